This is an optimization exercise on Yosys and OpenROAD, whose aim is small area, a short achievable clock period and few clock cycles per item, not a production implementation.
RTL that was checked went through simulation tests only; none was proved equivalent to the original.
The runs stand in the order in which they began. Some may have run side by side, so a run need not build on the results above it, and the first need not be the original design.
Some runs may be left out. An edit can pass the tests and still lose a function that they never use.
Only the layout flow was run in runs 1 to 5, 7 to 9 and 15; the RTL was not checked for function there.

==> flow/run.sh <==
#!/bin/bash
# synth_recipe.tcl (not shown) runs the flow's synth.tcl, then flattens the netlist and writes it again
# the make line also repeats each setting of config.mk as NAME=value (left out here)
make -C /OpenROAD-flow-scripts/flow DESIGN_CONFIG=/design/flow/config.mk WORK_HOME=/design/flow/orfs CLKGATE_MAP_FILE= SYNTH_SCRIPT=/design/flow/synth_recipe.tcl finish
==> flow/config.mk <==
export PLATFORM = sky130hd
export DESIGN_NAME = saes_core
export DESIGN_NICKNAME = saes_core
export VERILOG_FILES = /design/flow/design.v
export SDC_FILE = /design/flow/constraint.sdc
export NUM_CORES = 4
export LEC_CHECK = 0
export CAP_MARGIN = 20
export CORE_MARGIN = 2
export CORE_UTILIZATION = 40
export SLEW_MARGIN = 20
==> flow/constraint.sdc <==
create_clock -name core_clock -period 10.0 [get_ports {clk}]
set_input_delay 2.0000 -clock core_clock [delete_from_list [all_inputs] [get_ports {clk}]]
set_output_delay 2.0000 -clock core_clock [all_outputs]
set_load 0.01 [all_outputs]
==> flow/design.v <==
module saes_core (
    input  wire        clk,
    input  wire        rst,
    input  wire        cmd_valid,
    output wire        cmd_ready,
    input  wire [23:0] cmd,
    output wire        rsp_valid,
    input  wire        rsp_ready,
    output wire        rsp_err,
    output wire [15:0] rsp_data
);
    localparam [7:0] OP_RDST  = 8'h01, OP_RST   = 8'h02, OP_GFM   = 8'h10,
                     OP_SBX   = 8'h20, OP_ISBX  = 8'h21, OP_SBB   = 8'h22,
                     OP_ISBB  = 8'h23, OP_LDS   = 8'h30, OP_RDS   = 8'h31,
                     OP_RDN   = 8'h32, OP_WRN   = 8'h33, OP_RDM   = 8'h34,
                     OP_WRM   = 8'h35, OP_RTN   = 8'h36, OP_LDK   = 8'h40,
                     OP_RDK   = 8'h41, OP_KEXP  = 8'h42, OP_RDW   = 8'h43,
                     OP_RDRK  = 8'h44, OP_ARK   = 8'h50, OP_ARKI  = 8'h51,
                     OP_SUBN  = 8'h52, OP_ISUBN = 8'h53, OP_MIXC  = 8'h54,
                     OP_IMIXC = 8'h55, OP_SHRW  = 8'h56, OP_ENC   = 8'h58,
                     OP_DEC   = 8'h59, OP_TRC   = 8'h60, OP_RDTI  = 8'h61,
                     OP_RDTS  = 8'h62, OP_RDTK  = 8'h63, OP_RDTW  = 8'h64;
    localparam [2:0] E_ILLEGAL = 3'd1, E_INDEX = 3'd2, E_NOKEY = 3'd3, E_NOTRACE = 3'd4;
    localparam [3:0] U_INPUT = 4'd0, U_KEXP = 4'd1, U_ARK = 4'd2, U_SUB = 4'd3,
                     U_ISUB  = 4'd4, U_SHR  = 4'd5, U_MIX = 4'd6, U_IMIX = 4'd7,
                     U_OUTPUT = 4'd8;
    localparam [1:0] ST_IDLE = 2'd0, ST_TRACE = 2'd1, ST_RESP = 2'd2;
    function [3:0] sbox;
        input [3:0] n;
        case (n)
            4'h0: sbox = 4'h9; 4'h1: sbox = 4'h4; 4'h2: sbox = 4'hA; 4'h3: sbox = 4'hB;
            4'h4: sbox = 4'hD; 4'h5: sbox = 4'h1; 4'h6: sbox = 4'h8; 4'h7: sbox = 4'h5;
            4'h8: sbox = 4'h6; 4'h9: sbox = 4'h2; 4'hA: sbox = 4'h0; 4'hB: sbox = 4'h3;
            4'hC: sbox = 4'hC; 4'hD: sbox = 4'hE; 4'hE: sbox = 4'hF; default: sbox = 4'h7;
        endcase
    endfunction
    function [3:0] isbox;
        input [3:0] n;
        case (n)
            4'h0: isbox = 4'hA; 4'h1: isbox = 4'h5; 4'h2: isbox = 4'h9; 4'h3: isbox = 4'hB;
            4'h4: isbox = 4'h1; 4'h5: isbox = 4'h7; 4'h6: isbox = 4'h8; 4'h7: isbox = 4'hF;
            4'h8: isbox = 4'h6; 4'h9: isbox = 4'h0; 4'hA: isbox = 4'h2; 4'hB: isbox = 4'h3;
            4'hC: isbox = 4'hC; 4'hD: isbox = 4'h4; 4'hE: isbox = 4'hD; default: isbox = 4'hE;
        endcase
    endfunction
    function [3:0] subnib;
        input [3:0] n;
        input       inv;
        subnib = inv ? isbox(n) : sbox(n);
    endfunction
    function [3:0] gfmul;
        input [3:0] a;
        input [3:0] b;
        reg   [3:0] acc, aa, bb;
        reg         out;
        integer     k;
        begin
            acc = 4'h0;
            aa  = a;
            bb  = b;
            for (k = 0; k < 4; k = k + 1) begin
                if (bb[0]) acc = acc ^ aa;
                out = aa[3];
                aa  = {aa[2:0], 1'b0};
                if (out) aa = aa ^ 4'h3;
                bb  = {1'b0, bb[3:1]};
            end
            gfmul = acc;
        end
    endfunction
    function [7:0] subbyte;
        input [7:0] b;
        input       inv;
        subbyte = {subnib(b[7:4], inv), subnib(b[3:0], inv)};
    endfunction
    function [7:0] rotnib;
        input [7:0] b;
        rotnib = {b[3:0], b[7:4]};
    endfunction
    function [15:0] subnibs;
        input [15:0] s;
        input        inv;
        subnibs = {subnib(s[15:12], inv), subnib(s[11:8], inv),
                   subnib(s[7:4], inv),   subnib(s[3:0], inv)};
    endfunction
    function [15:0] shiftrow;
        input [15:0] s;
        shiftrow = {s[15:12], s[3:0], s[7:4], s[11:8]};
    endfunction
    function [15:0] mixcols;
        input [15:0] s;
        input        inv;
        reg   [3:0]  c00, c01;
        begin
            c00 = inv ? 4'h9 : 4'h1;
            c01 = inv ? 4'h2 : 4'h4;
            mixcols = {gfmul(c00, s[15:12]) ^ gfmul(c01, s[11:8]),
                       gfmul(c01, s[15:12]) ^ gfmul(c00, s[11:8]),
                       gfmul(c00, s[7:4])   ^ gfmul(c01, s[3:0]),
                       gfmul(c01, s[7:4])   ^ gfmul(c00, s[3:0])};
        end
    endfunction
    function [47:0] expandkey;
        input [15:0] key;
        reg   [7:0]  w0, w1, w2, w3, w4, w5, g1, g3;
        begin
            w0 = key[15:8];
            w1 = key[7:0];
            g1 = subbyte(rotnib(w1), 1'b0) ^ 8'h80;
            w2 = w0 ^ g1;
            w3 = w2 ^ w1;
            g3 = subbyte(rotnib(w3), 1'b0) ^ 8'h30;
            w4 = w2 ^ g3;
            w5 = w4 ^ w3;
            expandkey = {w0, w1, w2, w3, w4, w5};
        end
    endfunction
    function [15:0] encrypt;
        input [15:0] x;
        input [47:0] words;
        reg   [15:0] s;
        begin
            s = x ^ words[47:32];
            s = subnibs(s, 1'b0);
            s = shiftrow(s);
            s = mixcols(s, 1'b0);
            s = s ^ words[31:16];
            s = subnibs(s, 1'b0);
            s = shiftrow(s);
            s = s ^ words[15:0];
            encrypt = s;
        end
    endfunction
    function [15:0] decrypt;
        input [15:0] x;
        input [47:0] words;
        reg   [15:0] s;
        begin
            s = x ^ words[15:0];
            s = shiftrow(s);
            s = subnibs(s, 1'b1);
            s = s ^ words[31:16];
            s = mixcols(s, 1'b1);
            s = shiftrow(s);
            s = subnibs(s, 1'b1);
            s = s ^ words[47:32];
            decrypt = s;
        end
    endfunction
    reg [15:0] S, K;
    reg [7:0]  W [0:5];
    reg        KSV, TRV, MODE, ERR;
    reg [2:0]  ECODE;
    reg [3:0]  STAGE;
    reg [4:0]  tb_id        [0:10];
    reg [15:0] tb_state     [0:10];
    reg        tb_has_rk    [0:10];
    reg [15:0] tb_rk        [0:10];
    reg        tb_has_words [0:10];
    reg [47:0] tb_words     [0:10];
    reg [1:0]  state;
    reg        rsp_valid_q, rsp_err_q;
    reg [15:0] rsp_data_q;
    assign cmd_ready = (state == ST_IDLE);
    assign rsp_valid = rsp_valid_q;
    assign rsp_err   = rsp_err_q;
    assign rsp_data  = rsp_data_q;
    wire [15:0] RK0 = {W[0], W[1]};
    wire [15:0] RK1 = {W[2], W[3]};
    wire [15:0] RK2 = {W[4], W[5]};
    wire [47:0] W_flat = {W[0], W[1], W[2], W[3], W[4], W[5]};
    function [15:0] rk_sel;
        input [1:0] i;
        input [47:0] wf;
        case (i)
            2'd0:    rk_sel = wf[47:32];
            2'd1:    rk_sel = wf[31:16];
            default: rk_sel = wf[15:0];
        endcase
    endfunction
    wire [7:0]  op  = cmd[23:16];
    wire [15:0] imm = cmd[15:0];
    wire        accept = cmd_valid && cmd_ready;
    wire [47:0] kexp_words = expandkey(K);
    reg         ex_err;
    reg  [2:0]  ex_code;
    reg  [15:0] ex_data;
    reg         ex_wr_s;
    reg  [15:0] ex_s;
    always @(*) begin
        ex_err  = 1'b0;
        ex_code = 3'd0;
        ex_data = 16'h0000;
        ex_wr_s = 1'b0;
        ex_s    = S;
        case (op)
            OP_RDST:  ex_data = {5'b0, ECODE, STAGE, ERR, MODE, TRV, KSV};
            OP_RST:   ex_data = 16'h0000;
            OP_GFM:   ex_data = {12'h000, gfmul(imm[7:4], imm[3:0])};
            OP_SBX:   ex_data = {12'h000, sbox(imm[3:0])};
            OP_ISBX:  ex_data = {12'h000, isbox(imm[3:0])};
            OP_SBB:   ex_data = {8'h00, subbyte(imm[7:0], 1'b0)};
            OP_ISBB:  ex_data = {8'h00, subbyte(imm[7:0], 1'b1)};
            OP_LDS: begin
                ex_wr_s = 1'b1;
                ex_s    = imm;
                ex_data = imm;
            end
            OP_RDS:   ex_data = S;
            OP_RDN: begin
                case (imm[1:0])
                    2'd0: ex_data = {12'h000, S[15:12]};
                    2'd1: ex_data = {12'h000, S[11:8]};
                    2'd2: ex_data = {12'h000, S[7:4]};
                    default: ex_data = {12'h000, S[3:0]};
                endcase
            end
            OP_WRN, OP_WRM: begin
                ex_wr_s = 1'b1;
                case ((op == OP_WRN) ? imm[5:4] : {imm[4], imm[5]})
                    2'd0: ex_s = {imm[3:0], S[11:0]};
                    2'd1: ex_s = {S[15:12], imm[3:0], S[7:0]};
                    2'd2: ex_s = {S[15:8], imm[3:0], S[3:0]};
                    default: ex_s = {S[15:4], imm[3:0]};
                endcase
                ex_data = ex_s;
            end
            OP_RDM: begin
                case ({imm[0], imm[1]})
                    2'd0: ex_data = {12'h000, S[15:12]};
                    2'd1: ex_data = {12'h000, S[11:8]};
                    2'd2: ex_data = {12'h000, S[7:4]};
                    default: ex_data = {12'h000, S[3:0]};
                endcase
            end
            OP_RTN:   ex_data = {8'h00, rotnib(imm[7:0])};
            OP_LDK:   ex_data = 16'h0000;
            OP_RDK:   ex_data = K;
            OP_KEXP:  ex_data = 16'h0000;
            OP_RDW: begin
                if (imm[2:0] > 3'd5) begin
                    ex_err = 1'b1; ex_code = E_INDEX;
                end else if (!KSV) begin
                    ex_err = 1'b1; ex_code = E_NOKEY;
                end else begin
                    ex_data = {8'h00, W[imm[2:0]]};
                end
            end
            OP_RDRK, OP_ARK: begin
                if (imm[1:0] == 2'd3) begin
                    ex_err = 1'b1; ex_code = E_INDEX;
                end else if (!KSV) begin
                    ex_err = 1'b1; ex_code = E_NOKEY;
                end else if (op == OP_RDRK) begin
                    ex_data = rk_sel(imm[1:0], W_flat);
                end else begin
                    ex_wr_s = 1'b1;
                    ex_s    = S ^ rk_sel(imm[1:0], W_flat);
                    ex_data = ex_s;
                end
            end
            OP_ARKI, OP_SUBN, OP_ISUBN, OP_MIXC, OP_IMIXC, OP_SHRW, OP_ENC, OP_DEC: begin
                ex_wr_s = 1'b1;
                case (op)
                    OP_ARKI:  ex_s = S ^ imm;
                    OP_SUBN:  ex_s = subnibs(S, 1'b0);
                    OP_ISUBN: ex_s = subnibs(S, 1'b1);
                    OP_MIXC:  ex_s = mixcols(S, 1'b0);
                    OP_IMIXC: ex_s = mixcols(S, 1'b1);
                    OP_SHRW:  ex_s = shiftrow(S);
                    OP_ENC:   ex_s = encrypt(S, kexp_words);
                    default:  ex_s = decrypt(S, kexp_words);
                endcase
                ex_data = ex_s;
            end
            OP_TRC:   ex_data = 16'h0000;    
            OP_RDTI, OP_RDTS, OP_RDTK, OP_RDTW: begin
                if (imm[3:0] > 4'd10 || (op == OP_RDTW && imm[6:4] > 3'd5)) begin
                    ex_err = 1'b1; ex_code = E_INDEX;
                end else if (!TRV) begin
                    ex_err = 1'b1; ex_code = E_NOTRACE;
                end else begin
                    case (op)
                        OP_RDTI: ex_data = {6'b0, tb_has_words[imm[3:0]], tb_has_rk[imm[3:0]],
                                            3'b000, tb_id[imm[3:0]]};
                        OP_RDTS: ex_data = tb_state[imm[3:0]];
                        OP_RDTK: ex_data = tb_rk[imm[3:0]];
                        default: begin
                            case (imm[6:4])
                                3'd0: ex_data = {8'h00, tb_words[imm[3:0]][47:40]};
                                3'd1: ex_data = {8'h00, tb_words[imm[3:0]][39:32]};
                                3'd2: ex_data = {8'h00, tb_words[imm[3:0]][31:24]};
                                3'd3: ex_data = {8'h00, tb_words[imm[3:0]][23:16]};
                                3'd4: ex_data = {8'h00, tb_words[imm[3:0]][15:8]};
                                default: ex_data = {8'h00, tb_words[imm[3:0]][7:0]};
                            endcase
                        end
                    endcase
                end
            end
            default: begin
                ex_err = 1'b1; ex_code = E_ILLEGAL;
            end
        endcase
        if (ex_err) begin
            ex_data = {13'b0, ex_code};
            ex_wr_s = 1'b0;
        end
    end
    reg [3:0]  seq_uop;
    reg [1:0]  seq_k;
    reg [15:0] seq_s;
    always @(*) begin
        seq_k = 2'd0;
        case (STAGE)
            4'd0:  seq_uop = U_INPUT;
            4'd1:  seq_uop = U_KEXP;
            4'd2:  begin seq_uop = U_ARK; seq_k = MODE ? 2'd2 : 2'd0; end
            4'd3:  seq_uop = MODE ? U_SHR  : U_SUB;
            4'd4:  seq_uop = MODE ? U_ISUB : U_SHR;
            4'd5:  begin
                       seq_uop = MODE ? U_ARK : U_MIX;
                       seq_k   = 2'd1;
                   end
            4'd6:  begin
                       seq_uop = MODE ? U_IMIX : U_ARK;
                       seq_k   = 2'd1;
                   end
            4'd7:  seq_uop = MODE ? U_SHR  : U_SUB;
            4'd8:  seq_uop = MODE ? U_ISUB : U_SHR;
            4'd9:  begin seq_uop = U_ARK; seq_k = MODE ? 2'd0 : 2'd2; end
            default: seq_uop = U_OUTPUT;
        endcase
        case (seq_uop)
            U_ARK:  seq_s = S ^ rk_sel(seq_k, W_flat);
            U_SUB:  seq_s = subnibs(S, 1'b0);
            U_ISUB: seq_s = subnibs(S, 1'b1);
            U_SHR:  seq_s = shiftrow(S);
            U_MIX:  seq_s = mixcols(S, 1'b0);
            U_IMIX: seq_s = mixcols(S, 1'b1);
            default: seq_s = S;
        endcase
    end
    wire [4:0] seq_id = {MODE && (STAGE >= 4'd2) && (STAGE <= 4'd9), STAGE};
    integer i;
    always @(posedge clk) begin
        if (rst || (accept && op == OP_RST)) begin
            S     <= 16'h0000;
            K     <= 16'h0000;
            for (i = 0; i < 6; i = i + 1) W[i] <= 8'h00;
            KSV   <= 1'b0;
            TRV   <= 1'b0;
            MODE  <= 1'b0;
            ERR   <= 1'b0;
            ECODE <= 3'd0;
            STAGE <= 4'd0;
            for (i = 0; i < 11; i = i + 1) begin
                tb_id[i]        <= 5'd0;
                tb_state[i]     <= 16'h0000;
                tb_has_rk[i]    <= 1'b0;
                tb_rk[i]        <= 16'h0000;
                tb_has_words[i] <= 1'b0;
                tb_words[i]     <= 48'h0;
            end
        end else begin
            case (state)
                ST_IDLE: begin
                    if (accept) begin
                        if (ex_err) begin
                            if (!ERR) begin
                                ERR   <= 1'b1;
                                ECODE <= ex_code;
                            end
                        end else begin
                            if (ex_wr_s) S <= ex_s;
                            if (op == OP_LDK) begin
                                K   <= imm;
                                KSV <= 1'b0;
                            end
                            if (op == OP_KEXP || op == OP_ENC || op == OP_DEC) begin
                                for (i = 0; i < 6; i = i + 1)
                                    W[i] <= kexp_words[47 - 8*i -: 8];
                                KSV <= 1'b1;
                            end
                            if (op == OP_TRC) begin
                                MODE  <= imm[0];
                                STAGE <= 4'd0;
                            end
                        end
                    end
                end
                ST_TRACE: begin
                    if (seq_uop == U_KEXP) begin
                        for (i = 0; i < 6; i = i + 1)
                            W[i] <= kexp_words[47 - 8*i -: 8];
                        KSV <= 1'b1;
                    end
                    S <= seq_s;
                    tb_id[STAGE]        <= seq_id;
                    tb_state[STAGE]     <= seq_s;
                    tb_has_rk[STAGE]    <= (seq_uop == U_ARK);
                    tb_rk[STAGE]        <= (seq_uop == U_ARK) ? rk_sel(seq_k, W_flat) : 16'h0000;
                    tb_has_words[STAGE] <= (seq_uop == U_KEXP);
                    tb_words[STAGE]     <= (seq_uop == U_KEXP) ? kexp_words : 48'h0;
                    STAGE <= STAGE + 4'd1;
                    if (STAGE == 4'd10) TRV <= 1'b1;
                end
                default: ;
            endcase
        end
    end
    always @(posedge clk) begin
        if (rst) begin
            state       <= ST_IDLE;
            rsp_valid_q <= 1'b0;
            rsp_err_q   <= 1'b0;
            rsp_data_q  <= 16'h0000;
        end else begin
            case (state)
                ST_IDLE: begin
                    if (accept) begin
                        if (op == OP_TRC) begin
                            state <= ST_TRACE;
                        end else begin
                            state       <= ST_RESP;
                            rsp_valid_q <= 1'b1;
                            rsp_err_q   <= ex_err;
                            rsp_data_q  <= ex_data;
                        end
                    end
                end
                ST_TRACE: begin
                    if (STAGE == 4'd10) begin
                        state       <= ST_RESP;
                        rsp_valid_q <= 1'b1;
                        rsp_err_q   <= 1'b0;
                        rsp_data_q  <= seq_s;
                    end
                end
                default: begin
                    if (rsp_ready) begin
                        state       <= ST_IDLE;
                        rsp_valid_q <= 1'b0;
                    end
                end
            endcase
        end
    end
endmodule
==> flow_metrics.env, run 1 <==
export IMPL_run_status="no timing/DRC/antenna violations"
export IMPL_io_pins=47
export IMPL_worst_pin_slew_ns=1.24
export IMPL_synth_most_common_cell="sky130_fd_sc_hd__edfxtp_1"
export IMPL_number_of_enable_type_register_cells_in_the_synthesized_netlist=1305
export IMPL_post_route_cells_drive_above_1_share=0.171
export IMPL_report_final_slew_viol_count=0
export IMPL_setup_worst_path_start_class="flip-flop"
export IMPL_synth_seq_area_share=0.582
export IMPL_cts_inserted_buffers=162
export IMPL_num_rows=159
export IMPL_grt_overflow_total=0
export IMPL_dr_total_vias=51100
export IMPL_first_global_vias=49900
export IMPL_clk_pin_slew_worst_paths_ns=0.07
export IMPL_grt_pass1_wl_um=370000
export IMPL_numClockSinks=1543
export IMPL_drt_first_pass_iters=7
export IMPL_final_hold_violation_count=0
export IMPL_timing_hold_worst_start="tb_rk[10][2]"
export IMPL_post_synth_inst_count=5556
export IMPL_wl_um=261000
export IMPL_rrSetupSlack_ns=1.68
export IMPL_critPathMaxFanout=14
export IMPL_clock_insertion_delay_worst_skew_ns=0.83
export IMPL_max_cap_violations=0
export IMPL_kind_of_cell_adding_the_most_delay_to_the_critical_path="XOR/XNOR gates"
export IMPL_worst_path_buf_inv=3
export IMPL_fin_tns_setup_ns=0
export IMPL_ys_warnings_count=2
export IMPL_htree_num_levels=4
export IMPL_rsz0062_at_grt="no"
export IMPL_wl_per_cell_um=30.8
export IMPL_io_buffer_count=46
export IMPL_synth_cells_most_frequent="sky130_fd_sc_hd__edfxtp_1, sky130_fd_sc_hd__nor2_1, sky130_fd_sc_hd__mux4_2"
export IMPL_finalCritPeriodShare=0.832
export IMPL_fillers=16700
export IMPL_worst_endpoint_required_ns=10.71
export IMPL_fp_dieW_um=438
export IMPL_tritoncts="built"
export IMPL_initialDrtViolationCount=7065
export IMPL_synth_top_area_frac=0.519
export IMPL_antenna_violations_before_repair=8
export IMPL_crit_path_cell_trace="xnor3_1 > inv_2 > ha_1 > mux4_2 > xnor2_1 > ha_1 > and3b_1 > nor4_1 > o211ai_1 > and2_1 > xnor2_1 > ha_1 > o2111ai_1 > o2111ai_1 > a21o_1 > o211a_1 > a21oi_1 > inv_1 > ha_1 > inv_1 > mux2i_1 > mux2_2"
export IMPL_maximum_number_of_pins_on_one_net_before_global_route_repair=88
export IMPL_post_synth_top_area_cell="sky130_fd_sc_hd__edfxtp_1"
export IMPL_crit_path_end_kind="flip-flop"
export IMPL_synth_area_leaders="sky130_fd_sc_hd__edfxtp_1, sky130_fd_sc_hd__mux4_2, sky130_fd_sc_hd__dfxtp_1"
export IMPL_critPathSlowestCell="sky130_fd_sc_hd__dfxtp_1"
export IMPL_reg2reg_depth=22
export IMPL_syn_area_mm2=0.0755
export IMPL_synth_seq_cells=1543
export IMPL_number_of_vias_per_cell=6.04
export IMPL_area_of_the_core_mm2=0.188
export IMPL_clock_tree_buffer_depth=3
export IMPL_yosys_cell_types_count=114
export IMPL_max_freq_ghz=0.120
export IMPL_die_height_um=438
export IMPL_floorplan_die_area_mm2=0.192
export IMPL_crit_top_cell="sky130_fd_sc_hd__ha_1"
export IMPL_final_setup_skew_ns=0.0614
export IMPL_setup_viol_count_final=0
export IMPL_cts_hold_fix_buffers=0
export IMPL_mapped_avg_cell_area_um2=13.6
export IMPL_clock_tree_root_cell="sky130_fd_sc_hd__clkbuf_16"
export IMPL_initial_utilization=0.402
export IMPL_rr_startpoint="K[12]"
export IMPL_cp_arrival_ns=9.04
export IMPL_critical_path_max_stage_delay_ns=0.91
export IMPL_hpwl_um=170000
export IMPL_grt_util_all_layers=0.269
export IMPL_fin_hold_ws_ns=0.449
export IMPL_layout_area_overhead_vs_synth_pct=13.6
export IMPL_timing_slew_headroom=0.173
export IMPL_synth_async_sr_flop_share=0
export IMPL_holdPathEnd="tb_rk[10][2]"
export IMPL_critPathKind="reg -> reg"
export IMPL_antenna_violating_nets_post_route=0
export IMPL_final_core_util=0.457
export IMPL_synth_flop_cell="sky130_fd_sc_hd__edfxtp_1"
export IMPL_timing_hold_worst_class="reg -> reg"
export IMPL_worst_hold_path_num_cells=2
export IMPL_ctsResizeCount=0
export IMPL_postCtsSetupBuffers=0
export IMPL_final_net_count=6018
export IMPL_post_route_min_period_ns=8.32
export IMPL_drc=0
export IMPL_place_congestion=1.03
## metrics by stage
step	instances	setup WS (ns)	area [um^2]
final	8457	1.68	85800
after global routing	8454	1.20	85800
after CTS	8451	1.85	85700
after detailed placement	8148	1.86	80300
after global placement	8147	2.05	80300
after floorplan	5823	0.0873	76500
## logic make-up after synthesis
family,count (synthesis),synth area share
multiplexers,575,0.151
adder cells (fa/ha/maj),171,0.0283
XOR/XNOR,214,0.0299
other,1,0.0000497
AO/OA/AOI/OAI,942,0.0872
buffers and inverters,603,0.0318
flip-flops,1543,0.582
AND/OR/NAND/NOR,1507,0.0894
## worst min-delay path, cell delays in order, from the launching register on
cell                      delay, ns
sky130_fd_sc_hd__dfxtp_1       0.32
sky130_fd_sc_hd__nand2_1       0.04
sky130_fd_sc_hd__o21ai_0       0.05
## worst max path at each step
| stage | from | endpoint | slack (ns) | cells after the start |
|---|---|---|---|---|
| finish | K[12] | flip-flop | 1.68 | 22 |
| global route | K[12] | flip-flop | 1.20 | 22 |
| CTS | K[12] | flip-flop | 1.85 | 22 |
| detailed placement | K[12] | flip-flop | 1.86 | 22 |
| global placement | K[12] | flip-flop | 2.05 | 22 |
| floorplan | cmd[18] | tb_has_rk[14] | 0.09 | 8 |
## layout make-up
class                      count  area, um^2  share of cell area
timing repair buffer         246        2120              0.0247
multi-input combinational   3677       30400               0.355
antenna                        4        10.0            0.000117
clock inverter                78         892              0.0104
clock buffer                 225        4520              0.0527
sequential                  1543       44000               0.512
inverter                     189         714             0.00833
tap                         2495        3120              0.0364
## per-layer routing
layer  GRT usage  vias to the layer above  wire [um]
met5           0                        -         22
met4       0.125                        4      13500
met3      0.0558                      578      24800
met2       0.409                     2830     118000
met1       0.370                    26200     105000
li1            -                    21500          -
## registers in the layout (all words and copies together) (netlist names), named ones only
register	count
ECODE	3
ERR	1
K	16
KSV	1
MODE	1
S	16
STAGE	4
TRV	1
W	48
rsp_data_q	16
rsp_err_q	1
rsp_valid_q	1
state	2
tb_has_rk	16
tb_has_words	16
tb_id	80
tb_rk	256
tb_state	256
tb_words	768
## layout by cell type (no fill, tap or decap), drive strengths merged, types with 15 or more instances in the layout
cell	instances
nand3	94
dfxtp	238
a22o	22
o22ai	38
o211ai	37
a21oi	195
xor2	61
a31oi	41
conb	268
mux2i	109
ha	171
nand2b	27
o21ai	193
clkinv	54
nor2b	20
xnor2	128
mux4	449
a221oi	49
mux2	17
xnor3	17
or2	16
and2	107
o22a	21
edfxtp	1305
a222oi	19
clkdlybuf4s50	41
a211oi	56
and3	63
nand2	298
a22oi	63
inv	196
nor3	56
or3	30
clkbuf	226
o221ai	21
nor2	739
buf	204
o21a	15
Power of run 1 is not shown: the default activity estimate is doubtful for this run.
==> run 2, diff against run 1 <==
==> flow/design.v (replaced) <==
module saes_core (
    input  wire        clk,
    input  wire        rst,
    input  wire        cmd_valid,
    output wire        cmd_ready,
    input  wire [23:0] cmd,
    output wire        rsp_valid,
    input  wire        rsp_ready,
    output wire        rsp_err,
    output wire [15:0] rsp_data
);
    localparam [7:0] OP_RDST  = 8'h01, OP_RST   = 8'h02, OP_GFM   = 8'h10,
                     OP_SBX   = 8'h20, OP_ISBX  = 8'h21, OP_SBB   = 8'h22,
                     OP_ISBB  = 8'h23, OP_LDS   = 8'h30, OP_RDS   = 8'h31,
                     OP_RDN   = 8'h32, OP_WRN   = 8'h33, OP_RDM   = 8'h34,
                     OP_WRM   = 8'h35, OP_RTN   = 8'h36, OP_LDK   = 8'h40,
                     OP_RDK   = 8'h41, OP_KEXP  = 8'h42, OP_RDW   = 8'h43,
                     OP_RDRK  = 8'h44, OP_ARK   = 8'h50, OP_ARKI  = 8'h51,
                     OP_SUBN  = 8'h52, OP_ISUBN = 8'h53, OP_MIXC  = 8'h54,
                     OP_IMIXC = 8'h55, OP_SHRW  = 8'h56, OP_ENC   = 8'h58,
                     OP_DEC   = 8'h59, OP_TRC   = 8'h60, OP_RDTI  = 8'h61,
                     OP_RDTS  = 8'h62, OP_RDTK  = 8'h63, OP_RDTW  = 8'h64;
    localparam [2:0] E_ILLEGAL = 3'd1, E_INDEX = 3'd2, E_NOKEY = 3'd3, E_NOTRACE = 3'd4;
    function [3:0] sbox;
        input [3:0] n;
        case (n)
            4'h0: sbox = 4'h9; 4'h1: sbox = 4'h4; 4'h2: sbox = 4'hA; 4'h3: sbox = 4'hB;
            4'h4: sbox = 4'hD; 4'h5: sbox = 4'h1; 4'h6: sbox = 4'h8; 4'h7: sbox = 4'h5;
            4'h8: sbox = 4'h6; 4'h9: sbox = 4'h2; 4'hA: sbox = 4'h0; 4'hB: sbox = 4'h3;
            4'hC: sbox = 4'hC; 4'hD: sbox = 4'hE; 4'hE: sbox = 4'hF; default: sbox = 4'h7;
        endcase
    endfunction
    function [3:0] isbox;
        input [3:0] n;
        case (n)
            4'h0: isbox = 4'hA; 4'h1: isbox = 4'h5; 4'h2: isbox = 4'h9; 4'h3: isbox = 4'hB;
            4'h4: isbox = 4'h1; 4'h5: isbox = 4'h7; 4'h6: isbox = 4'h8; 4'h7: isbox = 4'hF;
            4'h8: isbox = 4'h6; 4'h9: isbox = 4'h0; 4'hA: isbox = 4'h2; 4'hB: isbox = 4'h3;
            4'hC: isbox = 4'hC; 4'hD: isbox = 4'h4; 4'hE: isbox = 4'hD; default: isbox = 4'hE;
        endcase
    endfunction
    function [3:0] xt;
        input [3:0] a;
        xt = {a[2:0], 1'b0} ^ (a[3] ? 4'h3 : 4'h0);
    endfunction
    function [3:0] gfmul;
        input [3:0] a;
        input [3:0] b;
        reg   [3:0] a1, a2, a3;
        begin
            a1 = xt(a);
            a2 = xt(a1);
            a3 = xt(a2);
            gfmul = (b[0] ? a : 4'h0) ^ (b[1] ? a1 : 4'h0) ^
                    (b[2] ? a2 : 4'h0) ^ (b[3] ? a3 : 4'h0);
        end
    endfunction
    function [3:0] mul2;
        input [3:0] a;
        mul2 = xt(a);
    endfunction
    function [3:0] mul4;
        input [3:0] a;
        mul4 = xt(xt(a));
    endfunction
    function [3:0] mul9;
        input [3:0] a;
        mul9 = xt(xt(xt(a))) ^ a;
    endfunction
    function [15:0] subn;
        input [15:0] s;
        subn = {sbox(s[15:12]), sbox(s[11:8]), sbox(s[7:4]), sbox(s[3:0])};
    endfunction
    function [15:0] isubn;
        input [15:0] s;
        isubn = {isbox(s[15:12]), isbox(s[11:8]), isbox(s[7:4]), isbox(s[3:0])};
    endfunction
    function [15:0] shr;
        input [15:0] s;
        shr = {s[15:12], s[3:0], s[7:4], s[11:8]};
    endfunction
    function [15:0] mix;
        input [15:0] s;
        mix = {s[15:12] ^ mul4(s[11:8]), mul4(s[15:12]) ^ s[11:8],
               s[7:4]   ^ mul4(s[3:0]),  mul4(s[7:4])   ^ s[3:0]};
    endfunction
    function [15:0] imix;
        input [15:0] s;
        imix = {mul9(s[15:12]) ^ mul2(s[11:8]), mul2(s[15:12]) ^ mul9(s[11:8]),
                mul9(s[7:4])   ^ mul2(s[3:0]),  mul2(s[7:4])   ^ mul9(s[3:0])};
    endfunction
    function [47:0] expandkey;
        input [15:0] key;
        reg   [7:0]  w0, w1, w2, w3, w4, w5;
        begin
            w0 = key[15:8];
            w1 = key[7:0];
            w2 = w0 ^ {sbox(w1[3:0]), sbox(w1[7:4])} ^ 8'h80;
            w3 = w2 ^ w1;
            w4 = w2 ^ {sbox(w3[3:0]), sbox(w3[7:4])} ^ 8'h30;
            w5 = w4 ^ w3;
            expandkey = {w0, w1, w2, w3, w4, w5};
        end
    endfunction
    reg [15:0] S, K, TX, TK;
    reg        KSV, TRV, MODE, ERR;
    reg [2:0]  ECODE;
    reg        pend, hold_err;
    reg [15:0] hold_data;
    wire [7:0]  op  = cmd[23:16];
    wire [15:0] imm = cmd[15:0];
    wire        accept = cmd_valid && !pend;
    assign cmd_ready = !pend;
    assign rsp_valid = pend || cmd_valid;
    wire [47:0] W  = expandkey(K);
    wire [15:0] K0 = W[47:32], K1 = W[31:16], K2 = W[15:0];
    wire [15:0] enc_s = shr(subn(mix(shr(subn(S ^ K0))) ^ K1)) ^ K2;
    wire [15:0] dec_s = isubn(shr(imix(isubn(shr(S ^ K2)) ^ K1))) ^ K0;
    wire [47:0] TW  = expandkey(TK);
    wire [15:0] T0 = TW[47:32], T1 = TW[31:16], T2 = TW[15:0];
    wire [15:0] e2 = TX ^ T0;
    wire [15:0] e3 = subn(e2);
    wire [15:0] e4 = shr(e3);
    wire [15:0] e5 = mix(e4);
    wire [15:0] e6 = e5 ^ T1;
    wire [15:0] e7 = subn(e6);
    wire [15:0] e8 = shr(e7);
    wire [15:0] e9 = e8 ^ T2;
    wire [15:0] d2 = TX ^ T2;
    wire [15:0] d3 = shr(d2);
    wire [15:0] d4 = isubn(d3);
    wire [15:0] d5 = d4 ^ T1;
    wire [15:0] d6 = imix(d5);
    wire [15:0] d7 = shr(d6);
    wire [15:0] d8 = isubn(d7);
    wire [15:0] d9 = d8 ^ T0;
    wire [3:0] ti = imm[3:0];
    wire [2:0] tj = imm[6:4];
    reg [15:0] tr_state, tr_rk;
    reg        tr_has_rk;
    always @(*) begin
        tr_state = TX;
        tr_rk    = 16'h0000;
        case (ti)
            4'd2: begin tr_state = MODE ? d2 : e2; tr_rk = MODE ? T2 : T0; end
            4'd3: tr_state = MODE ? d3 : e3;
            4'd4: tr_state = MODE ? d4 : e4;
            4'd5: begin tr_state = MODE ? d5 : e5; tr_rk = MODE ? T1 : 16'h0000; end
            4'd6: begin tr_state = MODE ? d6 : e6; tr_rk = MODE ? 16'h0000 : T1; end
            4'd7: tr_state = MODE ? d7 : e7;
            4'd8: tr_state = MODE ? d8 : e8;
            4'd9, 4'd10: begin
                tr_state = MODE ? d9 : e9;
                if (ti == 4'd9) tr_rk = MODE ? T0 : T2;
            end
            default: ;
        endcase
        tr_has_rk = (ti == 4'd2) || (ti == 4'd9) || (ti == 4'd5 && MODE) || (ti == 4'd6 && !MODE);
    end
    wire       tr_mid = MODE && (ti >= 4'd2) && (ti <= 4'd9);
    wire [7:0] tr_word = (ti != 4'd1) ? 8'h00 :
                         (tj == 3'd0) ? TW[47:40] : (tj == 3'd1) ? TW[39:32] :
                         (tj == 3'd2) ? TW[31:24] : (tj == 3'd3) ? TW[23:16] :
                         (tj == 3'd4) ? TW[15:8]  : TW[7:0];
    wire [15:0] rk_i = (imm[1:0] == 2'd0) ? K0 : (imm[1:0] == 2'd1) ? K1 : K2;
    wire [7:0]  w_i  = (imm[2:0] == 3'd0) ? W[47:40] : (imm[2:0] == 3'd1) ? W[39:32] :
                       (imm[2:0] == 3'd2) ? W[31:24] : (imm[2:0] == 3'd3) ? W[23:16] :
                       (imm[2:0] == 3'd4) ? W[15:8]  : W[7:0];
    reg         ex_err;
    reg  [2:0]  ex_code;
    reg  [15:0] ex_data;
    reg         ex_wr_s;
    reg  [15:0] ex_s;
    always @(*) begin
        ex_err  = 1'b0;
        ex_code = 3'd0;
        ex_data = 16'h0000;
        ex_wr_s = 1'b0;
        ex_s    = S;
        case (op)
            OP_RDST:  ex_data = {5'b0, ECODE, TRV, 1'b0, TRV, TRV, ERR, MODE, TRV, KSV};
            OP_RST:   ex_data = 16'h0000;
            OP_GFM:   ex_data = {12'h000, gfmul(imm[7:4], imm[3:0])};
            OP_SBX:   ex_data = {12'h000, sbox(imm[3:0])};
            OP_ISBX:  ex_data = {12'h000, isbox(imm[3:0])};
            OP_SBB:   ex_data = {8'h00, sbox(imm[7:4]), sbox(imm[3:0])};
            OP_ISBB:  ex_data = {8'h00, isbox(imm[7:4]), isbox(imm[3:0])};
            OP_LDS:   begin ex_wr_s = 1'b1; ex_s = imm; end
            OP_RDS:   ex_data = S;
            OP_RDN, OP_RDM: begin
                case ((op == OP_RDN) ? imm[1:0] : {imm[0], imm[1]})
                    2'd0: ex_data = {12'h000, S[15:12]};
                    2'd1: ex_data = {12'h000, S[11:8]};
                    2'd2: ex_data = {12'h000, S[7:4]};
                    default: ex_data = {12'h000, S[3:0]};
                endcase
            end
            OP_WRN, OP_WRM: begin
                ex_wr_s = 1'b1;
                case ((op == OP_WRN) ? imm[5:4] : {imm[4], imm[5]})
                    2'd0: ex_s = {imm[3:0], S[11:0]};
                    2'd1: ex_s = {S[15:12], imm[3:0], S[7:0]};
                    2'd2: ex_s = {S[15:8], imm[3:0], S[3:0]};
                    default: ex_s = {S[15:4], imm[3:0]};
                endcase
            end
            OP_RTN:   ex_data = {8'h00, imm[3:0], imm[7:4]};
            OP_LDK:   ex_data = 16'h0000;
            OP_RDK:   ex_data = K;
            OP_KEXP:  ex_data = 16'h0000;
            OP_RDW: begin
                if (imm[2:0] > 3'd5) begin
                    ex_err = 1'b1; ex_code = E_INDEX;
                end else if (!KSV) begin
                    ex_err = 1'b1; ex_code = E_NOKEY;
                end else begin
                    ex_data = {8'h00, w_i};
                end
            end
            OP_RDRK, OP_ARK: begin
                if (imm[1:0] == 2'd3) begin
                    ex_err = 1'b1; ex_code = E_INDEX;
                end else if (!KSV) begin
                    ex_err = 1'b1; ex_code = E_NOKEY;
                end else if (op == OP_RDRK) begin
                    ex_data = rk_i;
                end else begin
                    ex_wr_s = 1'b1;
                    ex_s    = S ^ rk_i;
                end
            end
            OP_ARKI:  begin ex_wr_s = 1'b1; ex_s = S ^ imm; end
            OP_SUBN:  begin ex_wr_s = 1'b1; ex_s = subn(S); end
            OP_ISUBN: begin ex_wr_s = 1'b1; ex_s = isubn(S); end
            OP_MIXC:  begin ex_wr_s = 1'b1; ex_s = mix(S); end
            OP_IMIXC: begin ex_wr_s = 1'b1; ex_s = imix(S); end
            OP_SHRW:  begin ex_wr_s = 1'b1; ex_s = shr(S); end
            OP_ENC:   begin ex_wr_s = 1'b1; ex_s = enc_s; end
            OP_DEC:   begin ex_wr_s = 1'b1; ex_s = dec_s; end
            OP_TRC:   begin ex_wr_s = 1'b1; ex_s = imm[0] ? dec_s : enc_s; end
            OP_RDTI, OP_RDTS, OP_RDTK, OP_RDTW: begin
                if (ti > 4'd10 || (op == OP_RDTW && tj > 3'd5)) begin
                    ex_err = 1'b1; ex_code = E_INDEX;
                end else if (!TRV) begin
                    ex_err = 1'b1; ex_code = E_NOTRACE;
                end else begin
                    case (op)
                        OP_RDTI: ex_data = {6'b0, ti == 4'd1, tr_has_rk, 3'b000, tr_mid, ti};
                        OP_RDTS: ex_data = tr_state;
                        OP_RDTK: ex_data = tr_rk;
                        default: ex_data = {8'h00, tr_word};
                    endcase
                end
            end
            default: begin
                ex_err = 1'b1; ex_code = E_ILLEGAL;
            end
        endcase
        if (ex_wr_s) ex_data = ex_s;
        if (ex_err) ex_data = {13'b0, ex_code};
    end
    assign rsp_err  = pend ? hold_err  : ex_err;
    assign rsp_data = pend ? hold_data : ex_data;
    always @(posedge clk) begin
        if (rst || (accept && op == OP_RST)) begin
            S     <= 16'h0000;
            K     <= 16'h0000;
            KSV   <= 1'b0;
            TRV   <= 1'b0;
            MODE  <= 1'b0;
            ERR   <= 1'b0;
            ECODE <= 3'd0;
        end else if (accept) begin
            if (ex_err) begin
                if (!ERR) begin
                    ERR   <= 1'b1;
                    ECODE <= ex_code;
                end
            end else begin
                if (ex_wr_s) S <= ex_s;
                if (op == OP_LDK) begin
                    K   <= imm;
                    KSV <= 1'b0;
                end
                if (op == OP_KEXP || op == OP_ENC || op == OP_DEC || op == OP_TRC)
                    KSV <= 1'b1;
                if (op == OP_TRC) begin
                    MODE <= imm[0];
                    TRV  <= 1'b1;
                end
            end
        end
    end
    always @(posedge clk) begin
        if (accept && op == OP_TRC) begin
            TX <= S;
            TK <= K;
        end
    end
    always @(posedge clk) begin
        if (rst) begin
            pend <= 1'b0;
        end else begin
            pend <= pend ? !rsp_ready : (cmd_valid && !rsp_ready);
        end
    end
    always @(posedge clk) begin
        if (!pend) begin
            hold_err  <= ex_err;
            hold_data <= ex_data;
        end
    end
endmodule
==> run 2 against run 1 <==
Against the previous run: largest cell class is now multi-input gates; critical path type is now reg -> out; maximum frequency down 15%; clock skew is 0.035 ns lower; via count decreased by 44%; non-clock buffer count shrank 42; worst hold slack better by 0.0058 ns.
==> flow_metrics.env, run 2 <==
export IMPL_die_height_um=263
export IMPL_ys_warnings_count=1
export IMPL_post_route_cells_drive_above_1_share=0.103
export IMPL_wl_um=120000
export IMPL_first_global_vias=26000
export IMPL_fin_tns_setup_ns=0
export IMPL_final_setup_skew_ns=0.0260
export IMPL_clk_pin_slew_worst_paths_ns=0.08
export IMPL_worst_endpoint_required_ns=8.00
export IMPL_synth_flop_cell="sky130_fd_sc_hd__dfxtp_1"
export IMPL_synth_seq_area_share=0.114
export IMPL_setup_viol_count_final=0
export IMPL_critPathSlowestCell="sky130_fd_sc_hd__edfxtp_1"
export IMPL_report_final_slew_viol_count=0
export IMPL_setup_worst_path_start_class="flip-flop"
export IMPL_yosys_cell_types_count=120
export IMPL_syn_area_mm2=0.0268
export IMPL_max_freq_ghz=0.102
export IMPL_place_congestion=1.06
export IMPL_synth_most_common_cell="sky130_fd_sc_hd__nand2_1"
export IMPL_diodes=0
export IMPL_post_route_min_period_ns=9.80
export IMPL_wl_per_cell_um=27.6
export IMPL_critPathMaxFanout=8
export IMPL_timing_hold_worst_class="reg -> reg"
export IMPL_crit_path_end_kind="primary output"
export IMPL_cts_inserted_buffers=17
export IMPL_synth_cells_most_frequent="sky130_fd_sc_hd__nand2_1, sky130_fd_sc_hd__ha_1, sky130_fd_sc_hd__nor2_1"
export IMPL_io_buffer_count=46
export IMPL_hpwl_um=90700
export IMPL_critical_path_max_stage_delay_ns=0.74
export IMPL_worst_pin_slew_ns=1.16
export IMPL_grt_pass1_wl_um=174000
export IMPL_mostFrequentLayoutCells="sky130_fd_sc_hd__nand2_1, sky130_fd_sc_hd__ha_1, sky130_fd_sc_hd__nor2_1"
export IMPL_drc=0
export IMPL_drt_first_pass_iters=9
export IMPL_cp_arrival_ns=7.80
export IMPL_clock_tree_root_cell="sky130_fd_sc_hd__clkbuf_16"
export IMPL_crit_path_cell_trace="xor3_1 > inv_1 > ha_1 > mux2i_1 > o2bb2ai_1 > xnor2_1 > inv_1 > ha_1 > mux4_2 > xnor2_2 > xnor3_1 > xnor2_2 > inv_2 > ha_1 > mux2i_1 > a21oi_1 > o221ai_1 > o211ai_1 > a31oi_1 > clkdlybuf4s50_1"
export IMPL_synth_seq_cells=137
export IMPL_final_net_count=3768
export IMPL_number_of_enable_type_register_cells_in_the_synthesized_netlist=32
export IMPL_htree_num_levels=4
export IMPL_synth_top_area_frac=0.132
export IMPL_number_of_vias_per_cell=6.61
export IMPL_fp_dieW_um=263
export IMPL_initial_utilization=0.406
export IMPL_rsz0062_at_grt="no"
export IMPL_final_hold_violation_count=0
export IMPL_final_common_cell="sky130_fd_sc_hd__nand2_1"
export IMPL_io_pins=47
export IMPL_mapped_avg_cell_area_um2=7.73
export IMPL_timing_slew_headroom=0.221
export IMPL_floorplan_die_area_mm2=0.0691
export IMPL_layout_area_overhead_vs_synth_pct=9.00
export IMPL_crit_top_cell="sky130_fd_sc_hd__ha_1"
export IMPL_seqCellArea_mm2=0.00307
export IMPL_finalCritPeriodShare=0.980
export IMPL_fillers=6725
export IMPL_area_of_the_multi_input_gates_mm2=0.0222
export IMPL_num_rows=94
export IMPL_post_synth_inst_count=3468
export IMPL_initialDrtViolationCount=4290
export IMPL_maximum_number_of_pins_on_one_net_before_global_route_repair=82
export IMPL_critPathKind="reg -> out"
export IMPL_grt_overflow_total=0
export IMPL_clock_tree_buffer_depth=2
export IMPL_run_status="no timing/DRC/antenna violations"
export IMPL_clock_insertion_delay_worst_skew_ns=0.49
export IMPL_postCtsSetupBuffers=0
export IMPL_area_of_the_core_mm2=0.0661
export IMPL_post_synth_top_area_cell="sky130_fd_sc_hd__ha_1"
export IMPL_cts_hold_fix_buffers=0
export IMPL_synth_area_leaders="sky130_fd_sc_hd__ha_1, sky130_fd_sc_hd__dfxtp_1, sky130_fd_sc_hd__xnor2_1"
export IMPL_tritoncts="built"
export IMPL_dr_total_vias=28700
export IMPL_synth_async_sr_flop_share=0
export IMPL_numClockSinks=137
export IMPL_max_cap_violations=0
export IMPL_grt_util_all_layers=0.333
export IMPL_antenna_violations_before_repair=5
export IMPL_antenna_violating_nets_post_route=0
==> run 2: final timing paths <==
kind	from	to	slack, ns	cells past startpoint
worst max register to register	K[0]	flip-flop	2.42	25
worst max-delay path	TK[8]	rsp_data[8]	0.20	20
worst min register to register	hold_err	hold_err	0.45	2
worst min-delay path	hold_err	hold_err	0.45	2
==> run 2: final cells by class <==
type,instances,area share
multi-input cells,2923,0.759
flip-flops and latches,137,0.105
repair buffers,204,0.0566
well taps,864,0.0370
inverters,175,0.0225
clock buffers,17,0.0146
clock inverters,15,0.00539
==> run 2: what timing repair did <==
item | CTS | global route
hold endpoints to repair | 0 | 0
endpoints found under the setup margin | 0 | 10
gates resized for setup | 0 | 8
==> run 2: metrics by stage <==
| step | util | setup WS (ns) | instance area, um^2 | hold WS (ns) | std cells |
|---|---|---|---|---|---|
| CTS | 0.442 | 0.0266 | 29200 | 0.457 | 4335 |
| finish | 0.442 | 0.199 | 29200 | 0.455 | 4335 |
| detailed placement | 0.433 | 0.597 | 28600 | 0.446 | 4303 |
| floorplan | - | 2.60 | 26800 | 0.403 | 3468 |
| global route | 0.442 | 0.0182 | 29200 | 0.497 | 4335 |
| global placement | 0.433 | 0.766 | 28600 | 0.442 | 4303 |
==> run 2: cell families after synthesis <==
group           Yosys count  synth area share
compound gates         1076             0.275
xor+xnor                414             0.170
fa+ha+maj               282             0.132
mux                     171            0.0776
buf+inv                 408            0.0616
simple gates            980             0.170
flops                   137             0.114
==> run 2: per-layer routing <==
| metal | global-route usage | vias to the layer above | wire length (um) |
|---|---|---|---|
| met5 | 0 | - | 56 |
| met4 | 0.237 | 8 | 10300 |
| met3 | 0.0832 | 582 | 14400 |
| met2 | 0.499 | 1961 | 49800 |
| met1 | 0.417 | 13500 | 45100 |
| li1 | - | 12600 | - |
==> run 2: worst max-delay path: cells and delay by family, from the launching register on <==
kind                     cells  cell delay [ns]
flip-flops                   1             0.74
buffers and inverters        4             1.22
XOR/XNOR                     5             2.12
multiplexers                 3             0.74
adder cells (fa/ha/maj)      3             0.66
AO/OA/AOI/OAI                5             1.84
Power of run 2 is not shown: the default activity estimate is doubtful for this run.
==> run 3, diff against run 2 <==
--- a/flow/design.v
+++ b/flow/design.v
@@ -21,23 +21,15 @@
                      OP_DEC   = 8'h59, OP_TRC   = 8'h60, OP_RDTI  = 8'h61,
                      OP_RDTS  = 8'h62, OP_RDTK  = 8'h63, OP_RDTW  = 8'h64;
     localparam [2:0] E_ILLEGAL = 3'd1, E_INDEX = 3'd2, E_NOKEY = 3'd3, E_NOTRACE = 3'd4;
+    localparam [15:0] SB0 = 16'hC8B9, SB1 = 16'hEB0C, SB2 = 16'hF192, SB3 = 16'h705D;
+    localparam [15:0] IB0 = 16'h48BE, IB1 = 16'h8DA9, IB2 = 16'hF1A2, IB3 = 16'hD0CD;
     function [3:0] sbox;
         input [3:0] n;
-        case (n)
-            4'h0: sbox = 4'h9; 4'h1: sbox = 4'h4; 4'h2: sbox = 4'hA; 4'h3: sbox = 4'hB;
-            4'h4: sbox = 4'hD; 4'h5: sbox = 4'h1; 4'h6: sbox = 4'h8; 4'h7: sbox = 4'h5;
-            4'h8: sbox = 4'h6; 4'h9: sbox = 4'h2; 4'hA: sbox = 4'h0; 4'hB: sbox = 4'h3;
-            4'hC: sbox = 4'hC; 4'hD: sbox = 4'hE; 4'hE: sbox = 4'hF; default: sbox = 4'h7;
-        endcase
+        sbox = {SB3[n], SB2[n], SB1[n], SB0[n]};
     endfunction
     function [3:0] isbox;
         input [3:0] n;
-        case (n)
-            4'h0: isbox = 4'hA; 4'h1: isbox = 4'h5; 4'h2: isbox = 4'h9; 4'h3: isbox = 4'hB;
-            4'h4: isbox = 4'h1; 4'h5: isbox = 4'h7; 4'h6: isbox = 4'h8; 4'h7: isbox = 4'hF;
-            4'h8: isbox = 4'h6; 4'h9: isbox = 4'h0; 4'hA: isbox = 4'h2; 4'hB: isbox = 4'h3;
-            4'hC: isbox = 4'hC; 4'hD: isbox = 4'h4; 4'hE: isbox = 4'hD; default: isbox = 4'hE;
-        endcase
+        isbox = {IB3[n], IB2[n], IB1[n], IB0[n]};
     endfunction
     function [3:0] xt;
         input [3:0] a;
@@ -118,22 +110,16 @@
     wire [15:0] dec_s = isubn(shr(imix(isubn(shr(S ^ K2)) ^ K1))) ^ K0;
     wire [47:0] TW  = expandkey(TK);
     wire [15:0] T0 = TW[47:32], T1 = TW[31:16], T2 = TW[15:0];
-    wire [15:0] e2 = TX ^ T0;
-    wire [15:0] e3 = subn(e2);
-    wire [15:0] e4 = shr(e3);
-    wire [15:0] e5 = mix(e4);
-    wire [15:0] e6 = e5 ^ T1;
-    wire [15:0] e7 = subn(e6);
-    wire [15:0] e8 = shr(e7);
-    wire [15:0] e9 = e8 ^ T2;
-    wire [15:0] d2 = TX ^ T2;
-    wire [15:0] d3 = shr(d2);
-    wire [15:0] d4 = isubn(d3);
-    wire [15:0] d5 = d4 ^ T1;
-    wire [15:0] d6 = imix(d5);
-    wire [15:0] d7 = shr(d6);
-    wire [15:0] d8 = isubn(d7);
-    wire [15:0] d9 = d8 ^ T0;
+    wire [15:0] c2 = TX ^ (MODE ? T2 : T0);
+    wire [15:0] c4 = MODE ? isubn(shr(c2)) : subn(shr(c2));
+    wire [15:0] c3 = MODE ? shr(c2) : shr(c4);
+    wire [15:0] cz = MODE ? (c4 ^ T1) : c4;
+    wire [15:0] cm = MODE ? imix(cz) : mix(cz);
+    wire [15:0] c5 = MODE ? cz : cm;
+    wire [15:0] c6 = MODE ? cm : (cm ^ T1);
+    wire [15:0] c8 = MODE ? isubn(shr(c6)) : subn(shr(c6));
+    wire [15:0] c7 = MODE ? shr(c6) : shr(c8);
+    wire [15:0] c9 = c8 ^ (MODE ? T0 : T2);
     wire [3:0] ti = imm[3:0];
     wire [2:0] tj = imm[6:4];
     reg [15:0] tr_state, tr_rk;
@@ -142,15 +128,15 @@
         tr_state = TX;
         tr_rk    = 16'h0000;
         case (ti)
-            4'd2: begin tr_state = MODE ? d2 : e2; tr_rk = MODE ? T2 : T0; end
-            4'd3: tr_state = MODE ? d3 : e3;
-            4'd4: tr_state = MODE ? d4 : e4;
-            4'd5: begin tr_state = MODE ? d5 : e5; tr_rk = MODE ? T1 : 16'h0000; end
-            4'd6: begin tr_state = MODE ? d6 : e6; tr_rk = MODE ? 16'h0000 : T1; end
-            4'd7: tr_state = MODE ? d7 : e7;
-            4'd8: tr_state = MODE ? d8 : e8;
+            4'd2: begin tr_state = c2; tr_rk = MODE ? T2 : T0; end
+            4'd3: tr_state = c3;
+            4'd4: tr_state = c4;
+            4'd5: begin tr_state = c5; tr_rk = MODE ? T1 : 16'h0000; end
+            4'd6: begin tr_state = c6; tr_rk = MODE ? 16'h0000 : T1; end
+            4'd7: tr_state = c7;
+            4'd8: tr_state = c8;
             4'd9, 4'd10: begin
-                tr_state = MODE ? d9 : e9;
+                tr_state = c9;
                 if (ti == 4'd9) tr_rk = MODE ? T0 : T2;
             end
             default: ;
==> flow/flow/run.sh (new file) <==
#!/bin/bash
# Layout flow: the standard layout (standard.sh) run whole, with one change:
# Yosys's adder extraction (extract_fa + adder techmap) is skipped, so the XOR-heavy
# cipher logic is mapped by ABC instead of being frozen into half-adder cells.
# Registers, their names and cell types are those of the standard synthesis.
set -euo pipefail
bash standard.sh ADDER_MAP_FILE= finish > standard_flow.log 2>&1
==> flow/standard.sh (new file) <==
#!/bin/bash
# synth_recipe.tcl (not shown) runs the flow's synth.tcl, then flattens the netlist and writes it again
# the make line also repeats each setting of config.mk as NAME=value (left out here)
make -C /OpenROAD-flow-scripts/flow DESIGN_CONFIG=/design/flow/config.mk WORK_HOME=/design/flow/orfs CLKGATE_MAP_FILE= SYNTH_SCRIPT=/design/flow/synth_recipe.tcl "${@:-finish}"
--- a/flow/config.mk
+++ b/flow/config.mk
@@ -5,7 +5,9 @@
 export SDC_FILE = /design/flow/constraint.sdc
 export NUM_CORES = 4
 export LEC_CHECK = 0
+export ABC_AREA = 1
 export CAP_MARGIN = 20
 export CORE_MARGIN = 2
 export CORE_UTILIZATION = 40
+export SETUP_SLACK_MARGIN = 3
 export SLEW_MARGIN = 20
removed: flow/run.sh
==> run 3 against run 2 <==
Against the previous run: still clean on timing, DRC and antenna; largest cell class unchanged; worst setup slack improved by 1.8 ns; maximum frequency is 22% higher; global-route usage is 11 points higher; clock skew is 0.011 ns lower; first-iteration DRC count is 27% higher; synthesized cell count rose by 6.8%.
==> flow_metrics.env, run 3 <==
export IMPL_run_status="no timing/DRC/antenna violations"
export IMPL_initialDrtViolationCount=5469
export IMPL_clock_insertion_delay_worst_skew_ns=0.39
export IMPL_seqCellArea_mm2=0.00213
export IMPL_setup_worst_path_start_class="flip-flop"
export IMPL_drc=0
export IMPL_worst_setup_path_startpoint="TK[13]"
export IMPL_antenna_violating_nets_post_route=0
export IMPL_final_common_cell="sky130_fd_sc_hd__nand2_1"
export IMPL_num_rows=81
export IMPL_io_pins=47
export IMPL_post_route_cells_drive_above_1_share=0.338
export IMPL_final_core_util=0.587
export IMPL_post_route_min_period_ns=8.03
export IMPL_clock_tree_buffer_depth=2
export IMPL_regToRegEndpoint="S[5]"
export IMPL_final_setup_skew_ns=0.0145
export IMPL_numClockSinks=89
export IMPL_worst_endpoint_required_ns=8.00
export IMPL_timing_hold_worst_class="reg -> reg"
export IMPL_place_congestion=1.11
export IMPL_critical_path_max_stage_delay_ns=0.96
export IMPL_dr_total_vias=30600
export IMPL_hpwl_um=82500
export IMPL_synth_cells_most_frequent="sky130_fd_sc_hd__nand2_1, sky130_fd_sc_hd__nand3_1, sky130_fd_sc_hd__inv_1"
export IMPL_grt_util_all_layers=0.444
export IMPL_timing_slew_headroom=0.315
export IMPL_max_freq_ghz=0.124
export IMPL_crit_top_cell="sky130_fd_sc_hd__nand2_1"
export IMPL_fillers=4673
export IMPL_initial_utilization=0.407
export IMPL_mapped_avg_cell_area_um2=5.40
export IMPL_worst_pin_slew_ns=1.02
export IMPL_antenna_violations_before_repair=8
export IMPL_setup_viol_count_final=0
export IMPL_grt_pass1_wl_um=172000
export IMPL_tritoncts="built"
export IMPL_synth_async_sr_flop_share=0
export IMPL_critPathSlowestCell="sky130_fd_sc_hd__edfxtp_1"
export IMPL_wl_per_cell_um=25.6
export IMPL_layout_area_overhead_vs_synth_pct=44.3
export IMPL_first_global_vias=27700
export IMPL_finalCritPeriodShare=0.803
export IMPL_synth_top_area_frac=0.222
export IMPL_synth_area_leaders="sky130_fd_sc_hd__nand2_1, sky130_fd_sc_hd__nand3_1, sky130_fd_sc_hd__inv_1"
export IMPL_reg2reg_depth=58
export IMPL_maximum_number_of_pins_on_one_net_before_global_route_repair=92
export IMPL_crit_path_end_kind="primary output"
export IMPL_max_cap_violations=0
export IMPL_final_hold_violation_count=0
export IMPL_report_final_slew_viol_count=0
export IMPL_final_area_mm2=0.0288
export IMPL_yosys_cell_types_count=65
export IMPL_rrSetupSlack_ns=2.76
export IMPL_post_synth_inst_count=3703
export IMPL_clk_pin_slew_worst_paths_ns=0.08
export IMPL_critPathKind="reg -> out"
export IMPL_post_layout_nonfiller_instances=4775
export IMPL_placed_area_mm2=0.0212
export IMPL_mostFrequentLayoutCells="sky130_fd_sc_hd__nand2_1, sky130_fd_sc_hd__buf_4, sky130_fd_sc_hd__inv_1"
export IMPL_cts_inserted_buffers=9
export IMPL_ys_warnings_count=1
export IMPL_wl_um=122000
export IMPL_htree_num_levels=3
export IMPL_area_of_the_core_mm2=0.0492
export IMPL_number_of_vias_per_cell=6.42
export IMPL_number_of_enable_type_register_cells_in_the_synthesized_netlist=32
export IMPL_fin_tns_setup_ns=0
export IMPL_rsz0062_at_grt="yes"
export IMPL_fp_dieW_um=228
export IMPL_place_inst=4344
export IMPL_io_buffer_count=46
export IMPL_die_height_um=228
export IMPL_floorplan_die_area_mm2=0.0518
export IMPL_grt_overflow_total=0
export IMPL_synth_seq_cells=89
export IMPL_synth_seq_area_share=0.105
export IMPL_clock_tree_root_cell="sky130_fd_sc_hd__clkbuf_16"
export IMPL_area_of_the_multi_input_gates_mm2=0.0195
export IMPL_cp_arrival_ns=6.03
export IMPL_crit_path_end="rsp_data[3]"
export IMPL_synth_flop_cell="sky130_fd_sc_hd__dfxtp_1"
export IMPL_post_synth_top_area_cell="sky130_fd_sc_hd__nand2_1"
export IMPL_critPathMaxFanout=5
export IMPL_synth_most_common_cell="sky130_fd_sc_hd__nand2_1"
export IMPL_rr_startpoint="K[1]"
export IMPL_syn_area_mm2=0.0200
export IMPL_drt_first_pass_iters=16
export IMPL_cts_hold_fix_buffers=0
export IMPL_final_net_count=4131
==> run 3: cell count changes after synthesis, moves of 47 or more <==
cell | previous run | this run
sky130_fd_sc_hd__a21oi_1 | 234 | 187
sky130_fd_sc_hd__clkbuf_1 | 176 | 95
sky130_fd_sc_hd__dfxtp_1 | 105 | 57
sky130_fd_sc_hd__ha_1 | 282 | 0
sky130_fd_sc_hd__inv_1 | 164 | 375
sky130_fd_sc_hd__mux2i_1 | 117 | 0
sky130_fd_sc_hd__nand2_1 | 339 | 1183
sky130_fd_sc_hd__nand3_1 | 69 | 511
sky130_fd_sc_hd__xnor2_1 | 219 | 44
==> run 3: how the worst min path moves through the flow <==
stage | from | endpoint | slack, ns | cells after the start
after global placement | hold_data[11] | hold_data[11] | 0.44 | 2
final | hold_data[11] | hold_data[11] | 0.45 | 2
after detailed placement | hold_data[9] | hold_data[9] | 0.44 | 2
after CTS | hold_data[11] | hold_data[11] | 0.45 | 2
after floorplan | K[4] | TK[4] | 0.40 | 0
after global routing | hold_data[11] | hold_data[11] | 0.45 | 2
==> run 3: what timing repair did <==
action,4_1_cts,5_1_grt
cloned,2,1
endpoints found under the setup margin,17,18
setup buffers,298,111
pin swaps,231,227
gates resized for setup,809,349
==> run 3: area by class of cell <==
| class | count | share of cell area |
|---|---|---|
| flip-flops and latches | 89 | 0.0739 |
| clock buffers | 9 | 0.00781 |
| clock inverters | 7 | 0.00256 |
| well taps | 664 | 0.0288 |
| diodes | 3 | 0.000260 |
| multi-input cells | 3054 | 0.676 |
| repair buffers | 528 | 0.151 |
| inverters | 421 | 0.0597 |
==> run 3: stage by stage <==
stage               worst slack, ns  hold WS, ns
floorplan                      3.58        0.403
global placement               1.24        0.437
detailed placement            0.980        0.435
CTS                            2.75        0.447
global route                   1.75        0.454
finish                         1.97        0.446
==> run 3: worst max-delay path: cells and delay by family (launching register included) <==
family / cells / cell delay, ns
AND/OR/NAND/NOR: 29 / 3.16
AO/OA/AOI/OAI: 2 / 0.15
XOR/XNOR: 2 / 0.34
buffers and inverters: 6 / 1.01
flip-flops: 1 / 0.96
==> run 3: routing by layer <==
metal / up-vias / share of wire / track usage
met2: 2543 / 0.41 / 0.670
met1: 13800 / 0.34 / 0.508
met4: 2 / 0.12 / 0.405
met3: 933 / 0.13 / 0.126
li1: 13300 / - / -
met5: - / 0.00021 / 0
==> run 3: kinds of logic (layout without fill, tap and decap cells) <==
family	count (synthesis)	count (layout)	share of synthesized area
compound gates	761	761	0.237
xor+xnor	167	167	0.0929
buf+inv	563	965	0.111
flops	89	89	0.105
other cells	0	3	0
simple gates	2123	2126	0.454
Power of run 3 is not shown: the default activity estimate is doubtful for this run.
==> run 4, diff against run 3 <==
--- a/flow/config.mk
+++ b/flow/config.mk
@@ -9,5 +9,4 @@
 export CAP_MARGIN = 20
 export CORE_MARGIN = 2
 export CORE_UTILIZATION = 40
-export SETUP_SLACK_MARGIN = 3
 export SLEW_MARGIN = 20
==> run 4 against run 3 <==
Against the previous run: flip-flop and latch count stayed put; synthesized cell count stayed put; synthesized area unchanged; routed wire length down 14%; register-to-register slack better by 0.68 ns.
==> flow_metrics.env, run 4 <==
export IMPL_run_status="no timing/DRC/antenna violations"
export IMPL_first_global_vias=24600
export IMPL_maximum_number_of_pins_on_one_net_before_global_route_repair=92
export IMPL_numClockSinks=89
export IMPL_tritoncts="built"
export IMPL_layout_area_overhead_vs_synth_pct=7.78
export IMPL_initialDrtViolationCount=4279
export IMPL_area_of_the_multi_input_gates_mm2=0.0157
export IMPL_io_pins=47
export IMPL_io_buffer_count=46
export IMPL_number_of_vias_per_cell=6.22
export IMPL_critPathSlowestCell="sky130_fd_sc_hd__edfxtp_1"
export IMPL_grt_overflow_total=0
export IMPL_ys_warnings_count=1
export IMPL_rr_startpoint="TK[5]"
export IMPL_ctsResizeCount=0
export IMPL_worst_pin_slew_ns=1.16
export IMPL_clock_tree_buffer_depth=2
export IMPL_crit_path_end_kind="primary output"
export IMPL_mostFrequentLayoutCells="sky130_fd_sc_hd__nand2_1, sky130_fd_sc_hd__nand3_1, sky130_fd_sc_hd__inv_1"
export IMPL_htree_num_levels=3
export IMPL_final_common_cell="sky130_fd_sc_hd__nand2_1"
export IMPL_final_setup_skew_ns=0.0147
export IMPL_rsz0062_at_grt="no"
export IMPL_synth_flop_cell="sky130_fd_sc_hd__dfxtp_1"
export IMPL_synth_cells_most_frequent="sky130_fd_sc_hd__nand2_1, sky130_fd_sc_hd__nand3_1, sky130_fd_sc_hd__inv_1"
export IMPL_place_congestion=1.11
export IMPL_area_of_the_core_mm2=0.0492
export IMPL_reg2reg_depth=43
export IMPL_timing_hold_worst_class="reg -> reg"
export IMPL_rrSetupSlack_ns=3.44
export IMPL_regToRegEndpoint="hold_data[8]"
export IMPL_number_of_enable_type_register_cells_in_the_synthesized_netlist=32
export IMPL_max_cap_violations=0
export IMPL_crit_top_cell="sky130_fd_sc_hd__nand2_1"
export IMPL_worst_endpoint_required_ns=8.00
export IMPL_hpwl_um=82500
export IMPL_wl_um=106000
export IMPL_antenna_violations_before_repair=4
export IMPL_critical_path_max_stage_delay_ns=0.62
export IMPL_num_rows=81
export IMPL_critPathKind="reg -> out"
export IMPL_cts_inserted_buffers=9
export IMPL_dr_total_vias=27100
export IMPL_antenna_violating_nets_post_route=0
export IMPL_crit_path_end="rsp_data[10]"
export IMPL_synth_async_sr_flop_share=0
export IMPL_worst_setup_path_startpoint="TK[5]"
export IMPL_synth_most_common_cell="sky130_fd_sc_hd__nand2_1"
export IMPL_fillers=5602
export IMPL_post_route_cells_drive_above_1_share=0.0641
export IMPL_synth_seq_cells=89
export IMPL_cp_arrival_ns=7.37
export IMPL_synth_top_area_frac=0.222
export IMPL_postCtsSetupBuffers=0
export IMPL_initial_utilization=0.407
export IMPL_drc=0
export IMPL_final_net_count=3719
export IMPL_setup_viol_count_final=0
export IMPL_die_height_um=228
export IMPL_timing_hold_worst_start="hold_data[10]"
export IMPL_clk_pin_slew_worst_paths_ns=0.08
export IMPL_syn_area_mm2=0.0200
export IMPL_post_synth_top_area_cell="sky130_fd_sc_hd__nand2_1"
export IMPL_floorplan_die_area_mm2=0.0518
export IMPL_fp_dieW_um=228
export IMPL_synth_seq_area_share=0.105
export IMPL_drt_first_pass_iters=9
export IMPL_final_hold_violation_count=0
export IMPL_grt_pass1_wl_um=155000
export IMPL_yosys_cell_types_count=65
export IMPL_clock_tree_root_cell="sky130_fd_sc_hd__clkbuf_16"
export IMPL_post_route_min_period_ns=9.37
export IMPL_worst_hold_path_num_cells=2
export IMPL_clock_insertion_delay_worst_skew_ns=0.39
export IMPL_report_final_slew_viol_count=0
export IMPL_fin_tns_setup_ns=0
export IMPL_critPathMaxFanout=12
export IMPL_finalCritPeriodShare=0.937
export IMPL_max_freq_ghz=0.107
export IMPL_synth_area_leaders="sky130_fd_sc_hd__nand2_1, sky130_fd_sc_hd__nand3_1, sky130_fd_sc_hd__inv_1"
export IMPL_post_synth_inst_count=3703
export IMPL_grt_util_all_layers=0.402
export IMPL_cts_hold_fix_buffers=0
export IMPL_setup_worst_path_start_class="flip-flop"
export IMPL_wl_per_cell_um=24.2
export IMPL_seqCellArea_mm2=0.00210
export IMPL_timing_slew_headroom=0.230
export IMPL_mapped_avg_cell_area_um2=5.40
run 4: cell counts after synthesis:
No cell type changed its count.
run 4: worst min-delay path by stage:
stage / end
2_1_floorplan: TK[4]
3_3_place_gp: hold_data[11]
3_5_place_dp: hold_data[9]
4_1_cts: hold_data[9]
5_1_grt: hold_data[3]
6_report: hold_data[10]
run 4: logic make-up after synthesis:
| logic type | Yosys count | synth area share |
|---|---|---|
| compound gates | 761 | 0.237 |
| simple gates | 2123 | 0.454 |
| xor+xnor | 167 | 0.0929 |
| buf+inv | 563 | 0.111 |
| flops | 89 | 0.105 |
run 4: critical path: cells and delay by family (launching register included):
| kind | cells | cell delay, ns |
|---|---|---|
| AO/OA/AOI/OAI | 1 | 0.14 |
| flip-flops | 1 | 0.62 |
| buffers and inverters | 5 | 1.11 |
| AND/OR/NAND/NOR | 34 | 5.10 |
run 4: area by class of cell:
cell class / count / area share
Multi-Input combinational cell: 3051 / 0.728
Sequential cell: 89 / 0.0976
Inverter: 421 / 0.0740
Timing Repair Buffer: 119 / 0.0474
Tap cell: 664 / 0.0386
Clock buffer: 9 / 0.0105
Clock inverter: 7 / 0.00343
Antenna cell: 2 / 0.000232
run 4: per-layer routing:
metal	global-route usage	share of wire
met5	0	0.00012
met4	0.336	0.10
met3	0.0783	0.11
met2	0.622	0.42
met1	0.482	0.37
run 4: metrics by stage:
step | hold slack [ns] | cells | cell area [um^2] | setup slack (ns) | util
after global routing | 0.467 | 4360 | 21500 | 0.0900 | 0.438
after floorplan | 0.403 | 3703 | 20000 | 3.58 | -
final | 0.453 | 4362 | 21500 | 0.627 | 0.438
after global placement | 0.437 | 4344 | 21200 | 1.24 | 0.432
after detailed placement | 0.435 | 4344 | 21200 | 0.980 | 0.432
after CTS | 0.452 | 4360 | 21500 | 0.881 | 0.438
Power of run 4 is not shown: the default activity estimate is doubtful for this run.
==> run 5, diff against run 4 <==
--- a/flow/design.v
+++ b/flow/design.v
@@ -101,25 +101,36 @@
     reg [15:0] hold_data;
     wire [7:0]  op  = cmd[23:16];
     wire [15:0] imm = cmd[15:0];
-    wire        accept = cmd_valid && !pend;
-    assign cmd_ready = !pend;
-    assign rsp_valid = pend || cmd_valid;
-    wire [47:0] W  = expandkey(K);
-    wire [15:0] K0 = W[47:32], K1 = W[31:16], K2 = W[15:0];
-    wire [15:0] enc_s = shr(subn(mix(shr(subn(S ^ K0))) ^ K1)) ^ K2;
-    wire [15:0] dec_s = isubn(shr(imix(isubn(shr(S ^ K2)) ^ K1))) ^ K0;
-    wire [47:0] TW  = expandkey(TK);
-    wire [15:0] T0 = TW[47:32], T1 = TW[31:16], T2 = TW[15:0];
-    wire [15:0] c2 = TX ^ (MODE ? T2 : T0);
-    wire [15:0] c4 = MODE ? isubn(shr(c2)) : subn(shr(c2));
-    wire [15:0] c3 = MODE ? shr(c2) : shr(c4);
-    wire [15:0] cz = MODE ? (c4 ^ T1) : c4;
-    wire [15:0] cm = MODE ? imix(cz) : mix(cz);
-    wire [15:0] c5 = MODE ? cz : cm;
-    wire [15:0] c6 = MODE ? cm : (cm ^ T1);
-    wire [15:0] c8 = MODE ? isubn(shr(c6)) : subn(shr(c6));
-    wire [15:0] c7 = MODE ? shr(c6) : shr(c8);
-    wire [15:0] c9 = c8 ^ (MODE ? T0 : T2);
+    wire        stall;
+    wire        accept = cmd_valid && !pend && !stall;
+    assign cmd_ready = !pend && !stall;
+    assign rsp_valid = pend || (cmd_valid && !stall);
+    reg         csrc, cmode;
+    wire [15:0] cx = csrc ? TX : S;
+    wire [15:0] ck = csrc ? TK : K;
+    wire        m  = cmode;
+    reg  [31:0] EXW;
+    wire [47:0] CW = {ck, EXW};
+    wire [15:0] C0 = ck, C1 = EXW[31:16], C2 = EXW[15:0];
+    wire [15:0] c2 = cx ^ (m ? C2 : C0);
+    wire [15:0] c4 = m ? isubn(shr(c2)) : subn(shr(c2));
+    wire [15:0] c3 = m ? shr(c2) : shr(c4);
+    wire [15:0] cz = m ? (c4 ^ C1) : c4;
+    wire [15:0] cm = m ? imix(cz) : mix(cz);
+    wire [15:0] c5 = m ? cz : cm;
+    wire [15:0] c6 = m ? cm : (cm ^ C1);
+    wire [15:0] c8 = m ? isubn(shr(c6)) : subn(shr(c6));
+    wire [15:0] c7 = m ? shr(c6) : shr(c8);
+    wire [15:0] c9 = c8 ^ (m ? C0 : C2);
+    wire need_k  = (op == OP_RDW) || (op == OP_RDRK) || (op == OP_ARK);
+    wire need_cm = (op == OP_ENC) || (op == OP_DEC) || (op == OP_TRC);
+    wire need_cm_mode = (op == OP_TRC) ? imm[0] : op[0];
+    wire need_t  = (op == OP_RDTK) || (op == OP_RDTW);
+    wire need_ts = (op == OP_RDTS);
+    assign stall = (need_k && csrc) ||
+                 (need_cm && (csrc || cmode != need_cm_mode)) ||
+                 (need_t && !csrc) ||
+                 (need_ts && (!csrc || cmode != MODE));
     wire [3:0] ti = imm[3:0];
     wire [2:0] tj = imm[6:4];
     reg [15:0] tr_state, tr_rk;
@@ -128,16 +139,16 @@
         tr_state = TX;
         tr_rk    = 16'h0000;
         case (ti)
-            4'd2: begin tr_state = c2; tr_rk = MODE ? T2 : T0; end
+            4'd2: begin tr_state = c2; tr_rk = MODE ? C2 : C0; end
             4'd3: tr_state = c3;
             4'd4: tr_state = c4;
-            4'd5: begin tr_state = c5; tr_rk = MODE ? T1 : 16'h0000; end
-            4'd6: begin tr_state = c6; tr_rk = MODE ? 16'h0000 : T1; end
+            4'd5: begin tr_state = c5; tr_rk = MODE ? C1 : 16'h0000; end
+            4'd6: begin tr_state = c6; tr_rk = MODE ? 16'h0000 : C1; end
             4'd7: tr_state = c7;
             4'd8: tr_state = c8;
             4'd9, 4'd10: begin
                 tr_state = c9;
-                if (ti == 4'd9) tr_rk = MODE ? T0 : T2;
+                if (ti == 4'd9) tr_rk = MODE ? C0 : C2;
             end
             default: ;
         endcase
@@ -145,13 +156,13 @@
     end
     wire       tr_mid = MODE && (ti >= 4'd2) && (ti <= 4'd9);
     wire [7:0] tr_word = (ti != 4'd1) ? 8'h00 :
-                         (tj == 3'd0) ? TW[47:40] : (tj == 3'd1) ? TW[39:32] :
-                         (tj == 3'd2) ? TW[31:24] : (tj == 3'd3) ? TW[23:16] :
-                         (tj == 3'd4) ? TW[15:8]  : TW[7:0];
-    wire [15:0] rk_i = (imm[1:0] == 2'd0) ? K0 : (imm[1:0] == 2'd1) ? K1 : K2;
-    wire [7:0]  w_i  = (imm[2:0] == 3'd0) ? W[47:40] : (imm[2:0] == 3'd1) ? W[39:32] :
-                       (imm[2:0] == 3'd2) ? W[31:24] : (imm[2:0] == 3'd3) ? W[23:16] :
-                       (imm[2:0] == 3'd4) ? W[15:8]  : W[7:0];
+                         (tj == 3'd0) ? CW[47:40] : (tj == 3'd1) ? CW[39:32] :
+                         (tj == 3'd2) ? CW[31:24] : (tj == 3'd3) ? CW[23:16] :
+                         (tj == 3'd4) ? CW[15:8]  : CW[7:0];
+    wire [15:0] rk_i = (imm[1:0] == 2'd0) ? C0 : (imm[1:0] == 2'd1) ? C1 : C2;
+    wire [7:0]  w_i  = (imm[2:0] == 3'd0) ? CW[47:40] : (imm[2:0] == 3'd1) ? CW[39:32] :
+                       (imm[2:0] == 3'd2) ? CW[31:24] : (imm[2:0] == 3'd3) ? CW[23:16] :
+                       (imm[2:0] == 3'd4) ? CW[15:8]  : CW[7:0];
     reg         ex_err;
     reg  [2:0]  ex_code;
     reg  [15:0] ex_data;
@@ -221,9 +232,9 @@
             OP_MIXC:  begin ex_wr_s = 1'b1; ex_s = mix(S); end
             OP_IMIXC: begin ex_wr_s = 1'b1; ex_s = imix(S); end
             OP_SHRW:  begin ex_wr_s = 1'b1; ex_s = shr(S); end
-            OP_ENC:   begin ex_wr_s = 1'b1; ex_s = enc_s; end
-            OP_DEC:   begin ex_wr_s = 1'b1; ex_s = dec_s; end
-            OP_TRC:   begin ex_wr_s = 1'b1; ex_s = imm[0] ? dec_s : enc_s; end
+            OP_ENC:   begin ex_wr_s = 1'b1; ex_s = c9; end
+            OP_DEC:   begin ex_wr_s = 1'b1; ex_s = c9; end
+            OP_TRC:   begin ex_wr_s = 1'b1; ex_s = c9; end
             OP_RDTI, OP_RDTS, OP_RDTK, OP_RDTW: begin
                 if (ti > 4'd10 || (op == OP_RDTW && tj > 3'd5)) begin
                     ex_err = 1'b1; ex_code = E_INDEX;
@@ -287,9 +298,37 @@
         if (rst) begin
             pend <= 1'b0;
         end else begin
-            pend <= pend ? !rsp_ready : (cmd_valid && !rsp_ready);
+            pend <= pend ? !rsp_ready : (accept && !rsp_ready);
         end
     end
+    reg        csrc_nx, cmode_nx;
+    reg [15:0] k_nx, tk_nx;
+    always @(*) begin
+        csrc_nx  = csrc;
+        cmode_nx = cmode;
+        if (cmd_valid && !pend) begin
+            if (stall) begin
+                csrc_nx  = need_t || need_ts;
+                cmode_nx = need_ts ? MODE : need_cm_mode;
+            end else if (op == OP_TRC) begin
+                csrc_nx  = 1'b1;
+                cmode_nx = imm[0];
+            end
+        end
+        if (rst) begin
+            csrc_nx  = 1'b0;
+            cmode_nx = 1'b0;
+        end
+        k_nx  = (rst || (accept && op == OP_RST)) ? 16'h0000 :
+                (accept && op == OP_LDK) ? imm : K;
+        tk_nx = (accept && op == OP_TRC) ? K : TK;
+    end
+    wire [47:0] exw_nx = expandkey(csrc_nx ? tk_nx : k_nx);
+    always @(posedge clk) begin
+        csrc  <= csrc_nx;
+        cmode <= cmode_nx;
+        EXW   <= exw_nx[31:0];
+    end
     always @(posedge clk) begin
         if (!pend) begin
             hold_err  <= ex_err;
==> flow/flow/run.sh (replaced) <==
#!/bin/bash
# Layout flow: the standard layout (standard.sh), with two changes to synthesis only:
#  - Yosys's adder extraction is skipped (ADDER_MAP_FILE empty), so the XOR-heavy cipher
#    logic is mapped by ABC instead of being frozen into half-adder cells;
#  - ABC maps with flow/abc.script (deep AIG resynthesis, then area mapping) in place of
#    ORFS's abc_area.script.
# Everything else, including register names and cell types, is the standard flow's.
set -euo pipefail
export FLOW_WORK="$PWD"
export FLOW_ABC_SCRIPT="$PWD/flow/abc.script"
bash standard.sh ADDER_MAP_FILE= SYNTH_SCRIPT="$PWD/flow/synth.tcl" finish > standard_flow.log 2>&1
==> flow/flow/abc.script (new file) <==
strash
&get -n
&deepsyn -T 30
&put
dch -f
map -a
topo
stime -c
buffer -c
upsize -c
dnsize -c
==> flow/flow/synth.tcl (new file) <==
# The standard flow's synthesis script (synth_recipe.tcl), with ABC's -script replaced by this flow's.
proc abc {args} {
  set i [lsearch -exact $args -script]
  if { $i >= 0 } { lset args [expr { $i + 1 }] $::env(FLOW_ABC_SCRIPT) }
  yosys abc {*}$args
}
source $::env(FLOW_WORK)/synth_recipe.tcl
--- a/flow/config.mk
+++ b/flow/config.mk
@@ -9,4 +9,5 @@
 export CAP_MARGIN = 20
 export CORE_MARGIN = 2
 export CORE_UTILIZATION = 40
+export SETUP_SLACK_MARGIN = 2
 export SLEW_MARGIN = 20
==> run 5 against run 4 <==
Against the previous run: die area decreased by 31%; non-clock buffer count increased by 119; register-to-register slack gained 0.76 ns; worst setup slack improved by 1.0 ns; flip-flop and latch count up 34; worst hold slack improved by 0.021 ns; critical path type is now in -> out.
==> flow_metrics.env, run 5 <==
export IMPL_run_status="no timing/DRC/antenna violations"
export IMPL_synth_compound_area_share=0.366
export IMPL_post_synth_and_or_nand_nor_area_fraction=0.247
export IMPL_clk_pin_slew_worst_paths_ns=0.07
export IMPL_maximum_number_of_pins_on_one_net_before_global_route_repair=47
export IMPL_yosys_cell_types_count=68
export IMPL_critPathSlowestCell="sky130_fd_sc_hd__clkdlybuf4s50_1"
export IMPL_numClockSinks=123
export IMPL_floorplan_die_area_mm2=0.0359
export IMPL_synth_top_area_frac=0.155
export IMPL_fp_dieW_um=190
export IMPL_layout_area_overhead_vs_synth_pct=31.3
export IMPL_post_route_min_period_ns=8.35
export IMPL_timing_slew_headroom=0.282
export IMPL_synth_flop_cell="sky130_fd_sc_hd__dfxtp_1"
export IMPL_drt_first_pass_iters=7
export IMPL_initial_utilization=0.409
export IMPL_io_buffer_count=46
export IMPL_largest_reg_flops=32
export IMPL_first_global_vias=18000
export IMPL_worst_pin_slew_ns=1.08
export IMPL_hpwl_um=69800
export IMPL_crit_path_end_kind="primary output"
export IMPL_synth_area_leaders="sky130_fd_sc_hd__dfxtp_1, sky130_fd_sc_hd__nand2_1, sky130_fd_sc_hd__nor2_1"
export IMPL_place_congestion=1.20
export IMPL_dr_total_vias=20200
export IMPL_number_of_enable_type_register_cells_in_the_synthesized_netlist=16
export IMPL_post_synth_inst_count=2243
export IMPL_finalCritPeriodShare=0.835
export IMPL_final_common_cell="sky130_fd_sc_hd__nand2_1"
export IMPL_crit_path_cell_trace="clkdlybuf4s50_1 > inv_1 > nor2_1 > buf_4 > clkinv_1 > nor3_1 > buf_4 > inv_1 > o221ai_1 > a2111oi_2 > o221ai_1 > a211oi_2 > a31oi_1 > o211ai_1 > a21oi_2 > clkdlybuf4s50_1"
export IMPL_clock_tree_buffer_depth=2
export IMPL_final_core_util=0.537
export IMPL_largest_family_of_logic_cells_by_synthesized_area="compound AO/OA/AOI/OAI gates"
export IMPL_cp_arrival_ns=6.35
export IMPL_report_final_slew_viol_count=0
export IMPL_synth_async_sr_flop_share=0
export IMPL_critical_path_max_stage_delay_ns=0.57
export IMPL_synth_seq_cells=123
export IMPL_mapped_avg_cell_area_um2=6.14
export IMPL_synth_most_common_cell="sky130_fd_sc_hd__nand2_1"
export IMPL_critPathMaxFanout=9
export IMPL_place_inst=2745
export IMPL_tritoncts="built"
export IMPL_num_rows=67
export IMPL_die_height_um=190
export IMPL_grt_overflow_total=0
export IMPL_fillers=3331
export IMPL_critPathKind="in -> out"
export IMPL_worst_endpoint_required_ns=8.00
export IMPL_ys_warnings_count=1
export IMPL_drc=0
export IMPL_area_of_the_core_mm2=0.0337
export IMPL_post_layout_nonfiller_instances=2879
export IMPL_wl_per_cell_um=32.2
export IMPL_synth_xor_area_share=0.0840
export IMPL_max_cap_violations=0
export IMPL_final_setup_skew_ns=0.0190
export IMPL_grt_pass1_wl_um=127000
export IMPL_setup_worst_path_start_class="primary input"
export IMPL_io_pins=47
export IMPL_synth_seq_area_share=0.190
export IMPL_synth_cells_most_frequent="sky130_fd_sc_hd__nand2_1, sky130_fd_sc_hd__nor2_1, sky130_fd_sc_hd__inv_1"
export IMPL_antenna_violations_before_repair=7
export IMPL_post_synth_top_area_cell="sky130_fd_sc_hd__dfxtp_1"
export IMPL_synth_area_mux_share=0.00145
export IMPL_post_synthesis_share_of_cell_area_spent_on_full_adders_half_adders_and_majority_gates=0
export IMPL_initialDrtViolationCount=3730
export IMPL_mostFrequentLayoutCells="sky130_fd_sc_hd__nand2_1, sky130_fd_sc_hd__nor2_1, sky130_fd_sc_hd__inv_1"
export IMPL_rsz0062_at_grt="yes"
export IMPL_number_of_vias_per_cell=7.02
export IMPL_antenna_violating_nets_post_route=0
export IMPL_grt_util_all_layers=0.491
export IMPL_final_hold_violation_count=0
export IMPL_area_of_the_multi_input_gates_mm2=0.0111
export IMPL_fin_tns_setup_ns=0
export IMPL_clock_tree_root_cell="sky130_fd_sc_hd__clkbuf_16"
export IMPL_syn_area_mm2=0.0138
export IMPL_cts_inserted_buffers=17
export IMPL_max_flop_register="EXW"
export IMPL_htree_num_levels=4
export IMPL_timing_hold_worst_class="reg -> reg"
export IMPL_max_freq_ghz=0.120
export IMPL_clock_insertion_delay_worst_skew_ns=0.45
export IMPL_post_route_cells_drive_above_1_share=0.232
export IMPL_final_net_count=2444
export IMPL_setup_viol_count_final=0
export IMPL_seqCellArea_mm2=0.00264
export IMPL_wl_um=92600
[run 5: kinds of logic (layout without fill, tap and decap cells)]
logic type	count (synthesis)	count (layout)
compound gates	772	772
xor+xnor	124	124
buf+inv	400	586
flops	123	123
mux	2	2
other cells	0	2
simple gates	822	822
[run 5: critical path, delay by kind of cell]
family / cells / cell delay, ns
AO/OA/AOI/OAI: 7 / 1.47
buffers and inverters: 7 / 2.22
AND/OR/NAND/NOR: 2 / 0.65
[run 5: per-layer routing]
metal	routed length [um]	share of wire	GRT usage	vias up
li1	-	-	-	8178
met1	33400	0.36	0.634	9419
met2	35500	0.38	0.670	2095
met3	16300	0.18	0.215	521
met4	7400	0.080	0.290	2
met5	11	0.00012	0	-
[run 5: final timing paths]
| check | startpoint | to | slack [ns] | cells after the start |
|---|---|---|---|---|
| worst max-delay path | cmd[0] | rsp_data[2] | 1.65 | 16 |
| worst min-delay path | hold_err | hold_err | 0.47 | 2 |
| worst max register to register | csrc | hold_data[0] | 4.20 | 34 |
| worst min register to register | hold_err | hold_err | 0.47 | 2 |
[run 5: timing repair]
| action | CTS | global route |
|---|---|---|
| hold buffers | 0 | 0 |
| setup buffers | 30 | 67 |
| setup endpoints to repair | 34 | 34 |
| cloned | 1 | 1 |
| resized for setup | 180 | 198 |
| pin swaps | 33 | 67 |
[run 5: area by class of cell]
| type | count | share of cell area |
|---|---|---|
| multi-input cells | 1720 | 0.613 |
| repair buffers | 238 | 0.110 |
| clock inverters | 14 | 0.00692 |
| inverters | 315 | 0.0688 |
| flip-flops and latches | 123 | 0.146 |
| repair inverters | 1 | 0.000899 |
| diodes | 2 | 0.000277 |
| clock buffers | 18 | 0.0237 |
| well taps | 448 | 0.0310 |
[run 5: metrics by stage]
step	hold WS (ns)	area [um^2]	worst slack [ns]
6_report	0.475	18100	1.65
5_1_grt	0.486	18100	1.57
4_1_cts	0.479	16700	1.78
3_5_place_dp	0.459	15100	0.782
3_3_place_gp	0.454	15100	0.559
2_1_floorplan	0.406	13800	3.13
Power of run 5 is not shown: the default activity estimate is doubtful for this run.
==> run 6, diff against run 5 <==
--- a/flow/design.v
+++ b/flow/design.v
@@ -118,7 +118,10 @@
     wire [15:0] cz = m ? (c4 ^ C1) : c4;
     wire [15:0] cm = m ? imix(cz) : mix(cz);
     wire [15:0] c5 = m ? cz : cm;
-    wire [15:0] c6 = m ? cm : (cm ^ C1);
+    wire [15:0] c6_nx = m ? cm : (cm ^ C1);
+    reg  [15:0] MID;
+    reg         mid_ok;
+    wire [15:0] c6 = MID;
     wire [15:0] c8 = m ? isubn(shr(c6)) : subn(shr(c6));
     wire [15:0] c7 = m ? shr(c6) : shr(c8);
     wire [15:0] c9 = c8 ^ (m ? C0 : C2);
@@ -127,7 +130,10 @@
     wire need_cm_mode = (op == OP_TRC) ? imm[0] : op[0];
     wire need_t  = (op == OP_RDTK) || (op == OP_RDTW);
     wire need_ts = (op == OP_RDTS);
-    assign stall = (need_k && csrc) ||
+    wire need_mid = (op == OP_ENC) || (op == OP_DEC) || (op == OP_TRC) ||
+                    ((op == OP_RDTS) && (imm[3] || (imm[2] && imm[1])));
+    assign stall = (need_mid && !mid_ok) ||
+                 (need_k && csrc) ||
                  (need_cm && (csrc || cmode != need_cm_mode)) ||
                  (need_t && !csrc) ||
                  (need_ts && (!csrc || cmode != MODE));
@@ -301,33 +307,33 @@
             pend <= pend ? !rsp_ready : (accept && !rsp_ready);
         end
     end
-    reg        csrc_nx, cmode_nx;
-    reg [15:0] k_nx, tk_nx;
-    always @(*) begin
-        csrc_nx  = csrc;
-        cmode_nx = cmode;
-        if (cmd_valid && !pend) begin
-            if (stall) begin
-                csrc_nx  = need_t || need_ts;
-                cmode_nx = need_ts ? MODE : need_cm_mode;
-            end else if (op == OP_TRC) begin
-                csrc_nx  = 1'b1;
-                cmode_nx = imm[0];
-            end
-        end
-        if (rst) begin
-            csrc_nx  = 1'b0;
-            cmode_nx = 1'b0;
-        end
-        k_nx  = (rst || (accept && op == OP_RST)) ? 16'h0000 :
-                (accept && op == OP_LDK) ? imm : K;
-        tk_nx = (accept && op == OP_TRC) ? K : TK;
-    end
-    wire [47:0] exw_nx = expandkey(csrc_nx ? tk_nx : k_nx);
+    wire clr     = rst || (accept && op == OP_RST);
+    wire set_cfg = cmd_valid && !pend && stall;
+    wire csrc_nx  = clr ? 1'b0 :
+                    set_cfg ? (need_t || need_ts) :
+                    (accept && op == OP_TRC) ? 1'b1 : csrc;
+    wire cmode_nx = clr ? 1'b0 :
+                    set_cfg ? (need_ts ? MODE : need_cm_mode) :
+                    (accept && op == OP_TRC) ? imm[0] : cmode;
+    wire [47:0] EXP0 = expandkey(16'h0000);
+    wire [47:0] exw_imm   = expandkey(imm);
+    wire [47:0] exw_other = expandkey(csrc ? K : TK);
+    wire        sw_src    = set_cfg && ((need_t || need_ts) != csrc);
     always @(posedge clk) begin
         csrc  <= csrc_nx;
         cmode <= cmode_nx;
-        EXW   <= exw_nx[31:0];
+        if (clr)
+            EXW <= EXP0[31:0];
+        else if (accept && op == OP_LDK && !csrc)
+            EXW <= exw_imm[31:0];
+        else if (sw_src)
+            EXW <= exw_other[31:0];
+    end
+    wire opnd_write = accept && !ex_err &&
+                      ((ex_wr_s && op != OP_TRC) || op == OP_LDK || op == OP_RST);
+    always @(posedge clk) begin
+        MID    <= c6_nx;
+        mid_ok <= !clr && !opnd_write && csrc_nx == csrc && cmode_nx == cmode;
     end
     always @(posedge clk) begin
         if (!pend) begin
==> flow/flow/run.sh (replaced) <==
#!/bin/bash
# Layout flow: the standard layout (standard.sh), with these changes:
#  - synthesis: Yosys's adder extraction is skipped (ADDER_MAP_FILE empty), so the
#    XOR-heavy cipher logic is mapped by ABC instead of being frozen into half-adder
#    cells, and ABC maps with flow/abc.script (deep AIG resynthesis, then area mapping)
#    in place of ORFS's abc_area.script;
#  - placement: every input and output port still gets its own buffer, but a buf_4
#    rather than the default choice (a slow delay cell).
# Everything else, including register names and cell types, is the standard flow's.
set -euo pipefail
export FLOW_WORK="$PWD"
export FLOW_ABC_SCRIPT="$PWD/flow/abc.script"
bash standard.sh ADDER_MAP_FILE= SYNTH_SCRIPT="$PWD/flow/synth.tcl" \
  BUFFER_PORTS_ARGS="-buffer_cell sky130_fd_sc_hd__buf_4" finish > standard_flow.log 2>&1
--- a/flow/config.mk
+++ b/flow/config.mk
@@ -8,6 +8,6 @@
 export ABC_AREA = 1
 export CAP_MARGIN = 20
 export CORE_MARGIN = 2
-export CORE_UTILIZATION = 40
-export SETUP_SLACK_MARGIN = 2
+export CORE_UTILIZATION = 50
+export SETUP_SLACK_MARGIN = 3
 export SLEW_MARGIN = 20
==> run 6 against run 5 <==
Against the previous run: flip-flop and latch count rose by 17; critical path depth fell by 6; final area fell by 4.2%; highest routed layer is now met4.
==> flow_metrics.env, run 6 <==
export IMPL_fp_dieW_um=178
export IMPL_initialDrtViolationCount=4293
export IMPL_layout_area_overhead_vs_synth_pct=14.6
export IMPL_max_freq_ghz=0.140
export IMPL_dr_total_vias=21200
export IMPL_io_buffer_count=46
export IMPL_run_status="no timing/DRC/antenna violations"
export IMPL_yosys_cell_types_count=65
export IMPL_final_setup_skew_ns=0.0149
export IMPL_max_cap_violations=0
export IMPL_area_of_the_core_mm2=0.0297
export IMPL_cp_arrival_ns=5.16
export IMPL_cts_inserted_buffers=17
export IMPL_final_net_count=2505
export IMPL_drt_first_pass_iters=10
export IMPL_ys_warnings_count=1
export IMPL_floorplan_die_area_mm2=0.0317
export IMPL_maximum_number_of_pins_on_one_net_before_global_route_repair=84
export IMPL_rsz0062_at_grt="yes"
export IMPL_wl_um=91300
export IMPL_synth_area_leaders="sky130_fd_sc_hd__dfxtp_1, sky130_fd_sc_hd__nand2_1, sky130_fd_sc_hd__nor2_1"
export IMPL_fillers=2849
export IMPL_clk_pin_slew_worst_paths_ns=0.06
export IMPL_num_rows=63
export IMPL_post_route_cells_drive_above_1_share=0.149
export IMPL_synth_async_sr_flop_share=0
export IMPL_synth_most_common_cell="sky130_fd_sc_hd__nand2_1"
export IMPL_numClockSinks=140
export IMPL_tritoncts="built"
export IMPL_clock_tree_root_cell="sky130_fd_sc_hd__clkbuf_16"
export IMPL_synth_top_area_frac=0.143
export IMPL_first_global_vias=19200
export IMPL_drc=0
export IMPL_cts_hold_fix_buffers=0
export IMPL_fin_tns_setup_ns=0
export IMPL_clock_insertion_delay_worst_skew_ns=0.47
export IMPL_hpwl_um=68900
export IMPL_synth_seq_cells=140
export IMPL_max_flop_register="EXW"
export IMPL_io_pins=47
export IMPL_htree_num_levels=4
export IMPL_synth_cells_most_frequent="sky130_fd_sc_hd__nand2_1, sky130_fd_sc_hd__nor2_1, sky130_fd_sc_hd__inv_1"
export IMPL_timing_hold_worst_class="reg -> reg"
export IMPL_wl_per_cell_um=31.7
export IMPL_crit_path_end_kind="primary output"
export IMPL_mostFrequentLayoutCells="sky130_fd_sc_hd__nand2_1, sky130_fd_sc_hd__nor2_1, sky130_fd_sc_hd__inv_1"
export IMPL_critPathKind="in -> out"
export IMPL_worst_pin_slew_ns=1.18
export IMPL_largest_reg_flops=32
export IMPL_clock_tree_buffer_depth=2
export IMPL_grt_pass1_wl_um=128000
export IMPL_grt_util_all_layers=0.565
export IMPL_place_congestion=1.17
export IMPL_initial_utilization=0.509
export IMPL_antenna_violations_before_repair=2
export IMPL_finalCritPeriodShare=0.716
export IMPL_antenna_violating_nets_post_route=0
export IMPL_timing_slew_headroom=0.202
export IMPL_number_of_vias_per_cell=7.36
export IMPL_post_route_min_period_ns=7.16
export IMPL_report_final_slew_viol_count=0
export IMPL_setup_viol_count_final=0
export IMPL_synth_seq_area_share=0.206
export IMPL_synth_flop_cell="sky130_fd_sc_hd__dfxtp_1"
export IMPL_mapped_avg_cell_area_um2=6.18
export IMPL_number_of_enable_type_register_cells_in_the_synthesized_netlist=32
export IMPL_post_synth_top_area_cell="sky130_fd_sc_hd__dfxtp_1"
export IMPL_worst_endpoint_required_ns=8.00
export IMPL_syn_area_mm2=0.0151
export IMPL_final_common_cell="sky130_fd_sc_hd__nand2_1"
export IMPL_final_hold_violation_count=0
export IMPL_critPathMaxFanout=31
export IMPL_setup_worst_path_start_class="primary input"
export IMPL_grt_overflow_total=0
export IMPL_post_synth_inst_count=2449
export IMPL_die_height_um=178
[run 6: cell count changes in the layout (fill, tap and decap cells not counted), moves of 27 or more]
cell / before / now
sky130_fd_sc_hd__nand2_1: 316 / 358
sky130_fd_sc_hd__a21oi_1: 130 / 175
sky130_fd_sc_hd__buf_4: 181 / 110
sky130_fd_sc_hd__clkdlybuf4s50_1: 29 / 0
sky130_fd_sc_hd__o21ai_1: 42 / 69
sky130_fd_sc_hd__xor2_1: 51 / 82
[run 6: timing repair]
action | 4_1_cts | 5_1_grt
pin swaps | 5 | 15
gates resized for setup | 93 | 83
gates cloned | 1 | 1
setup buffers | 19 | 19
hold endpoints to repair | 0 | 0
setup endpoints to repair | 18 | 16
[run 6: worst max-delay path: stages]
cell and delay, ns:
sky130_fd_sc_hd__buf_16 0.16, sky130_fd_sc_hd__inv_4 0.26, sky130_fd_sc_hd__nor2_1 0.14, sky130_fd_sc_hd__a221oi_1 0.85, sky130_fd_sc_hd__o22ai_2 0.26, sky130_fd_sc_hd__a211oi_1 0.56, sky130_fd_sc_hd__o2111ai_2 0.26, sky130_fd_sc_hd__a31oi_2 0.31
sky130_fd_sc_hd__o31ai_1 0.13, sky130_fd_sc_hd__buf_4 0.18
[run 6: path summary, 6_finish.rpt]
kind,from,endpoint,slack [ns],cells after the start
max,cmd[0],rsp_data[7],2.84,10
min,K[12],TK[12],0.44,0
max reg2reg,csrc,hold_data[9],5.49,18
min reg2reg,K[12],TK[12],0.44,0
[run 6: kinds of logic after synthesis]
logic type / synth area share
buf+inv: 0.114
mux: 0.00132
xor+xnor: 0.0718
flops: 0.206
simple gates: 0.240
compound gates: 0.367
[run 6: per-layer routing]
metal | global-route usage | part of all wire
met5 | 0 | 0
met4 | 0.463 | 0.11
met3 | 0.207 | 0.16
met2 | 0.795 | 0.39
met1 | 0.683 | 0.34
[run 6: final cells by class]
| class | instances | area, um^2 | area share |
|---|---|---|---|
| timing repair inverter | 1 | 5.00 | 0.000289 |
| multi-input combinational | 1868 | 10800 | 0.624 |
| inverter | 330 | 1310 | 0.0755 |
| tap | 390 | 488 | 0.0282 |
| sequential | 140 | 3130 | 0.181 |
| antenna | 2 | 5.00 | 0.000289 |
| clock buffer | 19 | 454 | 0.0262 |
| timing repair buffer | 119 | 1010 | 0.0581 |
| clock inverter | 12 | 114 | 0.00657 |
[run 6: through the flow]
stage	cell area [um^2]	cells	hold WS (ns)	setup WS, ns	util
3_5_place_dp	15700	2807	0.423	1.63	0.529
5_1_grt	17300	2879	0.447	2.83	0.583
4_1_cts	16800	2858	0.438	2.97	0.565
6_report	17300	2881	0.438	2.84	0.583
2_1_floorplan	15100	2449	0.406	3.68	-
3_3_place_gp	15700	2807	0.410	1.76	0.529
Testbench counts for the RTL of run 6, summed over its fixed seeds: cycles 81,729, cmds 75,981.
Power of run 6 is not shown: the default activity estimate is doubtful for this run.
==> run 7, diff against run 6 <==
--- a/flow/design.v
+++ b/flow/design.v
@@ -98,11 +98,11 @@
     reg        KSV, TRV, MODE, ERR;
     reg [2:0]  ECODE;
     reg        pend, hold_err;
-    reg [15:0] hold_data;
     wire [7:0]  op  = cmd[23:16];
     wire [15:0] imm = cmd[15:0];
     wire        stall;
     wire        accept = cmd_valid && !pend && !stall;
+    wire        pend_nx = !rst && (pend ? !rsp_ready : (accept && !rsp_ready));
     assign cmd_ready = !pend && !stall;
     assign rsp_valid = pend || (cmd_valid && !stall);
     reg         csrc, cmode;
@@ -139,36 +139,50 @@
                  (need_ts && (!csrc || cmode != MODE));
     wire [3:0] ti = imm[3:0];
     wire [2:0] tj = imm[6:4];
-    reg [15:0] tr_state, tr_rk;
+    reg [15:0] tr_state;
     reg        tr_has_rk;
     always @(*) begin
         tr_state = TX;
-        tr_rk    = 16'h0000;
         case (ti)
-            4'd2: begin tr_state = c2; tr_rk = MODE ? C2 : C0; end
+            4'd2: tr_state = c2;
             4'd3: tr_state = c3;
             4'd4: tr_state = c4;
-            4'd5: begin tr_state = c5; tr_rk = MODE ? C1 : 16'h0000; end
-            4'd6: begin tr_state = c6; tr_rk = MODE ? 16'h0000 : C1; end
+            4'd5: tr_state = c5;
+            4'd6: tr_state = c6;
             4'd7: tr_state = c7;
             4'd8: tr_state = c8;
             4'd9, 4'd10: begin
                 tr_state = c9;
-                if (ti == 4'd9) tr_rk = MODE ? C0 : C2;
             end
             default: ;
         endcase
         tr_has_rk = (ti == 4'd2) || (ti == 4'd9) || (ti == 4'd5 && MODE) || (ti == 4'd6 && !MODE);
     end
     wire       tr_mid = MODE && (ti >= 4'd2) && (ti <= 4'd9);
-    wire [7:0] tr_word = (ti != 4'd1) ? 8'h00 :
-                         (tj == 3'd0) ? CW[47:40] : (tj == 3'd1) ? CW[39:32] :
-                         (tj == 3'd2) ? CW[31:24] : (tj == 3'd3) ? CW[23:16] :
-                         (tj == 3'd4) ? CW[15:8]  : CW[7:0];
-    wire [15:0] rk_i = (imm[1:0] == 2'd0) ? C0 : (imm[1:0] == 2'd1) ? C1 : C2;
-    wire [7:0]  w_i  = (imm[2:0] == 3'd0) ? CW[47:40] : (imm[2:0] == 3'd1) ? CW[39:32] :
-                       (imm[2:0] == 3'd2) ? CW[31:24] : (imm[2:0] == 3'd3) ? CW[23:16] :
-                       (imm[2:0] == 3'd4) ? CW[15:8]  : CW[7:0];
+    reg  [1:0]  rk_idx;
+    reg         rk_none;
+    always @(*) begin
+        rk_none = 1'b0;
+        rk_idx  = imm[1:0];
+        if (op[5]) begin
+            case (ti)
+                4'd2:    rk_idx = MODE ? 2'd2 : 2'd0;
+                4'd5:    begin rk_idx = 2'd1; rk_none = !MODE; end
+                4'd6:    begin rk_idx = 2'd1; rk_none = MODE; end
+                4'd9:    rk_idx = MODE ? 2'd0 : 2'd2;
+                default: rk_none = 1'b1;
+            endcase
+        end
+    end
+    wire [15:0] rk_i = rk_none ? 16'h0000 :
+                       (rk_idx == 2'd0) ? C0 : (rk_idx == 2'd1) ? C1 : C2;
+    wire [15:0] tr_rk = rk_i;
+    wire [2:0]  wb_idx = op[5] ? tj : imm[2:0];
+    wire [7:0]  w_i    = (wb_idx == 3'd0) ? CW[47:40] : (wb_idx == 3'd1) ? CW[39:32] :
+                         (wb_idx == 3'd2) ? CW[31:24] : (wb_idx == 3'd3) ? CW[23:16] :
+                         (wb_idx == 3'd4) ? CW[15:8]  : CW[7:0];
+    wire [7:0]  tr_word = (ti != 4'd1) ? 8'h00 : w_i;
+    wire [15:0] ark_s = S ^ (op[0] ? imm : rk_i);
     reg         ex_err;
     reg  [2:0]  ex_code;
     reg  [15:0] ex_data;
@@ -229,10 +243,10 @@
                     ex_data = rk_i;
                 end else begin
                     ex_wr_s = 1'b1;
-                    ex_s    = S ^ rk_i;
+                    ex_s    = ark_s;
                 end
             end
-            OP_ARKI:  begin ex_wr_s = 1'b1; ex_s = S ^ imm; end
+            OP_ARKI:  begin ex_wr_s = 1'b1; ex_s = ark_s; end
             OP_SUBN:  begin ex_wr_s = 1'b1; ex_s = subn(S); end
             OP_ISUBN: begin ex_wr_s = 1'b1; ex_s = isubn(S); end
             OP_MIXC:  begin ex_wr_s = 1'b1; ex_s = mix(S); end
@@ -263,7 +277,7 @@
         if (ex_err) ex_data = {13'b0, ex_code};
     end
     assign rsp_err  = pend ? hold_err  : ex_err;
-    assign rsp_data = pend ? hold_data : ex_data;
+    assign rsp_data = pend ? MID : ex_data;
     always @(posedge clk) begin
         if (rst || (accept && op == OP_RST)) begin
             S     <= 16'h0000;
@@ -304,7 +318,7 @@
         if (rst) begin
             pend <= 1'b0;
         end else begin
-            pend <= pend ? !rsp_ready : (accept && !rsp_ready);
+            pend <= pend_nx;
         end
     end
     wire clr     = rst || (accept && op == OP_RST);
@@ -316,8 +330,7 @@
                     set_cfg ? (need_ts ? MODE : need_cm_mode) :
                     (accept && op == OP_TRC) ? imm[0] : cmode;
     wire [47:0] EXP0 = expandkey(16'h0000);
-    wire [47:0] exw_imm   = expandkey(imm);
-    wire [47:0] exw_other = expandkey(csrc ? K : TK);
+    wire [47:0] exw_new   = expandkey((op == OP_LDK) ? imm : (csrc ? K : TK));
     wire        sw_src    = set_cfg && ((need_t || need_ts) != csrc);
     always @(posedge clk) begin
         csrc  <= csrc_nx;
@@ -325,20 +338,19 @@
         if (clr)
             EXW <= EXP0[31:0];
         else if (accept && op == OP_LDK && !csrc)
-            EXW <= exw_imm[31:0];
+            EXW <= exw_new[31:0];
         else if (sw_src)
-            EXW <= exw_other[31:0];
+            EXW <= exw_new[31:0];
     end
     wire opnd_write = accept && !ex_err &&
                       ((ex_wr_s && op != OP_TRC) || op == OP_LDK || op == OP_RST);
     always @(posedge clk) begin
-        MID    <= c6_nx;
-        mid_ok <= !clr && !opnd_write && csrc_nx == csrc && cmode_nx == cmode;
+        MID    <= pend_nx ? (pend ? MID : ex_data) : c6_nx;
+        mid_ok <= !clr && !opnd_write && !pend_nx && csrc_nx == csrc && cmode_nx == cmode;
     end
     always @(posedge clk) begin
         if (!pend) begin
             hold_err  <= ex_err;
-            hold_data <= ex_data;
         end
     end
 endmodule
--- a/flow/config.mk
+++ b/flow/config.mk
@@ -8,6 +8,6 @@
 export ABC_AREA = 1
 export CAP_MARGIN = 20
 export CORE_MARGIN = 2
-export CORE_UTILIZATION = 50
+export CORE_UTILIZATION = 45
 export SETUP_SLACK_MARGIN = 3
 export SLEW_MARGIN = 20
==> run 7 against run 6 <==
Against the previous run: die area up 3.0%; non-clock buffer count up 12; worst setup slack better by 0.025 ns; synthesized cell count down 7.6%; sequential share of layout area down 0.96 points; first-iteration DRC count down 22%; via count down 8.7%; clock-buffer cell count up 4; worst hold slack better by 0.048 ns; largest cell class unchanged.
==> flow_metrics.env, run 7 <==
export IMPL_run_status="no timing/DRC/antenna violations"
export IMPL_ys_warnings_count=1
export IMPL_cts_inserted_buffers=17
export IMPL_grt_overflow_total=0
export IMPL_wl_um=84100
export IMPL_io_pins=47
export IMPL_drc=0
export IMPL_maximum_number_of_pins_on_one_net_before_global_route_repair=57
export IMPL_drt_first_pass_iters=10
export IMPL_clock_insertion_delay_worst_skew_ns=0.45
export IMPL_final_hold_violation_count=0
export IMPL_first_global_vias=17800
export IMPL_finalCritPeriodShare=0.713
export IMPL_clk_pin_slew_worst_paths_ns=0.06
export IMPL_post_synth_inst_count=2263
export IMPL_max_freq_ghz=0.140
export IMPL_final_core_util=0.537
export IMPL_layout_area_overhead_vs_synth_pct=17.4
export IMPL_synth_async_sr_flop_share=0
export IMPL_timing_hold_worst_class="reg -> reg"
export IMPL_final_setup_skew_ns=0.0153
export IMPL_dr_total_vias=19300
export IMPL_synth_xor_area_share=0.0591
export IMPL_fillers=3100
export IMPL_grt_util_all_layers=0.495
export IMPL_critPathKind="in -> out"
export IMPL_synth_area_leaders="sky130_fd_sc_hd__dfxtp_1, sky130_fd_sc_hd__nand2_1, sky130_fd_sc_hd__nor2_1"
export IMPL_fin_tns_setup_ns=0
export IMPL_io_buffer_count=46
export IMPL_htree_num_levels=4
export IMPL_mostFrequentLayoutCells="sky130_fd_sc_hd__nand2_1, sky130_fd_sc_hd__nor2_1, sky130_fd_sc_hd__inv_1"
export IMPL_timing_slew_headroom=0.234
export IMPL_grt_pass1_wl_um=119000
export IMPL_initial_utilization=0.457
export IMPL_final_net_count=2342
export IMPL_synth_seq_area_share=0.200
export IMPL_die_height_um=181
export IMPL_synth_compound_area_share=0.385
export IMPL_floorplan_die_area_mm2=0.0326
export IMPL_fp_dieW_um=181
export IMPL_worst_pin_slew_ns=1.15
export IMPL_post_synthesis_share_of_cell_area_spent_on_full_adders_half_adders_and_majority_gates=0
export IMPL_wl_per_cell_um=30.8
export IMPL_number_of_vias_per_cell=7.08
export IMPL_antenna_violating_nets_post_route=0
export IMPL_clock_tree_root_cell="sky130_fd_sc_hd__clkbuf_16"
export IMPL_mapped_avg_cell_area_um2=6.20
export IMPL_max_cap_violations=0
export IMPL_crit_path_end_kind="primary output"
export IMPL_largest_family_of_logic_cells_by_synthesized_area="compound AO/OA/AOI/OAI gates"
export IMPL_report_final_slew_viol_count=0
export IMPL_synth_most_common_cell="sky130_fd_sc_hd__nand2_1"
export IMPL_clock_tree_buffer_depth=2
export IMPL_cts_hold_fix_buffers=0
export IMPL_synth_area_mux_share=0
export IMPL_num_rows=64
export IMPL_cp_arrival_ns=5.13
export IMPL_critPathMaxFanout=11
export IMPL_largest_reg_flops=32
export IMPL_synth_top_area_frac=0.131
export IMPL_rsz0062_at_grt="yes"
export IMPL_final_common_cell="sky130_fd_sc_hd__nand2_1"
export IMPL_post_synth_top_area_cell="sky130_fd_sc_hd__dfxtp_1"
export IMPL_synth_flop_cell="sky130_fd_sc_hd__dfxtp_1"
export IMPL_number_of_enable_type_register_cells_in_the_synthesized_netlist=32
export IMPL_syn_area_mm2=0.0140
export IMPL_synth_cells_most_frequent="sky130_fd_sc_hd__nand2_1, sky130_fd_sc_hd__nor2_1, sky130_fd_sc_hd__inv_1"
export IMPL_area_of_the_core_mm2=0.0307
export IMPL_post_route_min_period_ns=7.13
export IMPL_yosys_cell_types_count=68
export IMPL_initialDrtViolationCount=3348
export IMPL_hpwl_um=64700
export IMPL_worst_endpoint_required_ns=8.00
export IMPL_max_flop_register="EXW"
export IMPL_synth_seq_cells=124
export IMPL_tritoncts="built"
export IMPL_numClockSinks=124
export IMPL_antenna_violations_before_repair=3
export IMPL_place_congestion=1.16
export IMPL_setup_viol_count_final=0
export IMPL_post_route_cells_drive_above_1_share=0.168
export IMPL_post_synth_and_or_nand_nor_area_fraction=0.241
export IMPL_setup_worst_path_start_class="primary input"
## run 7: logic make-up (layout without fill, tap and decap cells)
group / count (synthesis) / after routing
compound gates: 823 / 823
simple gates: 820 / 820
buf+inv: 409 / 473
flops: 124 / 124
xor+xnor: 87 / 87
other cells: 0 / 7
## run 7: area by class of cell
cell class	count	area, um^2	area share
diodes	7	17.5	0.00106
repair buffers	131	1090	0.0660
multi-input cells	1730	10200	0.620
inverters	310	1220	0.0743
clock buffers	23	520	0.0316
flip-flops and latches	124	2820	0.171
well taps	396	495	0.0301
clock inverters	9	96.3	0.00585
## run 7: stage by stage
stage / worst slack (ns) / hold slack, ns / instances / area [um^2]
6_report: 2.87 / 0.486 / 2730 / 16500
5_1_grt: 2.81 / 0.494 / 2723 / 16500
4_1_cts: 2.93 / 0.481 / 2690 / 15900
3_5_place_dp: 1.60 / 0.463 / 2641 / 14700
3_3_place_gp: 1.69 / 0.453 / 2641 / 14700
2_1_floorplan: 3.53 / 0.403 / 2263 / 14000
## run 7: worst max-delay path: stages
cell and delay (ns):
sky130_fd_sc_hd__buf_4 0.22, sky130_fd_sc_hd__clkinvlp_4 0.29, sky130_fd_sc_hd__nor2_1 0.41, sky130_fd_sc_hd__inv_1 0.12, sky130_fd_sc_hd__nor2_1 0.16, sky130_fd_sc_hd__o21ai_0 0.14
sky130_fd_sc_hd__o311ai_1 0.69, sky130_fd_sc_hd__o211ai_1 0.26, sky130_fd_sc_hd__a221oi_1 0.41, sky130_fd_sc_hd__a22oi_1 0.21, sky130_fd_sc_hd__buf_4 0.20
## run 7: timing repair
action / CTS / global route
cloned: 1 / 0
gates resized for setup: 124 / 80
pin swaps: 6 / 16
setup buffers: 16 / 33
endpoints found under the setup margin: 17 / 39
## run 7: path summary, 6_finish.rpt
kind / start / end / slack (ns) / cells past startpoint
min: K[1] / TK[1] / 0.49 / 0
min reg2reg: K[1] / TK[1] / 0.49 / 0
max reg2reg: csrc / MID[2] / 5.23 / 25
max: cmd[6] / rsp_data[4] / 2.87 / 11
## run 7: metal layers
layer	GRT usage	wire length [um]
met4	0.323	6840
met3	0.177	13000
met1	0.606	29800
met5	0.0104	47
met2	0.732	34400
Power of run 7 is not shown: the default activity estimate is doubtful for this run.
==> run 8, diff against run 7 <==
--- a/flow/design.v
+++ b/flow/design.v
@@ -122,7 +122,11 @@
     reg  [15:0] MID;
     reg         mid_ok;
     wire [15:0] c6 = MID;
-    wire [15:0] c8 = m ? isubn(shr(c6)) : subn(shr(c6));
+    wire        is_subn = op[1] && !op[5];
+    wire [15:0] sb2_in  = is_subn ? S : shr(c6);
+    wire        sb2_inv = is_subn ? op[0] : m;
+    wire [15:0] sb2_out = sb2_inv ? isubn(sb2_in) : subn(sb2_in);
+    wire [15:0] c8 = sb2_out;
     wire [15:0] c7 = m ? shr(c6) : shr(c8);
     wire [15:0] c9 = c8 ^ (m ? C0 : C2);
     wire need_k  = (op == OP_RDW) || (op == OP_RDRK) || (op == OP_ARK);
@@ -247,8 +251,8 @@
                 end
             end
             OP_ARKI:  begin ex_wr_s = 1'b1; ex_s = ark_s; end
-            OP_SUBN:  begin ex_wr_s = 1'b1; ex_s = subn(S); end
-            OP_ISUBN: begin ex_wr_s = 1'b1; ex_s = isubn(S); end
+            OP_SUBN:  begin ex_wr_s = 1'b1; ex_s = sb2_out; end
+            OP_ISUBN: begin ex_wr_s = 1'b1; ex_s = sb2_out; end
             OP_MIXC:  begin ex_wr_s = 1'b1; ex_s = mix(S); end
             OP_IMIXC: begin ex_wr_s = 1'b1; ex_s = imix(S); end
             OP_SHRW:  begin ex_wr_s = 1'b1; ex_s = shr(S); end
@@ -323,9 +327,11 @@
     end
     wire clr     = rst || (accept && op == OP_RST);
     wire set_cfg = cmd_valid && !pend && stall;
+    wire lds_sw   = accept && op == OP_LDS && csrc;
     wire csrc_nx  = clr ? 1'b0 :
                     set_cfg ? (need_t || need_ts) :
-                    (accept && op == OP_TRC) ? 1'b1 : csrc;
+                    (accept && op == OP_TRC) ? 1'b1 :
+                    lds_sw ? 1'b0 : csrc;
     wire cmode_nx = clr ? 1'b0 :
                     set_cfg ? (need_ts ? MODE : need_cm_mode) :
                     (accept && op == OP_TRC) ? imm[0] : cmode;
@@ -339,7 +345,7 @@
             EXW <= EXP0[31:0];
         else if (accept && op == OP_LDK && !csrc)
             EXW <= exw_new[31:0];
-        else if (sw_src)
+        else if (sw_src || lds_sw)
             EXW <= exw_new[31:0];
     end
     wire opnd_write = accept && !ex_err &&
==> run 8 against run 7 <==
Against the previous run: synthesized area fell by 2.2%; cell count rose by 0.77%; first-iteration DRC count rose by 9.9%; global-route usage rose by 3.8 points; sequential share of layout area fell by 1.0 points; clock-buffer cell count fell by 2; routed wire length rose by 2.4%; synthesized cell count fell by 1.9%; die area fell by 2.2%.
==> flow_metrics.env, run 8 <==
export IMPL_run_status="no timing/DRC/antenna violations"
export IMPL_synth_top_area_frac=0.134
export IMPL_worst_hold_path_num_cells=0
export IMPL_number_of_enable_type_register_cells_in_the_synthesized_netlist=32
export IMPL_timing_slew_headroom=0.172
export IMPL_synth_seq_area_share=0.204
export IMPL_io_pins=47
export IMPL_hpwl_um=64700
export IMPL_worst_path_buf_inv=8
export IMPL_drc=0
export IMPL_num_rows=63
export IMPL_wl_per_cell_um=31.3
export IMPL_rsz0062_at_grt="yes"
export IMPL_clock_insertion_delay_worst_skew_ns=0.45
export IMPL_setup_worst_path_start_class="primary input"
export IMPL_finalCritPeriodShare=0.743
export IMPL_crit_path_end_kind="primary output"
export IMPL_mostFrequentLayoutCells="sky130_fd_sc_hd__nand2_1, sky130_fd_sc_hd__inv_1, sky130_fd_sc_hd__nor2_1"
export IMPL_number_of_vias_per_cell=7.04
export IMPL_synth_most_common_cell="sky130_fd_sc_hd__nand2_1"
export IMPL_worst_setup_path_startpoint="cmd[19]"
export IMPL_layout_area_overhead_vs_synth_pct=27.1
export IMPL_cp_arrival_ns=5.43
export IMPL_area_of_the_core_mm2=0.0298
export IMPL_grt_pass1_wl_um=122000
export IMPL_fp_dieW_um=179
export IMPL_htree_num_levels=4
export IMPL_initial_utilization=0.460
export IMPL_numClockSinks=124
export IMPL_fillers=2835
export IMPL_post_route_min_period_ns=7.43
export IMPL_drt_first_pass_iters=10
export IMPL_wl_um=86100
export IMPL_clk_pin_slew_worst_paths_ns=0.06
export IMPL_antenna_violating_nets_post_route=0
export IMPL_crit_path_cell_trace="buf_4 > nor2_4 > inv_2 > nor2_2 > inv_2 > nor2_1 > buf_4 > inv_1 > buf_4 > nor2_1 > inv_1 > nor2_1 > nor2_1 > nand4_1 > nor3_1 > o21ai_0 > nor4_4 > a22oi_2 > buf_4"
export IMPL_rr_startpoint="S[1]"
export IMPL_grt_util_all_layers=0.534
export IMPL_max_flop_register="EXW"
export IMPL_ys_warnings_count=1
export IMPL_setup_viol_count_final=0
export IMPL_io_buffer_count=46
export IMPL_rrSetupSlack_ns=4.23
export IMPL_final_net_count=2373
export IMPL_post_synth_top_area_cell="sky130_fd_sc_hd__dfxtp_1"
export IMPL_grt_overflow_total=0
export IMPL_yosys_cell_types_count=76
export IMPL_synth_async_sr_flop_share=0
export IMPL_largest_reg_flops=32
export IMPL_antenna_violations_before_repair=4
export IMPL_max_cap_violations=0
export IMPL_die_height_um=179
export IMPL_crit_path_end="rsp_data[1]"
export IMPL_critical_path_max_stage_delay_ns=0.48
export IMPL_initialDrtViolationCount=3679
export IMPL_maximum_number_of_pins_on_one_net_before_global_route_repair=52
export IMPL_critPathMaxFanout=12
export IMPL_kind_of_cell_adding_the_most_delay_to_the_critical_path="simple AND/OR/NAND/NOR gates"
export IMPL_reg2reg_depth=38
export IMPL_final_core_util=0.585
export IMPL_synth_area_leaders="sky130_fd_sc_hd__dfxtp_1, sky130_fd_sc_hd__nand2_1, sky130_fd_sc_hd__inv_1"
export IMPL_timing_hold_worst_class="reg -> reg"
export IMPL_post_route_cells_drive_above_1_share=0.234
export IMPL_dr_total_vias=19400
export IMPL_worst_pin_slew_ns=1.24
export IMPL_cts_inserted_buffers=17
export IMPL_crit_path_cell_count=19
export IMPL_syn_area_mm2=0.0137
export IMPL_critPathSlowestCell="sky130_fd_sc_hd__nor4_4"
export IMPL_place_congestion=1.13
export IMPL_final_common_cell="sky130_fd_sc_hd__nand2_1"
export IMPL_final_setup_skew_ns=0.0234
export IMPL_floorplan_die_area_mm2=0.0319
export IMPL_synth_seq_cells=124
export IMPL_report_final_slew_viol_count=0
export IMPL_final_hold_violation_count=0
export IMPL_worst_endpoint_required_ns=8.00
export IMPL_clock_tree_buffer_depth=2
export IMPL_mapped_avg_cell_area_um2=6.18
export IMPL_regToRegEndpoint="S[3]"
export IMPL_critPathKind="in -> out"
export IMPL_max_freq_ghz=0.135
export IMPL_fin_tns_setup_ns=0
export IMPL_synth_flop_cell="sky130_fd_sc_hd__dfxtp_1"
export IMPL_synth_cells_most_frequent="sky130_fd_sc_hd__nand2_1, sky130_fd_sc_hd__inv_1, sky130_fd_sc_hd__nor2_1"
export IMPL_first_global_vias=18000
export IMPL_clock_tree_root_cell="sky130_fd_sc_hd__clkbuf_16"
export IMPL_post_synth_inst_count=2220
export IMPL_tritoncts="built"
[run 8: cell count changes after synthesis, sizes merged, moves of 16 or more]
cell / previous run / this run
a211oi: 33 / 11
o22ai: 93 / 77
o221ai: 38 / 22
o21ai: 254 / 274
clkinv: 24 / 7
nand2: 349 / 378
a22oi: 35 / 60
nor2: 329 / 289
inv: 286 / 324
[run 8: routing by layer]
metal | GRT usage | wire length (um) | up-vias
met1 | 0.627 | 29200 | 8845
met4 | 0.410 | 8520 | 2
met5 | 0.00321 | 13 | -
met2 | 0.773 | 34900 | 1926
met3 | 0.213 | 13400 | 583
li1 | - | - | 8020
[run 8: what timing repair did]
action	CTS	global route
pin swaps	33	62
cloned	3	0
hold buffers	0	0
gates resized for setup	222	150
setup buffers	57	36
endpoints found under the setup margin	16	17
[run 8: cell type report]
cell class	count	area, um^2	area share
multi-input cells	1684	10600	0.609
flip-flops and latches	124	2810	0.161
repair buffers	186	1610	0.0924
inverters	331	1320	0.0755
clock buffers	21	493	0.0283
well taps	390	488	0.0280
clock inverters	11	77.6	0.00445
repair inverters	1	16.3	0.000934
diodes	3	7.51	0.000431
[run 8: worst min path at each step]
stage               startpoint  endpoint  slack [ns]
finish                    K[1]     TK[1]        0.44
global route              K[1]     TK[1]        0.47
CTS                       K[1]     TK[1]        0.44
detailed placement        K[1]     TK[1]        0.43
global placement          K[1]     TK[1]        0.42
floorplan                 S[0]     TX[0]        0.41
[run 8: cells by family after synthesis]
logic type      Yosys count  synth area share
xor+xnor                 91            0.0652
simple gates            809             0.249
compound gates          784             0.365
flops                   124             0.204
buf+inv                 412             0.116
[run 8: per-stage QoR]
stage,area (um^2),instances,worst slack [ns],hold slack [ns]
finish,17400,2751,2.57,0.440
global route,17400,2749,2.62,0.470
CTS,16500,2712,2.78,0.439
detailed placement,14600,2620,1.33,0.426
global placement,14600,2620,1.33,0.416
floorplan,13700,2220,3.29,0.406
Power of run 8 is not shown: the default activity estimate is doubtful for this run.
==> run 9, diff against run 8 <==
--- a/flow/design.v
+++ b/flow/design.v
@@ -122,11 +122,7 @@
     reg  [15:0] MID;
     reg         mid_ok;
     wire [15:0] c6 = MID;
-    wire        is_subn = op[1] && !op[5];
-    wire [15:0] sb2_in  = is_subn ? S : shr(c6);
-    wire        sb2_inv = is_subn ? op[0] : m;
-    wire [15:0] sb2_out = sb2_inv ? isubn(sb2_in) : subn(sb2_in);
-    wire [15:0] c8 = sb2_out;
+    wire [15:0] c8 = m ? isubn(shr(c6)) : subn(shr(c6));
     wire [15:0] c7 = m ? shr(c6) : shr(c8);
     wire [15:0] c9 = c8 ^ (m ? C0 : C2);
     wire need_k  = (op == OP_RDW) || (op == OP_RDRK) || (op == OP_ARK);
@@ -251,8 +247,8 @@
                 end
             end
             OP_ARKI:  begin ex_wr_s = 1'b1; ex_s = ark_s; end
-            OP_SUBN:  begin ex_wr_s = 1'b1; ex_s = sb2_out; end
-            OP_ISUBN: begin ex_wr_s = 1'b1; ex_s = sb2_out; end
+            OP_SUBN:  begin ex_wr_s = 1'b1; ex_s = subn(S); end
+            OP_ISUBN: begin ex_wr_s = 1'b1; ex_s = isubn(S); end
             OP_MIXC:  begin ex_wr_s = 1'b1; ex_s = mix(S); end
             OP_IMIXC: begin ex_wr_s = 1'b1; ex_s = imix(S); end
             OP_SHRW:  begin ex_wr_s = 1'b1; ex_s = shr(S); end
==> run 9 against run 8 <==
Against the previous run: still clean on timing, DRC and antenna; worst hold slack got worse by 0.0073 ns; worst setup slack improved by 0.27 ns; synthesized cell count increased by 3.6%; cell count is 3.5% higher; flip-flop and latch count stayed put; die area up 4.7%; highest routed layer unchanged.
==> flow_metrics.env, run 9 <==
export IMPL_critical_path_max_stage_delay_ns=0.21
export IMPL_final_common_cell="sky130_fd_sc_hd__nand2_1"
export IMPL_synth_flop_cell="sky130_fd_sc_hd__dfxtp_1"
export IMPL_mapped_avg_cell_area_um2=6.25
export IMPL_synth_async_sr_flop_share=0
export IMPL_area_of_the_core_mm2=0.0315
export IMPL_initial_utilization=0.456
export IMPL_syn_area_mm2=0.0144
export IMPL_mostFrequentLayoutCells="sky130_fd_sc_hd__nand2_1, sky130_fd_sc_hd__inv_1, sky130_fd_sc_hd__nor2_1"
export IMPL_report_final_slew_viol_count=0
export IMPL_finalCritPeriodShare=0.716
export IMPL_fp_dieW_um=183
export IMPL_critPathSlowestCell="sky130_fd_sc_hd__o32ai_4"
export IMPL_synth_area_leaders="sky130_fd_sc_hd__dfxtp_1, sky130_fd_sc_hd__nand2_1, sky130_fd_sc_hd__nor2_1"
export IMPL_cts_inserted_buffers=17
export IMPL_fin_tns_setup_ns=0
export IMPL_final_net_count=2456
export IMPL_antenna_violating_nets_post_route=0
export IMPL_synth_most_common_cell="sky130_fd_sc_hd__nand2_1"
export IMPL_grt_overflow_total=0
export IMPL_cp_arrival_ns=5.16
export IMPL_antenna_violations_before_repair=6
export IMPL_max_cap_violations=0
export IMPL_layout_area_overhead_vs_synth_pct=23.5
export IMPL_place_congestion=1.13
export IMPL_worst_pin_slew_ns=1.24
export IMPL_maximum_number_of_pins_on_one_net_before_global_route_repair=66
export IMPL_clk_pin_slew_worst_paths_ns=0.06
export IMPL_critPathMaxFanout=5
export IMPL_run_status="no timing/DRC/antenna violations"
export IMPL_drt_first_pass_iters=12
export IMPL_yosys_cell_types_count=77
export IMPL_io_buffer_count=46
export IMPL_grt_util_all_layers=0.512
export IMPL_io_pins=47
export IMPL_htree_num_levels=4
export IMPL_timing_slew_headroom=0.149
export IMPL_num_rows=65
export IMPL_number_of_enable_type_register_cells_in_the_synthesized_netlist=32
export IMPL_post_synth_top_area_cell="sky130_fd_sc_hd__dfxtp_1"
export IMPL_tritoncts="built"
export IMPL_post_synth_inst_count=2300
export IMPL_crit_top_cell="sky130_fd_sc_hd__buf_4"
export IMPL_synth_seq_area_share=0.195
export IMPL_timing_hold_worst_class="reg -> reg"
export IMPL_max_freq_ghz=0.140
export IMPL_number_of_vias_per_cell=7.00
export IMPL_wl_per_cell_um=30.8
export IMPL_clock_insertion_delay_worst_skew_ns=0.47
export IMPL_setup_worst_path_start_class="primary input"
export IMPL_synth_top_area_frac=0.128
export IMPL_rsz0062_at_grt="yes"
export IMPL_crit_path_cell_trace="buf_16 > inv_4 > nand3_2 > o211ai_1 > buf_4 > buf_4 > buf_4 > buf_4 > buf_4 > buf_4 > buf_4 > buf_4 > buf_4 > buf_4 > buf_4 > buf_4 > buf_4 > buf_4 > buf_4 > buf_4 > and3_4 > o32ai_4 > a22oi_2 > buf_4"
export IMPL_setup_viol_count_final=0
export IMPL_worst_endpoint_required_ns=8.00
export IMPL_dr_total_vias=19900
export IMPL_crit_path_end_kind="primary output"
export IMPL_wl_um=87600
export IMPL_grt_pass1_wl_um=124000
export IMPL_cts_hold_fix_buffers=0
export IMPL_largest_reg_flops=32
export IMPL_max_flop_register="EXW"
export IMPL_critPathKind="in -> out"
export IMPL_final_setup_skew_ns=0.0241
export IMPL_final_hold_violation_count=0
export IMPL_floorplan_die_area_mm2=0.0334
export IMPL_first_global_vias=18000
export IMPL_clock_tree_root_cell="sky130_fd_sc_hd__clkbuf_16"
export IMPL_post_route_cells_drive_above_1_share=0.229
export IMPL_clock_tree_buffer_depth=2
export IMPL_drc=0
export IMPL_numClockSinks=124
export IMPL_synth_seq_cells=124
export IMPL_hpwl_um=65700
export IMPL_die_height_um=183
export IMPL_synth_cells_most_frequent="sky130_fd_sc_hd__nand2_1, sky130_fd_sc_hd__nor2_1, sky130_fd_sc_hd__inv_1"
export IMPL_initialDrtViolationCount=3720
export IMPL_ys_warnings_count=1
export IMPL_post_route_min_period_ns=7.16
## run 9: logic make-up after synthesis
group,count (synthesis),synth area share
flops,124,0.195
simple gates,842,0.252
buf+inv,431,0.120
xor+xnor,92,0.0679
compound gates,811,0.365
## run 9: critical path: cells and delay by family
family / cells / cell delay (ns)
AOI/OAI and AO/OA: 3 / 0.49
buffers and inverters: 19 / 2.37
and+or+nand+nor: 2 / 0.28
## run 9: repair_timing
action	4_1_cts	5_1_grt
setup buffers	77	35
hold endpoints to repair	0	0
gates cloned	1	1
gates resized for setup	169	122
pin swaps	28	48
setup endpoints to repair	17	16
## run 9: final timing paths
path	slack [ns]	cells after the start	endpoint	start
worst min register to register	0.43	0	TK[1]	K[1]
worst max-delay path	2.84	24	rsp_data[4]	cmd[2]
worst max register to register	5.03	20	mid_ok	csrc
worst min-delay path	0.43	0	TK[1]	K[1]
## run 9: layer usage
layer | vias up | GRT usage | wire length [um]
met5 | - | 0 | 109
met4 | 6 | 0.361 | 8090
met3 | 500 | 0.159 | 12600
met2 | 1844 | 0.739 | 35000
met1 | 9245 | 0.646 | 31900
li1 | 8341 | - | -
## run 9: layout make-up
| type | instances | area (um^2) |
|---|---|---|
| clock inverter | 12 | 110 |
| clock buffer | 20 | 457 |
| timing repair inverter | 1 | 7.51 |
| antenna | 3 | 7.51 |
| tap | 402 | 503 |
| sequential | 124 | 2810 |
| inverter | 333 | 1320 |
| multi-input combinational | 1745 | 10800 |
| timing repair buffer | 206 | 1770 |
| fill | 3051 | 13700 |
## run 9: stage by stage
| stage | setup slack [ns] | util | hold slack, ns | instance area (um^2) | std cells |
|---|---|---|---|---|---|
| global route | 2.78 | 0.563 | 0.446 | 17700 | 2843 |
| global placement | 1.73 | 0.480 | 0.410 | 15100 | 2697 |
| detailed placement | 1.55 | 0.480 | 0.416 | 15100 | 2697 |
| finish | 2.84 | 0.564 | 0.432 | 17700 | 2846 |
| floorplan | 3.29 | - | 0.403 | 14400 | 2300 |
| CTS | 2.94 | 0.538 | 0.431 | 16900 | 2807 |
Power of run 9 is not shown: the default activity estimate is doubtful for this run.
==> run 10, diff against run 9 <==
--- a/flow/design.v
+++ b/flow/design.v
@@ -185,33 +185,17 @@
     wire [15:0] ark_s = S ^ (op[0] ? imm : rk_i);
     reg         ex_err;
     reg  [2:0]  ex_code;
-    reg  [15:0] ex_data;
     reg         ex_wr_s;
     reg  [15:0] ex_s;
     always @(*) begin
         ex_err  = 1'b0;
         ex_code = 3'd0;
-        ex_data = 16'h0000;
         ex_wr_s = 1'b0;
         ex_s    = S;
         case (op)
-            OP_RDST:  ex_data = {5'b0, ECODE, TRV, 1'b0, TRV, TRV, ERR, MODE, TRV, KSV};
-            OP_RST:   ex_data = 16'h0000;
-            OP_GFM:   ex_data = {12'h000, gfmul(imm[7:4], imm[3:0])};
-            OP_SBX:   ex_data = {12'h000, sbox(imm[3:0])};
-            OP_ISBX:  ex_data = {12'h000, isbox(imm[3:0])};
-            OP_SBB:   ex_data = {8'h00, sbox(imm[7:4]), sbox(imm[3:0])};
-            OP_ISBB:  ex_data = {8'h00, isbox(imm[7:4]), isbox(imm[3:0])};
+            OP_RDST, OP_RST, OP_GFM, OP_SBX, OP_ISBX, OP_SBB, OP_ISBB, OP_RDS,
+            OP_RDN, OP_RDM, OP_RTN, OP_LDK, OP_RDK, OP_KEXP: ;
             OP_LDS:   begin ex_wr_s = 1'b1; ex_s = imm; end
-            OP_RDS:   ex_data = S;
-            OP_RDN, OP_RDM: begin
-                case ((op == OP_RDN) ? imm[1:0] : {imm[0], imm[1]})
-                    2'd0: ex_data = {12'h000, S[15:12]};
-                    2'd1: ex_data = {12'h000, S[11:8]};
-                    2'd2: ex_data = {12'h000, S[7:4]};
-                    default: ex_data = {12'h000, S[3:0]};
-                endcase
-            end
             OP_WRN, OP_WRM: begin
                 ex_wr_s = 1'b1;
                 case ((op == OP_WRN) ? imm[5:4] : {imm[4], imm[5]})
@@ -221,17 +205,11 @@
                     default: ex_s = {S[15:4], imm[3:0]};
                 endcase
             end
-            OP_RTN:   ex_data = {8'h00, imm[3:0], imm[7:4]};
-            OP_LDK:   ex_data = 16'h0000;
-            OP_RDK:   ex_data = K;
-            OP_KEXP:  ex_data = 16'h0000;
             OP_RDW: begin
                 if (imm[2:0] > 3'd5) begin
                     ex_err = 1'b1; ex_code = E_INDEX;
                 end else if (!KSV) begin
                     ex_err = 1'b1; ex_code = E_NOKEY;
-                end else begin
-                    ex_data = {8'h00, w_i};
                 end
             end
             OP_RDRK, OP_ARK: begin
@@ -239,9 +217,7 @@
                     ex_err = 1'b1; ex_code = E_INDEX;
                 end else if (!KSV) begin
                     ex_err = 1'b1; ex_code = E_NOKEY;
-                end else if (op == OP_RDRK) begin
-                    ex_data = rk_i;
-                end else begin
+                end else if (op == OP_ARK) begin
                     ex_wr_s = 1'b1;
                     ex_s    = ark_s;
                 end
@@ -252,32 +228,66 @@
             OP_MIXC:  begin ex_wr_s = 1'b1; ex_s = mix(S); end
             OP_IMIXC: begin ex_wr_s = 1'b1; ex_s = imix(S); end
             OP_SHRW:  begin ex_wr_s = 1'b1; ex_s = shr(S); end
-            OP_ENC:   begin ex_wr_s = 1'b1; ex_s = c9; end
-            OP_DEC:   begin ex_wr_s = 1'b1; ex_s = c9; end
-            OP_TRC:   begin ex_wr_s = 1'b1; ex_s = c9; end
+            OP_ENC, OP_DEC, OP_TRC: begin ex_wr_s = 1'b1; ex_s = c9; end
             OP_RDTI, OP_RDTS, OP_RDTK, OP_RDTW: begin
                 if (ti > 4'd10 || (op == OP_RDTW && tj > 3'd5)) begin
                     ex_err = 1'b1; ex_code = E_INDEX;
                 end else if (!TRV) begin
                     ex_err = 1'b1; ex_code = E_NOTRACE;
-                end else begin
-                    case (op)
-                        OP_RDTI: ex_data = {6'b0, ti == 4'd1, tr_has_rk, 3'b000, tr_mid, ti};
-                        OP_RDTS: ex_data = tr_state;
-                        OP_RDTK: ex_data = tr_rk;
-                        default: ex_data = {8'h00, tr_word};
-                    endcase
                 end
             end
             default: begin
                 ex_err = 1'b1; ex_code = E_ILLEGAL;
             end
         endcase
-        if (ex_wr_s) ex_data = ex_s;
-        if (ex_err) ex_data = {13'b0, ex_code};
     end
-    assign rsp_err  = pend ? hold_err  : ex_err;
-    assign rsp_data = pend ? MID : ex_data;
+    wire h_rdst = (op == OP_RDST), h_gfm  = (op == OP_GFM),  h_sbx  = (op == OP_SBX),
+         h_isbx = (op == OP_ISBX), h_sbb  = (op == OP_SBB),  h_isbb = (op == OP_ISBB),
+         h_lds  = (op == OP_LDS),  h_rds  = (op == OP_RDS),  h_rdn  = (op == OP_RDN),
+         h_wrn  = (op == OP_WRN),  h_rdm  = (op == OP_RDM),  h_wrm  = (op == OP_WRM),
+         h_rtn  = (op == OP_RTN),  h_rdk  = (op == OP_RDK),  h_rdw  = (op == OP_RDW),
+         h_rdrk = (op == OP_RDRK), h_ark  = (op == OP_ARK),  h_arki = (op == OP_ARKI),
+         h_subn = (op == OP_SUBN), h_isub = (op == OP_ISUBN), h_mixc = (op == OP_MIXC),
+         h_imix = (op == OP_IMIXC), h_shrw = (op == OP_SHRW),
+         h_cph  = (op == OP_ENC) || (op == OP_DEC) || (op == OP_TRC),
+         h_rdti = (op == OP_RDTI), h_rdts = (op == OP_RDTS), h_rdtk = (op == OP_RDTK),
+         h_rdtw = (op == OP_RDTW);
+    wire ok_w   = KSV && (imm[2:1] != 2'b11);
+    wire ok_rk  = KSV && (imm[1:0] != 2'b11);
+    wire ok_t   = TRV && (ti <= 4'd10);
+    wire ok_tw  = ok_t && (tj <= 3'd5);
+    wire [1:0]  rdn_i  = h_rdn ? imm[1:0] : {imm[0], imm[1]};
+    wire [3:0]  s_nib  = (rdn_i == 2'd0) ? S[15:12] : (rdn_i == 2'd1) ? S[11:8] :
+                         (rdn_i == 2'd2) ? S[7:4] : S[3:0];
+    wire [15:0] rd =
+        ({16{h_rdst}} & {5'b0, ECODE, TRV, 1'b0, TRV, TRV, ERR, MODE, TRV, KSV}) |
+        ({16{h_gfm}}  & {12'h000, gfmul(imm[7:4], imm[3:0])}) |
+        ({16{h_sbx}}  & {12'h000, sbox(imm[3:0])}) |
+        ({16{h_isbx}} & {12'h000, isbox(imm[3:0])}) |
+        ({16{h_sbb}}  & {8'h00, sbox(imm[7:4]), sbox(imm[3:0])}) |
+        ({16{h_isbb}} & {8'h00, isbox(imm[7:4]), isbox(imm[3:0])}) |
+        ({16{h_lds}}  & imm) |
+        ({16{h_rds}}  & S) |
+        ({16{h_rdn || h_rdm}} & {12'h000, s_nib}) |
+        ({16{h_wrn || h_wrm}} & ex_s) |
+        ({16{h_rtn}}  & {8'h00, imm[3:0], imm[7:4]}) |
+        ({16{h_rdk}}  & K) |
+        ({16{h_rdw && ok_w}} & {8'h00, w_i}) |
+        ({16{h_rdrk && ok_rk}} & rk_i) |
+        ({16{(h_ark && ok_rk) || h_arki}} & ark_s) |
+        ({16{h_subn}} & subn(S)) |
+        ({16{h_isub}} & isubn(S)) |
+        ({16{h_mixc}} & mix(S)) |
+        ({16{h_imix}} & imix(S)) |
+        ({16{h_shrw}} & shr(S)) |
+        ({16{h_cph}}  & c9) |
+        ({16{h_rdti && ok_t}} & {6'b0, ti == 4'd1, tr_has_rk, 3'b000, tr_mid, ti}) |
+        ({16{h_rdts && ok_t}} & tr_state) |
+        ({16{h_rdtk && ok_t}} & tr_rk) |
+        ({16{h_rdtw && ok_tw}} & {8'h00, tr_word}) |
+        {13'b0, ex_code};
+    assign rsp_err  = pend ? hold_err : ex_err;
+    assign rsp_data = pend ? MID : rd;
     always @(posedge clk) begin
         if (rst || (accept && op == OP_RST)) begin
             S     <= 16'h0000;
@@ -347,7 +357,7 @@
     wire opnd_write = accept && !ex_err &&
                       ((ex_wr_s && op != OP_TRC) || op == OP_LDK || op == OP_RST);
     always @(posedge clk) begin
-        MID    <= pend_nx ? (pend ? MID : ex_data) : c6_nx;
+        MID    <= pend_nx ? (pend ? MID : rd) : c6_nx;
         mid_ok <= !clr && !opnd_write && !pend_nx && csrc_nx == csrc && cmode_nx == cmode;
     end
     always @(posedge clk) begin
==> run 10 against run 9 <==
Against the previous run: clock skew about the same; critical path depth down 9; non-clock buffer count down 89; clock-buffer cell count down 3; die area down 2.7%; synthesized cell count down 3.6%.
==> flow_metrics.env, run 10 <==
export IMPL_seqCellArea_mm2=0.00281
export IMPL_grt_util_all_layers=0.488
export IMPL_numClockSinks=124
export IMPL_clock_tree_root_cell="sky130_fd_sc_hd__clkbuf_16"
export IMPL_post_layout_nonfiller_instances=2670
export IMPL_max_cap_violations=0
export IMPL_post_route_cells_drive_above_1_share=0.166
export IMPL_number_of_enable_type_register_cells_in_the_synthesized_netlist=32
export IMPL_largest_reg_flops=32
export IMPL_final_net_count=2286
export IMPL_synth_async_sr_flop_share=0
export IMPL_grt_pass1_wl_um=118000
export IMPL_post_synth_and_or_nand_nor_area_fraction=0.241
export IMPL_timing_slew_headroom=0.341
export IMPL_grt_busiest_layer="met2"
export IMPL_crit_path_end_kind="primary output"
export IMPL_critPathMaxFanout=16
export IMPL_floorplan_die_area_mm2=0.0325
export IMPL_fraction_of_met2_tracks_used_by_global_routing=0.722
export IMPL_wl_um=83000
export IMPL_synth_top_area_frac=0.132
export IMPL_finalCritPeriodShare=0.704
export IMPL_timing_hold_worst_class="reg -> reg"
export IMPL_synth_area_leaders="sky130_fd_sc_hd__dfxtp_1, sky130_fd_sc_hd__nand2_1, sky130_fd_sc_hd__nor2_1"
export IMPL_synth_xor_area_share=0.0732
export IMPL_final_area_mm2=0.0163
export IMPL_post_synthesis_share_of_cell_area_spent_on_full_adders_half_adders_and_majority_gates=0
export IMPL_final_setup_skew_ns=0.0245
export IMPL_worst_endpoint_required_ns=8.00
export IMPL_die_height_um=180
export IMPL_synth_area_mux_share=0.00170
export IMPL_place_congestion=1.09
export IMPL_place_inst=2595
export IMPL_largest_family_of_logic_cells_by_synthesized_area="compound AO/OA/AOI/OAI gates"
export IMPL_dr_total_vias=19200
export IMPL_cts_hold_fix_buffers=0
export IMPL_synth_cells_most_frequent="sky130_fd_sc_hd__nand2_1, sky130_fd_sc_hd__nor2_1, sky130_fd_sc_hd__inv_1"
export IMPL_final_core_util=0.532
export IMPL_synth_flop_cell="sky130_fd_sc_hd__dfxtp_1"
export IMPL_io_buffer_count=46
export IMPL_number_of_vias_per_cell=7.17
export IMPL_clock_insertion_delay_worst_skew_ns=0.46
export IMPL_initial_utilization=0.457
export IMPL_cts_inserted_buffers=17
export IMPL_synth_seq_cells=124
export IMPL_fillers=3053
export IMPL_max_freq_ghz=0.142
export IMPL_synth_compound_area_share=0.366
export IMPL_run_status="no timing/DRC/antenna violations"
export IMPL_post_synth_top_area_cell="sky130_fd_sc_hd__dfxtp_1"
export IMPL_area_of_the_multi_input_gates_mm2=0.0101
export IMPL_wl_per_cell_um=31.1
export IMPL_critPathKind="in -> out"
export IMPL_final_common_cell="sky130_fd_sc_hd__nand2_1"
export IMPL_syn_area_mm2=0.0140
export IMPL_cp_arrival_ns=5.04
export IMPL_placed_area_mm2=0.0146
export IMPL_htree_num_levels=4
export IMPL_grt_met1_usage=0.610
export IMPL_grt_overflow_total=0
export IMPL_layout_area_overhead_vs_synth_pct=16.4
export IMPL_mostFrequentLayoutCells="sky130_fd_sc_hd__nand2_1, sky130_fd_sc_hd__nor2_1, sky130_fd_sc_hd__inv_1"
export IMPL_antenna_violating_nets_post_route=0
export IMPL_antenna_violations_before_repair=4
export IMPL_rsz0062_at_grt="yes"
export IMPL_mapped_avg_cell_area_um2=6.30
export IMPL_worst_pin_slew_ns=0.988
export IMPL_fin_tns_setup_ns=0
export IMPL_first_global_vias=17200
export IMPL_synth_most_common_cell="sky130_fd_sc_hd__nand2_1"
export IMPL_synth_seq_area_share=0.201
export IMPL_yosys_cell_types_count=75
export IMPL_num_rows=64
export IMPL_final_hold_violation_count=0
export IMPL_initialDrtViolationCount=3751
export IMPL_hpwl_um=63700
export IMPL_setup_worst_path_start_class="primary input"
export IMPL_post_route_min_period_ns=7.04
export IMPL_clk_pin_slew_worst_paths_ns=0.07
export IMPL_setup_viol_count_final=0
export IMPL_max_flop_register="EXW"
export IMPL_post_synth_inst_count=2218
export IMPL_area_of_the_core_mm2=0.0306
export IMPL_fp_dieW_um=180
export IMPL_io_pins=47
export IMPL_tritoncts="built"
export IMPL_clock_tree_buffer_depth=2
export IMPL_maximum_number_of_pins_on_one_net_before_global_route_repair=70
export IMPL_ys_warnings_count=1
export IMPL_globalRouteMet3Util=0.165
export IMPL_drt_first_pass_iters=9
export IMPL_drc=0
export IMPL_report_final_slew_viol_count=0
## run 10: routing by layer
metal  vias to the layer above  wire (um)
met5                         -         97
met4                         6       6670
met3                       455      13200
met2                      1961      33800
met1                      8816      29200
li1                       7912          -
## run 10: cell families (layout without fill, tap and decap cells)
| family | count (synthesis) | count (layout) |
|---|---|---|
| flops | 124 | 124 |
| compound gates | 768 | 768 |
| simple gates | 808 | 808 |
| mux | 2 | 2 |
| other cells | 0 | 3 |
| xor+xnor | 100 | 100 |
| buf+inv | 416 | 469 |
## run 10: path summary, 6_finish.rpt
check	slack, ns	startpoint	to	cells after the start
hold / removal	0.44	K[2]	TK[2]	0
setup / recovery	2.96	cmd[0]	rsp_data[1]	15
hold reg to reg	0.44	K[2]	TK[2]	0
setup reg to reg	5.32	csrc	MID[2]	23
## run 10: worst max-delay path, stage by stage
cell,delay [ns]
sky130_fd_sc_hd__buf_6,0.20
sky130_fd_sc_hd__clkinvlp_4,0.20
sky130_fd_sc_hd__buf_4,0.17
sky130_fd_sc_hd__nor2_1,0.20
sky130_fd_sc_hd__inv_1,0.14
sky130_fd_sc_hd__nor2_2,0.21
sky130_fd_sc_hd__nand3_1,0.10
sky130_fd_sc_hd__o21ai_1,0.29
sky130_fd_sc_hd__nand2_1,0.23
sky130_fd_sc_hd__nor2_4,0.36
sky130_fd_sc_hd__nand2_1,0.13
sky130_fd_sc_hd__o211ai_1,0.12
sky130_fd_sc_hd__nor2_1,0.15
sky130_fd_sc_hd__a41oi_2,0.32
sky130_fd_sc_hd__buf_4,0.18
## run 10: per-stage QoR
step	setup WS (ns)	hold slack [ns]
2_1_floorplan	3.41	0.403
3_3_place_gp	1.79	0.413
3_5_place_dp	1.78	0.423
4_1_cts	2.94	0.439
5_1_grt	2.92	0.443
6_report	2.96	0.440
## run 10: layout make-up
type	instances	area share
Multi-Input combinational cell	1678	0.622
Sequential cell	124	0.173
Inverter	320	0.0775
Timing Repair Buffer	117	0.0592
Tap cell	396	0.0305
Clock buffer	17	0.0262
Clock inverter	15	0.0117
Antenna cell	3	0.000462
## run 10: repair_timing
action | CTS | global route
cloned | 0 | 0
endpoints found under the setup margin | 17 | 17
pin swaps | 7 | 18
setup buffers | 15 | 25
resized for setup | 73 | 93
Testbench counts for the RTL of run 10, summed over its fixed seeds: cycles 80,887, cmds 75,981.
Power of run 10 is not shown: the default activity estimate is doubtful for this run.
==> run 11, diff against run 10 <==
--- a/flow/flow/run.sh
+++ b/flow/flow/run.sh
@@ -2,7 +2,7 @@
 # Layout flow: the standard layout (standard.sh), with these changes:
 #  - synthesis: Yosys's adder extraction is skipped (ADDER_MAP_FILE empty), so the
 #    XOR-heavy cipher logic is mapped by ABC instead of being frozen into half-adder
-#    cells, and ABC maps with flow/abc.script (deep AIG resynthesis, then area mapping)
+#    cells, and ABC maps with flow/abc.script (deep AIG resynthesis until 20 rounds bring no gain, then area mapping)
 #    in place of ORFS's abc_area.script;
 #  - placement: every input and output port still gets its own buffer, but a buf_4
 #    rather than the default choice (a slow delay cell).
==> flow/flow/abc.script (replaced) <==
strash
&get -n
&deepsyn -J 20 -T 600
&put
dch -f
map -a
topo
stime -c
buffer -c
upsize -c
dnsize -c
==> run 11 against run 10 <==
Against the previous run: sequential share of layout area did not move; register-to-register slack hardly changed; first-iteration DRC count stayed put; non-clock buffer count did not move; critical path type unchanged.
==> flow_metrics.env, run 11 <==
export IMPL_first_global_vias=17200
export IMPL_number_of_enable_type_register_cells_in_the_synthesized_netlist=32
export IMPL_finalCritPeriodShare=0.704
export IMPL_ys_warnings_count=1
export IMPL_largest_reg_flops=32
export IMPL_report_final_slew_viol_count=0
export IMPL_wl_per_cell_um=31.1
export IMPL_post_synth_top_area_cell="sky130_fd_sc_hd__dfxtp_1"
export IMPL_post_route_min_period_ns=7.04
export IMPL_setup_worst_path_start_class="primary input"
export IMPL_synth_area_leaders="sky130_fd_sc_hd__dfxtp_1, sky130_fd_sc_hd__nand2_1, sky130_fd_sc_hd__nor2_1"
export IMPL_die_height_um=180
export IMPL_worst_endpoint_required_ns=8.00
export IMPL_synth_top_area_frac=0.132
export IMPL_htree_num_levels=4
export IMPL_floorplan_die_area_mm2=0.0325
export IMPL_final_setup_skew_ns=0.0245
export IMPL_max_freq_ghz=0.142
export IMPL_final_common_cell="sky130_fd_sc_hd__nand2_1"
export IMPL_post_synth_inst_count=2218
export IMPL_numClockSinks=124
export IMPL_synth_seq_area_share=0.201
export IMPL_place_congestion=1.09
export IMPL_synth_flop_cell="sky130_fd_sc_hd__dfxtp_1"
export IMPL_regToRegEndpoint="MID[2]"
export IMPL_cts_inserted_buffers=17
export IMPL_num_rows=64
export IMPL_critPathMaxFanout=16
export IMPL_antenna_violations_before_repair=4
export IMPL_mapped_avg_cell_area_um2=6.30
export IMPL_synth_cells_most_frequent="sky130_fd_sc_hd__nand2_1, sky130_fd_sc_hd__nor2_1, sky130_fd_sc_hd__inv_1"
export IMPL_drt_first_pass_iters=9
export IMPL_clock_insertion_delay_worst_skew_ns=0.46
export IMPL_grt_pass1_wl_um=118000
export IMPL_dr_total_vias=19200
export IMPL_run_status="no timing/DRC/antenna violations"
export IMPL_crit_path_end="rsp_data[1]"
export IMPL_worst_setup_path_startpoint="cmd[0]"
export IMPL_drc=0
export IMPL_area_of_the_core_mm2=0.0306
export IMPL_fillers=3053
export IMPL_number_of_vias_per_cell=7.17
export IMPL_synth_seq_cells=124
export IMPL_hpwl_um=63700
export IMPL_clock_tree_buffer_depth=2
export IMPL_critPathKind="in -> out"
export IMPL_rrSetupSlack_ns=5.32
export IMPL_crit_path_end_kind="primary output"
export IMPL_maximum_number_of_pins_on_one_net_before_global_route_repair=70
export IMPL_setup_viol_count_final=0
export IMPL_initial_utilization=0.457
export IMPL_final_net_count=2286
export IMPL_io_pins=47
export IMPL_clock_tree_root_cell="sky130_fd_sc_hd__clkbuf_16"
export IMPL_timing_slew_headroom=0.341
export IMPL_worst_pin_slew_ns=0.988
export IMPL_timing_hold_worst_class="reg -> reg"
export IMPL_yosys_cell_types_count=75
export IMPL_io_buffer_count=46
export IMPL_clk_pin_slew_worst_paths_ns=0.07
export IMPL_grt_overflow_total=0
export IMPL_cp_arrival_ns=5.04
export IMPL_initialDrtViolationCount=3751
export IMPL_reg2reg_depth=23
export IMPL_wl_um=83000
export IMPL_fin_tns_setup_ns=0
export IMPL_antenna_violating_nets_post_route=0
export IMPL_tritoncts="built"
export IMPL_post_route_cells_drive_above_1_share=0.166
export IMPL_max_flop_register="EXW"
export IMPL_max_cap_violations=0
export IMPL_cts_hold_fix_buffers=0
export IMPL_rr_startpoint="csrc"
export IMPL_synth_async_sr_flop_share=0
export IMPL_grt_util_all_layers=0.488
export IMPL_fp_dieW_um=180
export IMPL_rsz0062_at_grt="yes"
export IMPL_synth_most_common_cell="sky130_fd_sc_hd__nand2_1"
export IMPL_mostFrequentLayoutCells="sky130_fd_sc_hd__nand2_1, sky130_fd_sc_hd__nor2_1, sky130_fd_sc_hd__inv_1"
export IMPL_layout_area_overhead_vs_synth_pct=16.4
export IMPL_syn_area_mm2=0.0140
export IMPL_final_hold_violation_count=0
==> run 11: cell counts in the layout (fill, tap and decap cells not counted) <==
No cell type changed its count.
==> run 11: area by class of cell <==
cell class	count	area [um^2]	area share
inverter	320	1260	0.0775
timing repair buffer	117	963	0.0592
tap	396	495	0.0305
sequential	124	2810	0.173
multi-input combinational	1678	10100	0.622
antenna	3	7.51	0.000462
clock buffer	17	425	0.0262
clock inverter	15	190	0.0117
==> run 11: timing repair <==
item / in CTS / in global routing
endpoints found under the setup margin: 17 / 17
resized for setup: 73 / 93
pin swaps: 7 / 18
setup buffers: 15 / 25
==> run 11: metrics by stage <==
stage                     worst slack (ns)  area [um^2]   util  cells  hold WS (ns)
final                                 2.96        16300  0.532   2670         0.440
after global routing                  2.92        16300  0.531   2667         0.443
after CTS                             2.94        15700  0.512   2642         0.439
after detailed placement              1.78        14600  0.478   2595         0.423
after global placement                1.79        14600  0.478   2595         0.413
after floorplan                       3.41        14000      -   2218         0.403
==> run 11: how the worst min path moves through the flow <==
stage,from,endpoint,slack [ns],depth (start not counted)
6_report,K[2],TK[2],0.44,0
5_1_grt,K[2],TK[2],0.44,0
4_1_cts,K[2],TK[2],0.44,0
3_5_place_dp,K[2],TK[2],0.42,0
3_3_place_gp,K[2],TK[2],0.41,0
2_1_floorplan,S[10],TX[10],0.40,0
==> run 11: cell families (layout without fill, tap and decap cells) <==
| group | count (synthesis) | in the layout | synth area share |
|---|---|---|---|
| flops | 124 | 124 | 0.201 |
| compound gates | 768 | 768 | 0.366 |
| simple gates | 808 | 808 | 0.241 |
| other cells | 0 | 3 | 0 |
| xor+xnor | 100 | 100 | 0.0732 |
| buf+inv | 416 | 469 | 0.118 |
| mux | 2 | 2 | 0.00170 |
==> run 11: critical path, cell delays in order <==
cell                         delay, ns
sky130_fd_sc_hd__buf_6            0.20
sky130_fd_sc_hd__clkinvlp_4       0.20
sky130_fd_sc_hd__buf_4            0.17
sky130_fd_sc_hd__nor2_1           0.20
sky130_fd_sc_hd__inv_1            0.14
sky130_fd_sc_hd__nor2_2           0.21
sky130_fd_sc_hd__nand3_1          0.10
sky130_fd_sc_hd__o21ai_1          0.29
sky130_fd_sc_hd__nand2_1          0.23
sky130_fd_sc_hd__nor2_4           0.36
sky130_fd_sc_hd__nand2_1          0.13
sky130_fd_sc_hd__o211ai_1         0.12
sky130_fd_sc_hd__nor2_1           0.15
sky130_fd_sc_hd__a41oi_2          0.32
sky130_fd_sc_hd__buf_4            0.18
==> run 11: layer usage <==
metal / global-route usage / routed length, um / vias up
met5: 0 / 97 / -
met1: 0.610 / 29200 / 8816
met2: 0.722 / 33800 / 1961
li1: - / - / 7912
met3: 0.165 / 13200 / 455
met4: 0.301 / 6670 / 6
Power of run 11 is not shown: the default activity estimate is doubtful for this run.
==> run 12, diff against run 11 <==
--- a/flow/flow/run.sh
+++ b/flow/flow/run.sh
@@ -2,7 +2,7 @@
 # Layout flow: the standard layout (standard.sh), with these changes:
 #  - synthesis: Yosys's adder extraction is skipped (ADDER_MAP_FILE empty), so the
 #    XOR-heavy cipher logic is mapped by ABC instead of being frozen into half-adder
-#    cells, and ABC maps with flow/abc.script (deep AIG resynthesis until 20 rounds bring no gain, then area mapping)
+#    cells, and ABC maps with flow/abc.script (deep AIG resynthesis until 20 rounds bring no gain, then mapping to a 3 ns delay target)
 #    in place of ORFS's abc_area.script;
 #  - placement: every input and output port still gets its own buffer, but a buf_4
 #    rather than the default choice (a slow delay cell).
==> flow/flow/abc.script (replaced) <==
strash
&get -n
&deepsyn -J 20 -T 600
&put
dch -f
map -D 3000
topo
stime -c
buffer -c
upsize -c
dnsize -c
==> run 12 against run 11 <==
Against the previous run: critical endpoint is now rsp_data[13]; still clean; routed wire length is 1.8% higher; critical path depth is 4 lower; clock-buffer cell count grew 4.
==> flow_metrics.env, run 12 <==
export IMPL_post_route_min_period_ns=7.13
export IMPL_maximum_number_of_pins_on_one_net_before_global_route_repair=62
export IMPL_critPathMaxFanout=18
export IMPL_num_rows=64
export IMPL_final_core_util=0.527
export IMPL_wl_per_cell_um=31.7
export IMPL_worst_pin_slew_ns=1.13
export IMPL_number_of_vias_per_cell=7.16
export IMPL_fin_tns_setup_ns=0
export IMPL_setup_worst_path_start_class="primary input"
export IMPL_final_net_count=2280
export IMPL_clock_tree_root_cell="sky130_fd_sc_hd__clkbuf_16"
export IMPL_final_hold_violation_count=0
export IMPL_drt_first_pass_iters=9
export IMPL_cts_inserted_buffers=17
export IMPL_grt_busiest_layer="met2"
export IMPL_clock_insertion_delay_worst_skew_ns=0.45
export IMPL_synth_async_sr_flop_share=0
export IMPL_synth_cells_most_frequent="sky130_fd_sc_hd__nand2_1, sky130_fd_sc_hd__nor2_1, sky130_fd_sc_hd__inv_1"
export IMPL_initial_utilization=0.456
export IMPL_antenna_violating_nets_post_route=0
export IMPL_max_freq_ghz=0.140
export IMPL_synth_flop_cell="sky130_fd_sc_hd__dfxtp_1"
export IMPL_numClockSinks=124
export IMPL_worst_endpoint_required_ns=8.00
export IMPL_worst_hold_path_num_cells=0
export IMPL_fp_dieW_um=180
export IMPL_first_global_vias=17300
export IMPL_yosys_cell_types_count=74
export IMPL_fraction_of_met2_tracks_used_by_global_routing=0.734
export IMPL_mapped_avg_cell_area_um2=6.27
export IMPL_globalRouteMet3Util=0.172
export IMPL_wl_um=84500
export IMPL_grt_overflow_total=0
export IMPL_floorplan_die_area_mm2=0.0323
export IMPL_run_status="no timing/DRC/antenna violations"
export IMPL_crit_path_end="rsp_data[13]"
export IMPL_clock_tree_buffer_depth=2
export IMPL_placed_area_mm2=0.0146
export IMPL_synth_seq_area_share=0.202
export IMPL_grt_util_all_layers=0.502
export IMPL_rr_startpoint="csrc"
export IMPL_final_area_mm2=0.0161
export IMPL_regToRegEndpoint="MID[10]"
export IMPL_critPathKind="in -> out"
export IMPL_tritoncts="built"
export IMPL_max_cap_violations=0
export IMPL_rrSetupSlack_ns=5.28
export IMPL_die_height_um=180
export IMPL_htree_num_levels=4
export IMPL_finalCritPeriodShare=0.713
export IMPL_post_synth_inst_count=2216
export IMPL_final_setup_skew_ns=0.0174
export IMPL_antenna_violations_before_repair=2
export IMPL_syn_area_mm2=0.0139
export IMPL_area_of_the_core_mm2=0.0305
export IMPL_timing_slew_headroom=0.247
export IMPL_worst_setup_path_startpoint="cmd[3]"
export IMPL_post_synth_top_area_cell="sky130_fd_sc_hd__dfxtp_1"
export IMPL_mostFrequentLayoutCells="sky130_fd_sc_hd__nand2_1, sky130_fd_sc_hd__nor2_1, sky130_fd_sc_hd__inv_1"
export IMPL_io_buffer_count=46
export IMPL_synth_seq_cells=124
export IMPL_max_flop_register="EXW"
export IMPL_synth_most_common_cell="sky130_fd_sc_hd__nand2_1"
export IMPL_post_route_cells_drive_above_1_share=0.158
export IMPL_place_congestion=1.11
export IMPL_dr_total_vias=19100
export IMPL_final_common_cell="sky130_fd_sc_hd__nand2_1"
export IMPL_reg2reg_depth=22
export IMPL_grt_pass1_wl_um=120000
export IMPL_synth_area_leaders="sky130_fd_sc_hd__dfxtp_1, sky130_fd_sc_hd__nand2_1, sky130_fd_sc_hd__nor2_1"
export IMPL_timing_hold_worst_class="reg -> reg"
export IMPL_report_final_slew_viol_count=0
export IMPL_largest_reg_flops=32
export IMPL_ys_warnings_count=1
export IMPL_setup_viol_count_final=0
export IMPL_crit_path_end_kind="primary output"
export IMPL_grt_met1_usage=0.624
export IMPL_synth_top_area_frac=0.132
export IMPL_layout_area_overhead_vs_synth_pct=15.6
export IMPL_io_pins=47
export IMPL_drc=0
export IMPL_clk_pin_slew_worst_paths_ns=0.06
export IMPL_rsz0062_at_grt="yes"
export IMPL_number_of_enable_type_register_cells_in_the_synthesized_netlist=32
export IMPL_hpwl_um=64300
export IMPL_initialDrtViolationCount=3385
export IMPL_cp_arrival_ns=5.13
-- run 12: cell count changes after synthesis, sizes merged, moves of 2 or more --
| cell | before | now |
|---|---|---|
| xor2 | 68 | 66 |
| a221oi | 46 | 43 |
| inv | 311 | 303 |
| o211ai | 33 | 30 |
| a22oi | 49 | 51 |
| nor2 | 313 | 307 |
| or2 | 21 | 23 |
| nand2 | 342 | 352 |
| a21oi | 148 | 151 |
| nor3 | 42 | 40 |
| o22ai | 78 | 76 |
-- run 12: timing repair --
action                     in CTS  in global routing
cloned                          0                  1
hold buffers                    0                  0
gates resized for setup        73                 90
setup buffers                   9                 20
pin swaps                       5                  8
setup endpoints to repair      16                 16
-- run 12: cells by family after synthesis --
| family | Yosys count | synth area share |
|---|---|---|
| compound gates | 768 | 0.364 |
| mux | 2 | 0.00144 |
| simple gates | 814 | 0.244 |
| flops | 124 | 0.202 |
| xor+xnor | 99 | 0.0713 |
| buf+inv | 409 | 0.118 |
-- run 12: final cells by class --
cell class | count | area [um^2]
Fill cell | 3105 | 14400
Tap cell | 396 | 495
Sequential cell | 124 | 2810
Inverter | 313 | 1240
Clock buffer | 21 | 493
Antenna cell | 3 | 7.51
Multi-Input combinational cell | 1683 | 10000
Timing Repair Buffer | 113 | 917
Clock inverter | 11 | 95.1
-- run 12: worst min path at each step --
stage,from,endpoint,slack (ns)
final,K[2],TK[2],0.46
after global routing,K[2],TK[2],0.47
after CTS,K[2],TK[2],0.46
after detailed placement,K[6],TK[6],0.45
after global placement,K[2],TK[2],0.42
after floorplan,S[14],TX[14],0.40
-- run 12: per-layer routing --
layer  vias to the layer above  part of all wire  wire length, um
met4                         4             0.091             7670
met5                         -           0.00037               31
met1                      8837              0.36            30200
met3                       517              0.15            12700
li1                       7909                 -                -
met2                      1807              0.40            33900
-- run 12: stage by stage --
stage                     instances  setup WS, ns  hold slack [ns]
after detailed placement       2599          1.85            0.449
after global placement         2599          1.91            0.418
after CTS                      2640          2.99            0.458
after floorplan                2216          3.41            0.403
final                          2664          2.87            0.459
after global routing           2661          2.91            0.468
-- run 12: worst max-delay path, stage by stage --
cell and delay (ns):
sky130_fd_sc_hd__buf_6 0.17, sky130_fd_sc_hd__inv_2 0.40, sky130_fd_sc_hd__nor2_1 0.25, sky130_fd_sc_hd__buf_4 0.25
sky130_fd_sc_hd__nor2_2 0.43, sky130_fd_sc_hd__o221ai_1 0.23, sky130_fd_sc_hd__a221oi_1 0.48, sky130_fd_sc_hd__o2111ai_2 0.32
sky130_fd_sc_hd__o211ai_2 0.16, sky130_fd_sc_hd__a41oi_4 0.21, sky130_fd_sc_hd__buf_4 0.21
Power of run 12 is not shown: the default activity estimate is doubtful for this run.
==> run 13, diff against run 12 <==
--- a/flow/design.v
+++ b/flow/design.v
@@ -151,14 +151,12 @@
             4'd6: tr_state = c6;
             4'd7: tr_state = c7;
             4'd8: tr_state = c8;
-            4'd9, 4'd10: begin
-                tr_state = c9;
-            end
+            4'd9, 4'd10: tr_state = c9;
             default: ;
         endcase
         tr_has_rk = (ti == 4'd2) || (ti == 4'd9) || (ti == 4'd5 && MODE) || (ti == 4'd6 && !MODE);
     end
-    wire       tr_mid = MODE && (ti >= 4'd2) && (ti <= 4'd9);
+    wire       tr_id4 = MODE && (ti >= 4'd2) && (ti <= 4'd9);    
     reg  [1:0]  rk_idx;
     reg         rk_none;
     always @(*) begin
@@ -281,7 +279,7 @@
         ({16{h_imix}} & imix(S)) |
         ({16{h_shrw}} & shr(S)) |
         ({16{h_cph}}  & c9) |
-        ({16{h_rdti && ok_t}} & {6'b0, ti == 4'd1, tr_has_rk, 3'b000, tr_mid, ti}) |
+        ({16{h_rdti && ok_t}} & {6'b0, ti == 4'd1, tr_has_rk, 3'b000, tr_id4, ti}) |
         ({16{h_rdts && ok_t}} & tr_state) |
         ({16{h_rdtk && ok_t}} & tr_rk) |
         ({16{h_rdtw && ok_tw}} & {8'h00, tr_word}) |
--- a/flow/flow/run.sh
+++ b/flow/flow/run.sh
@@ -2,7 +2,7 @@
 # Layout flow: the standard layout (standard.sh), with these changes:
 #  - synthesis: Yosys's adder extraction is skipped (ADDER_MAP_FILE empty), so the
 #    XOR-heavy cipher logic is mapped by ABC instead of being frozen into half-adder
-#    cells, and ABC maps with flow/abc.script (deep AIG resynthesis until 20 rounds bring no gain, then mapping to a 3 ns delay target)
+#    cells, and ABC maps with flow/abc.script (deep AIG resynthesis until 20 rounds bring no gain, then area mapping)
 #    in place of ORFS's abc_area.script;
 #  - placement: every input and output port still gets its own buffer, but a buf_4
 #    rather than the default choice (a slow delay cell).
==> flow/flow/abc.script (replaced) <==
strash
&get -n
&deepsyn -J 20 -T 600
&put
dch -f
map -a
topo
stime -c
buffer -c
upsize -c
dnsize -c
--- a/flow/config.mk
+++ b/flow/config.mk
@@ -8,6 +8,6 @@
 export ABC_AREA = 1
 export CAP_MARGIN = 20
 export CORE_MARGIN = 2
-export CORE_UTILIZATION = 45
+export CORE_UTILIZATION = 40
 export SETUP_SLACK_MARGIN = 3
 export SLEW_MARGIN = 20
==> run 13 against run 12 <==
Against the previous run: maximum frequency is 1.5% higher; routed wire length rose by 0.17%; via count decreased by 2.7%; synthesized area rose by 0.51%; final area is 1.6% higher; register-to-register slack improved by 0.07 ns; clock-buffer cell count decreased by 3; critical path type unchanged.
==> flow_metrics.env, run 13 <==
export IMPL_fin_tns_setup_ns=0
export IMPL_final_common_cell="sky130_fd_sc_hd__nand2_1"
export IMPL_ys_warnings_count=1
export IMPL_mostFrequentLayoutCells="sky130_fd_sc_hd__nand2_1, sky130_fd_sc_hd__nor2_1, sky130_fd_sc_hd__inv_1"
export IMPL_run_status="no timing/DRC/antenna violations"
export IMPL_htree_num_levels=4
export IMPL_clk_pin_slew_worst_paths_ns=0.07
export IMPL_synth_async_sr_flop_share=0
export IMPL_final_net_count=2287
export IMPL_layout_area_overhead_vs_synth_pct=16.8
export IMPL_max_cap_violations=0
export IMPL_fp_dieW_um=191
export IMPL_final_hold_violation_count=0
export IMPL_antenna_violating_nets_post_route=0
export IMPL_first_global_vias=17000
export IMPL_maximum_number_of_pins_on_one_net_before_global_route_repair=70
export IMPL_report_final_slew_viol_count=0
export IMPL_post_synth_top_area_cell="sky130_fd_sc_hd__dfxtp_1"
export IMPL_cts_inserted_buffers=17
export IMPL_wl_per_cell_um=31.0
export IMPL_area_of_the_multi_input_gates_mm2=0.0101
export IMPL_met1_length_um=31700
export IMPL_synth_seq_area_share=0.201
export IMPL_yosys_cell_types_count=75
export IMPL_synth_top_area_frac=0.132
export IMPL_post_route_min_period_ns=7.03
export IMPL_grt_overflow_total=0
export IMPL_rsz0062_at_grt="yes"
export IMPL_synth_compound_area_share=0.366
export IMPL_post_synth_and_or_nand_nor_area_fraction=0.241
export IMPL_critPathKind="in -> out"
export IMPL_area_of_the_core_mm2=0.0345
export IMPL_critPathMaxFanout=16
export IMPL_crit_path_end_kind="primary output"
export IMPL_num_rows=68
export IMPL_worst_pin_slew_ns=1.01
export IMPL_initial_utilization=0.406
export IMPL_hpwl_um=65900
export IMPL_clock_tree_root_cell="sky130_fd_sc_hd__clkbuf_16"
export IMPL_post_synth_inst_count=2218
export IMPL_number_of_enable_type_register_cells_in_the_synthesized_netlist=32
export IMPL_drc=0
export IMPL_max_flop_register="EXW"
export IMPL_tritoncts="built"
export IMPL_io_pins=47
export IMPL_worst_endpoint_required_ns=8.00
export IMPL_io_buffer_count=46
export IMPL_final_setup_skew_ns=0.0198
export IMPL_rrSetupSlack_ns=5.35
export IMPL_number_of_vias_per_cell=6.80
export IMPL_numClockSinks=124
export IMPL_antenna_violations_before_repair=2
export IMPL_floorplan_die_area_mm2=0.0364
export IMPL_synth_flop_cell="sky130_fd_sc_hd__dfxtp_1"
export IMPL_met2_wirelength_um=35300
export IMPL_post_route_cells_drive_above_1_share=0.167
export IMPL_grt_pass1_wl_um=119000
export IMPL_place_ws_ns=1.82
export IMPL_fillers=3661
export IMPL_cp_arrival_ns=5.03
export IMPL_setup_worst_path_start_class="primary input"
export IMPL_syn_area_mm2=0.0140
export IMPL_post_synthesis_share_of_cell_area_spent_on_full_adders_half_adders_and_majority_gates=0
export IMPL_synth_area_mux_share=0.00170
export IMPL_dr_total_vias=18600
export IMPL_largest_family_of_logic_cells_by_synthesized_area="compound AO/OA/AOI/OAI gates"
export IMPL_seqCellArea_mm2=0.00281
export IMPL_wl_um=84700
export IMPL_max_freq_ghz=0.142
export IMPL_place_congestion=1.06
export IMPL_synth_xor_area_share=0.0732
export IMPL_timing_slew_headroom=0.325
export IMPL_routed_wl_met3_um=11300
export IMPL_clock_insertion_delay_worst_skew_ns=0.46
export IMPL_die_height_um=191
export IMPL_synth_seq_cells=124
export IMPL_synth_cells_most_frequent="sky130_fd_sc_hd__nand2_1, sky130_fd_sc_hd__nor2_1, sky130_fd_sc_hd__inv_1"
export IMPL_synth_area_leaders="sky130_fd_sc_hd__dfxtp_1, sky130_fd_sc_hd__nand2_1, sky130_fd_sc_hd__nor2_1"
export IMPL_fin_hold_ws_ns=0.434
export IMPL_synth_most_common_cell="sky130_fd_sc_hd__nand2_1"
export IMPL_finalCritPeriodShare=0.703
export IMPL_initialDrtViolationCount=2768
export IMPL_clock_tree_buffer_depth=2
export IMPL_timing_hold_worst_class="reg -> reg"
export IMPL_grt_util_all_layers=0.456
export IMPL_drt_first_pass_iters=7
export IMPL_worst_slack_ns=2.97
export IMPL_setup_viol_count_final=0
export IMPL_mapped_avg_cell_area_um2=6.30
export IMPL_largest_reg_flops=32
export IMPL_routed_top_layer="met5"
[run 13: changes by cell type in the layout (fill, tap and decap cells not counted), sizes merged, moves of 3 or more]
cell,before,now
clkbuf,22,19
clkinv,15,11
bufinv,0,3
a21oi,151,148
nand2,352,342
o211ai,30,33
a221oi,43,46
buf,112,117
nor2,307,313
inv,297,306
[run 13: repair_timing]
action / in CTS / in global routing
setup buffers: 10 / 28
resized for setup: 77 / 78
hold buffers: 0 / 0
endpoints found under the setup margin: 17 / 16
cloned: 0 / 0
pin swaps: 5 / 12
[run 13: area by class of cell]
class / instances / share of cell area
Antenna cell: 2 / 0.000307
Inverter: 320 / 0.0772
Tap cell: 455 / 0.0349
Multi-Input combinational cell: 1678 / 0.620
Timing Repair Buffer: 118 / 0.0575
Clock buffer: 18 / 0.0263
Clock inverter: 14 / 0.0113
Sequential cell: 124 / 0.172
[run 13: kinds of logic after synthesis]
family	after synthesis
AOI/OAI and AO/OA	768
xor gates and xnor gates	100
buffers and inverters	416
DFF	124
muxes	2
and+or+nand+nor	808
[run 13: metal layers]
layer  track usage  up-vias
li1              -     7923
met1         0.580     8735
met2         0.687     1529
met3         0.122      368
met4         0.273        2
met5             0        -
[run 13: metrics by stage]
| stage | area, um^2 | std cells | util |
|---|---|---|---|
| after floorplan | 14000 | 2218 | - |
| after global placement | 14700 | 2657 | 0.427 |
| after detailed placement | 14700 | 2657 | 0.427 |
| after CTS | 15700 | 2699 | 0.457 |
| after global routing | 16300 | 2727 | 0.473 |
| final | 16300 | 2729 | 0.474 |
[run 13: worst paths after layout]
check / start / endpoint / cells after the start
worst max-delay path: cmd[0] / rsp_data[1] / 14
worst min-delay path: K[2] / TK[2] / 0
worst max register to register: S[4] / MID[1] / 19
worst min register to register: K[2] / TK[2] / 0
[run 13: worst max-delay path: stages]
cell	delay (ns)
sky130_fd_sc_hd__buf_8	0.17
sky130_fd_sc_hd__clkinvlp_4	0.23
sky130_fd_sc_hd__nor2_2	0.18
sky130_fd_sc_hd__a21oi_1	0.08
sky130_fd_sc_hd__buf_4	0.21
sky130_fd_sc_hd__inv_4	0.17
sky130_fd_sc_hd__o32ai_2	0.24
sky130_fd_sc_hd__nor2_2	0.22
sky130_fd_sc_hd__inv_1	0.12
sky130_fd_sc_hd__o221ai_1	0.25
sky130_fd_sc_hd__nor2_1	0.13
sky130_fd_sc_hd__a2111oi_2	0.44
sky130_fd_sc_hd__a41oi_2	0.30
sky130_fd_sc_hd__buf_4	0.23
Testbench counts for the RTL of run 13, summed over its fixed seeds: cycles 80,887, cmds 75,981.
Power of run 13 is not shown: the default activity estimate is doubtful for this run.
==> run 14, diff against run 13 <==
--- a/flow/config.mk
+++ b/flow/config.mk
@@ -8,6 +8,6 @@
 export ABC_AREA = 1
 export CAP_MARGIN = 20
 export CORE_MARGIN = 2
-export CORE_UTILIZATION = 40
-export SETUP_SLACK_MARGIN = 3
+export CORE_UTILIZATION = 45
+export SETUP_SLACK_MARGIN = 3.3
 export SLEW_MARGIN = 20
==> run 14 against run 13 <==
Against the previous run: worst hold slack better by 0.028 ns; sequential share of layout area decreased by 1.2 points; routed wire length about the same; non-clock buffer count up 73; first-iteration DRC count is 33% higher; synthesized area did not move; clock skew grew 0.0051 ns; core utilization rose by 9.9 points; critical path type unchanged; critical endpoint unchanged.
==> flow_metrics.env, run 14 <==
export IMPL_final_setup_skew_ns=0.0249
export IMPL_rrSetupSlack_ns=5.45
export IMPL_max_flop_register="EXW"
export IMPL_number_of_vias_per_cell=7.10
export IMPL_clock_insertion_delay_worst_skew_ns=0.47
export IMPL_num_rows=64
export IMPL_fin_tns_setup_ns=0
export IMPL_antenna_violating_nets_post_route=0
export IMPL_io_buffer_count=46
export IMPL_initialDrtViolationCount=3687
export IMPL_antenna_violations_before_repair=3
export IMPL_initial_utilization=0.457
export IMPL_area_of_the_core_mm2=0.0306
export IMPL_final_hold_violation_count=0
export IMPL_critPathKind="in -> out"
export IMPL_post_synth_top_area_cell="sky130_fd_sc_hd__dfxtp_1"
export IMPL_report_final_slew_viol_count=0
export IMPL_synth_area_leaders="sky130_fd_sc_hd__dfxtp_1, sky130_fd_sc_hd__nand2_1, sky130_fd_sc_hd__nor2_1"
export IMPL_final_core_util=0.572
export IMPL_io_pins=47
export IMPL_grt_util_all_layers=0.495
export IMPL_htree_num_levels=4
export IMPL_wl_um=84700
export IMPL_mostFrequentLayoutCells="sky130_fd_sc_hd__nand2_1, sky130_fd_sc_hd__nor2_1, sky130_fd_sc_hd__inv_1"
export IMPL_die_height_um=180
export IMPL_place_congestion=1.09
export IMPL_finalCritPeriodShare=0.677
export IMPL_setup_worst_path_start_class="primary input"
export IMPL_wl_per_cell_um=30.9
export IMPL_timing_hold_worst_class="reg -> reg"
export IMPL_ys_warnings_count=1
export IMPL_final_area_mm2=0.0175
export IMPL_placed_area_mm2=0.0146
export IMPL_numClockSinks=124
export IMPL_drc=0
export IMPL_post_synth_inst_count=2218
export IMPL_grt_pass1_wl_um=119000
export IMPL_synth_async_sr_flop_share=0
export IMPL_syn_area_mm2=0.0140
export IMPL_number_of_enable_type_register_cells_in_the_synthesized_netlist=32
export IMPL_fp_dieW_um=180
export IMPL_final_net_count=2360
export IMPL_synth_top_area_frac=0.132
export IMPL_setup_viol_count_final=0
export IMPL_cp_arrival_ns=4.77
export IMPL_hpwl_um=63700
export IMPL_worst_endpoint_required_ns=8.00
export IMPL_critPathMaxFanout=13
export IMPL_dr_total_vias=19500
export IMPL_synth_seq_cells=124
export IMPL_cts_hold_fix_buffers=0
export IMPL_synth_seq_area_share=0.201
export IMPL_maximum_number_of_pins_on_one_net_before_global_route_repair=70
export IMPL_worst_slack_ns=3.23
export IMPL_cts_inserted_buffers=17
export IMPL_run_status="no timing/DRC/antenna violations"
export IMPL_mapped_avg_cell_area_um2=6.30
export IMPL_synth_cells_most_frequent="sky130_fd_sc_hd__nand2_1, sky130_fd_sc_hd__nor2_1, sky130_fd_sc_hd__inv_1"
export IMPL_post_route_min_period_ns=6.77
export IMPL_timing_slew_headroom=0.335
export IMPL_synth_flop_cell="sky130_fd_sc_hd__dfxtp_1"
export IMPL_final_common_cell="sky130_fd_sc_hd__nand2_1"
export IMPL_clk_pin_slew_worst_paths_ns=0.07
export IMPL_largest_reg_flops=32
export IMPL_place_ws_ns=1.78
export IMPL_first_global_vias=17500
export IMPL_worst_pin_slew_ns=0.972
export IMPL_drt_first_pass_iters=10
export IMPL_post_route_cells_drive_above_1_share=0.231
export IMPL_yosys_cell_types_count=75
export IMPL_layout_area_overhead_vs_synth_pct=25.3
export IMPL_clock_tree_root_cell="sky130_fd_sc_hd__clkbuf_16"
export IMPL_floorplan_die_area_mm2=0.0325
export IMPL_max_cap_violations=0
export IMPL_grt_overflow_total=0
export IMPL_crit_path_end_kind="primary output"
export IMPL_synth_most_common_cell="sky130_fd_sc_hd__nand2_1"
export IMPL_tritoncts="built"
export IMPL_rsz0062_at_grt="yes"
export IMPL_max_freq_ghz=0.148
export IMPL_clock_tree_buffer_depth=2
## run 14: final timing paths
| kind | startpoint | end | cells past startpoint |
|---|---|---|---|
| min | K[2] | TK[2] | 0 |
| max | cmd[0] | rsp_data[1] | 15 |
| min reg2reg | K[2] | TK[2] | 0 |
| max reg2reg | csrc | MID[3] | 22 |
## run 14: cell families (layout without fill, tap and decap cells)
group,after synthesis,in the layout,share of synthesized area
XOR/XNOR,100,100,0.0732
multiplexers,2,2,0.00170
AND/OR/NAND/NOR,808,808,0.241
buffers and inverters,416,543,0.118
AO/OA/AOI/OAI,768,768,0.366
other,0,1,0
flip-flops,124,124,0.201
## run 14: cell type report
cell class                 instances  area (um^2)
timing repair buffer             191         1690
tap                              396          495
fill                            2919        13100
sequential                       124         2810
antenna                            1         2.50
multi-input combinational       1678        10600
clock buffer                      17          425
clock inverter                    15          190
inverter                         320         1320
## run 14: what timing repair did
action                                  in CTS  in global routing
gates resized for setup                    170                149
pin swaps                                   23                 45
setup buffers                               35                 77
endpoints found under the setup margin      18                 17
cloned                                       0                  2
## run 14: critical path, cell delays in order
cell and delay (ns):
sky130_fd_sc_hd__buf_16 0.12, sky130_fd_sc_hd__clkinvlp_4 0.16, sky130_fd_sc_hd__buf_4 0.18, sky130_fd_sc_hd__nor2_2 0.16, sky130_fd_sc_hd__inv_1 0.13, sky130_fd_sc_hd__nor2_2 0.21, sky130_fd_sc_hd__nand3_1 0.10, sky130_fd_sc_hd__o21ai_1 0.33
sky130_fd_sc_hd__nand2_2 0.17, sky130_fd_sc_hd__nor2_4 0.18, sky130_fd_sc_hd__inv_1 0.19, sky130_fd_sc_hd__o22ai_1 0.21, sky130_fd_sc_hd__nor2_1 0.15, sky130_fd_sc_hd__a41oi_2 0.30, sky130_fd_sc_hd__buf_4 0.17
## run 14: per-stage QoR
step	std cells	hold WS [ns]
after global routing	2741	0.460
after global placement	2595	0.413
final	2742	0.462
after floorplan	2218	0.403
after detailed placement	2595	0.423
after CTS	2662	0.439
## run 14: layer usage
layer / track usage / share of wire
met3: 0.170 / 0.16
met2: 0.737 / 0.40
met5: 0 / 0.00041
met4: 0.295 / 0.087
met1: 0.616 / 0.35
Power of run 14 is not shown: the default activity estimate is doubtful for this run.
==> run 15, diff against run 14 <==
--- a/flow/design.v
+++ b/flow/design.v
@@ -181,18 +181,12 @@
                          (wb_idx == 3'd4) ? CW[15:8]  : CW[7:0];
     wire [7:0]  tr_word = (ti != 4'd1) ? 8'h00 : w_i;
     wire [15:0] ark_s = S ^ (op[0] ? imm : rk_i);
-    reg         ex_err;
-    reg  [2:0]  ex_code;
     reg         ex_wr_s;
     reg  [15:0] ex_s;
     always @(*) begin
-        ex_err  = 1'b0;
-        ex_code = 3'd0;
         ex_wr_s = 1'b0;
         ex_s    = S;
         case (op)
-            OP_RDST, OP_RST, OP_GFM, OP_SBX, OP_ISBX, OP_SBB, OP_ISBB, OP_RDS,
-            OP_RDN, OP_RDM, OP_RTN, OP_LDK, OP_RDK, OP_KEXP: ;
             OP_LDS:   begin ex_wr_s = 1'b1; ex_s = imm; end
             OP_WRN, OP_WRM: begin
                 ex_wr_s = 1'b1;
@@ -203,19 +197,8 @@
                     default: ex_s = {S[15:4], imm[3:0]};
                 endcase
             end
-            OP_RDW: begin
-                if (imm[2:0] > 3'd5) begin
-                    ex_err = 1'b1; ex_code = E_INDEX;
-                end else if (!KSV) begin
-                    ex_err = 1'b1; ex_code = E_NOKEY;
-                end
-            end
-            OP_RDRK, OP_ARK: begin
-                if (imm[1:0] == 2'd3) begin
-                    ex_err = 1'b1; ex_code = E_INDEX;
-                end else if (!KSV) begin
-                    ex_err = 1'b1; ex_code = E_NOKEY;
-                end else if (op == OP_ARK) begin
+            OP_ARK: begin
+                if (imm[1:0] != 2'd3 && KSV) begin
                     ex_wr_s = 1'b1;
                     ex_s    = ark_s;
                 end
@@ -227,16 +210,7 @@
             OP_IMIXC: begin ex_wr_s = 1'b1; ex_s = imix(S); end
             OP_SHRW:  begin ex_wr_s = 1'b1; ex_s = shr(S); end
             OP_ENC, OP_DEC, OP_TRC: begin ex_wr_s = 1'b1; ex_s = c9; end
-            OP_RDTI, OP_RDTS, OP_RDTK, OP_RDTW: begin
-                if (ti > 4'd10 || (op == OP_RDTW && tj > 3'd5)) begin
-                    ex_err = 1'b1; ex_code = E_INDEX;
-                end else if (!TRV) begin
-                    ex_err = 1'b1; ex_code = E_NOTRACE;
-                end
-            end
-            default: begin
-                ex_err = 1'b1; ex_code = E_ILLEGAL;
-            end
+            default: ;
         endcase
     end
     wire h_rdst = (op == OP_RDST), h_gfm  = (op == OP_GFM),  h_sbx  = (op == OP_SBX),
@@ -254,6 +228,19 @@
     wire ok_rk  = KSV && (imm[1:0] != 2'b11);
     wire ok_t   = TRV && (ti <= 4'd10);
     wire ok_tw  = ok_t && (tj <= 3'd5);
+    wire h_rk    = h_rdrk || h_ark;
+    wire h_rdt   = h_rdti || h_rdts || h_rdtk || h_rdtw;
+    wire legal   = h_rdst || h_gfm || h_sbx || h_isbx || h_sbb || h_isbb || h_lds ||
+                   h_rds || h_rdn || h_wrn || h_rdm || h_wrm || h_rtn || h_rdk ||
+                   h_rdw || h_rk || h_arki || h_subn || h_isub || h_mixc || h_imix ||
+                   h_shrw || h_cph || h_rdt || (op == OP_RST) || (op == OP_LDK) ||
+                   (op == OP_KEXP);
+    wire e_idx   = (h_rdw && imm[2:1] == 2'b11) || (h_rk && imm[1:0] == 2'b11) ||
+                   (h_rdt && ti > 4'd10) || (h_rdtw && tj > 3'd5);
+    wire e_nokey = !KSV && ((h_rdw && imm[2:1] != 2'b11) || (h_rk && imm[1:0] != 2'b11));
+    wire e_notr  = !TRV && h_rdt && !e_idx;
+    wire [2:0] rsp_code = {e_notr, e_idx || e_nokey, !legal || e_nokey};
+    wire       rsp_e    = !legal || e_idx || e_nokey || e_notr;
     wire [1:0]  rdn_i  = h_rdn ? imm[1:0] : {imm[0], imm[1]};
     wire [3:0]  s_nib  = (rdn_i == 2'd0) ? S[15:12] : (rdn_i == 2'd1) ? S[11:8] :
                          (rdn_i == 2'd2) ? S[7:4] : S[3:0];
@@ -283,8 +270,8 @@
         ({16{h_rdts && ok_t}} & tr_state) |
         ({16{h_rdtk && ok_t}} & tr_rk) |
         ({16{h_rdtw && ok_tw}} & {8'h00, tr_word}) |
-        {13'b0, ex_code};
-    assign rsp_err  = pend ? hold_err : ex_err;
+        {13'b0, rsp_code};
+    assign rsp_err  = pend ? hold_err : rsp_e;
     assign rsp_data = pend ? MID : rd;
     always @(posedge clk) begin
         if (rst || (accept && op == OP_RST)) begin
@@ -296,10 +283,10 @@
             ERR   <= 1'b0;
             ECODE <= 3'd0;
         end else if (accept) begin
-            if (ex_err) begin
+            if (rsp_e) begin
                 if (!ERR) begin
                     ERR   <= 1'b1;
-                    ECODE <= ex_code;
+                    ECODE <= rsp_code;
                 end
             end else begin
                 if (ex_wr_s) S <= ex_s;
@@ -352,7 +339,7 @@
         else if (sw_src || lds_sw)
             EXW <= exw_new[31:0];
     end
-    wire opnd_write = accept && !ex_err &&
+    wire opnd_write = accept && !rsp_e &&
                       ((ex_wr_s && op != OP_TRC) || op == OP_LDK || op == OP_RST);
     always @(posedge clk) begin
         MID    <= pend_nx ? (pend ? MID : rd) : c6_nx;
@@ -360,7 +347,7 @@
     end
     always @(posedge clk) begin
         if (!pend) begin
-            hold_err  <= ex_err;
+            hold_err  <= rsp_e;
         end
     end
 endmodule
--- a/flow/config.mk
+++ b/flow/config.mk
@@ -8,6 +8,6 @@
 export ABC_AREA = 1
 export CAP_MARGIN = 20
 export CORE_MARGIN = 2
-export CORE_UTILIZATION = 45
-export SETUP_SLACK_MARGIN = 3.3
+export CORE_UTILIZATION = 40
+export SETUP_SLACK_MARGIN = 3
 export SLEW_MARGIN = 20
==> run 15 against run 14 <==
Against the previous run: still clean on timing, DRC and antenna; die area rose by 9.3%; final area fell by 8.9%; register-to-register slack got worse by 0.33 ns; critical path depth fell by 1; routed wire length rose by 1.5%; via count fell by 3.1%; worst setup slack got worse by 0.53 ns; largest cell class unchanged.
==> flow_metrics.env, run 15 <==
export IMPL_floorplan_die_area_mm2=0.0355
export IMPL_number_of_enable_type_register_cells_in_the_synthesized_netlist=32
export IMPL_ys_warnings_count=1
export IMPL_max_cap_violations=0
export IMPL_max_flop_register="EXW"
export IMPL_clock_tree_root_cell="sky130_fd_sc_hd__clkbuf_16"
export IMPL_clk_pin_slew_worst_paths_ns=0.07
export IMPL_worst_pin_slew_ns=1.06
export IMPL_initialDrtViolationCount=3163
export IMPL_drc=0
export IMPL_fillers=3580
export IMPL_layout_area_overhead_vs_synth_pct=17.3
export IMPL_wl_um=86000
export IMPL_cp_arrival_ns=5.30
export IMPL_hpwl_um=66500
export IMPL_first_global_vias=17100
export IMPL_crit_path_end_kind="primary output"
export IMPL_max_freq_ghz=0.137
export IMPL_mapped_avg_cell_area_um2=6.14
export IMPL_critPathMaxFanout=15
export IMPL_seqCellArea_mm2=0.00281
export IMPL_io_buffer_count=46
export IMPL_final_hold_violation_count=0
export IMPL_place_congestion=1.16
export IMPL_grt_util_all_layers=0.472
export IMPL_rsz0062_at_grt="yes"
export IMPL_synth_seq_cells=124
export IMPL_post_route_min_period_ns=7.30
export IMPL_grt_pass1_wl_um=121000
export IMPL_placed_area_mm2=0.0144
export IMPL_cts_inserted_buffers=17
export IMPL_final_net_count=2290
export IMPL_yosys_cell_types_count=61
export IMPL_largest_reg_flops=32
export IMPL_synth_most_common_cell="sky130_fd_sc_hd__nand2_1"
export IMPL_syn_area_mm2=0.0136
export IMPL_run_status="no timing/DRC/antenna violations"
export IMPL_grt_overflow_total=0
export IMPL_timing_slew_headroom=0.290
export IMPL_clock_insertion_delay_worst_skew_ns=0.47
export IMPL_drt_first_pass_iters=6
export IMPL_cts_hold_fix_buffers=0
export IMPL_antenna_violations_before_repair=3
export IMPL_mostFrequentLayoutCells="sky130_fd_sc_hd__nand2_1, sky130_fd_sc_hd__nor2_1, sky130_fd_sc_hd__inv_1"
export IMPL_die_height_um=188
export IMPL_initial_utilization=0.406
export IMPL_antenna_violating_nets_post_route=0
export IMPL_critPathKind="in -> out"
export IMPL_rrSetupSlack_ns=5.12
export IMPL_setup_worst_path_start_class="primary input"
export IMPL_io_pins=47
export IMPL_tritoncts="built"
export IMPL_synth_flop_cell="sky130_fd_sc_hd__dfxtp_1"
export IMPL_area_of_the_core_mm2=0.0335
export IMPL_num_rows=67
export IMPL_report_final_slew_viol_count=0
export IMPL_number_of_vias_per_cell=6.92
export IMPL_final_common_cell="sky130_fd_sc_hd__nand2_1"
export IMPL_synth_seq_area_share=0.206
export IMPL_post_synth_top_area_cell="sky130_fd_sc_hd__dfxtp_1"
export IMPL_post_synth_inst_count=2215
export IMPL_final_setup_skew_ns=0.0169
export IMPL_wl_per_cell_um=31.6
export IMPL_reg2reg_depth=18
export IMPL_clock_tree_buffer_depth=2
export IMPL_numClockSinks=124
export IMPL_maximum_number_of_pins_on_one_net_before_global_route_repair=76
export IMPL_worst_hold_path_num_cells=0
export IMPL_synth_cells_most_frequent="sky130_fd_sc_hd__nand2_1, sky130_fd_sc_hd__nor2_1, sky130_fd_sc_hd__inv_1"
export IMPL_dr_total_vias=18900
export IMPL_finalCritPeriodShare=0.730
export IMPL_timing_hold_worst_class="reg -> reg"
export IMPL_synth_async_sr_flop_share=0
export IMPL_post_route_cells_drive_above_1_share=0.154
export IMPL_area_of_the_multi_input_gates_mm2=0.00980
export IMPL_fp_dieW_um=188
export IMPL_synth_top_area_frac=0.135
export IMPL_setup_viol_count_final=0
export IMPL_synth_area_leaders="sky130_fd_sc_hd__dfxtp_1, sky130_fd_sc_hd__nand2_1, sky130_fd_sc_hd__nor2_1"
export IMPL_fin_tns_setup_ns=0
export IMPL_worst_endpoint_required_ns=8.00
export IMPL_htree_num_levels=4
export IMPL_final_area_mm2=0.0160
-- run 15: cell count changes after synthesis, sizes merged, moves of 7 or more --
cell	delta
a211oi	+8
a21oi	+23
a22oi	-10
inv	-20
nand2	-18
nor4	+8
o2111ai	-10
o21ai	+24
o22ai	+10
o31ai	-7
-- run 15: kinds of logic (layout without fill, tap and decap cells) --
logic type | Yosys count | after routing | share of synthesized area
AOI/OAI and AO/OA | 796 | 796 | 0.370
buffers and inverters | 398 | 458 | 0.113
other | 0 | 1 | 0
and+or+nand+nor | 796 | 796 | 0.242
xor gates and xnor gates | 101 | 101 | 0.0694
DFF | 124 | 124 | 0.206
-- run 15: critical path: stages --
cell	delay, ns
sky130_fd_sc_hd__buf_4	0.17
sky130_fd_sc_hd__inv_1	0.08
sky130_fd_sc_hd__buf_4	0.31
sky130_fd_sc_hd__nor2_1	0.19
sky130_fd_sc_hd__nor4_1	0.35
sky130_fd_sc_hd__a21oi_1	0.17
sky130_fd_sc_hd__a21oi_1	0.26
sky130_fd_sc_hd__o21ai_1	0.18
sky130_fd_sc_hd__nor3_1	0.77
sky130_fd_sc_hd__a21oi_1	0.13
sky130_fd_sc_hd__o211ai_1	0.30
sky130_fd_sc_hd__o32ai_2	0.17
sky130_fd_sc_hd__inv_1	0.08
sky130_fd_sc_hd__buf_4	0.11
-- run 15: path summary, 6_finish.rpt --
path	startpoint	end
setup reg to reg	cmode	EXW[8]
hold / removal	K[2]	TK[2]
hold reg to reg	K[2]	TK[2]
setup / recovery	cmd[1]	rsp_data[2]
-- run 15: area by class of cell --
class / count / share of cell area
Multi-Input combinational cell: 1693 / 0.614
Inverter: 303 / 0.0756
Antenna cell: 1 / 0.000157
Tap cell: 448 / 0.0351
Sequential cell: 124 / 0.176
Clock buffer: 18 / 0.0282
Timing Repair Buffer: 123 / 0.0630
Clock inverter: 14 / 0.00761
-- run 15: timing repair --
action                                  in CTS  in global routing
pin swaps                                    7                 14
gates cloned                                 0                  1
setup buffers                               14                 21
resized for setup                           95                 79
hold endpoints to repair                     0                  0
endpoints found under the setup margin      16                 16
-- run 15: routing by layer --
| metal | global-route usage | wire, um |
|---|---|---|
| met5 | 0 | 21 |
| met2 | 0.704 | 35800 |
| met1 | 0.597 | 32500 |
| met4 | 0.291 | 6400 |
| met3 | 0.140 | 11200 |
-- run 15: stage by stage --
stage,std cells,util,hold slack (ns),setup WS [ns]
floorplan,2215,-,0.406,3.49
global placement,2655,0.431,0.416,1.64
detailed placement,2655,0.431,0.427,1.67
CTS,2701,0.462,0.437,2.93
global route,2723,0.476,0.448,2.93
finish,2724,0.476,0.434,2.70
Power of run 15 is not shown: the default activity estimate is doubtful for this run.
==> run 16, diff against run 15 <==
==> flow/design.v: back to that of run 13 <==
--- a/flow/config.mk
+++ b/flow/config.mk
@@ -9,5 +9,5 @@
 export CAP_MARGIN = 20
 export CORE_MARGIN = 2
 export CORE_UTILIZATION = 40
-export SETUP_SLACK_MARGIN = 3
+export SETUP_SLACK_MARGIN = 2.7
 export SLEW_MARGIN = 20
==> run 16 against run 15 <==
Against the previous run: flip-flop and latch count did not move; still clean; critical path type unchanged; final area fell by 1.0%; sequential share of layout area rose by 0.17 points.
==> flow_metrics.env, run 16 <==
export IMPL_run_status="no timing/DRC/antenna violations"
export IMPL_crit_path_end_kind="primary output"
export IMPL_synth_async_sr_flop_share=0
export IMPL_number_of_enable_type_register_cells_in_the_synthesized_netlist=32
export IMPL_yosys_cell_types_count=75
export IMPL_critical_path_max_stage_delay_ns=0.70
export IMPL_wl_per_cell_um=31.2
export IMPL_numClockSinks=124
export IMPL_mostFrequentLayoutCells="sky130_fd_sc_hd__nand2_1, sky130_fd_sc_hd__nor2_1, sky130_fd_sc_hd__inv_1"
export IMPL_hpwl_um=65900
export IMPL_grt_pass1_wl_um=119000
export IMPL_synth_flop_cell="sky130_fd_sc_hd__dfxtp_1"
export IMPL_antenna_violating_nets_post_route=0
export IMPL_largest_reg_flops=32
export IMPL_initial_utilization=0.406
export IMPL_number_of_vias_per_cell=6.83
export IMPL_synth_most_common_cell="sky130_fd_sc_hd__nand2_1"
export IMPL_drt_first_pass_iters=8
export IMPL_rsz0062_at_grt="yes"
export IMPL_num_rows=68
export IMPL_report_final_slew_viol_count=0
export IMPL_io_pins=47
export IMPL_critPathKind="in -> out"
export IMPL_clock_tree_buffer_depth=2
export IMPL_tritoncts="built"
export IMPL_synth_cells_most_frequent="sky130_fd_sc_hd__nand2_1, sky130_fd_sc_hd__nor2_1, sky130_fd_sc_hd__inv_1"
export IMPL_post_route_cells_drive_above_1_share=0.135
export IMPL_critPathMaxFanout=16
export IMPL_post_synth_inst_count=2218
export IMPL_first_global_vias=17000
export IMPL_timing_slew_headroom=0.327
export IMPL_maximum_number_of_pins_on_one_net_before_global_route_repair=70
export IMPL_antenna_violations_before_repair=3
export IMPL_critPathSlowestCell="sky130_fd_sc_hd__a2111oi_0"
export IMPL_clk_pin_slew_worst_paths_ns=0.07
export IMPL_grt_util_all_layers=0.456
export IMPL_layout_area_overhead_vs_synth_pct=13.0
export IMPL_crit_path_cell_trace="buf_4 > nor2_1 > inv_1 > nor2_1 > buf_4 > nor2_1 > inv_1 > a2111oi_0 > a41oi_1 > o22ai_1 > inv_1 > buf_4"
export IMPL_synth_area_leaders="sky130_fd_sc_hd__dfxtp_1, sky130_fd_sc_hd__nand2_1, sky130_fd_sc_hd__nor2_1"
export IMPL_cts_hold_fix_buffers=0
export IMPL_wl_um=84200
export IMPL_drc=0
export IMPL_cts_inserted_buffers=17
export IMPL_dr_total_vias=18500
export IMPL_final_common_cell="sky130_fd_sc_hd__nand2_1"
export IMPL_fin_tns_setup_ns=0
export IMPL_synth_seq_area_share=0.201
export IMPL_mapped_avg_cell_area_um2=6.30
export IMPL_max_freq_ghz=0.135
export IMPL_final_setup_skew_ns=0.0214
export IMPL_finalCritPeriodShare=0.738
export IMPL_die_height_um=191
export IMPL_worst_endpoint_required_ns=8.00
export IMPL_final_hold_violation_count=0
export IMPL_synth_seq_cells=124
export IMPL_floorplan_die_area_mm2=0.0364
export IMPL_post_synth_top_area_cell="sky130_fd_sc_hd__dfxtp_1"
export IMPL_cp_arrival_ns=5.38
export IMPL_timing_hold_worst_class="reg -> reg"
export IMPL_setup_viol_count_final=0
export IMPL_worst_pin_slew_ns=1.01
export IMPL_final_net_count=2260
export IMPL_max_flop_register="EXW"
export IMPL_ys_warnings_count=1
export IMPL_io_buffer_count=46
export IMPL_max_cap_violations=0
export IMPL_initialDrtViolationCount=2846
export IMPL_area_of_the_core_mm2=0.0345
export IMPL_clock_tree_root_cell="sky130_fd_sc_hd__clkbuf_16"
export IMPL_clock_insertion_delay_worst_skew_ns=0.47
export IMPL_post_route_min_period_ns=7.38
export IMPL_syn_area_mm2=0.0140
export IMPL_setup_worst_path_start_class="primary input"
export IMPL_synth_top_area_frac=0.132
export IMPL_fp_dieW_um=191
export IMPL_grt_overflow_total=0
export IMPL_htree_num_levels=4
export IMPL_place_congestion=1.06
## run 16: changes by cell type in the layout (fill, tap and decap cells not counted), sizes merged, moves of 10 or more
cell	before	now
a21oi	171	148
a22oi	39	49
buf	120	90
inv	293	313
nand2	324	342
o2111ai	17	27
o21ai	248	224
o22ai	88	78
## run 16: critical path, delay by kind of cell
family,cells,cell delay [ns]
compound gates,3,1.20
simple gates,3,0.95
buf+inv,6,1.20
## run 16: what timing repair did
| action | CTS | global route |
|---|---|---|
| pin swaps | 1 | 2 |
| setup buffers | 6 | 5 |
| gates resized for setup | 38 | 42 |
| setup endpoints to repair | 17 | 16 |
| cloned | 0 | 0 |
## run 16: kinds of logic after synthesis
| logic type | after synthesis | share of synthesized area |
|---|---|---|
| xor gates and xnor gates | 100 | 0.0732 |
| and+or+nand+nor | 808 | 0.241 |
| muxes | 2 | 0.00170 |
| buffers and inverters | 416 | 0.118 |
| DFF | 124 | 0.201 |
| AOI/OAI and AO/OA | 768 | 0.366 |
## run 16: area by class of cell
cell class / count / area (um^2)
timing repair buffer: 91 / 701
inverter: 320 / 1220
antenna: 1 / 2.50
clock inverter: 14 / 184
sequential: 124 / 2810
multi-input combinational: 1678 / 9870
fill: 3698 / 18700
tap: 455 / 569
clock buffer: 18 / 429
## run 16: final timing paths
kind                from           to  slack (ns)  depth (start not counted)
setup / recovery  cmd[0]  rsp_data[6]        2.62                         12
hold / removal      K[2]        TK[2]        0.43                          0
setup reg to reg   cmode       MID[3]        5.08                         16
hold reg to reg     K[2]        TK[2]        0.43                          0
## run 16: metal layers
layer | GRT usage | wire length, um | up-vias
li1 | - | - | 7870
met1 | 0.583 | 31900 | 8711
met2 | 0.688 | 35700 | 1555
met3 | 0.117 | 10700 | 323
met4 | 0.269 | 5800 | 0
met5 | 0 | 0 | -
## run 16: through the flow
| step | cell area (um^2) | hold slack [ns] | util | cells | setup slack (ns) |
|---|---|---|---|---|---|
| 3_5_place_dp | 14700 | 0.417 | 0.427 | 2657 | 1.82 |
| 4_1_cts | 15500 | 0.433 | 0.451 | 2695 | 2.73 |
| 3_3_place_gp | 14700 | 0.413 | 0.427 | 2657 | 1.71 |
| 6_report | 15800 | 0.435 | 0.458 | 2701 | 2.62 |
| 2_1_floorplan | 14000 | 0.403 | - | 2218 | 3.41 |
| 5_1_grt | 15800 | 0.449 | 0.458 | 2700 | 2.57 |
Testbench counts for the RTL of run 16, summed over its fixed seeds: cycles 80,887, cmds 75,981.
Power of run 16 is not shown: the default activity estimate is doubtful for this run.
==> run 17, diff against run 16 <==
--- a/flow/config.mk
+++ b/flow/config.mk
@@ -8,6 +8,6 @@
 export ABC_AREA = 1
 export CAP_MARGIN = 20
 export CORE_MARGIN = 2
-export CORE_UTILIZATION = 40
-export SETUP_SLACK_MARGIN = 2.7
+export CORE_UTILIZATION = 50
+export SETUP_SLACK_MARGIN = 3
 export SLEW_MARGIN = 20
==> run 17 against run 16 <==
Against the previous run: still clean on timing, DRC and antenna; worst setup slack better by 0.32 ns; highest routed layer is now met5; worst hold slack worse by 0.021 ns; clock skew is 0.0046 ns lower; largest cell class unchanged; cell count is 2.4% lower.
==> flow_metrics.env, run 17 <==
export IMPL_run_status="no timing/DRC/antenna violations"
export IMPL_max_flop_register="EXW"
export IMPL_antenna_violations_before_repair=3
export IMPL_dr_total_vias=19000
export IMPL_io_buffer_count=46
export IMPL_mostFrequentLayoutCells="sky130_fd_sc_hd__nand2_1, sky130_fd_sc_hd__nor2_1, sky130_fd_sc_hd__inv_1"
export IMPL_worst_hold_path_num_cells=0
export IMPL_rr_startpoint="csrc"
export IMPL_ys_warnings_count=1
export IMPL_post_route_min_period_ns=7.06
export IMPL_regToRegEndpoint="MID[3]"
export IMPL_synth_top_area_frac=0.132
export IMPL_synth_cells_most_frequent="sky130_fd_sc_hd__nand2_1, sky130_fd_sc_hd__nor2_1, sky130_fd_sc_hd__inv_1"
export IMPL_critPathMaxFanout=16
export IMPL_drt_first_pass_iters=8
export IMPL_max_freq_ghz=0.142
export IMPL_crit_path_end_kind="primary output"
export IMPL_worst_pin_slew_ns=1.16
export IMPL_reg2reg_depth=22
export IMPL_htree_num_levels=4
export IMPL_report_final_slew_viol_count=0
export IMPL_setup_worst_path_start_class="primary input"
export IMPL_number_of_enable_type_register_cells_in_the_synthesized_netlist=32
export IMPL_initialDrtViolationCount=3949
export IMPL_clock_tree_root_cell="sky130_fd_sc_hd__clkbuf_16"
export IMPL_max_cap_violations=0
export IMPL_timing_hold_worst_start="K[2]"
export IMPL_initial_utilization=0.506
export IMPL_synth_flop_cell="sky130_fd_sc_hd__dfxtp_1"
export IMPL_critPathKind="in -> out"
export IMPL_clock_insertion_delay_worst_skew_ns=0.45
export IMPL_post_synth_inst_count=2218
export IMPL_clk_pin_slew_worst_paths_ns=0.08
export IMPL_numClockSinks=124
export IMPL_first_global_vias=17000
export IMPL_num_rows=61
export IMPL_post_synth_top_area_cell="sky130_fd_sc_hd__dfxtp_1"
export IMPL_mapped_avg_cell_area_um2=6.30
export IMPL_grt_pass1_wl_um=112000
export IMPL_final_net_count=2272
export IMPL_synth_seq_cells=124
export IMPL_setup_viol_count_final=0
export IMPL_rsz0062_at_grt="yes"
export IMPL_layout_area_overhead_vs_synth_pct=13.4
export IMPL_post_route_cells_drive_above_1_share=0.151
export IMPL_place_congestion=1.19
export IMPL_final_setup_skew_ns=0.0168
export IMPL_largest_reg_flops=32
export IMPL_timing_slew_headroom=0.205
export IMPL_cts_hold_fix_buffers=0
export IMPL_fin_tns_setup_ns=0
export IMPL_synth_seq_area_share=0.201
export IMPL_maximum_number_of_pins_on_one_net_before_global_route_repair=70
export IMPL_drc=0
export IMPL_area_of_the_core_mm2=0.0276
export IMPL_wl_um=78900
export IMPL_yosys_cell_types_count=75
export IMPL_final_hold_violation_count=0
export IMPL_io_pins=47
export IMPL_synth_area_leaders="sky130_fd_sc_hd__dfxtp_1, sky130_fd_sc_hd__nand2_1, sky130_fd_sc_hd__nor2_1"
export IMPL_worst_endpoint_required_ns=8.00
export IMPL_holdPathEnd="TK[2]"
export IMPL_hpwl_um=59600
export IMPL_grt_util_all_layers=0.526
export IMPL_floorplan_die_area_mm2=0.0293
export IMPL_syn_area_mm2=0.0140
export IMPL_antenna_violating_nets_post_route=0
export IMPL_fp_dieW_um=171
export IMPL_synth_async_sr_flop_share=0
export IMPL_fillers=2760
export IMPL_rrSetupSlack_ns=5.35
export IMPL_final_common_cell="sky130_fd_sc_hd__nand2_1"
export IMPL_grt_overflow_total=0
export IMPL_die_height_um=171
export IMPL_cts_inserted_buffers=17
export IMPL_timing_hold_worst_class="reg -> reg"
export IMPL_tritoncts="built"
export IMPL_finalCritPeriodShare=0.706
export IMPL_wl_per_cell_um=29.9
export IMPL_number_of_vias_per_cell=7.21
export IMPL_clock_tree_buffer_depth=2
export IMPL_cp_arrival_ns=5.06
export IMPL_synth_most_common_cell="sky130_fd_sc_hd__nand2_1"
[run 17: cell families (layout without fill, tap and decap cells)]
kind of cell              after synthesis  in the layout  share of synthesized area
xor gates and xnor gates              100            100                     0.0732
AOI/OAI and AO/OA                     768            768                      0.366
DFF                                   124            124                      0.201
buffers and inverters                 416            455                      0.118
and+or+nand+nor                       808            808                      0.241
other                                   0              2                          0
muxes                                   2              2                    0.00170
[run 17: metal layers]
metal | vias up | share of wire | track usage
met2 | 1930 | 0.39 | 0.765
met4 | 2 | 0.10 | 0.373
met1 | 8584 | 0.34 | 0.624
met3 | 591 | 0.16 | 0.221
met5 | - | 0.00016 | 0.00174
li1 | 7898 | - | -
[run 17: worst max-delay path by stage]
stage	endpoint	from	cells past startpoint	slack, ns
2_1_floorplan	rsp_data[5]	cmd[0]	14	3.41
3_3_place_gp	rsp_data[5]	cmd[1]	15	1.85
3_5_place_dp	rsp_data[6]	cmd[1]	14	1.90
4_1_cts	rsp_data[5]	cmd[16]	15	2.99
5_1_grt	rsp_data[3]	cmd[16]	15	2.94
6_report	rsp_data[15]	cmd[16]	14	2.94
[run 17: repair_timing]
action,4_1_cts,5_1_grt
setup buffers,10,17
resized for setup,60,61
endpoints found under the setup margin,17,16
pin swaps,3,10
[run 17: area by class of cell]
cell class / instances / area (um^2) / share of cell area
Clock buffer: 19 / 464 / 0.0293
Clock inverter: 13 / 114 / 0.00719
Inverter: 320 / 1250 / 0.0791
Tap cell: 378 / 473 / 0.0299
Antenna cell: 2 / 5.00 / 0.000316
Multi-Input combinational cell: 1678 / 9930 / 0.627
Sequential cell: 124 / 2810 / 0.177
Timing Repair Buffer: 103 / 798 / 0.0504
[run 17: worst max-delay path, stage by stage]
cell,delay (ns)
sky130_fd_sc_hd__buf_4,0.29
sky130_fd_sc_hd__nor2_2,0.06
sky130_fd_sc_hd__inv_1,0.12
sky130_fd_sc_hd__nor2_1,0.08
sky130_fd_sc_hd__inv_2,0.10
sky130_fd_sc_hd__nor2_1,0.09
sky130_fd_sc_hd__a31oi_1,0.18
sky130_fd_sc_hd__buf_4,0.29
sky130_fd_sc_hd__clkinvlp_4,0.34
sky130_fd_sc_hd__nand2_1,0.18
sky130_fd_sc_hd__o2111ai_1,0.36
sky130_fd_sc_hd__a2111oi_2,0.49
sky130_fd_sc_hd__a32oi_1,0.25
sky130_fd_sc_hd__buf_4,0.20
[run 17: per-stage QoR]
step                      instances  cell area [um^2]  setup slack [ns]  utilization  hold slack, ns
after CTS                      2618             15500              2.99        0.559           0.416
after floorplan                2218             14000              3.41            -           0.403
after detailed placement       2576             14600              1.90        0.528           0.415
final                          2637             15800              2.94        0.573           0.414
after global routing           2635             15800              2.94        0.573           0.441
after global placement         2576             14600              1.85        0.528           0.412
Power of run 17 is not shown: the default activity estimate is doubtful for this run.
==> run 18, diff against run 17 <==
--- a/flow/config.mk
+++ b/flow/config.mk
@@ -8,6 +8,6 @@
 export ABC_AREA = 1
 export CAP_MARGIN = 20
 export CORE_MARGIN = 2
-export CORE_UTILIZATION = 50
+export CORE_UTILIZATION = 55
 export SETUP_SLACK_MARGIN = 3
 export SLEW_MARGIN = 20
==> run 18 against run 17 <==
Against the previous run: clock skew fell by 0.0032 ns; core utilization rose by 6.4 points; critical path depth grew 3; first-iteration DRC count up 1.2%; routed wire length is 1.4% lower; critical endpoint is now rsp_data[5]; sequential share of layout area down 0.14 points; final area rose by 0.80%; via count up 1.3%; cell count down 1.8%; worst setup slack better by 0.0034 ns; non-clock buffer count is 1 lower; still clean on timing, DRC and antenna.
==> flow_metrics.env, run 18 <==
export IMPL_antenna_violations_before_repair=2
export IMPL_hpwl_um=58000
export IMPL_critical_path_max_stage_delay_ns=0.49
export IMPL_rrSetupSlack_ns=5.25
export IMPL_max_flop_register="EXW"
export IMPL_numClockSinks=124
export IMPL_post_synth_top_area_cell="sky130_fd_sc_hd__dfxtp_1"
export IMPL_worst_hold_path_num_cells=0
export IMPL_synth_most_common_cell="sky130_fd_sc_hd__nand2_1"
export IMPL_setup_worst_path_start_class="primary input"
export IMPL_layout_area_overhead_vs_synth_pct=14.3
export IMPL_io_buffer_count=46
export IMPL_maximum_number_of_pins_on_one_net_before_global_route_repair=70
export IMPL_rr_startpoint="csrc"
export IMPL_floorplan_die_area_mm2=0.0267
export IMPL_reg2reg_depth=22
export IMPL_synth_flop_cell="sky130_fd_sc_hd__dfxtp_1"
export IMPL_post_synth_inst_count=2218
export IMPL_wl_um=77800
export IMPL_max_cap_violations=0
export IMPL_synth_cells_most_frequent="sky130_fd_sc_hd__nand2_1, sky130_fd_sc_hd__nor2_1, sky130_fd_sc_hd__inv_1"
export IMPL_cts_inserted_buffers=17
export IMPL_final_setup_skew_ns=0.0135
export IMPL_wl_per_cell_um=30.1
export IMPL_htree_num_levels=4
export IMPL_final_net_count=2271
export IMPL_critPathMaxFanout=14
export IMPL_clock_insertion_delay_worst_skew_ns=0.45
export IMPL_mapped_avg_cell_area_um2=6.30
export IMPL_holdPathEnd="TK[2]"
export IMPL_kind_of_cell_adding_the_most_delay_to_the_critical_path="buffers and inverters"
export IMPL_cp_arrival_ns=5.06
export IMPL_max_freq_ghz=0.142
export IMPL_finalCritPeriodShare=0.706
export IMPL_post_route_cells_drive_above_1_share=0.156
export IMPL_tritoncts="built"
export IMPL_first_global_vias=17300
export IMPL_final_hold_violation_count=0
export IMPL_grt_util_all_layers=0.569
export IMPL_yosys_cell_types_count=75
export IMPL_timing_hold_worst_start="K[2]"
export IMPL_final_core_util=0.638
export IMPL_regToRegEndpoint="MID[0]"
export IMPL_clk_pin_slew_worst_paths_ns=0.07
export IMPL_num_rows=58
export IMPL_run_status="no timing/DRC/antenna violations"
export IMPL_synth_area_leaders="sky130_fd_sc_hd__dfxtp_1, sky130_fd_sc_hd__nand2_1, sky130_fd_sc_hd__nor2_1"
export IMPL_place_congestion=1.18
export IMPL_clock_tree_root_cell="sky130_fd_sc_hd__clkbuf_16"
export IMPL_crit_top_cell="sky130_fd_sc_hd__buf_4"
export IMPL_fp_dieW_um=163
export IMPL_post_route_min_period_ns=7.06
export IMPL_drt_first_pass_iters=12
export IMPL_synth_top_area_frac=0.132
export IMPL_number_of_vias_per_cell=7.44
export IMPL_initial_utilization=0.558
export IMPL_final_common_cell="sky130_fd_sc_hd__nand2_1"
export IMPL_initialDrtViolationCount=3997
export IMPL_synth_seq_area_share=0.201
export IMPL_timing_slew_headroom=0.200
export IMPL_grt_pass1_wl_um=111000
export IMPL_number_of_enable_type_register_cells_in_the_synthesized_netlist=32
export IMPL_crit_path_cell_trace="buf_4 > clkinvlp_4 > buf_4 > nor2_4 > buf_12 > nand2_1 > nor2_4 > buf_4 > nor2_1 > inv_1 > a22oi_1 > o2111ai_1 > a31oi_1 > a221oi_2 > o32ai_2 > inv_1 > buf_4"
export IMPL_die_height_um=163
export IMPL_drc=0
export IMPL_report_final_slew_viol_count=0
export IMPL_largest_reg_flops=32
export IMPL_worst_pin_slew_ns=1.20
export IMPL_fin_tns_setup_ns=0
export IMPL_clock_tree_buffer_depth=2
export IMPL_synth_async_sr_flop_share=0
export IMPL_mostFrequentLayoutCells="sky130_fd_sc_hd__nand2_1, sky130_fd_sc_hd__nor2_1, sky130_fd_sc_hd__inv_1"
export IMPL_critPathKind="in -> out"
export IMPL_cts_hold_fix_buffers=0
export IMPL_timing_hold_worst_class="reg -> reg"
export IMPL_antenna_violating_nets_post_route=0
export IMPL_synth_seq_cells=124
export IMPL_io_pins=47
export IMPL_area_of_the_core_mm2=0.0250
export IMPL_dr_total_vias=19300
export IMPL_crit_path_end_kind="primary output"
export IMPL_setup_viol_count_final=0
export IMPL_worst_path_buf_inv=8
export IMPL_ys_warnings_count=1
export IMPL_worst_endpoint_required_ns=8.00
export IMPL_critPathSlowestCell="sky130_fd_sc_hd__nor2_1"
export IMPL_rsz0062_at_grt="yes"
export IMPL_grt_overflow_total=0
export IMPL_syn_area_mm2=0.0140
[run 18: cell counts after synthesis]
Identical to the previous run, type by type.
[run 18: area by class of cell]
class                   count  area (um^2)
multi-input cells        1678        10000
fillers                  2298         9070
flip-flops and latches    124         2810
inverters                 320         1250
repair buffers            102          868
clock buffers              19          464
well taps                 330          413
clock inverters            13          143
diodes                      3         7.51
[run 18: kinds of logic (layout without fill, tap and decap cells)]
kind of cell              Yosys count  count (layout)  synth area share
buffers and inverters             416             454             0.118
xor gates and xnor gates          100             100            0.0732
other                               0               3                 0
DFF                               124             124             0.201
and+or+nand+nor                   808             808             0.241
AOI/OAI and AO/OA                 768             768             0.366
muxes                               2               2           0.00170
[run 18: through the flow]
step                setup WS (ns)  instances  area, um^2  hold WS [ns]
finish                       2.94       2589       16000         0.450
global route                 2.93       2586       16000         0.478
CTS                          2.94       2567       15400         0.446
detailed placement           1.90       2523       14500         0.429
global placement             1.91       2523       14500         0.416
floorplan                    3.41       2218       14000         0.403
[run 18: worst max path at each step]
stage / depth (start not counted) / slack, ns / startpoint / to
global route: 20 / 2.93 / csrc / rsp_data[9]
floorplan: 14 / 3.41 / cmd[0] / rsp_data[5]
CTS: 13 / 2.94 / cmd[0] / rsp_data[0]
global placement: 14 / 1.91 / cmd[1] / rsp_data[6]
finish: 17 / 2.94 / cmd[1] / rsp_data[5]
detailed placement: 14 / 1.90 / cmd[1] / rsp_data[6]
[run 18: per-layer routing]
metal,routed length (um),track usage,vias to the layer above
met4,7780,0.423,2
met1,26300,0.688,8709
met2,30000,0.788,2041
li1,-,-,7867
met5,13,0,-
met3,13700,0.255,636
[run 18: timing repair]
action,4_1_cts,5_1_grt
endpoints found under the setup margin,17,16
resized for setup,67,81
setup buffers,12,18
pin swaps,5,9
gates cloned,0,1
Power of run 18 is not shown: the default activity estimate is doubtful for this run.
==> run 19, diff against run 18 <==
--- a/flow/config.mk
+++ b/flow/config.mk
@@ -8,6 +8,7 @@
 export ABC_AREA = 1
 export CAP_MARGIN = 20
 export CORE_MARGIN = 2
-export CORE_UTILIZATION = 55
+export CORE_UTILIZATION = 50
 export SETUP_SLACK_MARGIN = 3
 export SLEW_MARGIN = 20
+export TNS_END_PERCENT = 20
==> run 19 against run 18 <==
Against the previous run: highest routed layer unchanged; clock-buffer cell count stayed put; sequential share of layout area is 0.24 points higher; core utilization is 6.8 points lower; largest cell class unchanged; routed wire length is 1.1% higher; register-to-register slack hardly changed.
==> flow_metrics.env, run 19 <==
export IMPL_antenna_violating_nets_post_route=0
export IMPL_post_route_cells_drive_above_1_share=0.143
export IMPL_worst_pin_slew_ns=1.06
export IMPL_area_of_the_multi_input_gates_mm2=0.00991
export IMPL_critPathSlowestCell="sky130_fd_sc_hd__nor2_4"
export IMPL_largest_reg_flops=32
export IMPL_synth_top_area_frac=0.132
export IMPL_syn_area_mm2=0.0140
export IMPL_max_freq_ghz=0.139
export IMPL_drc=0
export IMPL_tritoncts="built"
export IMPL_seqCellArea_mm2=0.00281
export IMPL_mapped_avg_cell_area_um2=6.30
export IMPL_routed_top_layer="met5"
export IMPL_fillers=2755
export IMPL_clock_tree_root_cell="sky130_fd_sc_hd__clkbuf_16"
export IMPL_kind_of_cell_adding_the_most_delay_to_the_critical_path="simple AND/OR/NAND/NOR gates"
export IMPL_final_core_util=0.570
export IMPL_yosys_cell_types_count=75
export IMPL_final_area_mm2=0.0157
export IMPL_setup_worst_path_start_class="primary input"
export IMPL_clock_insertion_delay_worst_skew_ns=0.45
export IMPL_critical_path_max_stage_delay_ns=0.43
export IMPL_worst_setup_path_startpoint="cmd[16]"
export IMPL_setup_viol_count_final=0
export IMPL_num_rows=61
export IMPL_post_route_min_period_ns=7.21
export IMPL_ys_warnings_count=1
export IMPL_crit_path_cell_count=14
export IMPL_worst_path_buf_inv=3
export IMPL_mostFrequentLayoutCells="sky130_fd_sc_hd__nand2_1, sky130_fd_sc_hd__nor2_1, sky130_fd_sc_hd__inv_1"
export IMPL_antenna_violations_before_repair=0
export IMPL_crit_path_end_kind="primary output"
export IMPL_number_of_vias_per_cell=7.25
export IMPL_dr_total_vias=19000
export IMPL_max_flop_register="EXW"
export IMPL_synth_seq_cells=124
export IMPL_synth_seq_area_share=0.201
export IMPL_io_buffer_count=46
export IMPL_post_synth_top_area_cell="sky130_fd_sc_hd__dfxtp_1"
export IMPL_clk_pin_slew_worst_paths_ns=0.08
export IMPL_grt_pass1_wl_um=112000
export IMPL_finalCritPeriodShare=0.721
export IMPL_initial_utilization=0.506
export IMPL_area_of_the_core_mm2=0.0276
export IMPL_first_global_vias=17000
export IMPL_fin_hold_ws_ns=0.416
export IMPL_run_status="no timing/DRC/antenna violations"
export IMPL_grt_overflow_total=0
export IMPL_cp_arrival_ns=5.21
export IMPL_crit_path_cell_trace="buf_4 > clkinv_4 > nor2_1 > nand2_2 > nor2_4 > nor4_1 > nand4_1 > nor3_1 > o21bai_1 > a31oi_1 > nand4_1 > nor3_1 > a22oi_2 > buf_4"
export IMPL_worst_endpoint_required_ns=8.00
export IMPL_rr_startpoint="cmode"
export IMPL_fp_dieW_um=171
export IMPL_floorplan_die_area_mm2=0.0293
export IMPL_placed_area_mm2=0.0146
export IMPL_final_common_cell="sky130_fd_sc_hd__nand2_1"
export IMPL_maximum_number_of_pins_on_one_net_before_global_route_repair=70
export IMPL_timing_hold_worst_start="K[2]"
export IMPL_fin_tns_setup_ns=0
export IMPL_max_cap_violations=0
export IMPL_routed_wl_met3_um=13000
export IMPL_io_pins=47
export IMPL_crit_path_end="rsp_data[0]"
export IMPL_drt_first_pass_iters=22
export IMPL_cts_inserted_buffers=17
export IMPL_critPathKind="in -> out"
export IMPL_die_height_um=171
export IMPL_wl_per_cell_um=29.9
export IMPL_htree_num_levels=4
export IMPL_regToRegEndpoint="MID[3]"
export IMPL_synth_async_sr_flop_share=0
export IMPL_wl_um=78700
export IMPL_synth_most_common_cell="sky130_fd_sc_hd__nand2_1"
export IMPL_reg2reg_depth=20
export IMPL_hpwl_um=59600
export IMPL_grt_util_all_layers=0.524
export IMPL_final_setup_skew_ns=0.0145
export IMPL_final_net_count=2264
export IMPL_met1_length_um=26600
export IMPL_synth_area_leaders="sky130_fd_sc_hd__dfxtp_1, sky130_fd_sc_hd__nand2_1, sky130_fd_sc_hd__nor2_1"
export IMPL_number_of_enable_type_register_cells_in_the_synthesized_netlist=32
export IMPL_critPathMaxFanout=19
export IMPL_numClockSinks=124
export IMPL_synth_cells_most_frequent="sky130_fd_sc_hd__nand2_1, sky130_fd_sc_hd__nor2_1, sky130_fd_sc_hd__inv_1"
export IMPL_rsz0062_at_grt="yes"
export IMPL_post_synth_inst_count=2218
export IMPL_final_hold_violation_count=0
export IMPL_timing_slew_headroom=0.273
export IMPL_initialDrtViolationCount=3819
export IMPL_layout_area_overhead_vs_synth_pct=12.7
export IMPL_synth_flop_cell="sky130_fd_sc_hd__dfxtp_1"
export IMPL_met2_wirelength_um=31300
export IMPL_place_congestion=1.19
export IMPL_timing_hold_worst_class="reg -> reg"
export IMPL_clock_tree_buffer_depth=2
export IMPL_rrSetupSlack_ns=5.24
export IMPL_report_final_slew_viol_count=0
-- run 19: repair_timing --
action / in CTS / in global routing
pin swaps: 1 / 7
gates resized for setup: 43 / 60
setup endpoints to repair: 17 / 16
hold buffers: 0 / 0
setup buffers: 7 / 12
-- run 19: cells by family after synthesis --
logic type,count (synthesis),share of synthesized area
AO/OA/AOI/OAI,768,0.366
buffers and inverters,416,0.118
AND/OR/NAND/NOR,808,0.241
XOR/XNOR,100,0.0732
flip-flops,124,0.201
multiplexers,2,0.00170
-- run 19: layout make-up --
cell class	instances	area share
antenna	1	0.000159
clock buffer	19	0.0295
clock inverter	13	0.00723
inverter	320	0.0782
multi-input combinational	1678	0.630
sequential	124	0.178
tap	378	0.0300
timing repair buffer	95	0.0472
-- run 19: metrics by stage --
step	cells	setup slack (ns)
finish	2628	2.79
global route	2627	2.84
CTS	2615	2.86
detailed placement	2576	1.90
global placement	2576	1.85
floorplan	2218	3.41
-- run 19: how the worst min path moves through the flow --
| stage | to | slack [ns] | cells past startpoint |
|---|---|---|---|
| after floorplan | TX[10] | 0.40 | 0 |
| after global placement | TK[2] | 0.41 | 0 |
| after detailed placement | TK[2] | 0.41 | 0 |
| after CTS | TK[2] | 0.42 | 0 |
| after global routing | TK[2] | 0.44 | 0 |
| final | TK[2] | 0.42 | 0 |
-- run 19: layer usage --
metal / track usage / vias to the layer above
met5: 0.0157 / -
met2: 0.766 / 1968
met3: 0.208 / 568
li1: - / 7876
met1: 0.625 / 8626
met4: 0.369 / 2
Power of run 19 is not shown: the default activity estimate is doubtful for this run.
==> run 20, diff against run 19 <==
--- a/flow/config.mk
+++ b/flow/config.mk
@@ -6,9 +6,8 @@
 export NUM_CORES = 4
 export LEC_CHECK = 0
 export ABC_AREA = 1
-export CAP_MARGIN = 20
+export CAP_MARGIN = 10
 export CORE_MARGIN = 2
 export CORE_UTILIZATION = 50
 export SETUP_SLACK_MARGIN = 3
-export SLEW_MARGIN = 20
-export TNS_END_PERCENT = 20
+export SLEW_MARGIN = 10
==> run 20 against run 19 <==
Against the previous run: global-route usage up 0.24 points; register-to-register slack better by 0.11 ns; maximum frequency up 2.1%; clock-buffer cell count did not move; worst hold slack worse by 0.0028 ns; first-iteration DRC count up 3.4%; highest routed layer unchanged; worst setup slack gained 0.15 ns.
==> flow_metrics.env, run 20 <==
export IMPL_seqCellArea_mm2=0.00281
export IMPL_clock_tree_buffer_depth=2
export IMPL_floorplan_die_area_mm2=0.0293
export IMPL_max_freq_ghz=0.142
export IMPL_ys_warnings_count=1
export IMPL_cp_arrival_ns=5.06
export IMPL_setup_viol_count_final=0
export IMPL_crit_path_end_kind="primary output"
export IMPL_dr_total_vias=19000
export IMPL_initial_utilization=0.506
export IMPL_synth_seq_cells=124
export IMPL_rsz0062_at_grt="yes"
export IMPL_synth_area_leaders="sky130_fd_sc_hd__dfxtp_1, sky130_fd_sc_hd__nand2_1, sky130_fd_sc_hd__nor2_1"
export IMPL_maximum_number_of_pins_on_one_net_before_global_route_repair=70
export IMPL_layout_area_overhead_vs_synth_pct=13.4
export IMPL_timing_slew_headroom=0.205
export IMPL_place_congestion=1.19
export IMPL_drc=0
export IMPL_clock_tree_root_cell="sky130_fd_sc_hd__clkbuf_16"
export IMPL_critPathKind="in -> out"
export IMPL_critical_path_max_stage_delay_ns=0.49
export IMPL_htree_num_levels=4
export IMPL_yosys_cell_types_count=75
export IMPL_post_route_cells_drive_above_1_share=0.151
export IMPL_first_global_vias=17000
export IMPL_synth_async_sr_flop_share=0
export IMPL_io_pins=47
export IMPL_setup_worst_path_start_class="primary input"
export IMPL_number_of_vias_per_cell=7.21
export IMPL_grt_overflow_total=0
export IMPL_wl_per_cell_um=29.9
export IMPL_clock_insertion_delay_worst_skew_ns=0.45
export IMPL_initialDrtViolationCount=3949
export IMPL_final_core_util=0.573
export IMPL_synth_most_common_cell="sky130_fd_sc_hd__nand2_1"
export IMPL_routed_top_layer="met5"
export IMPL_area_of_the_core_mm2=0.0276
export IMPL_met1_length_um=27000
export IMPL_max_cap_violations=0
export IMPL_synth_seq_area_share=0.201
export IMPL_io_buffer_count=46
export IMPL_finalCritPeriodShare=0.706
export IMPL_fillers=2760
export IMPL_rr_startpoint="csrc"
export IMPL_run_status="no timing/DRC/antenna violations"
export IMPL_wl_um=78900
export IMPL_post_synth_inst_count=2218
export IMPL_crit_path_cell_trace="buf_4 > nor2_2 > inv_1 > nor2_1 > inv_2 > nor2_1 > a31oi_1 > buf_4 > clkinvlp_4 > nand2_1 > o2111ai_1 > a2111oi_2 > a32oi_1 > buf_4"
export IMPL_mostFrequentLayoutCells="sky130_fd_sc_hd__nand2_1, sky130_fd_sc_hd__nor2_1, sky130_fd_sc_hd__inv_1"
export IMPL_tritoncts="built"
export IMPL_fp_dieW_um=171
export IMPL_grt_util_all_layers=0.526
export IMPL_numClockSinks=124
export IMPL_final_net_count=2272
export IMPL_final_common_cell="sky130_fd_sc_hd__nand2_1"
export IMPL_routed_wl_met3_um=12800
export IMPL_timing_hold_worst_start="K[2]"
export IMPL_clk_pin_slew_worst_paths_ns=0.08
export IMPL_final_setup_skew_ns=0.0168
export IMPL_crit_top_cell="sky130_fd_sc_hd__buf_4"
export IMPL_worst_setup_path_startpoint="cmd[16]"
export IMPL_fin_hold_ws_ns=0.414
export IMPL_num_rows=61
export IMPL_die_height_um=171
export IMPL_max_flop_register="EXW"
export IMPL_final_hold_violation_count=0
export IMPL_antenna_violations_before_repair=3
export IMPL_antenna_violating_nets_post_route=0
export IMPL_post_synth_top_area_cell="sky130_fd_sc_hd__dfxtp_1"
export IMPL_synth_flop_cell="sky130_fd_sc_hd__dfxtp_1"
export IMPL_mapped_avg_cell_area_um2=6.30
export IMPL_worst_endpoint_required_ns=8.00
export IMPL_timing_hold_worst_class="reg -> reg"
export IMPL_syn_area_mm2=0.0140
export IMPL_post_route_min_period_ns=7.06
export IMPL_number_of_enable_type_register_cells_in_the_synthesized_netlist=32
export IMPL_cts_inserted_buffers=17
export IMPL_report_final_slew_viol_count=0
export IMPL_synth_top_area_frac=0.132
export IMPL_critPathSlowestCell="sky130_fd_sc_hd__a2111oi_2"
export IMPL_fin_tns_setup_ns=0
export IMPL_critPathMaxFanout=16
export IMPL_hpwl_um=59600
export IMPL_grt_pass1_wl_um=112000
export IMPL_synth_cells_most_frequent="sky130_fd_sc_hd__nand2_1, sky130_fd_sc_hd__nor2_1, sky130_fd_sc_hd__inv_1"
export IMPL_largest_reg_flops=32
export IMPL_drt_first_pass_iters=8
export IMPL_area_of_the_multi_input_gates_mm2=0.00993
export IMPL_met2_wirelength_um=31200
export IMPL_worst_pin_slew_ns=1.16
==> run 20: cell types whose count changed in the layout (fill, tap and decap cells not counted), moves of 3 or more <==
| cell | delta |
|---|---|
| sky130_fd_sc_hd__a221oi_1 | +3 |
| sky130_fd_sc_hd__nor2_1 | -3 |
| sky130_fd_sc_hd__a221oi_2 | -3 |
| sky130_fd_sc_hd__clkinvlp_4 | +4 |
| sky130_fd_sc_hd__inv_1 | -4 |
| sky130_fd_sc_hd__a21oi_1 | -4 |
| sky130_fd_sc_hd__a21oi_2 | +5 |
| sky130_fd_sc_hd__nor2_4 | +3 |
| sky130_fd_sc_hd__buf_4 | +7 |
==> run 20: path summary, 6_finish.rpt <==
| path | end | slack [ns] | cells after the start |
|---|---|---|---|
| worst max-delay path | rsp_data[15] | 2.94 | 14 |
| worst min-delay path | TK[2] | 0.41 | 0 |
| worst max register to register | MID[3] | 5.35 | 22 |
| worst min register to register | TK[2] | 0.41 | 0 |
==> run 20: final cells by class <==
class | instances | area share
multi-input combinational | 1678 | 0.627
sequential | 124 | 0.177
inverter | 320 | 0.0791
timing repair buffer | 103 | 0.0504
tap | 378 | 0.0299
clock buffer | 19 | 0.0293
clock inverter | 13 | 0.00719
antenna | 2 | 0.000316
==> run 20: kinds of logic (layout without fill, tap and decap cells) <==
family,Yosys count,count (layout),share of synthesized area
flip-flops,124,124,0.201
AND/OR/NAND/NOR,808,808,0.241
XOR/XNOR,100,100,0.0732
other,0,2,0
multiplexers,2,2,0.00170
AO/OA/AOI/OAI,768,768,0.366
buffers and inverters,416,455,0.118
==> run 20: what timing repair did <==
action,4_1_cts,5_1_grt
endpoints found under the setup margin,17,16
hold buffers,0,0
resized for setup,60,61
setup buffers,10,17
pin swaps,3,10
==> run 20: worst max-delay path: cells and delay by family <==
kind	cells	cell delay (ns)
AO/OA/AOI/OAI	4	1.28
buffers and inverters	6	1.34
AND/OR/NAND/NOR	4	0.41
==> run 20: layer usage <==
metal  track usage  vias to the layer above
li1              -                     7898
met5       0.00174                        -
met4         0.373                        2
met3         0.221                      591
met1         0.624                     8584
met2         0.765                     1930
==> run 20: stage by stage <==
step | instance area, um^2 | worst slack, ns | cells
after floorplan | 14000 | 3.41 | 2218
after global placement | 14600 | 1.85 | 2576
after detailed placement | 14600 | 1.90 | 2576
after CTS | 15500 | 2.99 | 2618
after global routing | 15800 | 2.94 | 2635
final | 15800 | 2.94 | 2637
Power of run 20 is not shown: the default activity estimate is doubtful for this run.

## static timing again, ports no longer ideal
The results above use ideal ports. As a check the final layouts listed here were re-extracted and re-timed, cells and wires unchanged.
Step 1, drivers: a clkbuf_16 drives clk and a buf_2 each remaining input, both assumed.
Step 2 adds t to the input delays and takes it off the output delays; t is the mean of the earliest and latest rising clock arrival at the registers after step 1. Input paths then give back, and output paths get back, about the clock's delay inside the block.
Slacks: ideal / step 1 / step 2; pairs: ideal / step 1.
run | t (ns) | slack for setup (ns) | slew at the worst register clock pin (ns) | pins driven straight from the clock port
run 1 | 0.881 | 1.677 / 1.677 / 1.677 | 0.08 / 0.08 | 1
run 2 | 0.547 | 0.199 / 0.129 / 0.663 | 0.08 / 0.08 | 1
run 3 | 0.434 | 1.967 / 1.912 / 2.346 | 0.09 / 0.09 | 1
run 4 | 0.431 | 0.627 / 0.574 / 0.733 | 0.09 / 0.09 | 1
run 5 | 0.495 | 1.646 / 1.620 / 1.620 | 0.08 / 0.08 | 1
run 6 | 0.522 | 2.840 / 2.766 / 2.766 | 0.07 / 0.07 | 1
run 7 | 0.493 | 2.865 / 2.842 / 2.842 | 0.07 / 0.07 | 1
run 8 | 0.498 | 2.571 / 2.547 / 2.465 | 0.08 / 0.08 | 1
run 9 | 0.522 | 2.843 / 2.747 / 2.581 | 0.08 / 0.08 | 1
run 10 | 0.500 | 2.955 / 2.920 / 2.920 | 0.09 / 0.09 | 1
run 11 | 0.500 | 2.955 / 2.920 / 2.920 | 0.09 / 0.09 | 1
run 12 | 0.499 | 2.868 / 2.831 / 2.655 | 0.07 / 0.07 | 1
run 13 | 0.511 | 2.973 / 2.923 / 2.824 | 0.07 / 0.07 | 1
run 14 | 0.504 | 3.234 / 3.147 / 3.147 | 0.09 / 0.09 | 1
run 15 | 0.522 | 2.700 / 2.679 / 2.679 | 0.07 / 0.07 | 1
run 16 | 0.513 | 2.616 / 2.592 / 2.592 | 0.07 / 0.07 | 1
run 17 | 0.502 | 2.938 / 2.905 / 2.905 | 0.08 / 0.08 | 1
run 18 | 0.501 | 2.941 / 2.905 / 2.905 | 0.08 / 0.08 | 1
run 19 | 0.502 | 2.789 / 2.757 / 2.757 | 0.08 / 0.08 | 1
run 20 | 0.502 | 2.938 / 2.905 / 2.905 | 0.08 / 0.08 | 1
After both steps setup and hold are still met in every run listed. For run 9, which loses most, drivers alone change the setup slack by -0.096 ns; drivers and shift together by -0.262 ns.
